Background: an optimization exercise with open tools, aiming at small area, a short achievable clock period and few clock cycles per item. Do not read the settings as production practice. Function was checked by simulation only, so behaviour that the tests miss may differ from the original. Order is by start time. A run may have started before the one above it ended, and the first run may already hold edits. Some runs may be left out. An edit can pass the tests and still lose a function that they never use.

===== design/flow/design.v =====
module btc (
    input  wire        clk,
    input  wire        rst,         
    input  wire        in_valid,
    output wire        in_ready,
    input  wire [15:0] in_data,
    output wire        out_valid,
    input  wire        out_ready,
    output reg  [15:0] out_data
);
    localparam CAP_MAX = 16;
    localparam [7:0] ST_OK        = 8'h00;
    localparam [7:0] ST_ALREADY   = 8'h04;
    localparam [7:0] ST_FULL      = 8'h05;
    localparam [7:0] ST_EMPTY     = 8'h06;
    localparam [7:0] ST_INVCAP    = 8'h0B;
    localparam [7:0] ST_ILLEGAL   = 8'h0C;
    localparam [7:0] ST_NOBUF     = 8'h0D;
    localparam [7:0] OP_RB_ALLOC  = 8'h10;
    localparam [7:0] OP_RB_FREE   = 8'h11;
    localparam [7:0] OP_RB_PUSH   = 8'h12;
    localparam [7:0] OP_RB_POP    = 8'h13;
    localparam [7:0] OP_RB_RBULK  = 8'h14;
    localparam [7:0] OP_RB_WBULK  = 8'h15;
    localparam [7:0] OP_RB_LEN    = 8'h16;
    localparam [7:0] OP_TB_ALLOC  = 8'h20;
    localparam [7:0] OP_TB_FREE   = 8'h21;
    localparam [7:0] OP_TB_PUSH   = 8'h22;
    localparam [7:0] OP_TB_POP    = 8'h23;
    localparam [7:0] OP_TB_PEEK   = 8'h24;
    localparam [7:0] OP_TB_RBULK  = 8'h25;
    localparam [7:0] OP_TB_LEN    = 8'h26;
    localparam [2:0] F_NONE = 3'd0;   
    localparam [2:0] F_H    = 3'd1;
    localparam [2:0] F_A    = 3'd2;
    localparam [2:0] F_I    = 3'd3;
    localparam [2:0] F_AI   = 3'd4;
    localparam [2:0] F_N    = 3'd5;
    localparam [2:0] F_Q    = 3'd6;
    localparam [3:0] S_HHI   = 4'd0;   
    localparam [3:0] S_HLO   = 4'd1;   
    localparam [3:0] S_DEC   = 4'd2;   
    localparam [3:0] S_PAY   = 4'd3;   
    localparam [3:0] S_EXEC  = 4'd4;   
    localparam [3:0] S_RHI   = 4'd5;   
    localparam [3:0] S_RLO   = 4'd6;   
    localparam [3:0] S_RBD   = 4'd7;   
    localparam [3:0] S_TBC   = 4'd8;   
    localparam [3:0] S_TBD   = 4'd9;   
    reg [3:0] state;
    reg        rb_present;
    reg  [4:0] rb_c;           
    reg  [4:0] rb_r, rb_w;     
    reg [15:0] rbm [0:CAP_MAX-1];
    reg        tb_present;
    reg  [4:0] tb_c;
    reg  [4:0] tb_r, tb_w;
    reg [15:0] tbm [0:4*CAP_MAX-1];
    reg [31:0] hdr;
    wire [7:0]  opc = hdr[31:24];
    wire [5:0]  rsv = hdr[23:18];
    wire [1:0]  a2  = hdr[17:16];
    wire [15:0] imm = hdr[15:0];
    reg        legal;          
    reg [15:0] pay_left;       
    reg [15:0] q [0:3];        
    reg  [1:0] q_idx;
    reg [15:0] wb_k;           
    reg  [7:0] status;
    reg [15:0] value;
    reg  [4:0] rd;             
    reg  [4:0] res_left;       
    reg  [4:0] n [0:3];        
    reg  [1:0] lane;
    reg  [4:0] lane_left;
    function [4:0] adv1;            
        input [4:0] x;
        input [4:0] c;
        begin
            if ({1'b0, x} + 6'd1 == {c, 1'b0})
                adv1 = 5'd0;
            else
                adv1 = x + 5'd1;
        end
    endfunction
    function [4:0] advk;            
        input [4:0] x;
        input [4:0] k;
        input [4:0] c;
        reg [5:0] s;
        begin
            s = {1'b0, x} + {1'b0, k};
            if (s >= {c, 1'b0})
                advk = s - {c, 1'b0};
            else
                advk = s[4:0];
        end
    endfunction
    function [4:0] slot;            
        input [4:0] x;
        input [4:0] c;
        begin
            if (x >= c)
                slot = x - c;
            else
                slot = x;
        end
    endfunction
    function [4:0] occf;            
        input [4:0] w;
        input [4:0] r;
        input [4:0] c;
        reg [5:0] d;
        begin
            if (w >= r)
                d = {1'b0, w} - {1'b0, r};
            else
                d = {1'b0, w} + {c, 1'b0} - {1'b0, r};
            occf = d[4:0];
        end
    endfunction
    function [5:0] taddr;
        input [1:0] p;
        input [4:0] x;
        input [4:0] c;
        begin
            taddr = p * c + {1'b0, slot(x, c)};
        end
    endfunction
    wire [4:0] rb_occ  = occf(rb_w, rb_r, rb_c);
    wire       rb_empty = (rb_w == rb_r);
    wire       rb_full  = (rb_occ == rb_c);
    wire [4:0] tb_occ  = occf(tb_w, tb_r, tb_c);
    wire       tb_empty = (tb_w == tb_r);
    wire       tb_full  = (tb_occ == tb_c);
    reg [2:0] fmt;
    reg       standalone_op;
    always @(*) begin
        fmt = F_NONE;
        standalone_op = 1'b0;
        case (opc)
            8'h01: fmt = F_A;
            8'h02, 8'h03, 8'h04, 8'h05, 8'h06: fmt = F_H;
            8'h07: fmt = F_I;
            8'h08: fmt = F_A;
            8'h09, 8'h0A: fmt = F_H;
            OP_RB_ALLOC:  begin fmt = F_I; standalone_op = 1'b1; end
            OP_RB_FREE:   begin fmt = F_H; standalone_op = 1'b1; end
            OP_RB_PUSH:   begin fmt = F_I; standalone_op = 1'b1; end
            OP_RB_POP:    begin fmt = F_H; standalone_op = 1'b1; end
            OP_RB_RBULK:  begin fmt = F_I; standalone_op = 1'b1; end
            OP_RB_WBULK:  begin fmt = F_N; standalone_op = 1'b1; end
            OP_RB_LEN:    begin fmt = F_H; standalone_op = 1'b1; end
            OP_TB_ALLOC:  begin fmt = F_I; standalone_op = 1'b1; end
            OP_TB_FREE:   begin fmt = F_H; standalone_op = 1'b1; end
            OP_TB_PUSH:   begin fmt = F_Q; standalone_op = 1'b1; end
            OP_TB_POP:    begin fmt = F_H; standalone_op = 1'b1; end
            OP_TB_PEEK:   begin fmt = F_H; standalone_op = 1'b1; end
            OP_TB_RBULK:  begin fmt = F_Q; standalone_op = 1'b1; end
            OP_TB_LEN:    begin fmt = F_H; standalone_op = 1'b1; end
            8'h30: fmt = F_AI;
            8'h31: fmt = F_N;
            8'h32: fmt = F_H;
            8'h33, 8'h34: fmt = F_Q;
            8'h35, 8'h36: fmt = F_H;
            8'h37: fmt = F_A;
            8'h38: fmt = F_H;
            8'h40: fmt = F_H;
            default: fmt = F_NONE;
        endcase
    end
    wire dec_legal = standalone_op && (rsv == 6'd0)
                  && !((fmt == F_H || fmt == F_I || fmt == F_N || fmt == F_Q) && a2 != 2'd0)
                  && !((fmt == F_H || fmt == F_A || fmt == F_Q) && imm != 16'd0);
    wire [15:0] dec_plen = (fmt == F_N) ? imm : (fmt == F_Q) ? 16'd4 : 16'd0;
    wire wb_active = legal && (opc == OP_RB_WBULK) && rb_present;
    assign in_ready  = (state == S_HHI) || (state == S_HLO) || (state == S_PAY);
    assign out_valid = (state == S_RHI) || (state == S_RLO) || (state == S_RBD)
                    || (state == S_TBC) || (state == S_TBD);
    wire in_fire  = in_valid && in_ready;
    wire out_fire = out_valid && out_ready;
    wire [3:0] lane_nz = {n[3] != 5'd0, n[2] != 5'd0, n[1] != 5'd0, n[0] != 5'd0};
    function [2:0] next_lane;
        input [2:0] from;
        input [3:0] nz;
        integer i;
        begin
            next_lane = 3'b000;
            for (i = 3; i >= 0; i = i - 1)
                if (i >= from && nz[i])
                    next_lane = {1'b1, i[1:0]};
        end
    endfunction
    wire [2:0] nl_first = next_lane(3'd0, lane_nz);
    wire [2:0] nl_after = next_lane({1'b0, lane} + 3'd1, lane_nz);
    reg [4:0] tb_r_start;
    always @(*) begin
        case (state)
            S_RHI:   out_data = value;
            S_RLO:   out_data = {8'h00, status};
            S_RBD:   out_data = rbm[slot(rd, rb_c)];
            S_TBC:   out_data = {11'd0, n[lane]};
            S_TBD:   out_data = tbm[taddr(lane, rd, tb_c)];
            default: out_data = 16'd0;
        endcase
    end
    reg [4:0] tb_a;
    reg [4:0] rbk_n [0:3];
    reg [4:0] rbk_m;
    integer  p;
    always @(*) begin
        tb_a = tb_occ;
        rbk_m = tb_a;
        for (p = 0; p < 4; p = p + 1) begin
            rbk_n[p] = (q[p] < {11'd0, tb_a}) ? q[p][4:0] : tb_a;
            if (rbk_n[p] < rbk_m)
                rbk_m = rbk_n[p];
        end
    end
    wire [4:0] rbk_k = (imm < {11'd0, rb_occ}) ? imm[4:0] : rb_occ;
    always @(posedge clk) begin
        if (rst) begin
            state      <= S_HHI;
            rb_present <= 1'b0;
            rb_c       <= 5'd0;
            rb_r       <= 5'd0;
            rb_w       <= 5'd0;
            tb_present <= 1'b0;
            tb_c       <= 5'd0;
            tb_r       <= 5'd0;
            tb_w       <= 5'd0;
        end else begin
            case (state)
                S_HHI: if (in_fire) begin
                    hdr[31:16] <= in_data;
                    state <= S_HLO;
                end
                S_HLO: if (in_fire) begin
                    hdr[15:0] <= in_data;
                    state <= S_DEC;
                end
                S_DEC: begin
                    legal    <= dec_legal;
                    pay_left <= dec_plen;
                    q_idx    <= 2'd0;
                    wb_k     <= 16'd0;
                    if (dec_plen != 16'd0)
                        state <= S_PAY;
                    else
                        state <= S_EXEC;
                end
                S_PAY: if (in_fire) begin
                    if (fmt == F_Q) begin
                        q[q_idx] <= in_data;
                        q_idx    <= q_idx + 2'd1;
                    end
                    if (wb_active && !rb_full) begin
                        rbm[slot(rb_w, rb_c)] <= in_data;
                        rb_w <= adv1(rb_w, rb_c);
                        wb_k <= wb_k + 16'd1;
                    end
                    pay_left <= pay_left - 16'd1;
                    if (pay_left == 16'd1)
                        state <= S_EXEC;
                end
                S_EXEC: begin
                    status <= ST_OK;
                    value  <= 16'd0;
                    res_left <= 5'd0;
                    for (p = 0; p < 4; p = p + 1)
                        n[p] <= 5'd0;
                    lane <= 2'd0;
                    state <= S_RHI;
                    if (!legal) begin
                        status <= ST_ILLEGAL;
                    end else begin
                        case (opc)
                            OP_RB_ALLOC:
                                if (rb_present)
                                    status <= ST_ALREADY;
                                else if (imm == 16'd0 || imm > CAP_MAX)
                                    status <= ST_INVCAP;
                                else begin
                                    rb_present <= 1'b1;
                                    rb_c <= imm[4:0];
                                    rb_r <= 5'd0;
                                    rb_w <= 5'd0;
                                end
                            OP_RB_FREE:
                                if (!rb_present)
                                    status <= ST_NOBUF;
                                else begin
                                    rb_present <= 1'b0;
                                    rb_c <= 5'd0;
                                    rb_r <= 5'd0;
                                    rb_w <= 5'd0;
                                end
                            OP_RB_PUSH:
                                if (!rb_present)
                                    status <= ST_NOBUF;
                                else if (rb_full)
                                    status <= ST_FULL;
                                else begin
                                    rbm[slot(rb_w, rb_c)] <= imm;
                                    rb_w <= adv1(rb_w, rb_c);
                                end
                            OP_RB_POP:
                                if (!rb_present)
                                    status <= ST_NOBUF;
                                else if (rb_empty)
                                    status <= ST_EMPTY;
                                else begin
                                    value <= rbm[slot(rb_r, rb_c)];
                                    rb_r <= adv1(rb_r, rb_c);
                                end
                            OP_RB_RBULK:
                                if (!rb_present)
                                    status <= ST_NOBUF;
                                else begin
                                    value    <= {11'd0, rbk_k};
                                    res_left <= rbk_k;
                                    rd       <= rb_r;
                                    rb_r     <= advk(rb_r, rbk_k, rb_c);
                                end
                            OP_RB_WBULK:
                                if (!rb_present)
                                    status <= ST_NOBUF;
                                else
                                    value <= wb_k;
                            OP_RB_LEN:
                                if (!rb_present)
                                    status <= ST_NOBUF;
                                else
                                    value <= {11'd0, rb_occ};
                            OP_TB_ALLOC:
                                if (tb_present)
                                    status <= ST_ALREADY;
                                else if (imm == 16'd0 || imm > CAP_MAX)
                                    status <= ST_INVCAP;
                                else begin
                                    tb_present <= 1'b1;
                                    tb_c <= imm[4:0];
                                    tb_r <= 5'd0;
                                    tb_w <= 5'd0;
                                end
                            OP_TB_FREE:
                                if (!tb_present)
                                    status <= ST_NOBUF;
                                else begin
                                    tb_present <= 1'b0;
                                    tb_c <= 5'd0;
                                    tb_r <= 5'd0;
                                    tb_w <= 5'd0;
                                end
                            OP_TB_PUSH:
                                if (!tb_present)
                                    status <= ST_NOBUF;
                                else if (tb_full)
                                    status <= ST_FULL;
                                else begin
                                    for (p = 0; p < 4; p = p + 1)
                                        tbm[taddr(p[1:0], tb_w, tb_c)] <= q[p];
                                    tb_w <= adv1(tb_w, tb_c);
                                end
                            OP_TB_POP, OP_TB_PEEK:
                                if (!tb_present)
                                    status <= ST_NOBUF;
                                else if (tb_empty)
                                    status <= ST_EMPTY;
                                else begin
                                    for (p = 0; p < 4; p = p + 1)
                                        n[p] <= 5'd1;
                                    rd <= tb_r;
                                    if (opc == OP_TB_POP)
                                        tb_r <= adv1(tb_r, tb_c);
                                end
                            OP_TB_RBULK:
                                if (!tb_present)
                                    status <= ST_NOBUF;
                                else begin
                                    for (p = 0; p < 4; p = p + 1)
                                        n[p] <= rbk_n[p];
                                    rd   <= tb_r;
                                    tb_r <= advk(tb_r, rbk_m, tb_c);
                                end
                            OP_TB_LEN:
                                if (!tb_present)
                                    status <= ST_NOBUF;
                                else
                                    value <= {11'd0, tb_occ};
                            default: status <= ST_ILLEGAL;
                        endcase
                    end
                end
                S_RHI: if (out_fire)
                    state <= S_RLO;
                S_RLO: if (out_fire) begin
                    if (status != ST_OK)
                        state <= S_HHI;
                    else if (opc == OP_RB_RBULK && res_left != 5'd0)
                        state <= S_RBD;
                    else if (opc == OP_TB_RBULK) begin
                        lane  <= 2'd0;
                        state <= S_TBC;
                    end else if (opc == OP_TB_POP || opc == OP_TB_PEEK) begin
                        lane      <= 2'd0;
                        lane_left <= 5'd1;
                        state     <= S_TBD;
                    end else
                        state <= S_HHI;
                end
                S_RBD: if (out_fire) begin
                    rd       <= adv1(rd, rb_c);
                    res_left <= res_left - 5'd1;
                    if (res_left == 5'd1)
                        state <= S_HHI;
                end
                S_TBC: if (out_fire) begin
                    if (lane == 2'd3) begin
                        if (nl_first[2]) begin
                            lane      <= nl_first[1:0];
                            lane_left <= n[nl_first[1:0]];
                            state     <= S_TBD;
                        end else
                            state <= S_HHI;
                    end else
                        lane <= lane + 2'd1;
                end
                S_TBD: if (out_fire) begin
                    if (lane_left == 5'd1) begin
                        rd <= tb_r_start;
                        if (nl_after[2]) begin
                            lane      <= nl_after[1:0];
                            lane_left <= n[nl_after[1:0]];
                        end else
                            state <= S_HHI;
                    end else begin
                        rd        <= adv1(rd, tb_c);
                        lane_left <= lane_left - 5'd1;
                    end
                end
                default: state <= S_HHI;
            endcase
        end
    end
    always @(posedge clk)
        if (state == S_EXEC)
            tb_r_start <= tb_r;
endmodule

===== design/flow/constraint.sdc =====
create_clock -name core_clock -period 12.5 [get_ports {clk}]
set_input_delay 2.5000 -clock core_clock [delete_from_list [all_inputs] [get_ports {clk}]]
set_output_delay 2.5000 -clock core_clock [all_outputs]
set_load 0.01 [all_outputs]

===== design/flow/config.mk =====
export PLATFORM = sky130hd
export DESIGN_NAME = btc
export DESIGN_NICKNAME = btc
export VERILOG_FILES = /design/flow/design.v
export SDC_FILE = /design/flow/constraint.sdc
export NUM_CORES = 4
export LEC_CHECK = 0
export CAP_MARGIN = 20
export CORE_MARGIN = 2
export CORE_UTILIZATION = 30
export SLEW_MARGIN = 20

===== design/flow/run.sh =====
#!/bin/bash
# synth_recipe.tcl (not shown) runs the flow's synth.tcl, then flattens the netlist and writes it again
# the make line also repeats each setting of config.mk as NAME=value (left out here)
make -C /OpenROAD-flow-scripts/flow DESIGN_CONFIG=/design/flow/config.mk WORK_HOME=/design/flow/orfs CLKGATE_MAP_FILE= SYNTH_SCRIPT=/design/flow/synth_recipe.tcl finish

==> run notes, run 1 <==
TritonRoute pass-1 iters -> 12
PnR worst setup slack -> 0.640 ns
Worst r2r path cells -> 59
Placer Congestion -> 0.974
P&R area growth vs syn -> 11.3%
R2R setup slack -> 0.64 ns
CTS sink cnt -> 1513
Vias in the first global route -> 74951
Crit-path max cell delay -> 0.52 ns
Clock transition at path regs -> 0.07 ns
Max-slew violations -> 0
Hold Crit Depth -> 2
Worst reg2reg endpoint -> tb_r[1]$_SDFFE_PP0P_
GRT overflow -> 0
Finished Cell Area -> 109000 um^2
Hold_ws -> 0.557 ns
Ys flop type -> edfxtp_1
DRC Markers -> 0
Core area -> 327000 um^2
Placed cell areas -> 104000 um^2
Largest net degree at the start of global routing -> 93
All-Layer GR Usage -> 0.226
Sequential cell area fraction in the yosys report -> 0.458
CTS tree -> built
Initial core utilization -> 0.301
Critical Path End Type -> flop
Syn Area/Cell -> 10.9 um^2
Min-delay src -> rb_c[3]$_SDFFE_PP0P_
Share of the synthesized area in the top cell type -> 0.450
Wirelength per Cell -> 29.7 um
Syn nets -> 9222
Number of setup violations in the final report -> 0
Maximum root-to-sink buffer count -> 4
DP HPWL -> 241000 um
Setup TNS -> 0 ns
Syn Inst Count -> 9034
Port bufs -> 37
Tightest Pin Transition -> 1.29 ns
Max cap viols -> 0
Synth warnings -> 3
Synth unique cells -> 105
Routed Antenna Nets -> 0
Die Area -> 332000 um^2
CTS hold repair buffers -> 0
WL final -> 390000 um
WS Path Type -> reg2reg
Worst relative slew slack -> 0.143
Worst Setup Start Kind -> flop
Synthesized area -> 98200 um^2
First-pass GRT wire length -> 552000 um
Commonest cells in the netlist -> edfxtp_1, mux2i_1, nor2_1
Critical Path RT -> 13.26 ns
Final Cycle Share -> 0.949
Outcome -> complete, no violations
Reg-to-Reg Start -> tb_r[1]$_SDFFE_PP0P_
Row count -> 210
Crit path max fanout -> 7
Yosys reg bits -> 1513
F_max -> 84.3 MHz
Cell accounting for the most synthesized area -> edfxtp_1
Via density -> 6.01
Count leader, synth -> edfxtp_1
Final Hold Fails -> 0
Chip width -> 576 um
# H-tree levels -> 4
Final worst path period need -> 11.86 ns
Hold worst-path end -> rb_c[3]$_SDFFE_PP0P_
Hold Path Class -> reg2reg
Slowest-stage cell, CP -> fa_1
Async S/R FF share, synth -> 0
RSZ-0062 raised after global routing -> false
Final #Nets -> 8818
Clk latency of the worst-skew pair -> 0.89 ns
Most repeated library cell on the critical path -> ha_1
Placement Setup Slack -> 0.448 ns
CTS Buf Count -> 176
Crit path DAT -> 12.62 ns
Layout cell share with drive strength beyond 1 -> 0.150
Die Ht -> 576 um
Number of flops mapped to enable cells by yosys -> 1473
Clock Root Buffer -> clkbuf_16
Synth top area cells -> edfxtp_1, mux2i_1, mux4_2, nor2_1, a21oi_1
Initial antenna violation count -> 15
DR iter-0 viols -> 11865
IO Pins -> 38
Routed vias -> 78784
Fin Clk Skew -> 0.0759 ns
## cells by family (layout without fill, tap and decap cells)
kind of cell,count (synthesis),count (layout),share of synthesized area
AND/OR/NAND/NOR,2262,2262,0.100
AO/OA/AOI/OAI,2199,2199,0.138
multiplexers,1640,1640,0.221
flip-flops,1513,1513,0.458
buffers and inverters,1115,836,0.0467
adder cells (fa/ha/maj),170,170,0.0240
XOR/XNOR,135,135,0.0121
other,0,7,0
## placed cells by master, fill, tap and decap left out, types with 63 or more instances in the layout
cell | synthesis | final
buf_4 | 29 | 332
o21ai_1 | 56 | 67
edfxtp_1 | 1473 | 1473
nand2_1 | 757 | 743
xnor2_1 | 90 | 87
a211oi_1 | 359 | 351
inv_1 | 135 | 135
mux4_2 | 418 | 418
a21oi_1 | 659 | 655
nand3_1 | 82 | 81
a21o_1 | 294 | 293
mux2i_1 | 1181 | 1173
o21ai_0 | 576 | 556
clkbuf_16 | 0 | 180
nor2_1 | 1059 | 992
ha_1 | 137 | 135
nor2_2 | 10 | 63
## worst max-delay path: cells and delay by family, from the launching register on
kind	cells	cell delay [ns]
buf+inv	9	0.95
fa+ha+maj	10	3.00
simple gates	11	1.63
flops	1	0.33
compound gates	24	4.53
mux	3	0.90
xor+xnor	2	0.42
## per-stage QoR
step	util	cells
global route	0.335	13102
CTS	0.334	13091
global placement	0.316	12778
finish	0.335	13108
floorplan	-	9034
detailed placement	0.317	12788
## state kept, by name, summed over array words and instances (netlist names), 16 cells and up, named ones only
name,cells
tbm,1024
q,64
wb_k,16
value,16
rbm,256
n,20
hdr,32
pay_left,16
## layout make-up
type | instances | area (um^2)
clock inverters | 78 | 749
well taps | 4346 | 5440
clock buffers | 225 | 4680
diodes | 7 | 17.5
fillers | 31979 | 217000
flip-flops and latches | 1513 | 45000
inverters | 138 | 520
multi-input cells | 6406 | 49600
repair buffers | 395 | 3310
## layer usage
metal | GRT usage | up-vias | share of wire
li1 | - | 32964 | -
met1 | 0.296 | 39438 | 0.39
met2 | 0.343 | 5311 | 0.43
met3 | 0.0620 | 1059 | 0.12
met4 | 0.114 | 12 | 0.056
met5 | 0.00201 | - | 0.00045
## timing repair
action | CTS | global route
setup endpoints to repair | 0 | 4
gates resized for setup | 0 | 17
endpoints found under the hold margin | 0 | 0
setup buffers | 0 | 3
## worst max-delay path by stage
stage | from | end | slack, ns | cells after the start
2_1_floorplan | tb_c[2]$_SDFFE_PP0P_ | tb_r[1]$_SDFFE_PP0P_ | 0.51 | 57
3_3_place_gp | tb_r[1]$_SDFFE_PP0P_ | tb_r[1]$_SDFFE_PP0P_ | 0.20 | 58
3_5_place_dp | tb_r[2]$_SDFFE_PP0P_ | tb_r[1]$_SDFFE_PP0P_ | 0.45 | 56
4_1_cts | tb_r[2]$_SDFFE_PP0P_ | tb_r[1]$_SDFFE_PP0P_ | 0.41 | 56
5_1_grt | tb_r[1]$_SDFFE_PP0P_ | tb_r[1]$_SDFFE_PP0P_ | 0.02 | 58
6_report | tb_r[1]$_SDFFE_PP0P_ | tb_r[1]$_SDFFE_PP0P_ | 0.64 | 59
Testbench counts, summed over its fixed seeds: cycles 30,813, items 3,281.
Power of run 1 is not shown: the default activity estimate is doubtful for this run.
==> run 2, diff against run 1 <==
==> design/flow/design.v (replaced) <==
module btc (
    input  wire        clk,
    input  wire        rst,         
    input  wire        in_valid,
    output wire        in_ready,
    input  wire [15:0] in_data,
    output wire        out_valid,
    input  wire        out_ready,
    output wire [15:0] out_data
);
    localparam QD = 4;                  
    localparam QW = 2;                  
    localparam [2:0] S_OK      = 3'd0;
    localparam [2:0] S_ALREADY = 3'd1;
    localparam [2:0] S_FULL    = 3'd2;
    localparam [2:0] S_EMPTY   = 3'd3;
    localparam [2:0] S_INVCAP  = 3'd4;
    localparam [2:0] S_ILLEGAL = 3'd5;
    localparam [2:0] S_NOBUF   = 3'd6;
    function [7:0] stcode;
        input [2:0] s;
        begin
            case (s)
                S_ALREADY: stcode = 8'h04;
                S_FULL:    stcode = 8'h05;
                S_EMPTY:   stcode = 8'h06;
                S_INVCAP:  stcode = 8'h0B;
                S_ILLEGAL: stcode = 8'h0C;
                S_NOBUF:   stcode = 8'h0D;
                default:   stcode = 8'h00;
            endcase
        end
    endfunction
    localparam [1:0] K_SIMPLE = 2'd0;   
    localparam [1:0] K_RBPOP  = 2'd1;   
    localparam [1:0] K_RBBULK = 2'd2;   
    localparam [1:0] K_TBDAT  = 2'd3;   
    reg [15:0] rbm [0:15];
    reg [15:0] tbm0 [0:15];
    reg [15:0] tbm1 [0:15];
    reg [15:0] tbm2 [0:15];
    reg [15:0] tbm3 [0:15];
    reg        rb_present, tb_present;
    reg  [4:0] rb_c, tb_c;              
    reg  [3:0] rb_h, rb_w, tb_h, tb_w;  
    reg  [4:0] rb_occ, tb_occ;          
    reg  [4:0] rb_pend, tb_pend;        
    reg [15:0] f0, f1;
    reg  [1:0] fcnt;
    reg        in_ready_r;
    assign in_ready = in_ready_r;
    wire in_fire = in_valid & in_ready_r;
    wire fv = (fcnt != 2'd0);
    wire [15:0] x = f0;                 
    localparam [1:0] P_HI = 2'd0, P_LO = 2'd1, P_PAY = 2'd2;
    reg  [1:0] pst;
    reg [15:0] pay_left;
    reg  [1:0] pidx;
    reg  [3:0] cmd;                     
    reg        legal_hi;
    reg        need_imm0;
    reg        is_n, is_q;
    localparam [3:0] C_RB_ALLOC = 4'd0, C_RB_FREE = 4'd1, C_RB_PUSH = 4'd2,
                     C_RB_POP = 4'd3, C_RB_RBULK = 4'd4, C_RB_WBULK = 4'd5,
                     C_RB_LEN = 4'd6, C_TB_ALLOC = 4'd8, C_TB_FREE = 4'd9,
                     C_TB_PUSH = 4'd10, C_TB_POP = 4'd11, C_TB_PEEK = 4'd12,
                     C_TB_RBULK = 4'd13, C_TB_LEN = 4'd14, C_NONE = 4'd15;
    reg [3:0] hi_cmd;
    reg       hi_known, hi_h;
    always @(*) begin
        hi_known = 1'b1;
        hi_h     = 1'b0;
        hi_cmd   = C_NONE;
        case (x[15:8])
            8'h10: hi_cmd = C_RB_ALLOC;
            8'h11: begin hi_cmd = C_RB_FREE;  hi_h = 1'b1; end
            8'h12: hi_cmd = C_RB_PUSH;
            8'h13: begin hi_cmd = C_RB_POP;   hi_h = 1'b1; end
            8'h14: hi_cmd = C_RB_RBULK;
            8'h15: hi_cmd = C_RB_WBULK;
            8'h16: begin hi_cmd = C_RB_LEN;   hi_h = 1'b1; end
            8'h20: hi_cmd = C_TB_ALLOC;
            8'h21: begin hi_cmd = C_TB_FREE;  hi_h = 1'b1; end
            8'h22: begin hi_cmd = C_TB_PUSH;  hi_h = 1'b1; end
            8'h23: begin hi_cmd = C_TB_POP;   hi_h = 1'b1; end
            8'h24: begin hi_cmd = C_TB_PEEK;  hi_h = 1'b1; end
            8'h25: begin hi_cmd = C_TB_RBULK; hi_h = 1'b1; end
            8'h26: begin hi_cmd = C_TB_LEN;   hi_h = 1'b1; end
            default: hi_known = 1'b0;
        endcase
    end
    reg  [1:0] q_kind  [0:QD-1];
    reg        q_cf    [0:QD-1];
    reg  [2:0] q_st    [0:QD-1];
    reg  [4:0] q_val   [0:QD-1];
    reg  [3:0] q_ptr   [0:QD-1];
    reg [19:0] q_n     [0:QD-1];
    reg        q_tb    [0:QD-1];
    reg  [4:0] q_fr    [0:QD-1];
    reg [QW-1:0] qh, qt;
    reg [QW:0]   qcnt;
    reg        a_v;
    reg  [1:0] a_kind;
    reg        a_cf;
    reg  [2:0] a_st;
    reg  [4:0] a_val;
    reg  [3:0] a_ptr;
    reg [19:0] a_n;
    reg        a_tb;
    reg  [4:0] a_fr;
    reg  [2:0] a_ph;                    
    reg  [1:0] a_lane;
    reg  [4:0] a_cnt;
    reg  [3:0] a_rd;
    reg [15:0] od;
    reg        ov;
    assign out_data  = od;
    assign out_valid = ov;
    wire adv = ~ov | out_ready;
    reg        e_enq;                   
    reg  [1:0] e_kind;
    reg        e_cf;
    reg  [2:0] e_st;
    reg  [4:0] e_val;
    reg  [3:0] e_ptr;
    reg [19:0] e_n;
    reg        e_tb;
    reg  [4:0] e_fr;
    reg        e_rbw;                   
    reg        e_tbw;                   
    reg        e_stall;
    wire [15:0] imm = x;
    wire legal = legal_hi & ~(need_imm0 & (imm != 16'd0));
    wire [15:0] plen = is_n ? imm : (is_q ? 16'd4 : 16'd0);
    wire bad_cap = (imm == 16'd0) || (imm > 16'd16);
    wire rb_full  = (rb_occ == rb_c);
    wire rb_empty = (rb_occ == 5'd0);
    wire tb_full  = (tb_occ == tb_c);
    wire tb_empty = (tb_occ == 5'd0);
    wire [5:0] rb_use = {1'b0, rb_occ} + {1'b0, rb_pend};
    wire [5:0] tb_use = {1'b0, tb_occ} + {1'b0, tb_pend};
    wire rb_room = (rb_use < 6'd16);
    wire tb_room = (tb_use < 6'd16);
    wire [4:0] rb_free = rb_c - rb_occ;
    wire [4:0] rb_k  = (imm < {11'd0, rb_occ}) ? imm[4:0] : rb_occ;    
    wire [4:0] wb_k  = (imm < {11'd0, rb_free}) ? imm[4:0] : rb_free;  
    wire [4:0] tb_np = (imm < {11'd0, tb_occ}) ? imm[4:0] : tb_occ;    
    reg        wb_on;                   
    reg  [4:0] wb_left;
    reg        tp_on;                   
    reg        tr_on;                   
    reg [14:0] tr_n;                    
    reg  [4:0] tr_m;                    
    wire [4:0] tr_m3 = (tb_np < tr_m) ? tb_np : tr_m;
    wire [4:0] tr_mnext = (pidx == 2'd0) ? tb_np : tr_m3;
    wire q_full = (qcnt == QD);
    always @(*) begin
        e_enq  = 1'b0;
        e_kind = K_SIMPLE;
        e_cf   = 1'b0;
        e_st   = S_OK;
        e_val  = 5'd0;
        e_ptr  = 4'd0;
        e_n    = 20'd0;
        e_tb   = 1'b0;
        e_fr   = 5'd0;
        e_rbw  = 1'b0;
        e_tbw  = 1'b0;
        if (pst == P_LO) begin
            e_enq = 1'b1;
            if (!legal) begin
                e_st = S_ILLEGAL;
            end else begin
                case (cmd)
                    C_RB_ALLOC:
                        if (rb_present)   e_st = S_ALREADY;
                        else if (bad_cap) e_st = S_INVCAP;
                    C_RB_FREE:
                        if (!rb_present) e_st = S_NOBUF;
                        else e_fr = rb_occ;
                    C_RB_PUSH:
                        if (!rb_present)  e_st = S_NOBUF;
                        else if (rb_full) e_st = S_FULL;
                        else e_rbw = 1'b1;
                    C_RB_POP:
                        if (!rb_present)   e_st = S_NOBUF;
                        else if (rb_empty) e_st = S_EMPTY;
                        else begin
                            e_kind = K_RBPOP;
                            e_ptr  = rb_h;
                            e_fr   = 5'd1;
                        end
                    C_RB_RBULK:
                        if (!rb_present) e_st = S_NOBUF;
                        else begin
                            e_kind = K_RBBULK;
                            e_val  = rb_k;
                            e_ptr  = rb_h;
                            e_fr   = rb_k;
                        end
                    C_RB_WBULK:
                        if (!rb_present) e_st = S_NOBUF;
                        else e_val = wb_k;
                    C_RB_LEN:
                        if (!rb_present) e_st = S_NOBUF;
                        else e_val = rb_occ;
                    C_TB_ALLOC:
                        if (tb_present)   e_st = S_ALREADY;
                        else if (bad_cap) e_st = S_INVCAP;
                    C_TB_FREE:
                        if (!tb_present) e_st = S_NOBUF;
                        else e_fr = tb_occ;
                    C_TB_PUSH:
                        if (!tb_present)  e_st = S_NOBUF;
                        else if (tb_full) e_st = S_FULL;
                    C_TB_POP, C_TB_PEEK:
                        if (!tb_present)   e_st = S_NOBUF;
                        else if (tb_empty) e_st = S_EMPTY;
                        else begin
                            e_kind = K_TBDAT;
                            e_ptr  = tb_h;
                            e_n    = {5'd1, 5'd1, 5'd1, 5'd1};
                            e_fr   = (cmd == C_TB_POP) ? 5'd1 : 5'd0;
                        end
                    C_TB_RBULK:
                        if (!tb_present) e_st = S_NOBUF;
                        else e_enq = 1'b0;       
                    C_TB_LEN:
                        if (!tb_present) e_st = S_NOBUF;
                        else e_val = tb_occ;
                    default: e_st = S_ILLEGAL;
                endcase
            end
        end else if (pst == P_PAY) begin
            e_rbw = wb_on & (wb_left != 5'd0);
            e_tbw = tp_on;
            if (tr_on && pidx == 2'd3) begin
                e_enq  = 1'b1;
                e_kind = K_TBDAT;
                e_cf   = 1'b1;
                e_ptr  = tb_h;
                e_n    = {tb_np, tr_n};
                e_fr   = tr_mnext;
            end
        end
        e_tb = (pst == P_LO) ? cmd[3] : 1'b1;
        e_stall = (e_enq & q_full) | (e_rbw & ~rb_room) | (e_tbw & ~tb_room);
    end
    wire e_go = fv & ~e_stall;          
    wire [4:0] an0 = a_n[4:0], an1 = a_n[9:5], an2 = a_n[14:10], an3 = a_n[19:15];
    wire [3:0] nz = {an3 != 5'd0, an2 != 5'd0, an1 != 5'd0, an0 != 5'd0};
    reg  [3:0] nz_after;
    always @(*) begin
        case (a_lane)
            2'd0: nz_after = {nz[3:1], 1'b0};
            2'd1: nz_after = {nz[3:2], 2'b0};
            2'd2: nz_after = {nz[3], 3'b0};
            default: nz_after = 4'b0;
        endcase
    end
    wire [3:0] nz_sel = (a_ph == 3'd4) ? nz_after : nz;
    wire       nl_any = (nz_sel != 4'b0);
    wire [1:0] nl     = nz_sel[0] ? 2'd0 : nz_sel[1] ? 2'd1 : nz_sel[2] ? 2'd2 : 2'd3;
    reg  [4:0] n_nl;
    always @(*) begin
        case (nl)
            2'd0: n_nl = an0;
            2'd1: n_nl = an1;
            2'd2: n_nl = an2;
            default: n_nl = an3;
        endcase
    end
    reg [4:0] n_lane;
    always @(*) begin
        case (a_lane)
            2'd0: n_lane = an0;
            2'd1: n_lane = an1;
            2'd2: n_lane = an2;
            default: n_lane = an3;
        endcase
    end
    wire [3:0] rb_ra = (a_ph == 3'd0) ? a_ptr : a_rd;
    reg [15:0] tb_rd;
    always @(*) begin
        case (a_lane)
            2'd0: tb_rd = tbm0[a_rd];
            2'd1: tb_rd = tbm1[a_rd];
            2'd2: tb_rd = tbm2[a_rd];
            default: tb_rd = tbm3[a_rd];
        endcase
    end
    reg [15:0] g_word;
    reg        g_last;
    always @(*) begin
        g_word = 16'd0;
        g_last = 1'b0;
        case (a_ph)
            3'd0: g_word = (a_kind == K_RBPOP) ? rbm[rb_ra] : {11'd0, a_val};
            3'd1: begin
                g_word = {8'h00, stcode(a_st)};
                g_last = (a_kind == K_SIMPLE) || (a_kind == K_RBPOP)
                      || (a_kind == K_RBBULK && a_val == 5'd0);
            end
            3'd2: begin
                g_word = {11'd0, n_lane};
                g_last = (a_lane == 2'd3) && !nl_any;
            end
            3'd3: begin
                g_word = rbm[rb_ra];
                g_last = (a_cnt == 5'd1);
            end
            default: begin
                g_word = tb_rd;
                g_last = (a_cnt == 5'd1) && !nl_any;
            end
        endcase
    end
    wire a_step = a_v & adv;
    wire a_done = a_step & g_last;
    wire a_free = ~a_v | a_done;
    wire f_pop = e_go;
    wire [1:0] fcnt_next = fcnt + {1'b0, in_fire} - {1'b0, f_pop};
    always @(posedge clk) begin
        case ({in_fire, f_pop})
            2'b10: begin
                if (fcnt == 2'd0) f0 <= in_data;
                else              f1 <= in_data;
            end
            2'b01: f0 <= f1;
            2'b11: begin
                if (fcnt == 2'd1) f0 <= in_data;
                else begin
                    f0 <= f1;
                    f1 <= in_data;
                end
            end
            default: ;
        endcase
        if (adv) begin
            od <= g_word;
        end
    end
    always @(posedge clk) begin
        if (rst) begin
            fcnt       <= 2'd0;
            in_ready_r <= 1'b0;
            pst        <= P_HI;
            wb_on      <= 1'b0;
            tp_on      <= 1'b0;
            tr_on      <= 1'b0;
            rb_present <= 1'b0;
            tb_present <= 1'b0;
            rb_occ     <= 5'd0;
            tb_occ     <= 5'd0;
            rb_pend    <= 5'd0;
            tb_pend    <= 5'd0;
            rb_h       <= 4'd0;
            rb_w       <= 4'd0;
            tb_h       <= 4'd0;
            tb_w       <= 4'd0;
            qh         <= {QW{1'b0}};
            qt         <= {QW{1'b0}};
            qcnt       <= {(QW+1){1'b0}};
            a_v        <= 1'b0;
            ov         <= 1'b0;
        end else begin
            fcnt       <= fcnt_next;
            in_ready_r <= (fcnt_next != 2'd2);
            if (adv)
                ov <= a_v;
            if (e_go) begin
                case (pst)
                    P_HI: begin
                        cmd       <= hi_cmd;
                        legal_hi  <= hi_known & (x[7:0] == 8'd0);
                        need_imm0 <= hi_h;
                        is_n      <= (x[15:8] == 8'h15) || (x[15:8] == 8'h31);
                        is_q      <= (x[15:8] == 8'h22) || (x[15:8] == 8'h25)
                                  || (x[15:8] == 8'h33) || (x[15:8] == 8'h34);
                        pst       <= P_LO;
                    end
                    P_LO: begin
                        pay_left <= plen;
                        pidx     <= 2'd0;
                        pst      <= (plen != 16'd0) ? P_PAY : P_HI;
                        wb_on    <= legal & (cmd == C_RB_WBULK) & rb_present;
                        wb_left  <= wb_k;
                        tp_on    <= legal & (cmd == C_TB_PUSH) & tb_present & ~tb_full;
                        tr_on    <= legal & (cmd == C_TB_RBULK) & tb_present;
                        if (legal) begin
                            case (cmd)
                                C_RB_ALLOC:
                                    if (!rb_present && !bad_cap) begin
                                        rb_present <= 1'b1;
                                        rb_c       <= imm[4:0];
                                        rb_occ     <= 5'd0;
                                    end
                                C_RB_FREE:
                                    if (rb_present) begin
                                        rb_present <= 1'b0;
                                        rb_occ     <= 5'd0;
                                        rb_h       <= rb_w;
                                    end
                                C_RB_PUSH:
                                    if (rb_present && !rb_full) begin
                                        rb_w   <= rb_w + 4'd1;
                                        rb_occ <= rb_occ + 5'd1;
                                    end
                                C_RB_POP:
                                    if (rb_present && !rb_empty) begin
                                        rb_h   <= rb_h + 4'd1;
                                        rb_occ <= rb_occ - 5'd1;
                                    end
                                C_RB_RBULK:
                                    if (rb_present) begin
                                        rb_h   <= rb_h + rb_k[3:0];
                                        rb_occ <= rb_occ - rb_k;
                                    end
                                C_TB_ALLOC:
                                    if (!tb_present && !bad_cap) begin
                                        tb_present <= 1'b1;
                                        tb_c       <= imm[4:0];
                                        tb_occ     <= 5'd0;
                                    end
                                C_TB_FREE:
                                    if (tb_present) begin
                                        tb_present <= 1'b0;
                                        tb_occ     <= 5'd0;
                                        tb_h       <= tb_w;
                                    end
                                C_TB_POP:
                                    if (tb_present && !tb_empty) begin
                                        tb_h   <= tb_h + 4'd1;
                                        tb_occ <= tb_occ - 5'd1;
                                    end
                                default: ;
                            endcase
                        end
                    end
                    default: begin  
                        pay_left <= pay_left - 16'd1;
                        pidx     <= pidx + 2'd1;
                        if (pay_left == 16'd1)
                            pst <= P_HI;
                        if (e_rbw) begin
                            wb_left <= wb_left - 5'd1;
                            rb_w    <= rb_w + 4'd1;
                            rb_occ  <= rb_occ + 5'd1;
                        end
                        if (tp_on && pidx == 2'd3) begin
                            tb_w   <= tb_w + 4'd1;
                            tb_occ <= tb_occ + 5'd1;
                        end
                        if (tr_on) begin
                            case (pidx)
                                2'd0: tr_n[4:0]   <= tb_np;
                                2'd1: tr_n[9:5]   <= tb_np;
                                2'd2: tr_n[14:10] <= tb_np;
                                default: ;
                            endcase
                            tr_m <= tr_mnext;
                            if (pidx == 2'd3) begin
                                tb_h   <= tb_h + tr_mnext[3:0];
                                tb_occ <= tb_occ - tr_mnext;
                            end
                        end
                    end
                endcase
            end
            rb_pend <= rb_pend + ((e_go & e_enq & ~e_tb) ? e_fr : 5'd0)
                               - ((a_done & ~a_tb) ? a_fr : 5'd0);
            tb_pend <= tb_pend + ((e_go & e_enq & e_tb) ? e_fr : 5'd0)
                               - ((a_done & a_tb) ? a_fr : 5'd0);
            if (a_free) begin
                if (qcnt != 0) begin
                    a_v    <= 1'b1;
                    a_kind <= q_kind[qh];
                    a_cf   <= q_cf[qh];
                    a_st   <= q_st[qh];
                    a_val  <= q_val[qh];
                    a_ptr  <= q_ptr[qh];
                    a_n    <= q_n[qh];
                    a_tb   <= q_tb[qh];
                    a_fr   <= q_fr[qh];
                    a_ph   <= 3'd0;
                    qh     <= qh + 1'b1;
                end else if (e_go & e_enq) begin
                    a_v    <= 1'b1;
                    a_kind <= e_kind;
                    a_cf   <= e_cf;
                    a_st   <= e_st;
                    a_val  <= e_val;
                    a_ptr  <= e_ptr;
                    a_n    <= e_n;
                    a_tb   <= e_tb;
                    a_fr   <= e_fr;
                    a_ph   <= 3'd0;
                end else
                    a_v <= 1'b0;
            end else if (a_step) begin
                case (a_ph)
                    3'd0: a_ph <= 3'd1;
                    3'd1: begin
                        a_rd <= a_ptr;
                        if (a_kind == K_RBBULK) begin
                            a_ph  <= 3'd3;
                            a_cnt <= a_val;
                        end else if (a_cf) begin
                            a_ph   <= 3'd2;
                            a_lane <= 2'd0;
                        end else begin
                            a_ph   <= 3'd4;
                            a_lane <= 2'd0;
                            a_cnt  <= 5'd1;
                        end
                    end
                    3'd2: begin
                        if (a_lane == 2'd3) begin
                            a_ph   <= 3'd4;
                            a_lane <= nl;
                            a_cnt  <= n_nl;
                        end else
                            a_lane <= a_lane + 2'd1;
                    end
                    3'd3: begin
                        a_rd  <= a_rd + 4'd1;
                        a_cnt <= a_cnt - 5'd1;
                    end
                    default: begin
                        if (a_cnt == 5'd1) begin
                            a_rd   <= a_ptr;
                            a_lane <= nl;
                            a_cnt  <= n_nl;
                        end else begin
                            a_rd  <= a_rd + 4'd1;
                            a_cnt <= a_cnt - 5'd1;
                        end
                    end
                endcase
            end
            if (e_go & e_enq & ~(a_free & (qcnt == 0))) begin
                qt <= qt + 1'b1;
            end
            qcnt <= qcnt + ((e_go & e_enq & ~(a_free & (qcnt == 0))) ? 1'b1 : 1'b0)
                         - ((a_free & (qcnt != 0)) ? 1'b1 : 1'b0);
        end
    end
    always @(posedge clk) begin
        if (!rst && e_go && e_enq && !(a_free && qcnt == 0)) begin
            q_kind[qt] <= e_kind;
            q_cf[qt]   <= e_cf;
            q_st[qt]   <= e_st;
            q_val[qt]  <= e_val;
            q_ptr[qt]  <= e_ptr;
            q_n[qt]    <= e_n;
            q_tb[qt]   <= e_tb;
            q_fr[qt]   <= e_fr;
        end
    end
    always @(posedge clk) begin
        if (e_go && e_rbw)
            rbm[rb_w] <= x;
        if (e_go && e_tbw) begin
            case (pidx)
                2'd0: tbm0[tb_w] <= x;
                2'd1: tbm1[tb_w] <= x;
                2'd2: tbm2[tb_w] <= x;
                default: tbm3[tb_w] <= x;
            endcase
        end
    end
endmodule
==> run notes, run 2 <==
Die Ht -> 484 um (-16%)
Most common cell after layout, fill and taps aside -> edfxtp_1
Sequential cell area fraction in the yosys report -> 0.717 (+0.259)
Async S/R FF share, synth -> 0 (unchanged)
Setup TNS -> 0 ns (unchanged)
Worst r2r path cells -> 23 (-61%)
Max-slew violations -> 0 (unchanged)
Clock transition at path regs -> 0.06 ns (about the same)
Final worst path period need -> 7.16 ns (-4.70 ns)
Final Cycle Share -> 0.573 (-0.376)
Chip width -> 484 um (-16%)
Placed cell areas -> 73900 um^2 (-29%)
DR iter-0 viols -> 3913 (-67%)
Tightest Pin Transition -> 1.16 ns (-0.127 ns)
Final Hold Fails -> 0 (unchanged)
Count leader, synth -> edfxtp_1
Row count -> 176 (-16%)
CTS sink cnt -> 1675 (+11%)
Multi-input gate area -> 18700 um^2 (-62%)
DP HPWL -> 106000 um (-56%)
Routed vias -> 35907 (-54%)
Max cap viols -> 0 (unchanged)
Initial core utilization -> 0.301 (+0.000516)
Synthesized area -> 69200 um^2 (-30%)
Layout cell share with drive strength beyond 1 -> 0.229 (+0.0788)
Critical Path End Type -> flop
WS Path Type -> reg2reg
Final #Nets -> 4011 (-55%)
Number of setup violations in the final report -> 0 (unchanged)
RSZ-0062 raised after global routing -> false
Port bufs -> 37 (unchanged)
Worst relative slew slack -> 0.227 (+0.0845)
Outcome -> complete, no violations
Crit path DAT -> 7.93 ns (-4.69 ns)
IO Pins -> 38 (unchanged)
Register area -> 49600 um^2 (+10%)
Worst Setup Start Kind -> flop
Hold worst-path end -> wb_on$_SDFFE_PP0P_
Routed Antenna Nets -> 0 (unchanged)
Worst reg2reg endpoint -> tb_pend[4]$_SDFF_PP0_
Finished Core Util -> 0.346 (+0.0114)
Syn Inst Count -> 3718 (-59%)
WL final -> 173000 um (-56%)
Number of fill cells -> 21383 (-33%)
Vias in the first global route -> 36248 (-52%)
Synth warnings -> 1 (-2)
Reg-to-Reg Start -> f0[15]$_DFFE_PP_
Share of the synthesized area in the top cell type -> 0.698 (+0.247)
Syn nets -> 3844 (-58%)
Placer Congestion -> 0.885 (-9.1%)
Hold Path Class -> reg2reg
Critical Path RT -> 13.27 ns (about the same)
Resized Gates After CTS -> 0 (unchanged)
Syn Area/Cell -> 18.6 um^2 (+71%)
Initial antenna violation count -> 14 (-1)
Yosys reg bits -> 1675 (+11%)
TritonRoute pass-1 iters -> 6 (-6)
F_max -> 140 MHz (+66%)
Cell accounting for the most synthesized area -> edfxtp_1
Synth unique cells -> 86 (-18%)
Wirelength per Cell -> 24.5 um (-17%)
DRC Markers -> 0 (unchanged)
Synth top area cells -> edfxtp_1, mux4_2, dfxtp_1, ha_1, nor2_1
# H-tree levels -> 4 (unchanged)
Number of flops mapped to enable cells by yosys -> 1608 (+9.2%)
GRT overflow -> 0 (unchanged)
Fin Clk Skew -> 0.0481 ns (-0.0278 ns)
R2R setup slack -> 5.34 ns (+4.70 ns)
Most frequent cells in the layout -> edfxtp_1, mux4_2, nand2_1
CTS tree -> built
Via density -> 5.09 (-15%)
Min-delay src -> wb_on$_SDFFE_PP0P_
Commonest cells in the netlist -> edfxtp_1, mux4_2, nor2_1
Largest net degree at the start of global routing -> 98 (+5.4%)
All-Layer GR Usage -> 0.145 (-0.0812)
Hold Crit Depth -> 2 (unchanged)
Maximum root-to-sink buffer count -> 3 (-1)
Die Area -> 235000 um^2 (-29%)
CTS Buf Count -> 167 (-5.1%)
Post-CTS setup buffer count -> 0 (unchanged)
First-pass GRT wire length -> 253000 um (-54%)
Crit path max fanout -> 87 (+80)
Core area -> 230000 um^2 (-30%)
Clk latency of the worst-skew pair -> 0.82 ns (-0.07 ns)
Finished Cell Area -> 79500 um^2 (-27%)
CTS hold repair buffers -> 0 (unchanged)
Clock Root Buffer -> clkbuf_16
Ys flop type -> edfxtp_1
P&R area growth vs syn -> 14.8%
Hold_ws -> 0.480 ns (-0.0776 ns)
run 2: changes by cell type after synthesis, moves of 48 or more:
cell,before,now
o21ai_0,576,70
clkbuf_1,718,133
nand2_1,757,200
o21ai_1,56,2
buf_2,116,5
buf_1,94,46
a21o_1,294,24
mux2i_1,1181,56
edfxtp_1,1473,1608
a211oi_1,359,15
nor2_1,1059,215
a21oi_1,659,84
run 2: worst max-delay path by stage:
stage | startpoint | to | slack [ns]
CTS | f0[15]$_DFFE_PP_ | tb_pend[4]$_SDFF_PP0_ | 5.37
finish | f0[15]$_DFFE_PP_ | tb_pend[4]$_SDFF_PP0_ | 5.34
global placement | f0[15]$_DFFE_PP_ | tb_pend[4]$_SDFF_PP0_ | 5.63
floorplan | out_ready | a_cf$_DFFE_PP_ | 5.60
detailed placement | f0[15]$_DFFE_PP_ | tb_pend[4]$_SDFF_PP0_ | 5.37
global route | f0[15]$_DFFE_PP_ | tb_pend[4]$_SDFF_PP0_ | 4.87
run 2: layout make-up:
cell class                      count  share of cell area
Antenna cell                        2           0.0000630
Timing Repair Buffer              183              0.0187
Sequential cell                  1675               0.625
Clock inverter                    107              0.0141
Tap cell                         3026              0.0476
Multi-Input combinational cell   1759               0.235
Inverter                           99             0.00468
Clock buffer                      202              0.0553
run 2: metrics by stage:
stage / setup slack, ns / cells
3_5_place_dp: 5.37 / 6742
5_1_grt: 4.87 / 7052
2_1_floorplan: 5.60 / 3718
3_3_place_gp: 5.63 / 6742
4_1_cts: 5.37 / 7051
6_report: 5.34 / 7053
run 2: metal layers:
metal | GRT usage | wire length, um | part of all wire | vias to the layer above
li1 | - | - | - | 15382
met2 | 0.230 | 81600 | 0.47 | 1290
met5 | 0 | 123 | 0.00071 | -
met3 | 0.0293 | 12100 | 0.070 | 235
met1 | 0.204 | 75600 | 0.44 | 18980
met4 | 0.0380 | 3570 | 0.021 | 20
run 2: logic make-up after synthesis:
family,after synthesis,synth area share
simple gates,668,0.0451
mux,522,0.153
compound gates,394,0.0395
buf+inv,284,0.0156
xor+xnor,69,0.00873
flops,1675,0.717
fa+ha+maj,106,0.0207
run 2: critical path, stage by stage, from the launching register on:
cell       delay, ns
edfxtp_1        0.37
buf_4           0.39
or4_4           0.69
nor3_1          0.50
o21ai_1         0.32
o21ai_0         0.64
ha_1            0.37
a21o_1          0.18
a21oi_1         0.20
nor2_1          0.08
nor2_1          0.24
a21o_1          0.24
mux2i_1         0.16
o22ai_1         0.54
nand2_1         0.15
fa_1            0.54
fa_1            0.42
nor2b_1         0.18
o21a_1          0.14
nor2_1          0.05
xnor2_1         0.13
xnor2_1         0.20
o2111ai_1       0.14
a21bo_2         0.22
Testbench counts for the RTL of run 2, summed over its fixed seeds: cycles 13,776, items 3,281.
Power of run 2 is not shown: the default activity estimate is doubtful for this run.
==> run 3, diff against run 2 <==
--- a/design/flow/design.v
+++ b/design/flow/design.v
@@ -10,4 +10,3 @@
 );
-    localparam QD = 4;                  
-    localparam QW = 2;                  
+    localparam QD = 5;                  
     localparam [2:0] S_OK      = 3'd0;
@@ -37,2 +36,3 @@
     localparam [1:0] K_TBDAT  = 2'd3;   
+    localparam DW = 41;                 
     reg [15:0] rbm [0:15];
@@ -47,3 +47,6 @@
     reg  [4:0] rb_pend, tb_pend;        
+    reg  [4:0] rb_pf, tb_pf;            
     reg [15:0] f0, f1;
+    reg        f0_z, f1_z;              
+    reg        f0_hz, f1_hz;            
     reg  [1:0] fcnt;
@@ -54,2 +57,4 @@
     wire [15:0] x = f0;                 
+    wire in_z  = (in_data == 16'd0);
+    wire in_hz = (in_data[15:5] == 11'd0);
     localparam [1:0] P_HI = 2'd0, P_LO = 2'd1, P_PAY = 2'd2;
@@ -57,4 +62,5 @@
     reg [15:0] pay_left;
+    reg        pay_last;
     reg  [1:0] pidx;
-    reg  [3:0] cmd;                     
+    reg  [3:0] cmd;
     reg        legal_hi;
@@ -91,21 +97,14 @@
     end
-    reg  [1:0] q_kind  [0:QD-1];
-    reg        q_cf    [0:QD-1];
-    reg  [2:0] q_st    [0:QD-1];
-    reg  [4:0] q_val   [0:QD-1];
-    reg  [3:0] q_ptr   [0:QD-1];
-    reg [19:0] q_n     [0:QD-1];
-    reg        q_tb    [0:QD-1];
-    reg  [4:0] q_fr    [0:QD-1];
-    reg [QW-1:0] qh, qt;
-    reg [QW:0]   qcnt;
-    reg        a_v;
-    reg  [1:0] a_kind;
-    reg        a_cf;
-    reg  [2:0] a_st;
-    reg  [4:0] a_val;
-    reg  [3:0] a_ptr;
-    reg [19:0] a_n;
-    reg        a_tb;
-    reg  [4:0] a_fr;
+    reg [DW-1:0] q [0:QD-1];
+    reg [QD:0]   qv;                    
+    wire [DW-1:0] hd = q[0];
+    wire [1:0]  a_kind = hd[1:0];
+    wire        a_cf   = hd[2];
+    wire [2:0]  a_st   = hd[5:3];
+    wire [4:0]  a_val  = hd[10:6];
+    wire [3:0]  a_ptr  = hd[14:11];
+    wire [19:0] a_n    = hd[34:15];
+    wire        a_tb   = hd[35];
+    wire [4:0]  a_fr   = hd[40:36];
+    wire        a_v    = qv[0];
     reg  [2:0] a_ph;                    
@@ -119,3 +118,3 @@
     wire adv = ~ov | out_ready;
-    reg        e_enq;                   
+    reg        e_enq;
     reg  [1:0] e_kind;
@@ -128,9 +127,4 @@
     reg  [4:0] e_fr;
-    reg        e_rbw;                   
-    reg        e_tbw;                   
-    reg        e_stall;
-    wire [15:0] imm = x;
-    wire legal = legal_hi & ~(need_imm0 & (imm != 16'd0));
-    wire [15:0] plen = is_n ? imm : (is_q ? 16'd4 : 16'd0);
-    wire bad_cap = (imm == 16'd0) || (imm > 16'd16);
+    wire legal = legal_hi & ~(need_imm0 & ~f0_z);
+    wire bad_cap = f0_z | ~f0_hz | (x[4] & (x[3:0] != 4'd0));
     wire rb_full  = (rb_occ == rb_c);
@@ -141,8 +135,8 @@
     wire [5:0] tb_use = {1'b0, tb_occ} + {1'b0, tb_pend};
-    wire rb_room = (rb_use < 6'd16);
-    wire tb_room = (tb_use < 6'd16);
+    wire rb_room = ~rb_use[5] & ~rb_use[4];
+    wire tb_room = ~tb_use[5] & ~tb_use[4];
     wire [4:0] rb_free = rb_c - rb_occ;
-    wire [4:0] rb_k  = (imm < {11'd0, rb_occ}) ? imm[4:0] : rb_occ;    
-    wire [4:0] wb_k  = (imm < {11'd0, rb_free}) ? imm[4:0] : rb_free;  
-    wire [4:0] tb_np = (imm < {11'd0, tb_occ}) ? imm[4:0] : tb_occ;    
+    wire [4:0] rb_k  = (f0_hz && x[4:0] < rb_occ)  ? x[4:0] : rb_occ;    
+    wire [4:0] wb_k  = (f0_hz && x[4:0] < rb_free) ? x[4:0] : rb_free;   
+    wire [4:0] tb_np = (f0_hz && x[4:0] < tb_occ)  ? x[4:0] : tb_occ;    
     reg        wb_on;                   
@@ -153,5 +147,12 @@
     reg  [4:0] tr_m;                    
-    wire [4:0] tr_m3 = (tb_np < tr_m) ? tb_np : tr_m;
-    wire [4:0] tr_mnext = (pidx == 2'd0) ? tb_np : tr_m3;
-    wire q_full = (qcnt == QD);
+    reg        tr_fin;                  
+    wire [4:0] tr_ml = (f0_hz && x[4:0] < tr_m) ? x[4:0] : tr_m;
+    wire [4:0] tr_mnext = (pidx == 2'd0) ? tb_np : tr_ml;
+    wire q_full = qv[QD-1];
+    wire rbw_lo  = (pst == P_LO) & (cmd == C_RB_PUSH) & legal_hi & rb_present & ~rb_full;
+    wire rbw_pay = (pst == P_PAY) & wb_on & (wb_left != 5'd0);
+    wire e_rbw = rbw_lo | rbw_pay;
+    wire e_tbw = (pst == P_PAY) & tp_on;
+    wire rb_we = fv & e_rbw & rb_room;
+    wire tb_we = fv & e_tbw & tb_room;
     always @(*) begin
@@ -164,6 +165,4 @@
         e_n    = 20'd0;
-        e_tb   = 1'b0;
+        e_tb   = cmd[3];
         e_fr   = 5'd0;
-        e_rbw  = 1'b0;
-        e_tbw  = 1'b0;
         if (pst == P_LO) begin
@@ -183,3 +182,2 @@
                         else if (rb_full) e_st = S_FULL;
-                        else e_rbw = 1'b1;
                     C_RB_POP:
@@ -233,18 +231,16 @@
             end
-        end else if (pst == P_PAY) begin
-            e_rbw = wb_on & (wb_left != 5'd0);
-            e_tbw = tp_on;
-            if (tr_on && pidx == 2'd3) begin
-                e_enq  = 1'b1;
-                e_kind = K_TBDAT;
-                e_cf   = 1'b1;
-                e_ptr  = tb_h;
-                e_n    = {tb_np, tr_n};
-                e_fr   = tr_mnext;
-            end
+        end else if (pst == P_PAY && tr_on && pidx == 2'd3) begin
+            e_enq  = 1'b1;
+            e_kind = K_TBDAT;
+            e_cf   = 1'b1;
+            e_ptr  = tb_h;
+            e_n    = {tb_np, tr_n};
+            e_tb   = 1'b1;
+            e_fr   = tr_ml;
         end
-        e_tb = (pst == P_LO) ? cmd[3] : 1'b1;
-        e_stall = (e_enq & q_full) | (e_rbw & ~rb_room) | (e_tbw & ~tb_room);
     end
-    wire e_go = fv & ~e_stall;          
+    wire e_stall = (e_enq & q_full) | (e_rbw & ~rb_room) | (e_tbw & ~tb_room);
+    wire e_go = fv & ~e_stall;
+    wire e_push = e_go & e_enq;
+    wire [DW-1:0] e_desc = {e_fr, e_tb, e_n, e_ptr, e_val, e_st, e_cf, e_kind};
     wire [4:0] an0 = a_n[4:0], an1 = a_n[9:5], an2 = a_n[14:10], an3 = a_n[19:15];
@@ -319,3 +315,2 @@
     wire a_done = a_step & g_last;
-    wire a_free = ~a_v | a_done;
     wire f_pop = e_go;
@@ -323,21 +318,20 @@
     always @(posedge clk) begin
-        case ({in_fire, f_pop})
-            2'b10: begin
-                if (fcnt == 2'd0) f0 <= in_data;
-                else              f1 <= in_data;
-            end
-            2'b01: f0 <= f1;
-            2'b11: begin
-                if (fcnt == 2'd1) f0 <= in_data;
-                else begin
-                    f0 <= f1;
-                    f1 <= in_data;
-                end
-            end
-            default: ;
-        endcase
-        if (adv) begin
-            od <= g_word;
+        if ((in_fire & ~f_pop & (fcnt == 2'd0)) | (in_fire & f_pop & (fcnt == 2'd1))) begin
+            f0    <= in_data;
+            f0_z  <= in_z;
+            f0_hz <= in_hz;
+        end else if (f_pop) begin
+            f0    <= f1;
+            f0_z  <= f1_z;
+            f0_hz <= f1_hz;
         end
+        if (in_fire & ((fcnt == 2'd1 & ~f_pop) | (fcnt == 2'd2))) begin
+            f1    <= in_data;
+            f1_z  <= in_z;
+            f1_hz <= in_hz;
+        end
+        if (adv)
+            od <= g_word;
     end
+    integer i;
     always @(posedge clk) begin
@@ -350,2 +344,3 @@
             tr_on      <= 1'b0;
+            tr_fin     <= 1'b0;
             rb_present <= 1'b0;
@@ -356,2 +351,4 @@
             tb_pend    <= 5'd0;
+            rb_pf      <= 5'd0;
+            tb_pf      <= 5'd0;
             rb_h       <= 4'd0;
@@ -360,6 +357,4 @@
             tb_w       <= 4'd0;
-            qh         <= {QW{1'b0}};
-            qt         <= {QW{1'b0}};
-            qcnt       <= {(QW+1){1'b0}};
-            a_v        <= 1'b0;
+            qv         <= {(QD+1){1'b0}};
+            a_ph       <= 3'd0;
             ov         <= 1'b0;
@@ -370,2 +365,7 @@
                 ov <= a_v;
+            tr_fin <= 1'b0;
+            if (tr_fin) begin
+                tb_h   <= tb_h + tr_m[3:0];
+                tb_occ <= tb_occ - tr_m;
+            end
             if (e_go) begin
@@ -382,5 +382,6 @@
                     P_LO: begin
-                        pay_left <= plen;
+                        pay_left <= is_n ? x : 16'd4;
+                        pay_last <= is_n ? (x == 16'd1) : 1'b0;
                         pidx     <= 2'd0;
-                        pst      <= (plen != 16'd0) ? P_PAY : P_HI;
+                        pst      <= ((is_n & ~f0_z) | is_q) ? P_PAY : P_HI;
                         wb_on    <= legal & (cmd == C_RB_WBULK) & rb_present;
@@ -394,3 +395,3 @@
                                         rb_present <= 1'b1;
-                                        rb_c       <= imm[4:0];
+                                        rb_c       <= x[4:0];
                                         rb_occ     <= 5'd0;
@@ -421,3 +422,3 @@
                                         tb_present <= 1'b1;
-                                        tb_c       <= imm[4:0];
+                                        tb_c       <= x[4:0];
                                         tb_occ     <= 5'd0;
@@ -441,4 +442,5 @@
                         pay_left <= pay_left - 16'd1;
+                        pay_last <= (pay_left == 16'd2);
                         pidx     <= pidx + 2'd1;
-                        if (pay_left == 16'd1)
+                        if (pay_last)
                             pst <= P_HI;
@@ -461,6 +463,4 @@
                             tr_m <= tr_mnext;
-                            if (pidx == 2'd3) begin
-                                tb_h   <= tb_h + tr_mnext[3:0];
-                                tb_occ <= tb_occ - tr_mnext;
-                            end
+                            if (pidx == 2'd3)
+                                tr_fin <= 1'b1;
                         end
@@ -469,33 +469,10 @@
             end
-            rb_pend <= rb_pend + ((e_go & e_enq & ~e_tb) ? e_fr : 5'd0)
-                               - ((a_done & ~a_tb) ? a_fr : 5'd0);
-            tb_pend <= tb_pend + ((e_go & e_enq & e_tb) ? e_fr : 5'd0)
-                               - ((a_done & a_tb) ? a_fr : 5'd0);
-            if (a_free) begin
-                if (qcnt != 0) begin
-                    a_v    <= 1'b1;
-                    a_kind <= q_kind[qh];
-                    a_cf   <= q_cf[qh];
-                    a_st   <= q_st[qh];
-                    a_val  <= q_val[qh];
-                    a_ptr  <= q_ptr[qh];
-                    a_n    <= q_n[qh];
-                    a_tb   <= q_tb[qh];
-                    a_fr   <= q_fr[qh];
-                    a_ph   <= 3'd0;
-                    qh     <= qh + 1'b1;
-                end else if (e_go & e_enq) begin
-                    a_v    <= 1'b1;
-                    a_kind <= e_kind;
-                    a_cf   <= e_cf;
-                    a_st   <= e_st;
-                    a_val  <= e_val;
-                    a_ptr  <= e_ptr;
-                    a_n    <= e_n;
-                    a_tb   <= e_tb;
-                    a_fr   <= e_fr;
-                    a_ph   <= 3'd0;
-                end else
-                    a_v <= 1'b0;
-            end else if (a_step) begin
+            rb_pf <= (e_push & ~e_tb) ? e_fr : 5'd0;
+            tb_pf <= (e_push & e_tb) ? e_fr : 5'd0;
+            rb_pend <= rb_pend + rb_pf - ((a_done & ~a_tb) ? a_fr : 5'd0);
+            tb_pend <= tb_pend + tb_pf - ((a_done & a_tb) ? a_fr : 5'd0);
+            qv <= qv_next;
+            if (a_done)
+                a_ph <= 3'd0;
+            else if (a_step) begin
                 case (a_ph)
@@ -540,19 +517,13 @@
             end
-            if (e_go & e_enq & ~(a_free & (qcnt == 0))) begin
-                qt <= qt + 1'b1;
-            end
-            qcnt <= qcnt + ((e_go & e_enq & ~(a_free & (qcnt == 0))) ? 1'b1 : 1'b0)
-                         - ((a_free & (qcnt != 0)) ? 1'b1 : 1'b0);
         end
     end
+    wire [QD:0] qv_sh = a_done ? {1'b0, qv[QD:1]} : qv;
+    wire [QD:0] qv_ins  = qv_sh ^ {qv_sh[QD-1:0], 1'b1};    
+    wire [QD:0] qv_next = qv_sh | (e_push ? qv_ins : {(QD+1){1'b0}});
     always @(posedge clk) begin
-        if (!rst && e_go && e_enq && !(a_free && qcnt == 0)) begin
-            q_kind[qt] <= e_kind;
-            q_cf[qt]   <= e_cf;
-            q_st[qt]   <= e_st;
-            q_val[qt]  <= e_val;
-            q_ptr[qt]  <= e_ptr;
-            q_n[qt]    <= e_n;
-            q_tb[qt]   <= e_tb;
-            q_fr[qt]   <= e_fr;
+        for (i = 0; i < QD; i = i + 1) begin
+            if (e_push && qv_ins[i])
+                q[i] <= e_desc;
+            else if (a_done && i < QD-1)
+                q[i] <= q[(i < QD-1) ? i+1 : i];
         end
@@ -560,5 +531,5 @@
     always @(posedge clk) begin
-        if (e_go && e_rbw)
+        if (rb_we)
             rbm[rb_w] <= x;
-        if (e_go && e_tbw) begin
+        if (tb_we) begin
             case (pidx)
==> run notes, run 3 <==
Count leader, synth -> edfxtp_1
Crit-path max cell delay -> 0.53 ns (-0.16 ns)
WL final -> 169000 um (-2.1%)
Final worst path period need -> 6.11 ns (-1.05 ns)
WS Path Type -> in2reg
Met1 Wirelength -> 72700 um (-3.8%)
WP buf/inv -> 5 (+4)
P&R area growth vs syn -> 14.6%
Ant diodes -> 0 (-2)
Share of the synthesized area in the top cell type -> 0.690 (-0.00735)
Chip width -> 487 um (+0.59%)
Die Ht -> 487 um (+0.59%)
Via density -> 5.02 (-1.4%)
Vias in the first global route -> 36104 (-0.40%)
Final #Nets -> 4081 (+1.7%)
Crit path DAT -> 6.82 ns (-1.11 ns)
Fin Clk Skew -> 0.0520 ns (+0.00385 ns)
Core area -> 232000 um^2 (+1.1%)
Synthesized area -> 70000 um^2 (+1.2%)
Routed Antenna Nets -> 0 (unchanged)
Most repeated library cell on the critical path -> inv_1
R2R setup slack -> 6.88 ns (+1.54 ns)
# H-tree levels -> 4 (unchanged)
GRT overflow -> 0 (unchanged)
DP HPWL -> 103000 um (-2.6%)
Crit path max fanout -> 18 (-79%)
Worst relative slew slack -> 0.171 (-0.0560)
Placer Congestion -> 0.853 (-3.7%)
Commonest cells in the netlist -> edfxtp_1, mux4_2, nor2_1
Max-slew violations -> 0 (unchanged)
DR iter-0 viols -> 3342 (-15%)
Hold worst-path end -> cmd[3]$_SDFFCE_PP1P_
Sequential cell area fraction in the yosys report -> 0.712 (-0.00471)
Routed vias -> 35922 (+0.042%)
Ys flop type -> edfxtp_1
Most frequent cells in the layout -> edfxtp_1, mux4_2, nor2_1
CTS tree -> built
Syn Area/Cell -> 18.5 um^2 (-0.86%)
Hold_ws -> 0.475 ns (-0.00446 ns)
Hold Path Class -> reg2reg
Slowest-stage cell, CP -> a311oi_2
Largest net degree at the start of global routing -> 123 (+26%)
Initial antenna violation count -> 5 (-9)
Die Area -> 237000 um^2 (+1.2%)
TritonRoute pass-1 iters -> 6 (unchanged)
Met3 Routed Length -> 9670 um (-20%)
Cell accounting for the most synthesized area -> edfxtp_1
Critical Path RT -> 13.21 ns (-0.06 ns)
Worst r2r path cells -> 16 (-30%)
Clk latency of the worst-skew pair -> 0.83 ns (about the same)
Syn nets -> 3914 (+1.8%)
Clock Root Buffer -> clkbuf_16
CTS Buf Count -> 176 (+5.4%)
Number of setup violations in the final report -> 0 (unchanged)
Outcome -> complete, no violations
Synth unique cells -> 84 (-2.3%)
Port bufs -> 37 (unchanged)
Initial core utilization -> 0.301 (about the same)
Maximum root-to-sink buffer count -> 3 (unchanged)
Yosys reg bits -> 1687 (+0.72%)
Row count -> 177 (+0.57%)
Most common cell after layout, fill and taps aside -> edfxtp_1
Tightest Pin Transition -> 1.23 ns (+0.0746 ns)
Post-CTS setup buffer count -> 0 (unchanged)
Post-route insts no fill -> 7153 (+1.4%)
Max cap viols -> 0 (unchanged)
Async S/R FF share, synth -> 0 (unchanged)
Worst Setup Start Kind -> input port
Synth warnings -> 2 (+1)
Finished Core Util -> 0.346 (-0.000455)
Resized Gates After CTS -> 0 (unchanged)
CTS sink cnt -> 1687 (+0.72%)
Wirelength per Cell -> 23.7 um (-3.5%)
IO Pins -> 38 (unchanged)
CTS hold repair buffers -> 0 (unchanged)
DR top layer -> met5
Reg-to-Reg Start -> pst[1]$_SDFFE_PP0P_
All-Layer GR Usage -> 0.141 (-0.00440)
Synth top area cells -> edfxtp_1, mux4_2, mux2_2, dfxtp_1, ha_1
Clock transition at path regs -> 0.06 ns (about the same)
Layout cell share with drive strength beyond 1 -> 0.248 (+0.0186)
DRC Markers -> 0 (unchanged)
Syn Inst Count -> 3795 (+2.1%)
Largest delay share family, worst path -> simple AND/OR/NAND/NOR gates
Final Hold Fails -> 0 (unchanged)
Placed insts -> 6826 (+1.2%)
Crit-path cells -> clkdlybuf4s50_1, nand2b_1, buf_4, nand2_1, a311oi_2, nand2_1, nor2_1, and2_1, ha_1, inv_1, ha_1, inv_1, fa_1, inv_1, a21o_1, a21oi_1, xnor2_1, nand3_1, a21oi_1
Number of flops mapped to enable cells by yosys -> 1610 (+0.12%)
Critical Path End Type -> flop
Final Cycle Share -> 0.489 (-0.0838)
Met2 wire length -> 82800 um (+1.4%)
RSZ-0062 raised after global routing -> false
First-pass GRT wire length -> 250000 um (-1.5%)
Hold Crit Depth -> 1 (-1)
Setup TNS -> 0 ns (unchanged)
F_max -> 164 MHz (+17%)
==> run 3: cell types whose count changed after synthesis, moves of 18 or more <==
| cell | change |
|---|---|
| clkbuf_1 | -19 |
| mux2_2 | +122 |
| nor2_1 | +23 |
| a22o_1 | -18 |
| mux4_2 | -41 |
| buf_2 | +25 |
| mux2_4 | +38 |
| nand2_1 | -63 |
| a21oi_1 | +44 |
==> run 3: layer usage <==
metal  global-route usage  vias to the layer above
li1                     -                    15598
met1                0.193                    18896
met2                0.232                     1198
met3               0.0209                      228
met4               0.0398                        2
met5                    0                        -
==> run 3: through the flow <==
step,cell area (um^2),worst slack (ns)
global route,80300,6.03
floorplan,70000,6.16
finish,80300,6.39
CTS,80200,6.41
detailed placement,74600,5.58
global placement,74600,5.61
==> run 3: layout make-up <==
cell class | count | area, um^2
fillers | 21603 | 152000
flip-flops and latches | 1687 | 49900
inverters | 108 | 405
multi-input cells | 1815 | 19100
repair buffers | 174 | 1460
clock inverters | 96 | 912
clock buffers | 230 | 4680
well taps | 3043 | 3810
==> run 3: logic make-up (layout without fill, tap and decap cells) <==
logic type,count (synthesis),count (layout),synth area share
DFF,1687,1687,0.712
muxes,637,637,0.165
and+or+nand+nor,616,616,0.0413
AOI/OAI and AO/OA,397,397,0.0366
buffers and inverters,293,608,0.0170
adders and majority gates,99,99,0.0191
xor gates and xnor gates,66,66,0.00825
==> run 3: worst max-delay path by stage <==
stage / start / to / slack, ns / cells past startpoint
CTS: out_ready / rb_pend[4]$_SDFF_PP0_ / 6.41 / 19
global placement: out_ready / rb_pend[4]$_SDFF_PP0_ / 5.61 / 19
global route: out_ready / rb_pend[4]$_SDFF_PP0_ / 6.03 / 19
finish: out_ready / rb_pend[4]$_SDFF_PP0_ / 6.39 / 19
detailed placement: out_ready / rb_pend[4]$_SDFF_PP0_ / 5.58 / 19
floorplan: out_ready / q[4][0]$_DFFE_PP_ / 6.16 / 7
==> run 3: worst reg2reg max path: cells and delay by family (launching register included) <==
family                   cells  cell delay (ns)
XOR/XNOR                     1             0.16
AO/OA/AOI/OAI                4             0.77
buffers and inverters        3             1.63
adder cells (fa/ha/maj)      1             0.24
flip-flops                   1             0.57
multiplexers                 2             0.47
AND/OR/NAND/NOR              5             1.70
Testbench counts for the RTL of run 3, summed over its fixed seeds: cycles 13,776, items 3,281.
Power of run 3 is not shown: the default activity estimate is doubtful for this run.
==> run 4, diff against run 3 <==
--- a/design/flow/design.v
+++ b/design/flow/design.v
@@ -113,7 +113,9 @@
     reg  [3:0] a_rd;
-    reg [15:0] od;
+    reg [15:0] o0, o1;
+    reg  [1:0] ocnt;
     reg        ov;
-    assign out_data  = od;
+    assign out_data  = o0;
     assign out_valid = ov;
-    wire adv = ~ov | out_ready;
+    wire o_pop = ov & out_ready;
+    wire adv = ~ocnt[1];                
     reg        e_enq;
@@ -317,2 +319,3 @@
     wire [1:0] fcnt_next = fcnt + {1'b0, in_fire} - {1'b0, f_pop};
+    wire [1:0] ocnt_next = ocnt + {1'b0, a_step} - {1'b0, o_pop};
     always @(posedge clk) begin
@@ -332,4 +335,8 @@
         end
-        if (adv)
-            od <= g_word;
+        if ((a_step & ~o_pop & (ocnt == 2'd0)) | (a_step & o_pop & (ocnt == 2'd1)))
+            o0 <= g_word;
+        else if (o_pop)
+            o0 <= o1;
+        if (a_step & ((ocnt == 2'd1 & ~o_pop) | (ocnt == 2'd2)))
+            o1 <= g_word;
     end
@@ -360,2 +367,3 @@
             ov         <= 1'b0;
+            ocnt       <= 2'd0;
         end else begin
@@ -363,4 +371,4 @@
             in_ready_r <= (fcnt_next != 2'd2);
-            if (adv)
-                ov <= a_v;
+            ocnt <= ocnt_next;
+            ov   <= (ocnt_next != 2'd0);
             tr_fin <= 1'b0;
==> run notes, run 4 <==
Placed insts -> 7424 (+8.8%)
Layout cell share with drive strength beyond 1 -> 0.183 (-0.0644)
Largest delay share family, worst path -> simple AND/OR/NAND/NOR gates
Number of setup violations in the final report -> 0 (unchanged)
Post-CTS setup buffer count -> 0 (unchanged)
DP HPWL -> 117000 um (+13%)
Setup TNS -> 0 ns (unchanged)
All-Layer GR Usage -> 0.151 (+0.0103)
Crit path DAT -> 5.76 ns (-1.06 ns)
Crit-path cells -> buf_4, buf_4, mux2i_1, o221ai_1, a21oi_1, nand3_1, nor3_1, o22ai_1, or2_2
Resized Gates After CTS -> 0 (unchanged)
Chip width -> 492 um (+1.0%)
Post-route insts no fill -> 7745 (+8.3%)
Most common cell after layout, fill and taps aside -> edfxtp_1
F_max -> 192 MHz (+17%)
Max-slew violations -> 0 (unchanged)
Vias in the first global route -> 39510 (+9.4%)
P&R area growth vs syn -> 14.3%
Number of fill cells -> 22485 (+4.1%)
Placer Congestion -> 0.895 (+4.9%)
Yosys reg bits -> 1705 (+1.1%)
DRC Markers -> 0 (unchanged)
Syn nets -> 4407 (+13%)
Syn Area/Cell -> 16.7 um^2 (-9.6%)
Crit path max fanout -> 55 (+37)
Critical Path RT -> 13.05 ns (-0.16 ns)
WS Path Type -> reg2reg
Async S/R FF share, synth -> 0 (unchanged)
Final worst path period need -> 5.21 ns (-0.895 ns)
Die Ht -> 492 um (+1.0%)
Number of flops mapped to enable cells by yosys -> 1626 (+0.99%)
Row count -> 179 (+1.1%)
GRT overflow -> 0 (unchanged)
Slowest-stage cell, CP -> dfxtp_4
TritonRoute pass-1 iters -> 8 (+2)
Final #Nets -> 4557 (+12%)
CTS tree -> built
Clk latency of the worst-skew pair -> 0.81 ns (-0.02 ns)
DR iter-0 viols -> 4728 (+41%)
Critical Path End Type -> flop
CTS hold repair buffers -> 0 (unchanged)
Count leader, synth -> edfxtp_1
Most repeated library cell on the critical path -> buf_4
Final Hold Fails -> 0 (unchanged)
Core area -> 237000 um^2 (+2.2%)
Synth warnings -> 2 (unchanged)
IO Pins -> 38 (unchanged)
Maximum root-to-sink buffer count -> 3 (unchanged)
Outcome -> complete, no violations
Most frequent cells in the layout -> edfxtp_1, nand2_1, mux4_2
Sequential cell area fraction in the yosys report -> 0.705 (-0.00715)
Die Area -> 242000 um^2 (+2.0%)
CTS sink cnt -> 1705 (+1.1%)
Finished Core Util -> 0.344 (-0.00138)
Final Cycle Share -> 0.417 (-0.0716)
Via density -> 5.20 (+3.6%)
Cell accounting for the most synthesized area -> edfxtp_1
Fin Clk Skew -> 0.0495 ns (-0.00245 ns)
Tightest Pin Transition -> 1.14 ns (-0.0963 ns)
Worst Setup Start Kind -> flop
Routed vias -> 40279 (+12%)
First-pass GRT wire length -> 274000 um (+9.7%)
Max cap viols -> 0 (unchanged)
Port bufs -> 37 (unchanged)
Finished Cell Area -> 81700 um^2 (+1.8%)
CTS Buf Count -> 173 (-1.7%)
Worst relative slew slack -> 0.238 (+0.0670)
Ys flop type -> edfxtp_1
Commonest cells in the netlist -> edfxtp_1, nand2_1, mux4_2
Largest net degree at the start of global routing -> 97 (-21%)
WP buf/inv -> 2 (-3)
Routed Antenna Nets -> 0 (unchanged)
Wirelength per Cell -> 24.3 um (+2.5%)
# H-tree levels -> 4 (unchanged)
RSZ-0062 raised after global routing -> false
Clock Root Buffer -> clkbuf_16
Placed cell areas -> 76200 um^2 (+2.1%)
Synthesized area -> 71500 um^2 (+2.1%)
Share of the synthesized area in the top cell type -> 0.683 (-0.00726)
Clock transition at path regs -> 0.06 ns (about the same)
Initial core utilization -> 0.301 (-0.000363)
Crit-path max cell delay -> 0.92 ns (+0.39 ns)
WL final -> 188000 um (+11%)
Syn Inst Count -> 4284 (+13%)
Synth top area cells -> edfxtp_1, mux4_2, mux2i_1, mux2_2, dfxtp_1
Synth unique cells -> 95 (+13%)
Hold Path Class -> reg2reg
R2R setup slack -> 7.29 ns (+0.41 ns)
Initial antenna violation count -> 15 (+10)
run 4: cell count changes in the layout (fill, tap and decap cells not counted), moves of 38 or more:
cell     delta
nand3_1    +82
mux4_2    -151
mux2i_1   +123
a22oi_1    +55
and3_1     +38
mux2_1     +62
nand2_1    +98
mux2_4     -40
run 4: cells by family after synthesis:
| logic type | synth area share |
|---|---|
| AND/OR/NAND/NOR | 0.0601 |
| adder cells (fa/ha/maj) | 0.0194 |
| flip-flops | 0.705 |
| buffers and inverters | 0.0183 |
| multiplexers | 0.130 |
| XOR/XNOR | 0.00846 |
| AO/OA/AOI/OAI | 0.0587 |
run 4: path summary, 6_finish.rpt:
| kind | start | end | cells past startpoint |
|---|---|---|---|
| setup / recovery | flop | o1[14]$_DFFE_PP_ | 9 |
| hold / removal | wb_on$_SDFFE_PP0P_ | wb_on$_SDFFE_PP0P_ | 2 |
| setup reg to reg | flop | o1[14]$_DFFE_PP_ | 9 |
| hold reg to reg | wb_on$_SDFFE_PP0P_ | wb_on$_SDFFE_PP0P_ | 2 |
run 4: area by class of cell:
class	instances	area, um^2	share of cell area
Clock inverter	93	777	0.00951
Tap cell	3167	3960	0.0485
Antenna cell	7	17.5	0.000214
Timing Repair Buffer	199	1630	0.0199
Clock buffer	219	4600	0.0562
Sequential cell	1705	50400	0.617
Multi-Input combinational cell	2253	19900	0.244
Inverter	102	385	0.00472
run 4: metrics by stage:
stage	setup slack, ns	hold WS, ns
2_1_floorplan	6.89	0.445
3_3_place_gp	6.57	0.458
3_5_place_dp	6.57	0.462
4_1_cts	7.12	0.470
5_1_grt	6.89	0.508
6_report	7.29	0.472
run 4: routing by layer:
metal	vias to the layer above	routed length, um	GRT usage	part of all wire
met5	-	80	0	0.00043
met4	12	6010	0.0466	0.032
met3	323	15500	0.0309	0.082
met2	1686	87400	0.240	0.46
met1	20870	79100	0.208	0.42
li1	17388	-	-	-
run 4: worst min-delay path, stage by stage (launching register included):
cell	delay (ns)
dfxtp_1	0.30
o21ai_0	0.06
a21oi_1	0.06
Testbench counts for the RTL of run 4, summed over its fixed seeds: cycles 13,776, items 3,281.
Power of run 4 is not shown: the default activity estimate is doubtful for this run.
==> run 5, diff against run 4 <==
--- a/design/flow/config.mk
+++ b/design/flow/config.mk
@@ -7,2 +7,3 @@
 export LEC_CHECK = 0
+export ABC_CLOCK_PERIOD_IN_PS = 4000
 export CAP_MARGIN = 20
==> run notes, run 5 <==
Max cap viols -> 0 (unchanged)
Worst reg2reg endpoint -> o1[14]$_DFFE_PP_
DP HPWL -> 117000 um (unchanged)
DRC Markers -> 0 (unchanged)
Worst r2r path cells -> 9 (unchanged)
DR top layer -> met5
Final #Nets -> 4557 (unchanged)
Layout cell share with drive strength beyond 1 -> 0.183 (unchanged)
Placement Setup Slack -> 6.57 ns (unchanged)
RSZ-0062 raised after global routing -> false
Routed Antenna Nets -> 0 (unchanged)
Commonest cells in the netlist -> edfxtp_1, nand2_1, mux4_2
Yosys reg bits -> 1705 (unchanged)
Crit path max fanout -> 55 (unchanged)
Critical Path End Type -> flop
Final Cycle Share -> 0.417 (unchanged)
Count leader, synth -> edfxtp_1
Crit-path cells -> buf_4, buf_4, mux2i_1, o221ai_1, a21oi_1, nand3_1, nor3_1, o22ai_1, or2_2
Synth warnings -> 2 (unchanged)
Via density -> 5.20 (unchanged)
Slowest-stage cell, CP -> dfxtp_4
Hold_ws -> 0.472 ns (unchanged)
CTS sink cnt -> 1705 (unchanged)
Final Hold Fails -> 0 (unchanged)
Core area -> 237000 um^2 (unchanged)
Crit-path max cell delay -> 0.92 ns (about the same)
Number of setup violations in the final report -> 0 (unchanged)
Die Ht -> 492 um (unchanged)
Cell accounting for the most synthesized area -> edfxtp_1
Routed vias -> 40279 (unchanged)
TritonRoute pass-1 iters -> 8 (unchanged)
Met1 Wirelength -> 79100 um (unchanged)
Placer Congestion -> 0.895 (unchanged)
Resized Gates After CTS -> 0 (unchanged)
Clk latency of the worst-skew pair -> 0.81 ns (about the same)
Most common cell after layout, fill and taps aside -> edfxtp_1
F_max -> 192 MHz (unchanged)
Clock transition at path regs -> 0.06 ns (about the same)
WS Path Type -> reg2reg
# H-tree levels -> 4 (unchanged)
Vias in the first global route -> 39510 (unchanged)
Initial antenna violation count -> 15 (unchanged)
Synthesized area -> 71500 um^2 (unchanged)
P&R area growth vs syn -> 14.3% (unchanged)
Hold worst-path end -> wb_on$_SDFFE_PP0P_
Clock Root Buffer -> clkbuf_16
CTS tree -> built
CTS Buf Count -> 173 (unchanged)
Most frequent cells in the layout -> edfxtp_1, nand2_1, mux4_2
CTS hold repair buffers -> 0 (unchanged)
Syn nets -> 4407 (unchanged)
Sequential cell area fraction in the yosys report -> 0.705 (unchanged)
Hold Crit Depth -> 2 (unchanged)
All-Layer GR Usage -> 0.151 (unchanged)
Port bufs -> 37 (unchanged)
Tightest Pin Transition -> 1.14 ns (unchanged)
Hold Path Class -> reg2reg
Number of flops mapped to enable cells by yosys -> 1626 (unchanged)
Synth top area cells -> edfxtp_1, mux4_2, mux2i_1, mux2_2, dfxtp_1
WL final -> 188000 um (unchanged)
Initial core utilization -> 0.301 (unchanged)
Max-slew violations -> 0 (unchanged)
Post-CTS setup buffer count -> 0 (unchanged)
Chip width -> 492 um (unchanged)
Share of the synthesized area in the top cell type -> 0.683 (unchanged)
Finished Core Util -> 0.344 (unchanged)
Maximum root-to-sink buffer count -> 3 (unchanged)
Ys flop type -> edfxtp_1
IO Pins -> 38 (unchanged)
First-pass GRT wire length -> 274000 um (unchanged)
Synth unique cells -> 95 (unchanged)
Met2 wire length -> 87400 um (unchanged)
Crit path DAT -> 5.76 ns (about the same)
Syn Area/Cell -> 16.7 um^2 (unchanged)
Die Area -> 242000 um^2 (unchanged)
DR iter-0 viols -> 4728 (unchanged)
Critical Path RT -> 13.05 ns (about the same)
Row count -> 179 (unchanged)
Min-delay src -> wb_on$_SDFFE_PP0P_
GRT overflow -> 0 (unchanged)
Largest net degree at the start of global routing -> 97 (unchanged)
Worst Setup Start Kind -> flop
Setup TNS -> 0 ns (unchanged)
Async S/R FF share, synth -> 0 (unchanged)
Syn Inst Count -> 4284 (unchanged)
R2R setup slack -> 7.29 ns (about the same)
Final worst path period need -> 5.21 ns (unchanged)
Worst relative slew slack -> 0.238 (unchanged)
PnR worst setup slack -> 7.29 ns (unchanged)
Most repeated library cell on the critical path -> buf_4
Fin Clk Skew -> 0.0495 ns (unchanged)
Wirelength per Cell -> 24.3 um (unchanged)
Met3 Routed Length -> 15500 um (unchanged)
Outcome -> complete, no violations
run 5: cell counts in the layout (fill, tap and decap cells not counted):
No cell type changed its count.
run 5: stage by stage:
| step | cells | cell area, um^2 |
|---|---|---|
| 2_1_floorplan | 4284 | 71500 |
| 3_3_place_gp | 7424 | 76200 |
| 3_5_place_dp | 7424 | 76200 |
| 4_1_cts | 7736 | 81600 |
| 5_1_grt | 7741 | 81700 |
| 6_report | 7745 | 81700 |
run 5: how the worst max path moves through the flow:
stage	end	slack, ns	cells after the start
5_1_grt	flop	6.89	14
4_1_cts	flop	7.12	14
3_3_place_gp	flop	6.57	10
2_1_floorplan	q[1][0]$_DFFE_PP_	6.89	9
3_5_place_dp	flop	6.57	10
6_report	o1[14]$_DFFE_PP_	7.29	9
run 5: layer usage:
layer / global-route usage / vias up
met5: 0 / -
met4: 0.0466 / 12
met3: 0.0309 / 323
met2: 0.240 / 1686
met1: 0.208 / 20870
li1: - / 17388
run 5: kinds of logic (layout without fill, tap and decap cells):
| group | count (synthesis) | count (layout) | synth area share |
|---|---|---|---|
| AOI/OAI and AO/OA | 595 | 595 | 0.0587 |
| xor gates and xnor gates | 69 | 69 | 0.00846 |
| buffers and inverters | 326 | 613 | 0.0183 |
| adders and majority gates | 103 | 103 | 0.0194 |
| other | 0 | 7 | 0 |
| muxes | 610 | 610 | 0.130 |
| DFF | 1705 | 1705 | 0.705 |
| and+or+nand+nor | 876 | 876 | 0.0601 |
run 5: critical path, delay by kind of cell (launching register included):
kind                   cells  cell delay (ns)
AO/OA/AOI/OAI              3             0.88
buffers and inverters      2             1.34
multiplexers               1             0.30
flip-flops                 1             0.92
AND/OR/NAND/NOR            3             1.45
run 5: area by class of cell:
class                           count  area (um^2)
Multi-Input combinational cell   2253        19900
Clock inverter                     93          777
Tap cell                         3167         3960
Clock buffer                      219         4600
Sequential cell                  1705        50400
Fill cell                       22485       156000
Antenna cell                        7         17.5
Inverter                          102          385
Timing Repair Buffer              199         1630
Power of run 5 is not shown: the default activity estimate is doubtful for this run.
==> run 6, diff against run 5 <==
--- a/design/flow/design.v
+++ b/design/flow/design.v
@@ -10,3 +10,3 @@
 );
-    localparam QD = 5;                  
+    localparam QD = 8;                  
     localparam [2:0] S_OK      = 3'd0;
@@ -32,7 +32,12 @@
     endfunction
-    localparam [1:0] K_SIMPLE = 2'd0;   
-    localparam [1:0] K_RBPOP  = 2'd1;   
-    localparam [1:0] K_RBBULK = 2'd2;   
-    localparam [1:0] K_TBDAT  = 2'd3;   
-    localparam DW = 41;                 
+    localparam [2:0] K_SIMPLE = 3'd0;   
+    localparam [2:0] K_FREERB = 3'd1;   
+    localparam [2:0] K_RBPOP  = 3'd2;   
+    localparam [2:0] K_RBBULK = 3'd3;   
+    localparam [2:0] K_TBRB   = 3'd4;   
+    localparam [2:0] K_FREETB = 3'd5;   
+    localparam [2:0] K_TBPOP  = 3'd6;   
+    localparam [2:0] K_TBPEEK = 3'd7;   
+    localparam DW = 12;                 
+    localparam NQ = 2;                  
     reg [15:0] rbm [0:15];
@@ -99,11 +104,21 @@
     reg [QD:0]   qv;                    
+    reg [24:0] nq [0:NQ-1];
+    reg [NQ:0] nqv;
     wire [DW-1:0] hd = q[0];
-    wire [1:0]  a_kind = hd[1:0];
-    wire        a_cf   = hd[2];
-    wire [2:0]  a_st   = hd[5:3];
-    wire [4:0]  a_val  = hd[10:6];
-    wire [3:0]  a_ptr  = hd[14:11];
-    wire [19:0] a_n    = hd[34:15];
-    wire        a_tb   = hd[35];
-    wire [4:0]  a_fr   = hd[40:36];
+    wire [2:0]  a_kind = hd[2:0];
+    wire [4:0]  a_val  = hd[7:3];
+    wire [3:0]  a_ptr  = hd[11:8];
+    wire        a_cf   = (a_kind == K_TBRB);
+    wire [2:0]  a_st   = (a_kind == K_SIMPLE) ? a_ptr[2:0] : S_OK;
+    wire [19:0] a_n    = a_cf ? nq[0][19:0] : {5'd1, 5'd1, 5'd1, 5'd1};
+    wire        a_tb   = a_kind[2];
+    reg  [4:0]  a_fr;
+    always @(*) begin
+        case (a_kind)
+            K_FREERB, K_RBBULK, K_FREETB: a_fr = a_val;
+            K_RBPOP, K_TBPOP:             a_fr = 5'd1;
+            K_TBRB:                       a_fr = nq[0][24:20];
+            default:                      a_fr = 5'd0;
+        endcase
+    end
     wire        a_v    = qv[0];
@@ -112,3 +127,4 @@
     reg  [4:0] a_cnt;
-    reg  [3:0] a_rd;
+    reg [15:0] a_rd;                    
+    reg  [3:0] a_lo;                    
     reg [15:0] o0, o1;
@@ -121,10 +137,8 @@
     reg        e_enq;
-    reg  [1:0] e_kind;
-    reg        e_cf;
-    reg  [2:0] e_st;
+    reg  [2:0] e_kind;
     reg  [4:0] e_val;
     reg  [3:0] e_ptr;
-    reg [19:0] e_n;
-    reg        e_tb;
-    reg  [4:0] e_fr;
+    reg        e_nq;                    
+    reg        e_tb;                    
+    reg  [4:0] e_fr;                    
     wire legal = legal_hi & ~(need_imm0 & ~f0_z);
@@ -162,7 +176,5 @@
         e_kind = K_SIMPLE;
-        e_cf   = 1'b0;
-        e_st   = S_OK;
         e_val  = 5'd0;
-        e_ptr  = 4'd0;
-        e_n    = 20'd0;
+        e_ptr  = {1'b0, S_OK};
+        e_nq   = 1'b0;
         e_tb   = cmd[3];
@@ -172,3 +184,3 @@
             if (!legal) begin
-                e_st = S_ILLEGAL;
+                e_ptr = {1'b0, S_ILLEGAL};
             end else begin
@@ -176,13 +188,17 @@
                     C_RB_ALLOC:
-                        if (rb_present)   e_st = S_ALREADY;
-                        else if (bad_cap) e_st = S_INVCAP;
+                        if (rb_present)   e_ptr = {1'b0, S_ALREADY};
+                        else if (bad_cap) e_ptr = {1'b0, S_INVCAP};
                     C_RB_FREE:
-                        if (!rb_present) e_st = S_NOBUF;
-                        else e_fr = rb_occ;
+                        if (!rb_present) e_ptr = {1'b0, S_NOBUF};
+                        else begin
+                            e_kind = K_FREERB;
+                            e_val  = rb_occ;
+                            e_fr   = rb_occ;
+                        end
                     C_RB_PUSH:
-                        if (!rb_present)  e_st = S_NOBUF;
-                        else if (rb_full) e_st = S_FULL;
+                        if (!rb_present)  e_ptr = {1'b0, S_NOBUF};
+                        else if (rb_full) e_ptr = {1'b0, S_FULL};
                     C_RB_POP:
-                        if (!rb_present)   e_st = S_NOBUF;
-                        else if (rb_empty) e_st = S_EMPTY;
+                        if (!rb_present)   e_ptr = {1'b0, S_NOBUF};
+                        else if (rb_empty) e_ptr = {1'b0, S_EMPTY};
                         else begin
@@ -193,3 +209,3 @@
                     C_RB_RBULK:
-                        if (!rb_present) e_st = S_NOBUF;
+                        if (!rb_present) e_ptr = {1'b0, S_NOBUF};
                         else begin
@@ -201,23 +217,26 @@
                     C_RB_WBULK:
-                        if (!rb_present) e_st = S_NOBUF;
+                        if (!rb_present) e_ptr = {1'b0, S_NOBUF};
                         else e_val = wb_k;
                     C_RB_LEN:
-                        if (!rb_present) e_st = S_NOBUF;
+                        if (!rb_present) e_ptr = {1'b0, S_NOBUF};
                         else e_val = rb_occ;
                     C_TB_ALLOC:
-                        if (tb_present)   e_st = S_ALREADY;
-                        else if (bad_cap) e_st = S_INVCAP;
+                        if (tb_present)   e_ptr = {1'b0, S_ALREADY};
+                        else if (bad_cap) e_ptr = {1'b0, S_INVCAP};
                     C_TB_FREE:
-                        if (!tb_present) e_st = S_NOBUF;
-                        else e_fr = tb_occ;
+                        if (!tb_present) e_ptr = {1'b0, S_NOBUF};
+                        else begin
+                            e_kind = K_FREETB;
+                            e_val  = tb_occ;
+                            e_fr   = tb_occ;
+                        end
                     C_TB_PUSH:
-                        if (!tb_present)  e_st = S_NOBUF;
-                        else if (tb_full) e_st = S_FULL;
+                        if (!tb_present)  e_ptr = {1'b0, S_NOBUF};
+                        else if (tb_full) e_ptr = {1'b0, S_FULL};
                     C_TB_POP, C_TB_PEEK:
-                        if (!tb_present)   e_st = S_NOBUF;
-                        else if (tb_empty) e_st = S_EMPTY;
+                        if (!tb_present)   e_ptr = {1'b0, S_NOBUF};
+                        else if (tb_empty) e_ptr = {1'b0, S_EMPTY};
                         else begin
-                            e_kind = K_TBDAT;
+                            e_kind = (cmd == C_TB_POP) ? K_TBPOP : K_TBPEEK;
                             e_ptr  = tb_h;
-                            e_n    = {5'd1, 5'd1, 5'd1, 5'd1};
                             e_fr   = (cmd == C_TB_POP) ? 5'd1 : 5'd0;
@@ -225,8 +244,8 @@
                     C_TB_RBULK:
-                        if (!tb_present) e_st = S_NOBUF;
+                        if (!tb_present) e_ptr = {1'b0, S_NOBUF};
                         else e_enq = 1'b0;       
                     C_TB_LEN:
-                        if (!tb_present) e_st = S_NOBUF;
+                        if (!tb_present) e_ptr = {1'b0, S_NOBUF};
                         else e_val = tb_occ;
-                    default: e_st = S_ILLEGAL;
+                    default: e_ptr = {1'b0, S_ILLEGAL};
                 endcase
@@ -235,6 +254,5 @@
             e_enq  = 1'b1;
-            e_kind = K_TBDAT;
-            e_cf   = 1'b1;
+            e_nq   = 1'b1;
+            e_kind = K_TBRB;
             e_ptr  = tb_h;
-            e_n    = {tb_np, tr_n};
             e_tb   = 1'b1;
@@ -243,6 +261,7 @@
     end
-    wire e_stall = (e_enq & q_full) | (e_rbw & ~rb_room) | (e_tbw & ~tb_room);
+    wire e_stall = (e_enq & q_full) | (e_nq & nqv[NQ-1]) | (e_rbw & ~rb_room) | (e_tbw & ~tb_room);
     wire e_go = fv & ~e_stall;
     wire e_push = e_go & e_enq;
-    wire [DW-1:0] e_desc = {e_fr, e_tb, e_n, e_ptr, e_val, e_st, e_cf, e_kind};
+    wire [DW-1:0] e_desc = {e_ptr, e_val, e_kind};
+    wire [24:0] e_cnt = {tr_ml, tb_np, tr_n};
     wire [4:0] an0 = a_n[4:0], an1 = a_n[9:5], an2 = a_n[14:10], an3 = a_n[19:15];
@@ -279,11 +298,16 @@
     end
-    wire [3:0] rb_ra = (a_ph == 3'd0) ? a_ptr : a_rd;
-    reg [15:0] tb_rd;
+    wire [15:0] ptr_oh = 16'd1 << a_ptr;
+    wire [15:0] rb_sel = (a_ph == 3'd0) ? ptr_oh : a_rd;
+    reg [15:0] rb_rd, tb_rd;
+    integer j;
     always @(*) begin
-        case (a_lane)
-            2'd0: tb_rd = tbm0[a_rd];
-            2'd1: tb_rd = tbm1[a_rd];
-            2'd2: tb_rd = tbm2[a_rd];
-            default: tb_rd = tbm3[a_rd];
-        endcase
+        rb_rd = 16'd0;
+        tb_rd = 16'd0;
+        for (j = 0; j < 16; j = j + 1) begin
+            rb_rd = rb_rd | ({16{rb_sel[j]}} & rbm[j]);
+            tb_rd = tb_rd | ({16{a_lo[0] & a_rd[j]}} & tbm0[j])
+                          | ({16{a_lo[1] & a_rd[j]}} & tbm1[j])
+                          | ({16{a_lo[2] & a_rd[j]}} & tbm2[j])
+                          | ({16{a_lo[3] & a_rd[j]}} & tbm3[j]);
+        end
     end
@@ -295,7 +319,8 @@
         case (a_ph)
-            3'd0: g_word = (a_kind == K_RBPOP) ? rbm[rb_ra] : {11'd0, a_val};
+            3'd0: g_word = (a_kind == K_RBPOP) ? rb_rd :
+                           (a_kind == K_SIMPLE || a_kind == K_RBBULK) ? {11'd0, a_val} : 16'd0;
             3'd1: begin
                 g_word = {8'h00, stcode(a_st)};
-                g_last = (a_kind == K_SIMPLE) || (a_kind == K_RBPOP)
-                      || (a_kind == K_RBBULK && a_val == 5'd0);
+                g_last = ~a_kind[2] & ((a_kind != K_RBBULK) | (a_val == 5'd0))
+                       | (a_kind == K_FREETB);
             end
@@ -306,3 +331,3 @@
             3'd3: begin
-                g_word = rbm[rb_ra];
+                g_word = rb_rd;
                 g_last = (a_cnt == 5'd1);
@@ -488,3 +513,3 @@
                     3'd1: begin
-                        a_rd <= a_ptr;
+                        a_rd <= ptr_oh;
                         if (a_kind == K_RBBULK) begin
@@ -495,2 +520,3 @@
                             a_lane <= 2'd0;
+                            a_lo   <= 4'b0001;
                         end else begin
@@ -498,2 +524,3 @@
                             a_lane <= 2'd0;
+                            a_lo   <= 4'b0001;
                             a_cnt  <= 5'd1;
@@ -505,8 +532,11 @@
                             a_lane <= nl;
+                            a_lo   <= 4'b0001 << nl;
                             a_cnt  <= n_nl;
-                        end else
+                        end else begin
                             a_lane <= a_lane + 2'd1;
+                            a_lo   <= {a_lo[2:0], a_lo[3]};
+                        end
                     end
                     3'd3: begin
-                        a_rd  <= a_rd + 4'd1;
+                        a_rd  <= {a_rd[14:0], a_rd[15]};
                         a_cnt <= a_cnt - 5'd1;
@@ -515,7 +545,8 @@
                         if (a_cnt == 5'd1) begin
-                            a_rd   <= a_ptr;
+                            a_rd   <= ptr_oh;
                             a_lane <= nl;
+                            a_lo   <= 4'b0001 << nl;
                             a_cnt  <= n_nl;
                         end else begin
-                            a_rd  <= a_rd + 4'd1;
+                            a_rd  <= {a_rd[14:0], a_rd[15]};
                             a_cnt <= a_cnt - 5'd1;
@@ -537,2 +568,17 @@
         end
+    end
+    wire        nq_pop = a_done & a_cf;
+    wire [NQ:0] nqv_sh  = nq_pop ? {1'b0, nqv[NQ:1]} : nqv;
+    wire [NQ:0] nqv_ins = nqv_sh ^ {nqv_sh[NQ-1:0], 1'b1};
+    always @(posedge clk) begin
+        if (rst)
+            nqv <= {(NQ+1){1'b0}};
+        else
+            nqv <= nqv_sh | ((e_push & e_nq) ? nqv_ins : {(NQ+1){1'b0}});
+        for (i = 0; i < NQ; i = i + 1) begin
+            if (e_push && e_nq && nqv_ins[i])
+                nq[i] <= e_cnt;
+            else if (nq_pop && i < NQ-1)
+                nq[i] <= nq[(i < NQ-1) ? i+1 : i];
+        end
     end
--- a/design/flow/config.mk
+++ b/design/flow/config.mk
@@ -7,3 +7,2 @@
 export LEC_CHECK = 0
-export ABC_CLOCK_PERIOD_IN_PS = 4000
 export CAP_MARGIN = 20
==> run notes, run 6 <==
Ys flop type -> edfxtp_1
# H-tree levels -> 4 (unchanged)
Routed Antenna Nets -> 0 (unchanged)
Critical Path End Type -> flop
All-Layer GR Usage -> 0.185 (+0.0341)
Slowest-stage cell, CP -> clkinv_1
Outcome -> complete, no violations
Most frequent cells in the layout -> edfxtp_1, a22oi_1, nand2_1
Number of setup violations in the final report -> 0 (unchanged)
Synth top area cells -> edfxtp_1, a22oi_1, dfxtp_1, mux2_2, ha_1
Crit path DAT -> 6.14 ns (+0.38 ns)
WL final -> 219000 um (+17%)
Tightest Pin Transition -> 1.23 ns (+0.0895 ns)
Final #Nets -> 4592 (+0.77%)
Die Ht -> 478 um (-2.9%)
Port bufs -> 37 (unchanged)
Row count -> 173 (-3.4%)
Maximum root-to-sink buffer count -> 3 (unchanged)
Synth warnings -> 3 (+1)
Commonest cells in the netlist -> edfxtp_1, a22oi_1, nor2_1
Initial antenna violation count -> 16 (+1)
Crit path max fanout -> 25 (-55%)
Final Hold Fails -> 0 (unchanged)
Critical Path RT -> 13.15 ns (+0.10 ns)
Wirelength per Cell -> 28.9 um (+19%)
Clock Root Buffer -> clkbuf_16
Clk latency of the worst-skew pair -> 0.84 ns (+0.03 ns)
DRC Markers -> 0 (unchanged)
Yosys reg bits -> 1664 (-2.4%)
Worst Setup Start Kind -> flop
Placer Congestion -> 0.900 (+0.63%)
Max cap viols -> 0 (unchanged)
WP buf/inv -> 3 (+1)
F_max -> 182 MHz (-4.9%)
GRT overflow -> 0 (unchanged)
Largest delay share family, worst path -> compound AO/OA/AOI/OAI gates
Max-slew violations -> 0 (unchanged)
Share of the synthesized area in the top cell type -> 0.706 (+0.0226)
Worst relative slew slack -> 0.182 (-0.0561)
Most common cell after layout, fill and taps aside -> edfxtp_1
Via density -> 5.68 (+9.1%)
Setup TNS -> 0 ns (unchanged)
Resized Gates After CTS -> 0 (unchanged)
Crit-path cells -> inv_1, ha_1, nand4_1, o21ai_0, o31a_1, o211a_2, inv_2, ha_1, mux2i_1, nor2_1, nor2_1, clkinv_1, and3_1, a311oi_1, o22ai_1
Cell accounting for the most synthesized area -> edfxtp_1
Initial core utilization -> 0.302 (+0.00135)
Final Cycle Share -> 0.439 (+0.0216)
Layout cell share with drive strength beyond 1 -> 0.137 (-0.0459)
CTS hold repair buffers -> 0 (unchanged)
Hold Path Class -> reg2reg
Routed vias -> 43038 (+6.8%)
DR iter-0 viols -> 7723 (+63%)
Async S/R FF share, synth -> 0 (unchanged)
Vias in the first global route -> 40802 (+3.3%)
Chip width -> 478 um (-2.9%)
Synthesized area -> 67400 um^2 (-5.8%)
Post-CTS setup buffer count -> 0 (unchanged)
Largest net degree at the start of global routing -> 89 (-8.2%)
DP HPWL -> 128000 um (+9.9%)
CTS Buf Count -> 164 (-5.2%)
Syn nets -> 4506 (+2.2%)
Number of flops mapped to enable cells by yosys -> 1583 (-2.6%)
TritonRoute pass-1 iters -> 16 (+8)
Core area -> 223000 um^2 (-6.2%)
CTS tree -> built
RSZ-0062 raised after global routing -> false
CTS sink cnt -> 1664 (-2.4%)
Fin Clk Skew -> 0.0829 ns (+0.0334 ns)
Syn Inst Count -> 4385 (+2.4%)
Number of fill cells -> 21058 (-6.3%)
Final worst path period need -> 5.48 ns (+0.270 ns)
First-pass GRT wire length -> 309000 um (+13%)
WS Path Type -> reg2reg
Crit-path max cell delay -> 0.81 ns (-0.11 ns)
Count leader, synth -> edfxtp_1
IO Pins -> 38 (unchanged)
P&R area growth vs syn -> 14.7%
Clock transition at path regs -> 0.06 ns (about the same)
Syn Area/Cell -> 15.4 um^2 (-7.9%)
Die Area -> 228000 um^2 (-5.7%)
Sequential cell area fraction in the yosys report -> 0.730 (+0.0245)
Synth unique cells -> 89 (-6.3%)
-- run 6: changes by cell type in the layout (fill, tap and decap cells not counted), moves of 30 or more --
cell,previous run,this run
o21ai_0,77,110
nor2_2,5,35
mux2_1,62,7
mux2i_1,171,46
a22oi_1,75,311
nor2_4,5,36
a22o_1,8,102
mux4_2,233,0
nor2_1,193,152
edfxtp_1,1626,1583
a222oi_1,8,67
a221oi_1,11,94
nand4_1,15,53
-- run 6: metrics by stage --
step	std cells	area (um^2)	util	setup slack, ns	hold WS (ns)
2_1_floorplan	4385	67400	-	7.74	0.422
3_3_place_gp	7277	71900	0.323	6.72	0.431
3_5_place_dp	7279	71900	0.323	6.71	0.433
4_1_cts	7579	77200	0.347	7.15	0.444
5_1_grt	7580	77200	0.347	6.62	0.457
6_report	7583	77200	0.347	7.02	0.438
-- run 6: worst paths after layout --
path | start | to | slack, ns | cells past startpoint
worst min-delay path | tr_n[3]$_DFFE_PP_ | nq[1][3]$_DFFE_PP_ | 0.44 | 0
worst min register to register | tr_n[3]$_DFFE_PP_ | nq[1][3]$_DFFE_PP_ | 0.44 | 0
worst max register to register | rb_occ[1]$_SDFFE_PP0P_ | flop | 7.02 | 15
worst max-delay path | rb_occ[1]$_SDFFE_PP0P_ | flop | 7.02 | 15
-- run 6: cells by family after synthesis --
| kind of cell | Yosys count | synth area share |
|---|---|---|
| flops | 1664 | 0.730 |
| compound gates | 1071 | 0.119 |
| simple gates | 902 | 0.0662 |
| buf+inv | 372 | 0.0214 |
| mux | 207 | 0.0346 |
| fa+ha+maj | 101 | 0.0202 |
| xor+xnor | 68 | 0.00884 |
-- run 6: per-layer routing --
metal  share of wire  global-route usage  vias to the layer above
met5         0.00061                   0                        -
met4           0.037              0.0629                       22
met3            0.12              0.0428                      448
met2            0.45               0.283                     2976
met1            0.40               0.259                    21798
li1                -                   -                    17794
-- run 6: worst register-to-register path: cells and delay by family (launching register included) --
| kind | cells | cell delay [ns] |
|---|---|---|
| AOI/OAI and AO/OA | 5 | 1.56 |
| buffers and inverters | 3 | 1.30 |
| and+or+nand+nor | 4 | 1.16 |
| DFF | 1 | 0.61 |
| adders and majority gates | 2 | 0.59 |
| muxes | 1 | 0.15 |
-- run 6: area by class of cell --
class                      instances  area [um^2]  share of cell area
sequential                      1664        49200               0.636
multi-input combinational       2349        17200               0.223
clock buffer                     195         4220              0.0546
tap                             2975         3720              0.0482
timing repair buffer             177         1470              0.0191
clock inverter                   105         1040              0.0135
inverter                         115          432             0.00559
antenna                            3         7.51           0.0000972
Testbench counts for the RTL of run 6, summed over its fixed seeds: cycles 13,444, items 3,281.
Power of run 6 is not shown: the default activity estimate is doubtful for this run.
==> run 7, diff against run 6 <==
==> design/flow/flow/run.sh (new file) <==
#!/bin/bash
set -euo pipefail
bash standard.sh SETUP_SLACK_MARGIN=8 finish > standard_flow.log 2>&1
==> design/flow/standard.sh (new file) <==
#!/bin/bash
# synth_recipe.tcl (not shown) runs the flow's synth.tcl, then flattens the netlist and writes it again
# the make line also repeats each setting of config.mk as NAME=value (left out here)
make -C /OpenROAD-flow-scripts/flow DESIGN_CONFIG=/design/flow/config.mk WORK_HOME=/design/flow/orfs CLKGATE_MAP_FILE= SYNTH_SCRIPT=/design/flow/synth_recipe.tcl "${@:-finish}"
removed: design/flow/run.sh
==> run notes, run 7 <==
Synth top area cells -> edfxtp_1, a22oi_1, dfxtp_1, mux2_2, ha_1
Routed vias -> 42945 (-0.22%)
Syn nets -> 4506 (unchanged)
# H-tree levels -> 4 (unchanged)
Count leader, synth -> edfxtp_1
Initial core utilization -> 0.302 (unchanged)
P&R area growth vs syn -> 14.9%
Tightest Pin Transition -> 1.18 ns (-0.0435 ns)
Share of the synthesized area in the top cell type -> 0.706 (unchanged)
Crit path max fanout -> 14 (-44%)
Synth unique cells -> 89 (unchanged)
Post-route insts no fill -> 7595 (+0.16%)
XOR/XNOR Fraction of Synth Area -> 0.00884 (unchanged)
Die Area -> 228000 um^2 (unchanged)
Critical Path End Type -> flop
Clock Root Buffer -> clkbuf_16
First-pass GRT wire length -> 308000 um (-0.35%)
Number of setup violations in the final report -> 0 (unchanged)
CTS sink cnt -> 1664 (unchanged)
Worst reg2reg endpoint -> o0[13]$_DFFE_PP_
TritonRoute pass-1 iters -> 8 (-8)
Cell accounting for the most synthesized area -> edfxtp_1
Hold Path Class -> reg2reg
Syn Area/Cell -> 15.4 um^2 (unchanged)
GRT overflow -> 0 (unchanged)
Worst relative slew slack -> 0.211 (+0.0290)
Largest net degree at the start of global routing -> 89 (unchanged)
WS Path Type -> in2reg
WL final -> 219000 um (-0.15%)
Commonest cells in the netlist -> edfxtp_1, a22oi_1, nor2_1
Compound-Gate Fraction of Synth Area -> 0.119 (unchanged)
DRC Markers -> 0 (unchanged)
Routed Antenna Nets -> 0 (unchanged)
Final worst path period need -> 4.40 ns (-1.08 ns)
Largest family of logic cells by synthesized area -> compound AO/OA/AOI/OAI gates
Crit-path max cell delay -> 0.45 ns (-0.36 ns)
DP HPWL -> 128000 um (about the same)
Final Hold Fails -> 0 (unchanged)
Finished Core Util -> 0.348 (+0.000741)
Clk latency of the worst-skew pair -> 0.84 ns (about the same)
Mux share of post-synthesis cell area -> 0.0346 (unchanged)
Sequential cell area fraction in the yosys report -> 0.730 (unchanged)
CTS tree -> built
Max cap viols -> 0 (unchanged)
Fin Clk Skew -> 0.0726 ns (-0.0103 ns)
Crit-path cells -> clkdlybuf4s50_1, nand2_1, inv_1, ha_1, mux2i_1, or2_4, mux2_2, xor2_1, o31ai_2, o311ai_1, o22ai_1
Adder-Cell Fraction of Synth Area -> 0.0202 (unchanged)
Final #Nets -> 4605 (+0.28%)
Simple-gate area share of the yosys netlist -> 0.0662 (unchanged)
Syn Inst Count -> 4385 (unchanged)
All-Layer GR Usage -> 0.185 (-0.000345)
Vias in the first global route -> 40830 (+0.069%)
Initial antenna violation count -> 18 (+2)
F_max -> 227 MHz (+25%)
Largest delay share family, worst path -> compound AO/OA/AOI/OAI gates
Maximum root-to-sink buffer count -> 3 (unchanged)
Worst Setup Start Kind -> input port
R2R setup slack -> 8.11 ns (+1.09 ns)
Core area -> 223000 um^2 (unchanged)
Outcome -> complete, no violations
Wirelength per Cell -> 28.8 um (-0.31%)
Final Cycle Share -> 0.352 (-0.0866)
Async S/R FF share, synth -> 0 (unchanged)
Via density -> 5.65 (-0.37%)
Critical Path RT -> 13.22 ns (+0.07 ns)
Layout cell share with drive strength beyond 1 -> 0.141 (+0.00401)
Setup TNS -> 0 ns (unchanged)
Die Ht -> 478 um (unchanged)
Synthesized area -> 67400 um^2 (unchanged)
Number of flops mapped to enable cells by yosys -> 1583 (unchanged)
DR iter-0 viols -> 7519 (-2.6%)
Most frequent cells in the layout -> edfxtp_1, a22oi_1, nand2_1
IO Pins -> 38 (unchanged)
Placed insts -> 7276 (-0.041%)
Yosys reg bits -> 1664 (unchanged)
Crit. path cell count -> 11 (-4)
Reg-to-Reg Start -> a_rd[12]$_DFFE_PP_
Synth warnings -> 3 (unchanged)
Start point of the critical path -> in_valid
Slowest-stage cell, CP -> clkdlybuf4s50_1
Chip width -> 478 um (unchanged)
Max-slew violations -> 0 (unchanged)
CTS Buf Count -> 162 (-1.2%)
Most common cell after layout, fill and taps aside -> edfxtp_1
Port bufs -> 37 (unchanged)
Placer Congestion -> 0.902 (+0.16%)
Row count -> 173 (unchanged)
Clock transition at path regs -> 0.06 ns (about the same)
Worst r2r path cells -> 9 (-6)
Ys flop type -> edfxtp_1
RSZ-0062 raised after global routing -> true
Crit path DAT -> 5.12 ns (-1.02 ns)
WP buf/inv -> 2 (-1)
run 7: how the worst min path moves through the flow:
| stage | startpoint | end | cells after the start |
|---|---|---|---|
| after floorplan | tr_n[0]$_DFFE_PP_ | nq[1][0]$_DFFE_PP_ | 0 |
| after global placement | tr_n[0]$_DFFE_PP_ | nq[1][0]$_DFFE_PP_ | 0 |
| after detailed placement | tr_n[0]$_DFFE_PP_ | nq[1][0]$_DFFE_PP_ | 0 |
| after CTS | tr_n[5]$_DFFE_PP_ | nq[1][5]$_DFFE_PP_ | 0 |
| after global routing | tr_n[5]$_DFFE_PP_ | nq[1][5]$_DFFE_PP_ | 0 |
| final | tr_n[8]$_DFFE_PP_ | nq[1][8]$_DFFE_PP_ | 0 |
run 7: final cells by class:
| type | count | area [um^2] |
|---|---|---|
| fillers | 21026 | 145000 |
| flip-flops and latches | 1664 | 49200 |
| multi-input cells | 2350 | 17300 |
| clock buffers | 205 | 4260 |
| well taps | 2975 | 3720 |
| repair buffers | 191 | 1600 |
| clock inverters | 91 | 886 |
| inverters | 115 | 437 |
| diodes | 4 | 10.0 |
run 7: cells by family after synthesis:
group	count (synthesis)
flip-flops	1664
AO/OA/AOI/OAI	1071
AND/OR/NAND/NOR	902
buffers and inverters	372
multiplexers	207
adder cells (fa/ha/maj)	101
XOR/XNOR	68
run 7: what timing repair did:
item / in CTS / in global routing
setup endpoints to repair: 67 / 69
pin swaps: 1 / 0
gates resized for setup: 14 / 18
gates cloned: 1 / 1
setup buffers: 7 / 7
hold buffers: 0 / 0
run 7: worst reg2reg max path: stages (launching register included):
cell	delay, ns
edfxtp_1	0.41
buf_4	0.33
buf_4	0.42
and2_1	0.52
a221oi_1	0.56
nand4b_1	0.22
nor4_1	0.78
nand3_1	0.36
o2bb2ai_1	0.27
mux2_2	0.31
run 7: metrics by stage:
| step | hold WS [ns] | area (um^2) | setup slack (ns) |
|---|---|---|---|
| after floorplan | 0.422 | 67400 | 8.00 |
| final | 0.453 | 77400 | 8.10 |
| after global routing | 0.465 | 77400 | 7.92 |
| after detailed placement | 0.443 | 71900 | 7.08 |
| after CTS | 0.455 | 77200 | 8.00 |
| after global placement | 0.437 | 71900 | 6.98 |
run 7: metal layers:
layer / track usage / share of wire / vias to the layer above
li1: - / - / 17838
met1: 0.257 / 0.40 / 21929
met2: 0.288 / 0.45 / 2745
met3: 0.0428 / 0.12 / 413
met4: 0.0548 / 0.034 / 20
met5: 0 / 0.00054 / -
Power of run 7 is not shown: the default activity estimate is doubtful for this run.
==> run 8, diff against run 7 <==
==> design/flow/flow/run.sh (replaced) <==
#!/bin/bash
set -euo pipefail
bash standard.sh SETUP_SLACK_MARGIN=9 finish > standard_flow.log 2>&1
==> run notes, run 8 <==
TritonRoute pass-1 iters -> 9 (+1)
Crit. path cell count -> 1 (-10)
Crit-path cells -> buf_2
P&R area growth vs syn -> 20.0%
Cell accounting for the most synthesized area -> edfxtp_1
Routed Antenna Nets -> 0 (unchanged)
CTS sink cnt -> 1664 (unchanged)
Max-slew violations -> 0 (unchanged)
DRC Markers -> 0 (unchanged)
Min-delay src -> tr_n[10]$_DFFE_PP_
Async S/R FF share, synth -> 0 (unchanged)
Critical Path End Type -> primary output
Number of flops mapped to enable cells by yosys -> 1583 (unchanged)
Tightest Pin Transition -> 1.24 ns (+0.0559 ns)
Critical Path RT -> 10.00 ns (-3.22 ns)
Wirelength per Cell -> 29.8 um (+3.5%)
Core area -> 223000 um^2 (unchanged)
Number of setup violations in the final report -> 0 (unchanged)
Final Cycle Share -> 0.321 (-0.0316)
Syn nets -> 4506 (unchanged)
Maximum root-to-sink buffer count -> 3 (unchanged)
Die Ht -> 478 um (unchanged)
Start point of the critical path -> o0[4]$_DFFE_PP_
Hold worst-path end -> nq[1][10]$_DFFE_PP_
Yosys reg bits -> 1664 (unchanged)
Outcome -> complete, no violations
WL final -> 232000 um (+6.1%)
Layout cell share with drive strength beyond 1 -> 0.215 (+0.0730)
Placed insts -> 7283 (+0.096%)
Hold Crit Depth -> 0 (unchanged)
Largest delay share family, worst path -> flip-flops
Post-route insts no fill -> 7787 (+2.5%)
Row count -> 173 (unchanged)
F_max -> 250 MHz (+9.8%)
Fin Clk Skew -> 0.0840 ns (+0.0114 ns)
Clock transition at path regs -> 0.06 ns (about the same)
WS Path Type -> reg2out
CTS Buf Count -> 166 (+2.5%)
Routed vias -> 44349 (+3.3%)
Vias in the first global route -> 42056 (+3.0%)
Crit-path max cell delay -> 0.46 ns (about the same)
Final Hold Fails -> 0 (unchanged)
Count leader, synth -> edfxtp_1
WP buf/inv -> 1 (-1)
Placer Congestion -> 0.921 (+2.1%)
All-Layer GR Usage -> 0.192 (+0.00722)
Port bufs -> 37 (unchanged)
Synthesized area -> 67400 um^2 (unchanged)
Hold Path Class -> reg2reg
Worst Setup Start Kind -> flop
Worst r2r path cells -> 18 (+9)
Final #Nets -> 4796 (+4.1%)
Syn Inst Count -> 4385 (unchanged)
Clk latency of the worst-skew pair -> 0.86 ns (+0.02 ns)
DR iter-0 viols -> 6952 (-7.5%)
Synth top area cells -> edfxtp_1, a22oi_1, dfxtp_1, mux2_2, ha_1
RSZ-0062 raised after global routing -> true
Via density -> 5.70 (+0.72%)
Reg-to-Reg Start -> nq[0][11]$_DFFE_PP_
Final worst path period need -> 4.01 ns (-0.395 ns)
Initial core utilization -> 0.302 (unchanged)
Ys flop type -> edfxtp_1
Largest net degree at the start of global routing -> 88 (-1.1%)
Synth unique cells -> 89 (unchanged)
GRT overflow -> 0 (unchanged)
Crit path DAT -> 1.51 ns (-3.61 ns)
Register area -> 49200 um^2 (about the same)
Setup TNS -> 0 ns (unchanged)
Crit path max fanout -> 1 (-13)
Clock Root Buffer -> clkbuf_16
Syn Area/Cell -> 15.4 um^2 (unchanged)
CTS tree -> built
IO Pins -> 38 (unchanged)
Number of fill cells -> 20741 (-1.4%)
Most frequent cells in the layout -> edfxtp_1, a22oi_1, buf_4
Sequential cell area fraction in the yosys report -> 0.730 (unchanged)
Max cap viols -> 0 (unchanged)
Multi-input gate area -> 18600 um^2 (+7.4%)
Commonest cells in the netlist -> edfxtp_1, a22oi_1, nor2_1
Chip width -> 478 um (unchanged)
Synth warnings -> 3 (unchanged)
Worst reg2reg endpoint -> rb_pend[4]$_SDFF_PP0_
Worst relative slew slack -> 0.174 (-0.0373)
DP HPWL -> 128000 um (about the same)
Most common cell after layout, fill and taps aside -> edfxtp_1
R2R setup slack -> 8.58 ns (+0.47 ns)
Die Area -> 228000 um^2 (unchanged)
Share of the synthesized area in the top cell type -> 0.706 (unchanged)
Slowest-stage cell, CP -> edfxtp_1
# H-tree levels -> 4 (unchanged)
Initial antenna violation count -> 15 (-3)
First-pass GRT wire length -> 319000 um (+3.5%)
## run 8: cell count changes in the layout (fill, tap and decap cells not counted), moves of 14 or more
cell | before | now
o21ai_0 | 108 | 90
mux2_4 | 16 | 82
buf_12 | 4 | 28
inv_1 | 108 | 92
ha_1 | 88 | 72
buf_4 | 146 | 252
clkdlybuf4s50_1 | 36 | 16
mux2_2 | 135 | 74
buf_6 | 0 | 40
clkinv_1 | 45 | 31
## run 8: logic make-up (layout without fill, tap and decap cells)
| group | after synthesis | count (layout) | synth area share |
|---|---|---|---|
| buf+inv | 372 | 791 | 0.0214 |
| compound gates | 1071 | 1072 | 0.119 |
| mux | 207 | 207 | 0.0346 |
| other cells | 0 | 1 | 0 |
| fa+ha+maj | 101 | 101 | 0.0202 |
| simple gates | 902 | 908 | 0.0662 |
| flops | 1664 | 1664 | 0.730 |
| xor+xnor | 68 | 68 | 0.00884 |
## run 8: how the worst max path moves through the flow
stage | to | slack [ns]
detailed placement | flop | 7.31
global placement | flop | 7.27
floorplan | flop | 8.10
finish | out_data[4] | 8.49
CTS | out_data[4] | 8.42
global route | tb_pend[4]$_SDFF_PP0_ | 8.41
## run 8: timing repair
| item | CTS | global route |
|---|---|---|
| pin swaps | 45 | 65 |
| hold buffers | 0 | 0 |
| setup endpoints to repair | 1208 | 502 |
| setup buffers | 83 | 94 |
| gates cloned | 10 | 11 |
| resized for setup | 280 | 139 |
| endpoints found under the hold margin | 0 | 0 |
## run 8: routing by layer
metal / GRT usage / up-vias / wire length [um]
li1: - / 18225 / -
met1: 0.262 / 22600 / 90300
met2: 0.296 / 2986 / 103000
met3: 0.0480 / 518 / 28400
met4: 0.0676 / 20 / 9980
met5: 0 / - / 125
## run 8: per-stage QoR
stage	utilization	worst slack, ns	hold WS, ns	instance area, um^2
floorplan	-	8.10	0.422	67900
global placement	0.325	7.27	0.433	72400
detailed placement	0.325	7.31	0.436	72500
CTS	0.356	8.42	0.422	79400
global route	0.363	8.41	0.431	80900
finish	0.363	8.49	0.436	80900
## run 8: layout make-up
type,instances,area share
diodes,1,0.0000309
multi-input cells,2356,0.230
well taps,2975,0.0460
flip-flops and latches,1664,0.608
repair buffers,372,0.0450
inverters,115,0.00582
clock buffers,216,0.0537
clock inverters,88,0.0108
Power of run 8 is not shown: the default activity estimate is doubtful for this run.
==> run 9, diff against run 8 <==
--- a/design/flow/config.mk
+++ b/design/flow/config.mk
@@ -9,3 +9,3 @@
 export CORE_MARGIN = 2
-export CORE_UTILIZATION = 30
+export CORE_UTILIZATION = 50
 export SLEW_MARGIN = 20
==> run notes, run 9 <==
Syn Area/Cell -> 15.4 um^2 (unchanged)
Placer Congestion -> 0.907 (-1.5%)
Synth top area cells -> edfxtp_1, a22oi_1, dfxtp_1, mux2_2, ha_1
Syn nets -> 4506 (unchanged)
Final worst path period need -> 4.01 ns (+0.000150 ns)
GRT overflow -> 0 (unchanged)
Max cap viols -> 0 (unchanged)
Max-slew violations -> 0 (unchanged)
Die Ht -> 371 um (-22%)
Hold Crit Depth -> 0 (unchanged)
DRC Markers -> 0 (unchanged)
Tightest Pin Transition -> 1.16 ns (-0.0799 ns)
Final #Nets -> 4780 (-0.33%)
CTS tree -> built
Register area -> 49200 um^2 (about the same)
Setup TNS -> 0 ns (unchanged)
Commonest cells in the netlist -> edfxtp_1, a22oi_1, nor2_1
Count leader, synth -> edfxtp_1
Die Area -> 138000 um^2 (-40%)
Largest net degree at the start of global routing -> 88 (unchanged)
CTS hold repair buffers -> 0 (unchanged)
Maximum root-to-sink buffer count -> 3 (unchanged)
TritonRoute pass-1 iters -> 10 (+1)
RSZ-0062 raised after global routing -> true
Initial antenna violation count -> 6 (-9)
DR iter-0 viols -> 7433 (+6.9%)
Cell accounting for the most synthesized area -> edfxtp_1
CTS sink cnt -> 1664 (unchanged)
Ys flop type -> edfxtp_1
P&R area growth vs syn -> 17.8%
Hold worst-path end -> nq[1][2]$_DFFE_PP_
First-pass GRT wire length -> 313000 um (-1.8%)
Synthesized area -> 67400 um^2 (unchanged)
Worst r2r path cells -> 18 (unchanged)
Yosys reg bits -> 1664 (unchanged)
Number of flops mapped to enable cells by yosys -> 1583 (unchanged)
Hold Path Class -> reg2reg
Clk latency of the worst-skew pair -> 0.82 ns (-0.04 ns)
Slowest-stage cell, CP -> edfxtp_1
WS Path Type -> reg2out
Worst Setup Start Kind -> flop
Clock transition at path regs -> 0.06 ns (about the same)
Crit-path max cell delay -> 0.51 ns (+0.05 ns)
IO Pins -> 38 (unchanged)
Worst reg2reg endpoint -> tb_pend[4]$_SDFF_PP0_
Start point of the critical path -> o0[0]$_DFFE_PP_
Min-delay src -> tr_n[2]$_DFFE_PP_
Wirelength per Cell -> 34.0 um (+14%)
Async S/R FF share, synth -> 0 (unchanged)
Critical Path RT -> 10.00 ns (about the same)
Port bufs -> 37 (unchanged)
Outcome -> complete, no violations
Crit path DAT -> 1.51 ns (about the same)
Core area -> 134000 um^2 (-40%)
Initial core utilization -> 0.504 (+0.202)
Number of fill cells -> 10146 (-51%)
Vias in the first global route -> 41923 (-0.32%)
Routed vias -> 44027 (-0.73%)
Synth warnings -> 3 (unchanged)
Critical Path End Type -> primary output
Crit-path cells -> buf_2
Via density -> 6.71 (+18%)
Most common cell after layout, fill and taps aside -> edfxtp_1
Final Cycle Share -> 0.321 (about the same)
R2R setup slack -> 8.60 ns (+0.02 ns)
Routed Antenna Nets -> 0 (unchanged)
Reg-to-Reg Start -> nq[0][6]$_DFFE_PP_
Multi-input gate area -> 18700 um^2 (+0.73%)
Worst relative slew slack -> 0.227 (+0.0532)
WL final -> 223000 um (-3.9%)
# H-tree levels -> 4 (unchanged)
Chip width -> 371 um (-22%)
Sequential cell area fraction in the yosys report -> 0.730 (unchanged)
Crit path max fanout -> 1 (unchanged)
Fin Clk Skew -> 0.0323 ns (-0.0517 ns)
CTS Buf Count -> 169 (+1.8%)
Share of the synthesized area in the top cell type -> 0.706 (unchanged)
Number of setup violations in the final report -> 0 (unchanged)
Clock Root Buffer -> clkbuf_16
WP buf/inv -> 1 (unchanged)
All-Layer GR Usage -> 0.321 (+0.129)
Final Hold Fails -> 0 (unchanged)
Syn Inst Count -> 4385 (unchanged)
Ant diodes -> 0 (-1)
Most frequent cells in the layout -> edfxtp_1, a22oi_1, buf_4
Largest delay share family, worst path -> flip-flops
DP HPWL -> 126000 um (-1.5%)
Row count -> 134 (-23%)
Layout cell share with drive strength beyond 1 -> 0.211 (-0.00313)
F_max -> 250 MHz (about the same)
Synth unique cells -> 89 (unchanged)
[run 9: cell count changes in the layout (fill, tap and decap cells not counted), moves of 5 or more]
| cell | delta |
|---|---|
| mux2_4 | +27 |
| clkbuf_8 | +5 |
| clkinv_2 | -7 |
| clkinv_16 | -10 |
| inv_6 | +6 |
| o21ai_2 | -5 |
| clkinv_1 | +8 |
| mux2i_1 | -5 |
| buf_4 | -29 |
| mux2_2 | -25 |
[run 9: layer usage]
metal / routed length (um) / up-vias / global-route usage
li1: - / 18198 / -
met5: 58 / - / 0
met4: 10600 / 8 / 0.125
met2: 102000 / 2987 / 0.501
met3: 25800 / 550 / 0.0665
met1: 85000 / 22284 / 0.443
[run 9: worst max path at each step]
stage / endpoint / slack, ns / depth (start not counted)
6_report: out_data[0] / 8.49 / 1
5_1_grt: tb_pend[4]$_SDFF_PP0_ / 8.43 / 18
4_1_cts: out_data[0] / 8.43 / 1
3_5_place_dp: flop / 7.24 / 11
3_3_place_gp: flop / 7.24 / 11
2_1_floorplan: flop / 8.10 / 11
[run 9: kinds of logic after synthesis]
group | Yosys count | share of synthesized area
AO/OA/AOI/OAI | 1071 | 0.119
flip-flops | 1664 | 0.730
buffers and inverters | 372 | 0.0214
AND/OR/NAND/NOR | 902 | 0.0662
XOR/XNOR | 68 | 0.00884
multiplexers | 207 | 0.0346
adder cells (fa/ha/maj) | 101 | 0.0202
[run 9: final cells by class]
| class | count | area share |
|---|---|---|
| clock buffer | 223 | 0.0568 |
| clock inverter | 86 | 0.00880 |
| tap | 1768 | 0.0279 |
| sequential | 1664 | 0.620 |
| multi-input combinational | 2358 | 0.236 |
| inverter | 115 | 0.00595 |
| timing repair buffer | 351 | 0.0443 |
[run 9: per-stage QoR]
stage	hold WS [ns]	utilization	area, um^2	setup WS [ns]	instances
2_1_floorplan	0.422	-	67900	8.10	4385
3_3_place_gp	0.430	0.531	71000	7.24	6079
3_5_place_dp	0.431	0.531	71000	7.24	6080
4_1_cts	0.444	0.585	78200	8.43	6508
5_1_grt	0.460	0.594	79300	8.43	6565
6_report	0.442	0.594	79300	8.49	6565
[run 9: repair_timing]
action | in CTS | in global routing
gates resized for setup | 329 | 139
setup buffers | 106 | 49
hold endpoints to repair | 0 | 0
pin swaps | 52 | 37
cloned | 13 | 8
endpoints found under the setup margin | 1321 | 293
Power of run 9 is not shown: the default activity estimate is doubtful for this run.
==> run 10, diff against run 9 <==
==> design/flow/flow/run.sh (replaced) <==
#!/bin/bash
set -euo pipefail
bash standard.sh \
  SETUP_SLACK_MARGIN=9 \
  "BUFFER_PORTS_ARGS=-buffer_cell sky130_fd_sc_hd__buf_4" \
  "CTS_ARGS=-sink_clustering_enable -repair_clock_nets -sink_clustering_size 24 -buf_list sky130_fd_sc_hd__clkbuf_8 -dont_use_dummy_load" \
  finish > standard_flow.log 2>&1
--- a/design/flow/config.mk
+++ b/design/flow/config.mk
@@ -9,3 +9,3 @@
 export CORE_MARGIN = 2
-export CORE_UTILIZATION = 50
+export CORE_UTILIZATION = 30
 export SLEW_MARGIN = 20
==> run notes, run 10 <==
Number of fill cells -> 20835 (+110%)
Largest delay share family, worst path -> flip-flops
Row count -> 173 (+29%)
Chip width -> 478 um (+29%)
CTS tree -> built
Cell accounting for the most synthesized area -> edfxtp_1
Final Cycle Share -> 0.338 (+0.0172)
Async S/R FF share, synth -> 0 (unchanged)
Port bufs -> 37 (unchanged)
RSZ-0062 raised after global routing -> true
Max cap viols -> 0 (unchanged)
DR iter-0 viols -> 7406 (-0.36%)
Max-slew violations -> 0 (unchanged)
TritonRoute pass-1 iters -> 9 (-1)
First-pass GRT wire length -> 317000 um (+1.3%)
Final #Nets -> 4916 (+2.8%)
Most common cell after layout, fill and taps aside -> edfxtp_1
Vias in the first global route -> 41847 (-0.18%)
Routed Antenna Nets -> 0 (unchanged)
WS Path Type -> reg2out
Fin Clk Skew -> 0.142 ns (+0.110 ns)
WL final -> 232000 um (+3.8%)
Core area -> 223000 um^2 (+67%)
Syn nets -> 4506 (unchanged)
Worst Setup Start Kind -> flop
Sequential cell area fraction in the yosys report -> 0.730 (unchanged)
Initial antenna violation count -> 13 (+7)
CTS sink cnt -> 1664 (unchanged)
GRT overflow -> 0 (unchanged)
Final worst path period need -> 4.22 ns (+0.215 ns)
Crit-path cells -> buf_6
IO Pins -> 38 (unchanged)
F_max -> 237 MHz (-5.1%)
Share of the synthesized area in the top cell type -> 0.706 (unchanged)
Clk latency of the worst-skew pair -> 1.07 ns (+0.25 ns)
# H-tree levels -> 5 (+1)
Met3 Resource Use GR -> 0.0460 (-0.0205)
GR peak layer -> met2
Yosys reg bits -> 1664 (unchanged)
Outcome -> complete, no violations
Finished Core Util -> 0.358 (-0.236)
Tightest Pin Transition -> 1.30 ns (+0.140 ns)
All-Layer GR Usage -> 0.192 (-0.129)
Synth top area cells -> edfxtp_1, a22oi_1, dfxtp_1, mux2_2, ha_1
Die Area -> 228000 um^2 (+66%)
Largest net degree at the start of global routing -> 88 (unchanged)
Ys flop type -> edfxtp_1
Placer Congestion -> 0.889 (-2.0%)
Synth warnings -> 3 (unchanged)
Crit-path max cell delay -> 0.50 ns (about the same)
Via density -> 5.74 (-14%)
Synthesized area -> 67400 um^2 (unchanged)
Setup TNS -> 0 ns (unchanged)
Count leader, synth -> edfxtp_1
Initial core utilization -> 0.302 (-0.202)
Most frequent cells in the layout -> edfxtp_1, a22oi_1, clkbuf_8
Syn Area/Cell -> 15.4 um^2 (unchanged)
P&R area growth vs syn -> 18.4%
Routed vias -> 44588 (+1.3%)
Layout cell share with drive strength beyond 1 -> 0.233 (+0.0212)
DP HPWL -> 128000 um (+1.8%)
Final Hold Fails -> 0 (unchanged)
Critical Path RT -> 10.00 ns (about the same)
Synth unique cells -> 89 (unchanged)
Critical Path End Type -> primary output
Clock transition at path regs -> 0.07 ns (about the same)
Maximum root-to-sink buffer count -> 4 (+1)
WP buf/inv -> 1 (unchanged)
Number of setup violations in the final report -> 0 (unchanged)
CTS Buf Count -> 285 (+69%)
DRC Markers -> 0 (unchanged)
Commonest cells in the netlist -> edfxtp_1, a22oi_1, nor2_1
Worst relative slew slack -> 0.133 (-0.0936)
Number of flops mapped to enable cells by yosys -> 1583 (unchanged)
Met2 GRT Util -> 0.289 (-0.212)
Wirelength per Cell -> 29.8 um (-12%)
Slowest-stage cell, CP -> edfxtp_1
CTS hold repair buffers -> 0 (unchanged)
Die Ht -> 478 um (+29%)
Hold Path Class -> reg2reg
Syn Inst Count -> 4385 (unchanged)
Grt met1 use -> 0.264 (-0.179)
Crit path DAT -> 1.72 ns (+0.21 ns)
Clock Root Buffer -> clkbuf_8
Crit path max fanout -> 1 (unchanged)
[run 10: stage by stage]
step,instance area [um^2],instances,hold slack [ns],setup WS [ns]
finish,79800,7774,0.441,8.28
global route,79800,7773,0.461,8.21
CTS,78200,7658,0.448,8.19
detailed placement,72300,7276,0.434,7.26
global placement,72300,7276,0.433,7.36
floorplan,67900,4385,0.422,8.10
[run 10: worst paths after layout]
| path | from | to | slack, ns | cells after the start |
|---|---|---|---|---|
| worst max-delay path | o0[4]$_DFFE_PP_ | out_data[4] | 8.28 | 1 |
| worst min register to register | tr_n[1]$_DFFE_PP_ | nq[1][1]$_DFFE_PP_ | 0.44 | 0 |
| worst min-delay path | tr_n[1]$_DFFE_PP_ | nq[1][1]$_DFFE_PP_ | 0.44 | 0 |
| worst max register to register | nq[0][11]$_DFFE_PP_ | rb_pend[4]$_SDFF_PP0_ | 8.45 | 19 |
[run 10: area by class of cell]
class | instances | area, um^2 | area share
flip-flops and latches | 1664 | 49200 | 0.617
multi-input cells | 2354 | 18600 | 0.234
inverters | 115 | 477 | 0.00598
clock buffers | 285 | 3920 | 0.0492
diodes | 6 | 15.0 | 0.000188
well taps | 2975 | 3720 | 0.0467
repair buffers | 375 | 3810 | 0.0478
[run 10: kinds of logic (layout without fill, tap and decap cells)]
logic type	after synthesis	after routing	share of synthesized area
other	0	6	0
buffers and inverters	372	775	0.0214
DFF	1664	1664	0.730
and+or+nand+nor	902	906	0.0662
muxes	207	207	0.0346
xor gates and xnor gates	68	68	0.00884
AOI/OAI and AO/OA	1071	1072	0.119
adders and majority gates	101	101	0.0202
[run 10: layer usage]
metal	up-vias	routed length, um
li1	18314	-
met1	22559	90300
met2	3152	102000
met3	555	28500
met4	8	10600
met5	-	44
[run 10: timing repair]
| action | 4_1_cts | 5_1_grt |
|---|---|---|
| pin swaps | 47 | 63 |
| setup endpoints to repair | 1092 | 279 |
| setup buffers | 90 | 95 |
| hold endpoints to repair | 0 | 0 |
| resized for setup | 231 | 139 |
| cloned | 7 | 15 |
Power of run 10 is not shown: the default activity estimate is doubtful for this run.
==> run 11, diff against run 10 <==
--- a/design/flow/design.v
+++ b/design/flow/design.v
@@ -261,3 +261,5 @@
     end
-    wire e_stall = (e_enq & q_full) | (e_nq & nqv[NQ-1]) | (e_rbw & ~rb_room) | (e_tbw & ~tb_room);
+    wire tr_last = (pst == P_PAY) & tr_on & (pidx == 2'd3);
+    wire e_stall = (q_full & ((pst == P_LO) | tr_last)) | (nqv[NQ-1] & tr_last)
+                 | (e_rbw & ~rb_room) | (e_tbw & ~tb_room);
     wire e_go = fv & ~e_stall;
@@ -395,3 +397,3 @@
             fcnt       <= fcnt_next;
-            in_ready_r <= (fcnt_next != 2'd2);
+            in_ready_r <= ~(~f_pop & (fcnt[1] | (fcnt[0] & in_valid)));
             ocnt <= ocnt_next;
==> run notes, run 11 <==
Most frequent cells in the layout -> edfxtp_1, clkbuf_8, a22oi_1
Maximum root-to-sink buffer count -> 4 (unchanged)
Worst r2r path cells -> 16 (-3)
Clock transition at path regs -> 0.06 ns (about the same)
Row count -> 174 (+0.58%)
Port bufs -> 37 (unchanged)
CTS Buf Count -> 295 (+3.5%)
Ys flop type -> edfxtp_1
Final worst path period need -> 4.09 ns (-0.132 ns)
Outcome -> complete, no violations
Wirelength per Cell -> 31.2 um (+4.7%)
Chip width -> 479 um (+0.17%)
Die Area -> 229000 um^2 (+0.33%)
Clock Root Buffer -> clkbuf_8
Worst relative slew slack -> 0.193 (+0.0591)
Share of the synthesized area in the top cell type -> 0.703 (-0.00235)
DRC Markers -> 0 (unchanged)
Slowest-stage cell, CP -> edfxtp_1
Synthesized area -> 67600 um^2 (+0.33%)
Crit path DAT -> 1.59 ns (-0.13 ns)
Core area -> 224000 um^2 (+0.77%)
# H-tree levels -> 5 (unchanged)
Number of fill cells -> 20811 (-0.12%)
Largest net degree at the start of global routing -> 82 (-6.8%)
Hold worst-path end -> nq[1][14]$_DFFE_PP_
Count leader, synth -> edfxtp_1
DR top layer -> met5
Placer Congestion -> 1.03 (+16%)
Syn Inst Count -> 4356 (-0.66%)
Max cap viols -> 0 (unchanged)
RSZ-0062 raised after global routing -> true
Number of flops mapped to enable cells by yosys -> 1583 (unchanged)
Layout cell share with drive strength beyond 1 -> 0.251 (+0.0183)
Crit-path cells -> buf_6
P&R area growth vs syn -> 20.2%
Worst Setup Start Kind -> flop
Async S/R FF share, synth -> 0 (unchanged)
Met3 Routed Length -> 26800 um (-5.9%)
Clk latency of the worst-skew pair -> 1.05 ns (-0.02 ns)
Final #Nets -> 4912 (-0.081%)
F_max -> 245 MHz (+3.2%)
CTS sink cnt -> 1664 (unchanged)
Commonest cells in the netlist -> edfxtp_1, a22oi_1, nor2_1
Yosys reg bits -> 1664 (unchanged)
CTS tree -> built
Synth top area cells -> edfxtp_1, a22oi_1, dfxtp_1, a22o_1, mux2_2
GRT overflow -> 0 (unchanged)
WL final -> 243000 um (+4.9%)
CTS hold repair buffers -> 0 (unchanged)
Fin Clk Skew -> 0.0828 ns (-0.0595 ns)
Most common cell after layout, fill and taps aside -> edfxtp_1
Met2 wire length -> 109000 um (+6.8%)
Via density -> 5.74 (about the same)
Initial antenna violation count -> 9 (-4)
Die Ht -> 479 um (+0.17%)
Hold Crit Depth -> 0 (unchanged)
Syn Area/Cell -> 15.5 um^2 (+1.0%)
Max-slew violations -> 0 (unchanged)
TritonRoute pass-1 iters -> 8 (-1)
Critical Path End Type -> primary output
Synth warnings -> 3 (unchanged)
Met1 Wirelength -> 91200 um (+0.95%)
All-Layer GR Usage -> 0.204 (+0.0119)
Hold Path Class -> reg2reg
Crit path max fanout -> 1 (unchanged)
IO Pins -> 38 (unchanged)
Vias in the first global route -> 42936 (+2.6%)
Reg-to-Reg Start -> q[0][1]$_DFFE_PP_
Number of setup violations in the final report -> 0 (unchanged)
R2R setup slack -> 8.72 ns (+0.27 ns)
WS Path Type -> reg2out
DR iter-0 viols -> 6459 (-13%)
Sequential cell area fraction in the yosys report -> 0.727 (-0.00243)
Worst reg2reg endpoint -> rb_pend[4]$_SDFF_PP0_
Routed Antenna Nets -> 0 (unchanged)
Setup TNS -> 0 ns (unchanged)
WP buf/inv -> 1 (unchanged)
Min-delay src -> tr_n[14]$_DFFE_PP_
Crit-path max cell delay -> 0.40 ns (-0.10 ns)
Syn nets -> 4475 (-0.69%)
Synth unique cells -> 93 (+4.5%)
Routed vias -> 44671 (+0.19%)
Initial core utilization -> 0.301 (-0.00132)
First-pass GRT wire length -> 335000 um (+5.6%)
Final Hold Fails -> 0 (unchanged)
Tightest Pin Transition -> 1.21 ns (-0.0886 ns)
DP HPWL -> 146000 um (+14%)
Critical Path RT -> 10.00 ns (about the same)
Largest delay share family, worst path -> flip-flops
Cell accounting for the most synthesized area -> edfxtp_1
Final Cycle Share -> 0.327 (-0.0105)
==> run 11: changes by cell type after synthesis, moves of 11 or more <==
| cell | change |
|---|---|
| a21oi_1 | +12 |
| a221oi_1 | +15 |
| a22o_1 | +28 |
| a22oi_1 | -35 |
| and2_1 | -13 |
| mux2_2 | -34 |
| mux2_4 | +34 |
| nand2_1 | -24 |
| o21ai_0 | -20 |
| o22ai_1 | -11 |
==> run 11: stage by stage <==
| step | area, um^2 | worst slack [ns] | instances | hold slack, ns | util |
|---|---|---|---|---|---|
| 2_1_floorplan | 68100 | 8.26 | 4356 | 0.426 | - |
| 3_3_place_gp | 72200 | 7.18 | 7245 | 0.434 | 0.321 |
| 3_5_place_dp | 72200 | 7.23 | 7246 | 0.439 | 0.322 |
| 4_1_cts | 79200 | 8.32 | 7673 | 0.447 | 0.353 |
| 5_1_grt | 81200 | 8.35 | 7784 | 0.457 | 0.362 |
| 6_report | 81200 | 8.41 | 7788 | 0.439 | 0.362 |
==> run 11: kinds of logic (layout without fill, tap and decap cells) <==
group / after synthesis / in the layout / share of synthesized area
AOI/OAI and AO/OA: 1082 / 1082 / 0.122
xor gates and xnor gates: 71 / 71 / 0.00920
adders and majority gates: 99 / 99 / 0.0198
buffers and inverters: 376 / 810 / 0.0220
DFF: 1664 / 1664 / 0.727
muxes: 191 / 191 / 0.0339
other: 0 / 5 / 0
and+or+nand+nor: 873 / 874 / 0.0658
==> run 11: how the worst max path moves through the flow <==
stage                                       from           end  slack [ns]  depth (start not counted)
final                            o0[5]$_DFFE_PP_   out_data[5]        8.41                          1
after floorplan                         in_valid          flop        8.26                         12
after global placement    rb_occ[2]$_SDFFE_PP0P_          flop        7.18                         16
after detailed placement  rb_occ[2]$_SDFFE_PP0P_          flop        7.23                         16
after global routing            o0[10]$_DFFE_PP_  out_data[10]        8.35                          1
after CTS                        o0[5]$_DFFE_PP_   out_data[5]        8.32                          1
==> run 11: metal layers <==
metal	vias to the layer above	track usage
met2	3017	0.314
met5	-	0
li1	18305	-
met1	22705	0.261
met4	6	0.112
met3	638	0.0538
==> run 11: cell type report <==
type | instances | area [um^2] | area share
repair buffers | 398 | 4540 | 0.0559
clock buffers | 295 | 4060 | 0.0500
diodes | 5 | 12.5 | 0.000154
well taps | 2992 | 3740 | 0.0461
repair inverters | 1 | 7.51 | 0.0000924
multi-input cells | 2317 | 19200 | 0.236
inverters | 116 | 455 | 0.00561
flip-flops and latches | 1664 | 49200 | 0.606
==> run 11: what timing repair did <==
action	in CTS	in global routing
pin swaps	89	110
setup endpoints to repair	1791	1095
resized for setup	377	113
cloned	10	7
setup buffers	122	102
Testbench counts for the RTL of run 11, summed over its fixed seeds: cycles 13,448, items 3,281.
Power of run 11 is not shown: the default activity estimate is doubtful for this run.
==> run 12, diff against run 11 <==
--- a/design/flow/design.v
+++ b/design/flow/design.v
@@ -53,2 +53,3 @@
     reg  [4:0] rb_pf, tb_pf;            
+    reg  [4:0] rb_rl, tb_rl;            
     reg [15:0] f0, f1;
@@ -387,2 +388,4 @@
             tb_pf      <= 5'd0;
+            rb_rl      <= 5'd0;
+            tb_rl      <= 5'd0;
             rb_h       <= 4'd0;
@@ -506,4 +509,6 @@
             tb_pf <= (e_push & e_tb) ? e_fr : 5'd0;
-            rb_pend <= rb_pend + rb_pf - ((a_done & ~a_tb) ? a_fr : 5'd0);
-            tb_pend <= tb_pend + tb_pf - ((a_done & a_tb) ? a_fr : 5'd0);
+            rb_rl <= (a_done & ~a_tb) ? a_fr : 5'd0;
+            tb_rl <= (a_done & a_tb) ? a_fr : 5'd0;
+            rb_pend <= rb_pend + rb_pf - rb_rl;
+            tb_pend <= tb_pend + tb_pf - tb_rl;
             qv <= qv_next;
==> design/flow/flow/run.sh (replaced) <==
#!/bin/bash
set -euo pipefail
bash standard.sh \
  SETUP_SLACK_MARGIN=9 \
  "BUFFER_PORTS_ARGS=-buffer_cell sky130_fd_sc_hd__buf_4" \
  "CTS_ARGS=-sink_clustering_enable -repair_clock_nets -dont_use_dummy_load" \
  finish > standard_flow.log 2>&1
==> run notes, run 12 <==
Final Cycle Share -> 0.306 (-0.0214)
Largest delay share family, worst path -> flip-flops
IO Pins -> 38 (unchanged)
Crit-path max cell delay -> 0.42 ns (+0.02 ns)
Outcome -> complete, no violations
Via density -> 5.70 (-0.62%)
P&R area growth vs syn -> 19.2%
Die Ht -> 478 um (-0.14%)
Final #Nets -> 4802 (-2.2%)
Max cap viols -> 0 (unchanged)
Crit path DAT -> 1.32 ns (-0.27 ns)
Routed vias -> 43668 (-2.2%)
Worst relative slew slack -> 0.159 (-0.0332)
Maximum root-to-sink buffer count -> 3 (-1)
DR iter-0 viols -> 6404 (-0.85%)
F_max -> 262 MHz (+7.0%)
Crit-path cells -> buf_6
Clock Root Buffer -> clkbuf_16
Routed Antenna Nets -> 0 (unchanged)
Row count -> 173 (-0.57%)
Slowest-stage cell, CP -> edfxtp_1
Ys flop type -> edfxtp_1
Synthesized area -> 67400 um^2 (-0.28%)
Worst Setup Start Kind -> flop
Placer Congestion -> 0.916 (-11%)
Synth top area cells -> edfxtp_1, a22oi_1, dfxtp_1, ha_1, mux2_1
Final Hold Fails -> 0 (unchanged)
Most common cell after layout, fill and taps aside -> edfxtp_1
Hold Path Class -> reg2reg
CTS sink cnt -> 1674 (+0.60%)
Cell accounting for the most synthesized area -> edfxtp_1
Critical Path End Type -> primary output
Synth warnings -> 3 (unchanged)
Syn Area/Cell -> 15.3 um^2 (-1.5%)
All-Layer GR Usage -> 0.187 (-0.0161)
CTS Buf Count -> 172 (-42%)
Wirelength per Cell -> 29.4 um (-5.7%)
TritonRoute pass-1 iters -> 9 (+1)
Vias in the first global route -> 41958 (-2.3%)
Clk latency of the worst-skew pair -> 0.83 ns (-0.22 ns)
Number of setup violations in the final report -> 0 (unchanged)
Largest net degree at the start of global routing -> 88 (+7.3%)
Syn nets -> 4528 (+1.2%)
# H-tree levels -> 4 (-1)
Most frequent cells in the layout -> edfxtp_1, a22oi_1, buf_4
Async S/R FF share, synth -> 0 (unchanged)
Layout cell share with drive strength beyond 1 -> 0.207 (-0.0434)
Tightest Pin Transition -> 1.26 ns (+0.0498 ns)
Setup TNS -> 0 ns (unchanged)
DP HPWL -> 131000 um (-11%)
Syn Inst Count -> 4408 (+1.2%)
Crit path max fanout -> 1 (unchanged)
WS Path Type -> reg2out
Commonest cells in the netlist -> edfxtp_1, a22oi_1, nor2_1
Fin Clk Skew -> 0.110 ns (+0.0275 ns)
Clock transition at path regs -> 0.06 ns (about the same)
Finished Cell Area -> 80300 um^2 (-1.1%)
Synth unique cells -> 89 (-4.3%)
Max-slew violations -> 0 (unchanged)
RSZ-0062 raised after global routing -> true
Die Area -> 228000 um^2 (-0.28%)
Core area -> 223000 um^2 (-0.77%)
CTS hold repair buffers -> 0 (unchanged)
Port bufs -> 37 (unchanged)
Number of flops mapped to enable cells by yosys -> 1583 (unchanged)
Initial core utilization -> 0.303 (+0.00148)
Sequential cell area fraction in the yosys report -> 0.732 (+0.00501)
Count leader, synth -> edfxtp_1
Final worst path period need -> 3.82 ns (-0.268 ns)
Chip width -> 478 um (-0.14%)
Initial antenna violation count -> 7 (-2)
Share of the synthesized area in the top cell type -> 0.705 (+0.00197)
Placed cell areas -> 72500 um^2 (+0.40%)
Critical Path RT -> 10.00 ns (about the same)
CTS tree -> built
First-pass GRT wire length -> 313000 um (-6.4%)
WP buf/inv -> 1 (unchanged)
WL final -> 225000 um (-7.3%)
Yosys reg bits -> 1674 (+0.60%)
GRT overflow -> 0 (unchanged)
DRC Markers -> 0 (unchanged)
[run 12: worst paths after layout]
path / from / to / slack [ns] / cells after the start
min: tr_n[0]$_DFFE_PP_ / nq[1][0]$_DFFE_PP_ / 0.45 / 0
max reg2reg: q[0][0]$_DFFE_PP_ / q[4][7]$_DFFE_PP_ / 8.81 / 13
min reg2reg: tr_n[0]$_DFFE_PP_ / nq[1][0]$_DFFE_PP_ / 0.45 / 0
max: o0[13]$_DFFE_PP_ / out_data[13] / 8.68 / 1
[run 12: routing by layer]
layer / up-vias / global-route usage / share of wire / routed length, um
li1: 18118 / - / - / -
met1: 22133 / 0.248 / 0.38 / 86400
met2: 2871 / 0.296 / 0.46 / 104000
met3: 540 / 0.0416 / 0.11 / 24100
met4: 6 / 0.0791 / 0.049 / 11000
met5: - / 0 / 0.00015 / 33
[run 12: cell families after synthesis]
| logic type | share of synthesized area |
|---|---|
| buffers and inverters | 0.0220 |
| and+or+nand+nor | 0.0651 |
| DFF | 0.732 |
| xor gates and xnor gates | 0.00910 |
| muxes | 0.0318 |
| AOI/OAI and AO/OA | 0.119 |
| adders and majority gates | 0.0202 |
[run 12: area by class of cell]
class / instances / area (um^2)
fill: 20685 / 142000
sequential: 1674 / 49400
multi-input combinational: 2368 / 18900
clock buffer: 172 / 4300
tap: 2975 / 3720
timing repair buffer: 349 / 3480
inverter: 116 / 472
antenna: 6 / 15.0
timing repair inverter: 1 / 5.00
[run 12: repair_timing]
item / 4_1_cts / 5_1_grt
pin swaps: 39 / 66
endpoints found under the setup margin: 1788 / 446
cloned: 7 / 20
resized for setup: 198 / 211
setup buffers: 76 / 70
[run 12: metrics by stage]
step            util  setup WS [ns]  instances  hold WS (ns)
2_1_floorplan      -           8.30       4408         0.419
3_3_place_gp   0.325           7.58       7308         0.431
3_5_place_dp   0.325           7.63       7310         0.435
4_1_cts        0.352           8.60       7565         0.449
5_1_grt        0.361           8.61       7660         0.467
6_report       0.361           8.68       7661         0.453
Testbench counts for the RTL of run 12, summed over its fixed seeds: cycles 13,462, items 3,281.
Power of run 12 is not shown: the default activity estimate is doubtful for this run.
==> run 13, diff against run 12 <==
--- a/design/flow/flow/run.sh
+++ b/design/flow/flow/run.sh
@@ -3,3 +3,3 @@
 bash standard.sh \
-  SETUP_SLACK_MARGIN=9 \
+  SETUP_SLACK_MARGIN=9.5 \
   "BUFFER_PORTS_ARGS=-buffer_cell sky130_fd_sc_hd__buf_4" \
==> run notes, run 13 <==
Fin Clk Skew -> 0.109 ns (-0.000850 ns)
Hold Path Class -> reg2reg
Commonest cells in the netlist -> edfxtp_1, a22oi_1, nor2_1
Worst reg2reg endpoint -> q[5][4]$_DFFE_PP_
Count leader, synth -> edfxtp_1
Crit path DAT -> 1.44 ns (+0.12 ns)
Row count -> 173 (unchanged)
Min-delay src -> tr_n[3]$_DFFE_PP_
Synth top area cells -> edfxtp_1, a22oi_1, dfxtp_1, ha_1, mux2_1
P&R area growth vs syn -> 28.0%
Synthesized area -> 67400 um^2 (unchanged)
Layout cell share with drive strength beyond 1 -> 0.294 (+0.0867)
DP HPWL -> 135000 um (+3.2%)
Ys flop type -> edfxtp_1
Post-route insts no fill -> 7923 (+3.4%)
Vias in the first global route -> 43500 (+3.7%)
Worst relative slew slack -> 0.176 (+0.0165)
Hold Crit Depth -> 0 (unchanged)
Crit path max fanout -> 1 (unchanged)
Clock transition at path regs -> 0.07 ns (about the same)
Maximum root-to-sink buffer count -> 3 (unchanged)
WP buf/inv -> 1 (unchanged)
Yosys reg bits -> 1674 (unchanged)
All-Layer GR Usage -> 0.205 (+0.0174)
Initial antenna violation count -> 10 (+3)
Critical Path End Type -> primary output
Setup TNS -> 0 ns (unchanged)
Number of setup violations in the final report -> 0 (unchanged)
Crit-path cells -> buf_6
Core area -> 223000 um^2 (unchanged)
Reg-to-Reg Start -> rb_c[1]$_DFFE_PP_
Share of the synthesized area in the top cell type -> 0.705 (unchanged)
Slowest-stage cell, CP -> edfxtp_1
Syn nets -> 4528 (unchanged)
Final #Nets -> 5068 (+5.5%)
GRT overflow -> 0 (unchanged)
Crit. path cell count -> 1 (unchanged)
Syn Inst Count -> 4408 (unchanged)
Sequential cell area fraction in the yosys report -> 0.732 (unchanged)
Placer Congestion -> 0.933 (+1.9%)
R2R setup slack -> 8.89 ns (+0.08 ns)
RSZ-0062 raised after global routing -> true
Initial core utilization -> 0.303 (unchanged)
Clock Root Buffer -> clkbuf_16
Placed cell areas -> 73100 um^2 (+0.83%)
Port bufs -> 37 (unchanged)
Most common cell after layout, fill and taps aside -> edfxtp_1
Worst r2r path cells -> 14 (+1)
IO Pins -> 38 (unchanged)
CTS sink cnt -> 1674 (unchanged)
Die Ht -> 478 um (unchanged)
Multi-input gate area -> 21000 um^2 (+11%)
Number of fill cells -> 20105 (-2.8%)
Routed vias -> 45992 (+5.3%)
Worst Setup Start Kind -> flop
Final Hold Fails -> 0 (unchanged)
Finished Cell Area -> 86200 um^2 (+7.4%)
Cell accounting for the most synthesized area -> edfxtp_1
CTS tree -> built
WS Path Type -> reg2out
# H-tree levels -> 4 (unchanged)
Die Area -> 228000 um^2 (unchanged)
Chip width -> 478 um (unchanged)
Crit-path max cell delay -> 0.45 ns (+0.03 ns)
Final worst path period need -> 3.94 ns (+0.119 ns)
F_max -> 254 MHz (-3.0%)
Syn Area/Cell -> 15.3 um^2 (unchanged)
Number of flops mapped to enable cells by yosys -> 1583 (unchanged)
TritonRoute pass-1 iters -> 6 (-3)
Routed Antenna Nets -> 0 (unchanged)
First-pass GRT wire length -> 337000 um (+7.5%)
Max-slew violations -> 0 (unchanged)
Most frequent cells in the layout -> edfxtp_1, buf_4, a22oi_1
Clk latency of the worst-skew pair -> 0.83 ns (about the same)
Async S/R FF share, synth -> 0 (unchanged)
Hold worst-path end -> nq[1][3]$_DFFE_PP_
Wirelength per Cell -> 31.2 um (+6.0%)
Synth unique cells -> 89 (unchanged)
Via density -> 5.80 (+1.8%)
Max cap viols -> 0 (unchanged)
Largest net degree at the start of global routing -> 87 (-1.1%)
CTS Buf Count -> 171 (-0.58%)
Outcome -> complete, no violations
Placed insts -> 7283 (-0.37%)
WL final -> 247000 um (+9.6%)
CTS hold repair buffers -> 0 (unchanged)
Synth warnings -> 3 (unchanged)
Largest delay share family, worst path -> flip-flops
DRC Markers -> 0 (unchanged)
Critical Path RT -> 10.00 ns (about the same)
DR iter-0 viols -> 7396 (+15%)
Final Cycle Share -> 0.315 (+0.00955)
Register area -> 49400 um^2 (about the same)
Tightest Pin Transition -> 1.24 ns (-0.0248 ns)
-- run 13: cell counts after synthesis --
Identical to the previous run, type by type.
-- run 13: through the flow --
step	worst slack, ns	util	hold slack (ns)
2_1_floorplan	8.30	-	0.427
3_3_place_gp	7.12	0.327	0.438
3_5_place_dp	7.48	0.328	0.435
4_1_cts	8.47	0.377	0.455
5_1_grt	8.51	0.387	0.461
6_report	8.56	0.387	0.450
-- run 13: timing repair --
item,4_1_cts,5_1_grt
setup buffers,298,97
gates resized for setup,572,225
endpoints found under the setup margin,1849,661
pin swaps,180,150
gates cloned,50,21
-- run 13: worst max-delay path by stage --
stage	startpoint	end	slack, ns
after floorplan	in_valid	flop	8.30
final	o0[15]$_DFFE_PP_	out_data[15]	8.56
after global routing	o0[15]$_DFFE_PP_	out_data[15]	8.51
after global placement	in_valid	flop	7.12
after CTS	o0[15]$_DFFE_PP_	out_data[15]	8.47
after detailed placement	in_valid	flop	7.48
-- run 13: cell type report --
cell class                 instances  area share
timing repair inverter             2    0.000290
clock buffer                     171      0.0496
tap                             2975      0.0432
inverter                         116     0.00547
sequential                      1674       0.573
timing repair buffer             602      0.0857
multi-input combinational       2381       0.243
antenna                            2   0.0000580
-- run 13: metal layers --
| layer | track usage | routed length [um] | vias up | share of wire |
|---|---|---|---|---|
| met1 | 0.268 | 92200 | 23551 | 0.37 |
| met4 | 0.101 | 14900 | 6 | 0.060 |
| li1 | - | - | 18671 | - |
| met2 | 0.320 | 112000 | 3137 | 0.45 |
| met5 | 0 | 43 | - | 0.00017 |
| met3 | 0.0456 | 27800 | 627 | 0.11 |
-- run 13: cell families (layout without fill, tap and decap cells) --
logic type,Yosys count,after routing,synth area share
AO/OA/AOI/OAI,1085,1088,0.119
XOR/XNOR,70,70,0.00910
adder cells (fa/ha/maj),101,101,0.0202
buffers and inverters,378,891,0.0220
flip-flops,1674,1674,0.732
multiplexers,192,192,0.0318
other,0,2,0
AND/OR/NAND/NOR,908,930,0.0651
Power of run 13 is not shown: the default activity estimate is doubtful for this run.
==> run 14, diff against run 13 <==
--- a/design/flow/flow/run.sh
+++ b/design/flow/flow/run.sh
@@ -3,3 +3,3 @@
 bash standard.sh \
-  SETUP_SLACK_MARGIN=9.5 \
+  SETUP_SLACK_MARGIN=9.2 \
   "BUFFER_PORTS_ARGS=-buffer_cell sky130_fd_sc_hd__buf_4" \
==> run notes, run 14 <==
Via density -> 5.70 (-1.8%)
IO Pins -> 38 (unchanged)
Setup TNS -> 0 ns (unchanged)
Largest net degree at the start of global routing -> 90 (+3.4%)
Worst Setup Start Kind -> flop
Max-slew violations -> 0 (unchanged)
Reg-to-Reg Start -> nq[0][11]$_DFFE_PP_
Die Ht -> 478 um (unchanged)
DR iter-0 viols -> 7273 (-1.7%)
Final Hold Fails -> 0 (unchanged)
Hold Path Class -> reg2reg
Cell accounting for the most synthesized area -> edfxtp_1
Initial core utilization -> 0.303 (unchanged)
Fin Clk Skew -> 0.0932 ns (-0.0163 ns)
GRT overflow -> 0 (unchanged)
Synth top area cells -> edfxtp_1, a22oi_1, dfxtp_1, ha_1, mux2_1
Final Cycle Share -> 0.322 (+0.00706)
Final worst path period need -> 4.03 ns (+0.0883 ns)
F_max -> 248 MHz (-2.2%)
Async S/R FF share, synth -> 0 (unchanged)
Vias in the first global route -> 42762 (-1.7%)
# H-tree levels -> 4 (unchanged)
Hold worst-path end -> nq[1][1]$_DFFE_PP_
R2R setup slack -> 8.89 ns (about the same)
Syn Inst Count -> 4408 (unchanged)
Crit path max fanout -> 1 (unchanged)
DRC Markers -> 0 (unchanged)
DP HPWL -> 130000 um (-3.8%)
Synthesized area -> 67400 um^2 (unchanged)
Met3 Routed Length -> 24400 um (-12%)
Hold Crit Depth -> 0 (unchanged)
Routed vias -> 44247 (-3.8%)
Yosys reg bits -> 1674 (unchanged)
Worst reg2reg endpoint -> q[1][3]$_DFFE_PP_
First-pass GRT wire length -> 319000 um (-5.2%)
Row count -> 173 (unchanged)
Die Area -> 228000 um^2 (unchanged)
Wirelength per Cell -> 29.4 um (-5.6%)
CTS tree -> built
Core area -> 223000 um^2 (unchanged)
CTS hold repair buffers -> 0 (unchanged)
Met1 Wirelength -> 86100 um (-6.6%)
Crit path DAT -> 1.53 ns (+0.09 ns)
Number of setup violations in the final report -> 0 (unchanged)
Port bufs -> 37 (unchanged)
Placer Congestion -> 0.928 (-0.63%)
Placed cell areas -> 72900 um^2 (-0.29%)
Share of the synthesized area in the top cell type -> 0.705 (unchanged)
Largest delay share family, worst path -> flip-flops
Syn Area/Cell -> 15.3 um^2 (unchanged)
CTS sink cnt -> 1674 (unchanged)
Slowest-stage cell, CP -> edfxtp_1
Number of fill cells -> 20471 (+1.8%)
TritonRoute pass-1 iters -> 8 (+2)
WS Path Type -> reg2out
DR top layer -> met5
Sequential cell area fraction in the yosys report -> 0.732 (unchanged)
Critical Path RT -> 10.00 ns (about the same)
Worst r2r path cells -> 12 (-2)
Outcome -> complete, no violations
Layout cell share with drive strength beyond 1 -> 0.245 (-0.0488)
Crit-path max cell delay -> 0.53 ns (+0.08 ns)
Met2 wire length -> 106000 um (-5.5%)
Maximum root-to-sink buffer count -> 3 (unchanged)
WL final -> 229000 um (-7.5%)
Clk latency of the worst-skew pair -> 0.83 ns (about the same)
Most frequent cells in the layout -> edfxtp_1, a22oi_1, buf_4
Tightest Pin Transition -> 1.14 ns (-0.0911 ns)
Final #Nets -> 4911 (-3.1%)
Start point of the critical path -> o0[5]$_DFFE_PP_
Finished Cell Area -> 82400 um^2 (-4.5%)
Count leader, synth -> edfxtp_1
Number of flops mapped to enable cells by yosys -> 1583 (unchanged)
Syn nets -> 4528 (unchanged)
Critical Path End Type -> primary output
Initial antenna violation count -> 11 (+1)
Most common cell after layout, fill and taps aside -> edfxtp_1
All-Layer GR Usage -> 0.191 (-0.0135)
RSZ-0062 raised after global routing -> true
Min-delay src -> tr_n[1]$_DFFE_PP_
Crit-path cells -> buf_6
CTS Buf Count -> 171 (unchanged)
Synth unique cells -> 89 (unchanged)
Routed Antenna Nets -> 0 (unchanged)
Ys flop type -> edfxtp_1
Synth warnings -> 3 (unchanged)
P&R area growth vs syn -> 22.2%
Chip width -> 478 um (unchanged)
Clock Root Buffer -> clkbuf_16
Clock transition at path regs -> 0.05 ns (-0.02 ns)
WP buf/inv -> 1 (unchanged)
Worst relative slew slack -> 0.237 (+0.0608)
Commonest cells in the netlist -> edfxtp_1, a22oi_1, nor2_1
Max cap viols -> 0 (unchanged)
==> run 14: cell counts after synthesis <==
No cell type changed its count.
==> run 14: what timing repair did <==
action                     4_1_cts  5_1_grt
setup endpoints to repair     1842      891
setup buffers                  141      103
pin swaps                       82      100
gates resized for setup        348      171
gates cloned                    25       12
==> run 14: cell families after synthesis <==
kind of cell,synth area share
multiplexers,0.0318
adder cells (fa/ha/maj),0.0202
AND/OR/NAND/NOR,0.0651
flip-flops,0.732
buffers and inverters,0.0220
AO/OA/AOI/OAI,0.119
XOR/XNOR,0.00910
==> run 14: metal layers <==
metal,track usage,vias to the layer above
met5,0,-
met4,0.0855,10
met3,0.0407,510
met2,0.306,2847
met1,0.250,22535
li1,-,18345
==> run 14: worst max path at each step <==
| stage | endpoint | cells past startpoint |
|---|---|---|
| detailed placement | flop | 17 |
| finish | out_data[5] | 1 |
| floorplan | flop | 10 |
| CTS | out_data[8] | 1 |
| global placement | flop | 17 |
| global route | out_data[8] | 1 |
==> run 14: area by class of cell <==
| class | instances | area (um^2) | share of cell area |
|---|---|---|---|
| sequential | 1674 | 49400 | 0.600 |
| clock buffer | 171 | 4280 | 0.0519 |
| timing repair inverter | 1 | 6.26 | 0.0000759 |
| tap | 2975 | 3720 | 0.0452 |
| timing repair buffer | 448 | 4770 | 0.0579 |
| antenna | 2 | 5.00 | 0.0000608 |
| inverter | 116 | 474 | 0.00576 |
| multi-input combinational | 2379 | 19700 | 0.239 |
==> run 14: stage by stage <==
step                worst slack, ns   util  instances  hold WS, ns
floorplan                      8.30      -       4408        0.427
global placement               7.21  0.327       7310        0.439
detailed placement             7.13  0.327       7310        0.438
CTS                            8.40  0.361       7647        0.418
global route                   8.42  0.370       7764        0.430
finish                         8.47  0.370       7766        0.424
Power of run 14 is not shown: the default activity estimate is doubtful for this run.
==> run 15, diff against run 14 <==
==> design/flow/flow/run.sh (replaced) <==
#!/bin/bash
set -euo pipefail
bash standard.sh \
  SETUP_SLACK_MARGIN=9 \
  "BUFFER_PORTS_ARGS=-buffer_cell sky130_fd_sc_hd__buf_4" \
  "CTS_ARGS=-sink_clustering_enable -repair_clock_nets -dont_use_dummy_load -sink_clustering_size 22 -sink_clustering_max_diameter 80" \
  finish > standard_flow.log 2>&1
==> run notes, run 15 <==
Placement Setup Slack -> 7.63 ns (+0.503 ns)
Synthesized area -> 67400 um^2 (unchanged)
GRT overflow -> 0 (unchanged)
P&R area growth vs syn -> 16.3%
Largest delay share family, worst path -> flip-flops
Routed Antenna Nets -> 0 (unchanged)
Die Area -> 228000 um^2 (unchanged)
CTS Buf Count -> 95 (-44%)
Clock Root Buffer -> clkbuf_16
PnR worst setup slack -> 8.69 ns (+0.215 ns)
Final Hold Fails -> 0 (unchanged)
Hold Path Class -> reg2reg
Count leader, synth -> edfxtp_1
Max-slew violations -> 0 (unchanged)
CTS sink cnt -> 1674 (unchanged)
Setup TNS -> 0 ns (unchanged)
Final #Nets -> 4723 (-3.8%)
Hold_ws -> 0.432 ns (+0.00833 ns)
Share of the synthesized area in the top cell type -> 0.705 (unchanged)
Critical Path RT -> 10.00 ns (about the same)
Maximum root-to-sink buffer count -> 3 (unchanged)
Number of flops mapped to enable cells by yosys -> 1583 (unchanged)
Slowest-stage cell, CP -> edfxtp_1
Async S/R FF share, synth -> 0 (unchanged)
Crit path DAT -> 1.31 ns (-0.22 ns)
Most common cell after layout, fill and taps aside -> edfxtp_1
Synth warnings -> 3 (unchanged)
WP buf/inv -> 1 (unchanged)
All-Layer GR Usage -> 0.185 (-0.00618)
RSZ-0062 raised after global routing -> true
Syn Inst Count -> 4408 (unchanged)
Fin Clk Skew -> 0.0781 ns (-0.0150 ns)
IO Pins -> 38 (unchanged)
Crit path max fanout -> 1 (unchanged)
Core area -> 223000 um^2 (unchanged)
Final worst path period need -> 3.81 ns (-0.215 ns)
Outcome -> complete, no violations
Synth unique cells -> 89 (unchanged)
Wirelength per Cell -> 29.6 um (+0.54%)
DP HPWL -> 131000 um (+0.80%)
Yosys reg bits -> 1674 (unchanged)
Largest net degree at the start of global routing -> 88 (-2.2%)
Cell accounting for the most synthesized area -> edfxtp_1
CTS tree -> built
Tightest Pin Transition -> 1.21 ns (+0.0649 ns)
Layout cell share with drive strength beyond 1 -> 0.194 (-0.0515)
Final Cycle Share -> 0.305 (-0.0172)
Clk latency of the worst-skew pair -> 0.75 ns (-0.08 ns)
Routed vias -> 43435 (-1.8%)
Max cap viols -> 0 (unchanged)
Initial antenna violation count -> 8 (-3)
Worst relative slew slack -> 0.193 (-0.0433)
Clock transition at path regs -> 0.09 ns (+0.04 ns)
F_max -> 262 MHz (+5.6%)
WL final -> 224000 um (-1.9%)
Sequential cell area fraction in the yosys report -> 0.732 (unchanged)
Crit-path max cell delay -> 0.44 ns (-0.09 ns)
Syn nets -> 4528 (unchanged)
Vias in the first global route -> 41387 (-3.2%)
# H-tree levels -> 3 (-1)
Placer Congestion -> 0.916 (-1.2%)
WS Path Type -> reg2out
Chip width -> 478 um (unchanged)
Crit-path cells -> buf_6
Die Ht -> 478 um (unchanged)
Critical Path End Type -> primary output
Row count -> 173 (unchanged)
Commonest cells in the netlist -> edfxtp_1, a22oi_1, nor2_1
DR iter-0 viols -> 6380 (-12%)
Via density -> 5.73 (+0.60%)
DRC Markers -> 0 (unchanged)
Syn Area/Cell -> 15.3 um^2 (unchanged)
Most frequent cells in the layout -> edfxtp_1, a22oi_1, buf_4
Synth top area cells -> edfxtp_1, a22oi_1, dfxtp_1, ha_1, mux2_1
Port bufs -> 37 (unchanged)
Initial core utilization -> 0.303 (unchanged)
Worst Setup Start Kind -> flop
TritonRoute pass-1 iters -> 8 (unchanged)
Number of setup violations in the final report -> 0 (unchanged)
First-pass GRT wire length -> 310000 um (-2.9%)
Ys flop type -> edfxtp_1
run 15: changes by cell type in the layout (fill, tap and decap cells not counted), moves of 10 or more:
cell and delta:
clkbuf_16 -65, buf_4 -37, buf_6 -31, buf_12 -23, nand2_1 +20, nand2_2 -15, nor2_1 +13, nand2_8 -10
run 15: cell type report:
cell class                 instances  area [um^2]
fill                           20890       144000
timing repair inverter             1         5.00
antenna                            2         5.00
sequential                      1674        49400
tap                             2975         3720
multi-input combinational       2364        18900
clock buffer                      95         2380
timing repair buffer             351         3540
inverter                         116          473
run 15: logic make-up after synthesis:
| group | count (synthesis) | synth area share |
|---|---|---|
| XOR/XNOR | 70 | 0.00910 |
| multiplexers | 192 | 0.0318 |
| AND/OR/NAND/NOR | 908 | 0.0651 |
| AO/OA/AOI/OAI | 1085 | 0.119 |
| adder cells (fa/ha/maj) | 101 | 0.0202 |
| flip-flops | 1674 | 0.732 |
| buffers and inverters | 378 | 0.0220 |
run 15: path summary, 6_finish.rpt:
| kind | from | to | slack [ns] | cells past startpoint |
|---|---|---|---|---|
| worst min register to register | tr_n[2]$_DFFE_PP_ | nq[1][2]$_DFFE_PP_ | 0.43 | 0 |
| worst max-delay path | o0[13]$_DFFE_PP_ | out_data[13] | 8.69 | 1 |
| worst max register to register | nq[0][6]$_DFFE_PP_ | q[1][0]$_DFFE_PP_ | 8.92 | 11 |
| worst min-delay path | tr_n[2]$_DFFE_PP_ | nq[1][2]$_DFFE_PP_ | 0.43 | 0 |
run 15: repair_timing:
| action | 4_1_cts | 5_1_grt |
|---|---|---|
| endpoints found under the setup margin | 1788 | 535 |
| gates resized for setup | 193 | 207 |
| setup buffers | 84 | 62 |
| hold buffers | 0 | 0 |
| gates cloned | 7 | 17 |
| pin swaps | 45 | 62 |
run 15: metal layers:
layer  up-vias  share of wire  GRT usage
li1      17922              -          -
met4         8          0.048     0.0746
met1     22210           0.38      0.244
met3       498           0.11     0.0426
met2      2797           0.46      0.295
met5         -        0.00019          0
run 15: through the flow:
step                utilization  cell area (um^2)  std cells
floorplan                     -             68100       4408
global placement          0.325             72400       7308
detailed placement        0.325             72500       7310
CTS                       0.344             76500       7496
global route              0.352             78400       7576
finish                    0.352             78400       7578
Power of run 15 is not shown: the default activity estimate is doubtful for this run.
==> run 16, diff against run 15 <==
--- a/design/flow/design.v
+++ b/design/flow/design.v
@@ -130,6 +130,6 @@
     reg  [3:0] a_lo;                    
-    reg [15:0] o0, o1;
+    reg [15:0] o0, o1, od;
     reg  [1:0] ocnt;
     reg        ov;
-    assign out_data  = o0;
+    assign out_data  = od;
     assign out_valid = ov;
@@ -347,2 +347,3 @@
     wire [1:0] fcnt_next = fcnt + {1'b0, in_fire} - {1'b0, f_pop};
+    wire o0_ldg = (a_step & ~o_pop & (ocnt == 2'd0)) | (a_step & o_pop & (ocnt == 2'd1));
     wire [1:0] ocnt_next = ocnt + {1'b0, a_step} - {1'b0, o_pop};
@@ -363,3 +364,3 @@
         end
-        if ((a_step & ~o_pop & (ocnt == 2'd0)) | (a_step & o_pop & (ocnt == 2'd1)))
+        if (o0_ldg)
             o0 <= g_word;
@@ -367,2 +368,3 @@
             o0 <= o1;
+        od <= (ocnt_next == 2'd0) ? 16'd0 : (o0_ldg ? g_word : (o_pop ? o1 : o0));
         if (a_step & ((ocnt == 2'd1 & ~o_pop) | (ocnt == 2'd2)))
==> run notes, run 16 <==
DP HPWL -> 126000 um (-3.4%)
Maximum root-to-sink buffer count -> 3 (unchanged)
Count leader, synth -> edfxtp_1
Die Area -> 230000 um^2 (+0.69%)
Initial antenna violation count -> 5 (-3)
WP buf/inv -> 3 (+2)
Synthesized area -> 67900 um^2 (+0.70%)
Placed cell areas -> 72700 um^2 (+0.40%)
Core area -> 225000 um^2 (+0.97%)
Multi-input gate area -> 18500 um^2 (-2.0%)
Final worst path period need -> 3.82 ns (+0.00253 ns)
Finished Core Util -> 0.346 (-0.00623)
Most frequent cells in the layout -> edfxtp_1, a22oi_1, buf_4
Slowest-stage cell, CP -> mux2_4
Vias in the first global route -> 41221 (-0.40%)
Cell accounting for the most synthesized area -> edfxtp_1
# H-tree levels -> 3 (unchanged)
WL final -> 216000 um (-3.6%)
Hold_ws -> 0.450 ns (+0.0185 ns)
Final Hold Fails -> 0 (unchanged)
Critical Path RT -> 13.10 ns (+3.10 ns)
Worst relative slew slack -> 0.209 (+0.0152)
Initial core utilization -> 0.302 (-0.000818)
Yosys reg bits -> 1690 (+0.96%)
DR iter-0 viols -> 6585 (+3.2%)
Syn Area/Cell -> 15.3 um^2 (+0.13%)
TritonRoute pass-1 iters -> 9 (+1)
Outcome -> complete, no violations
Final Cycle Share -> 0.305 (about the same)
Register area -> 49600 um^2 (+0.40%)
Commonest cells in the netlist -> edfxtp_1, a22oi_1, nor2_1
Layout cell share with drive strength beyond 1 -> 0.192 (-0.00170)
First-pass GRT wire length -> 305000 um (-1.7%)
Number of fill cells -> 21250 (+1.7%)
Sequential cell area fraction in the yosys report -> 0.730 (-0.00270)
Hold Path Class -> reg2reg
Crit path DAT -> 4.42 ns (+3.11 ns)
Largest net degree at the start of global routing -> 88 (unchanged)
Port bufs -> 37 (unchanged)
Most common cell after layout, fill and taps aside -> edfxtp_1
Clock Root Buffer -> clkbuf_16
Chip width -> 480 um (+0.34%)
CTS tree -> built
Setup TNS -> 0 ns (unchanged)
Tightest Pin Transition -> 1.19 ns (-0.0228 ns)
Max cap viols -> 0 (unchanged)
Clk latency of the worst-skew pair -> 0.81 ns (+0.06 ns)
Placer Congestion -> 0.918 (+0.21%)
Final #Nets -> 4721 (-0.042%)
Largest delay share family, worst path -> compound AO/OA/AOI/OAI gates
Clock transition at path regs -> 0.09 ns (about the same)
IO Pins -> 38 (unchanged)
Syn Inst Count -> 4433 (+0.57%)
RSZ-0062 raised after global routing -> true
DRC Markers -> 0 (unchanged)
CTS Buf Count -> 95 (unchanged)
Fin Clk Skew -> 0.144 ns (+0.0663 ns)
Number of flops mapped to enable cells by yosys -> 1567 (-1.0%)
Crit path max fanout -> 4 (+3)
Crit-path cells -> buf_8, nand2_8, clkinv_4, ha_4, nand2_4, a21oi_4, mux2_4, buf_4, nor3_2, mux2i_1, o21a_1, a221oi_2
Ys flop type -> edfxtp_1
Worst Setup Start Kind -> input port
Routed Antenna Nets -> 0 (unchanged)
Finished Cell Area -> 77700 um^2 (-0.82%)
Wirelength per Cell -> 28.5 um (-3.8%)
Synth warnings -> 3 (unchanged)
All-Layer GR Usage -> 0.181 (-0.00438)
F_max -> 262 MHz (about the same)
Routed vias -> 42773 (-1.5%)
Syn nets -> 4552 (+0.53%)
Critical Path End Type -> flop
Synth unique cells -> 91 (+2.2%)
Max-slew violations -> 0 (unchanged)
CTS sink cnt -> 1690 (+0.96%)
Die Ht -> 480 um (+0.34%)
Synth top area cells -> edfxtp_1, dfxtp_1, a22oi_1, mux2_2, ha_1
Async S/R FF share, synth -> 0 (unchanged)
Via density -> 5.63 (-1.7%)
Ant diodes -> 0 (-2)
Crit-path max cell delay -> 0.34 ns (-0.10 ns)
Number of setup violations in the final report -> 0 (unchanged)
GRT overflow -> 0 (unchanged)
P&R area growth vs syn -> 14.5%
Share of the synthesized area in the top cell type -> 0.693 (-0.0120)
Row count -> 174 (+0.58%)
WS Path Type -> in2reg
==> run 16: through the flow <==
stage          setup slack (ns)  std cells
6_report                   8.68       7592
5_1_grt                    8.64       7592
4_1_cts                    8.65       7531
3_5_place_dp               7.31       7359
3_3_place_gp               7.45       7358
2_1_floorplan              8.13       4433
==> run 16: kinds of logic after synthesis <==
| kind of cell | share of synthesized area |
|---|---|
| DFF | 0.730 |
| xor gates and xnor gates | 0.00878 |
| AOI/OAI and AO/OA | 0.122 |
| adders and majority gates | 0.0197 |
| and+or+nand+nor | 0.0661 |
| muxes | 0.0310 |
| buffers and inverters | 0.0225 |
==> run 16: final cells by class <==
cell class              count  area share
inverters                 123     0.00631
repair inverters            1   0.0000644
flip-flops and latches   1690       0.638
multi-input cells        2362       0.238
clock buffers              95      0.0306
well taps                2992      0.0482
repair buffers            329      0.0391
==> run 16: per-layer routing <==
layer,up-vias,track usage,share of wire
met4,8,0.0589,0.039
li1,18000,-,-
met2,2528,0.283,0.45
met5,-,0,0.00022
met1,21836,0.251,0.40
met3,401,0.0370,0.11
==> run 16: worst paths after layout <==
kind / from / to / slack, ns / depth (start not counted)
max reg2reg: pidx[0]$_SDFFCE_PP0P_ / flop / 8.79 / 15
max: in_valid / flop / 8.68 / 12
min reg2reg: nqv[2]$_SDFF_PP0_ / nqv[2]$_SDFF_PP0_ / 0.45 / 2
min: nqv[2]$_SDFF_PP0_ / nqv[2]$_SDFF_PP0_ / 0.45 / 2
==> run 16: what timing repair did <==
action / 4_1_cts / 5_1_grt
gates resized for setup: 253 / 96
hold buffers: 0 / 0
cloned: 2 / 2
endpoints found under the setup margin: 1096 / 643
setup buffers: 75 / 58
pin swaps: 25 / 29
==> run 16: tightest hold or removal path, stage by stage, from the launching register on <==
cell and delay, ns:
dfxtp_1 0.30, inv_1 0.06, a311oi_1 0.04
Testbench counts for the RTL of run 16, summed over its fixed seeds: cycles 13,462, items 3,281.
Power of run 16 is not shown: the default activity estimate is doubtful for this run.
==> run 17, diff against run 16 <==
--- a/design/flow/flow/run.sh
+++ b/design/flow/flow/run.sh
@@ -3,3 +3,3 @@
 bash standard.sh \
-  SETUP_SLACK_MARGIN=9 \
+  SETUP_SLACK_MARGIN=9.3 \
   "BUFFER_PORTS_ARGS=-buffer_cell sky130_fd_sc_hd__buf_4" \
==> run notes, run 17 <==
Count leader, synth -> edfxtp_1
Critical Path End Type -> flop
Register area -> 49600 um^2 (about the same)
Final Cycle Share -> 0.299 (-0.00667)
Placed cell areas -> 72900 um^2 (+0.25%)
Wirelength per Cell -> 29.0 um (+2.0%)
Min-delay src -> tr_n[7]$_DFFE_PP_
Syn Inst Count -> 4433 (unchanged)
Async S/R FF share, synth -> 0 (unchanged)
Routed vias -> 44021 (+2.9%)
Worst Setup Start Kind -> input port
Synth warnings -> 3 (unchanged)
Via density -> 5.70 (+1.1%)
Sequential cell area fraction in the yosys report -> 0.730 (unchanged)
Number of setup violations in the final report -> 0 (unchanged)
F_max -> 268 MHz (+2.2%)
All-Layer GR Usage -> 0.185 (+0.00365)
Row count -> 174 (unchanged)
Layout cell share with drive strength beyond 1 -> 0.233 (+0.0407)
Port bufs -> 37 (unchanged)
Crit path DAT -> 4.31 ns (-0.11 ns)
Syn nets -> 4552 (unchanged)
Final #Nets -> 4854 (+2.8%)
Tightest Pin Transition -> 1.16 ns (-0.0287 ns)
Crit path max fanout -> 4 (unchanged)
CTS tree -> built
Initial core utilization -> 0.302 (unchanged)
P&R area growth vs syn -> 18.7%
IO Pins -> 38 (unchanged)
Share of the synthesized area in the top cell type -> 0.693 (unchanged)
Cell accounting for the most synthesized area -> edfxtp_1
Yosys reg bits -> 1690 (unchanged)
Vias in the first global route -> 41725 (+1.2%)
Critical Path RT -> 13.08 ns (-0.02 ns)
Die Ht -> 480 um (unchanged)
Slowest-stage cell, CP -> or3_4
RSZ-0062 raised after global routing -> true
CTS Buf Count -> 95 (unchanged)
Number of fill cells -> 21010 (-1.1%)
DRC Markers -> 0 (unchanged)
WL final -> 224000 um (+3.8%)
Most frequent cells in the layout -> edfxtp_1, buf_4, a22oi_1
DR iter-0 viols -> 7263 (+10%)
Multi-input gate area -> 19400 um^2 (+4.9%)
Core area -> 225000 um^2 (unchanged)
Maximum root-to-sink buffer count -> 3 (unchanged)
Die Area -> 230000 um^2 (unchanged)
Clock transition at path regs -> 0.07 ns (-0.02 ns)
GRT overflow -> 0 (unchanged)
Crit-path cells -> buf_8, nand2_8, clkinv_4, ha_4, nand2_4, a21oi_4, buf_6, mux2_4, or3_4, o31ai_4, buf_4, nand2_2
First-pass GRT wire length -> 310000 um (+1.7%)
CTS sink cnt -> 1690 (unchanged)
Routed Antenna Nets -> 0 (unchanged)
Synth unique cells -> 91 (unchanged)
Most common cell after layout, fill and taps aside -> edfxtp_1
Start point of the critical path -> in_valid
Initial antenna violation count -> 6 (+1)
Finished Cell Area -> 80600 um^2 (+3.6%)
Worst relative slew slack -> 0.228 (+0.0191)
Hold Path Class -> reg2reg
Placer Congestion -> 0.906 (-1.4%)
Chip width -> 480 um (unchanged)
Syn Area/Cell -> 15.3 um^2 (unchanged)
Max cap viols -> 0 (unchanged)
CTS hold repair buffers -> 0 (unchanged)
Reg-to-Reg Start -> rb_occ[1]$_SDFFE_PP0P_
Clock Root Buffer -> clkbuf_16
Setup TNS -> 0 ns (unchanged)
Placement Setup Slack -> 7.34 ns (+0.0340 ns)
Ys flop type -> edfxtp_1
Clk latency of the worst-skew pair -> 0.80 ns (about the same)
WS Path Type -> in2reg
# H-tree levels -> 3 (unchanged)
Synthesized area -> 67900 um^2 (unchanged)
Crit-path max cell delay -> 0.41 ns (+0.07 ns)
DP HPWL -> 127000 um (+0.30%)
Synth top area cells -> edfxtp_1, dfxtp_1, a22oi_1, mux2_2, ha_1
TritonRoute pass-1 iters -> 7 (-2)
Number of flops mapped to enable cells by yosys -> 1567 (unchanged)
Commonest cells in the netlist -> edfxtp_1, a22oi_1, nor2_1
Max-slew violations -> 0 (unchanged)
PnR worst setup slack -> 8.77 ns (+0.0834 ns)
Final worst path period need -> 3.73 ns (-0.0834 ns)
Largest net degree at the start of global routing -> 88 (unchanged)
Fin Clk Skew -> 0.117 ns (-0.0276 ns)
Final Hold Fails -> 0 (unchanged)
Outcome -> complete, no violations
Hold_ws -> 0.447 ns (-0.00377 ns)
[run 17: worst max-delay path, delay by kind of cell]
| kind | cells | cell delay [ns] |
|---|---|---|
| and+or+nand+nor | 4 | 0.55 |
| AOI/OAI and AO/OA | 2 | 0.35 |
| muxes | 1 | 0.32 |
| adders and majority gates | 1 | 0.12 |
| buffers and inverters | 4 | 0.46 |
[run 17: timing repair]
item / in CTS / in global routing
endpoints found under the setup margin: 1712 / 524
pin swaps: 84 / 75
setup buffers: 141 / 104
gates resized for setup: 388 / 153
gates cloned: 16 / 14
[run 17: final timing paths]
path	to	slack, ns	cells after the start
max	flop	8.77	12
max reg2reg	flop	8.84	16
min reg2reg	nq[1][7]$_DFFE_PP_	0.45	0
min	nq[1][7]$_DFFE_PP_	0.45	0
[run 17: routing by layer]
layer	GRT usage	routed length [um]	up-vias
met3	0.0397	24700	463
met1	0.252	87700	22515
met5	0	22	-
met4	0.0678	10300	4
li1	-	-	18263
met2	0.288	102000	2776
[run 17: final cells by class]
cell class / instances / share of cell area
Clock buffer: 95 / 0.0295
Tap cell: 2992 / 0.0465
Antenna cell: 1 / 0.0000311
Timing Repair Buffer: 458 / 0.0613
Sequential cell: 1690 / 0.616
Inverter: 123 / 0.00615
Multi-Input combinational cell: 2365 / 0.241
Timing Repair inverter: 2 / 0.000155
[run 17: stage by stage]
| step | std cells | utilization |
|---|---|---|
| after CTS | 7605 | 0.350 |
| final | 7726 | 0.358 |
| after global routing | 7725 | 0.358 |
| after detailed placement | 7353 | 0.324 |
| after global placement | 7353 | 0.324 |
| after floorplan | 4433 | - |
[run 17: kinds of logic after synthesis]
| kind of cell | Yosys count | synth area share |
|---|---|---|
| flip-flops | 1690 | 0.730 |
| multiplexers | 188 | 0.0310 |
| adder cells (fa/ha/maj) | 99 | 0.0197 |
| XOR/XNOR | 68 | 0.00878 |
| AND/OR/NAND/NOR | 899 | 0.0661 |
| buffers and inverters | 383 | 0.0225 |
| AO/OA/AOI/OAI | 1106 | 0.122 |
Power of run 17 is not shown: the default activity estimate is doubtful for this run.
==> run 18, diff against run 17 <==
--- a/design/flow/design.v
+++ b/design/flow/design.v
@@ -43,2 +43,3 @@
     reg [15:0] rbm [0:15];
+    reg  [3:0] rT;
     reg [15:0] tbm0 [0:15];
@@ -129,7 +130,8 @@
     reg [15:0] a_rd;                    
+    reg [15:0] a_trd;                   
     reg  [3:0] a_lo;                    
-    reg [15:0] o0, o1, od;
+    reg [15:0] o0, o1;
     reg  [1:0] ocnt;
     reg        ov;
-    assign out_data  = od;
+    assign out_data  = o0;
     assign out_valid = ov;
@@ -173,3 +175,16 @@
     wire rb_we = fv & e_rbw & rb_room;
-    wire tb_we = fv & e_tbw & tb_room;
+    reg [15:0] xd;
+    reg        xd_v;
+    reg  [1:0] xd_l;
+    reg  [3:0] xd_w;
+    wire [3:0]  tb_wt = tb_w - rT - 4'd1;       
+    wire        tb_al = ~(tb_wt[0] ^ pidx[0]);   
+    wire tb_ok  = tb_room & ~(xd_v & tb_al);
+    wire tb_go  = fv & e_tbw & tb_ok;            
+    wire tb_dir = tb_go & tb_al;                 
+    wire tb_toxd = tb_go & ~tb_al;               
+    wire        rw_en = tb_dir | xd_v;
+    wire [15:0] rw_d  = xd_v ? xd : x;
+    wire  [1:0] rw_l  = xd_v ? xd_l : pidx;
+    wire  [3:0] rw_p  = xd_v ? (xd_w - rT - 4'd1) : tb_wt;
     always @(*) begin
@@ -264,3 +279,3 @@
     wire e_stall = (q_full & ((pst == P_LO) | tr_last)) | (nqv[NQ-1] & tr_last)
-                 | (e_rbw & ~rb_room) | (e_tbw & ~tb_room);
+                 | (e_rbw & ~rb_room) | (e_tbw & ~tb_ok);
     wire e_go = fv & ~e_stall;
@@ -310,6 +325,6 @@
             rb_rd = rb_rd | ({16{rb_sel[j]}} & rbm[j]);
-            tb_rd = tb_rd | ({16{a_lo[0] & a_rd[j]}} & tbm0[j])
-                          | ({16{a_lo[1] & a_rd[j]}} & tbm1[j])
-                          | ({16{a_lo[2] & a_rd[j]}} & tbm2[j])
-                          | ({16{a_lo[3] & a_rd[j]}} & tbm3[j]);
+            tb_rd = tb_rd | ({16{a_lo[0] & a_trd[j]}} & tbm0[j])
+                          | ({16{a_lo[1] & a_trd[j]}} & tbm1[j])
+                          | ({16{a_lo[2] & a_trd[j]}} & tbm2[j])
+                          | ({16{a_lo[3] & a_trd[j]}} & tbm3[j]);
         end
@@ -347,3 +362,2 @@
     wire [1:0] fcnt_next = fcnt + {1'b0, in_fire} - {1'b0, f_pop};
-    wire o0_ldg = (a_step & ~o_pop & (ocnt == 2'd0)) | (a_step & o_pop & (ocnt == 2'd1));
     wire [1:0] ocnt_next = ocnt + {1'b0, a_step} - {1'b0, o_pop};
@@ -364,3 +378,3 @@
         end
-        if (o0_ldg)
+        if ((a_step & ~o_pop & (ocnt == 2'd0)) | (a_step & o_pop & (ocnt == 2'd1)))
             o0 <= g_word;
@@ -368,3 +382,2 @@
             o0 <= o1;
-        od <= (ocnt_next == 2'd0) ? 16'd0 : (o0_ldg ? g_word : (o_pop ? o1 : o0));
         if (a_step & ((ocnt == 2'd1 & ~o_pop) | (ocnt == 2'd2)))
@@ -596,11 +609,38 @@
             rbm[rb_w] <= x;
-        if (tb_we) begin
-            case (pidx)
-                2'd0: tbm0[tb_w] <= x;
-                2'd1: tbm1[tb_w] <= x;
-                2'd2: tbm2[tb_w] <= x;
-                default: tbm3[tb_w] <= x;
-            endcase
+    end
+    wire [15:0] rw_oh = 16'd1 << rw_p;
+    always @(posedge clk) begin
+        if (rst)
+            xd_v <= 1'b0;
+        else
+            xd_v <= tb_toxd;
+        if (tb_toxd) begin
+            xd   <= x;
+            xd_l <= pidx;
+            xd_w <= tb_w;
+        end
+    end
+    always @(posedge clk) begin
+        for (j = 0; j < 16; j = j + 1) begin
+            if ((j % 2 == 0) && rw_en && rw_l == 2'd0 && rw_oh[j]) tbm0[j] <= rw_d;
+            else tbm0[j] <= tbm0[(j + 1) % 16];
+            if ((j % 2 == 1) && rw_en && rw_l == 2'd1 && rw_oh[j]) tbm1[j] <= rw_d;
+            else tbm1[j] <= tbm1[(j + 1) % 16];
+            if ((j % 2 == 0) && rw_en && rw_l == 2'd2 && rw_oh[j]) tbm2[j] <= rw_d;
+            else tbm2[j] <= tbm2[(j + 1) % 16];
+            if ((j % 2 == 1) && rw_en && rw_l == 2'd3 && rw_oh[j]) tbm3[j] <= rw_d;
+            else tbm3[j] <= tbm3[(j + 1) % 16];
         end
     end
+    wire [3:0]  trd_ld = a_ptr - rT - 4'd1;
+    always @(posedge clk) begin
+        if (rst)
+            rT <= 4'd0;
+        else
+            rT <= rT + 4'd1;
+        if (a_step && (a_ph == 3'd1 || (a_ph == 3'd4 && a_cnt == 5'd1)))
+            a_trd <= 16'd1 << trd_ld;
+        else if (!(a_step && a_ph == 3'd4))
+            a_trd <= {a_trd[0], a_trd[15:1]};
+    end
 endmodule
--- a/design/flow/flow/run.sh
+++ b/design/flow/flow/run.sh
@@ -3,3 +3,3 @@
 bash standard.sh \
-  SETUP_SLACK_MARGIN=9.3 \
+  SETUP_SLACK_MARGIN=9 \
   "BUFFER_PORTS_ARGS=-buffer_cell sky130_fd_sc_hd__buf_4" \
==> run notes, run 18 <==
Outcome -> complete, no violations
Commonest cells in the netlist -> dfxtp_1, edfxtp_1, nor2_1
Syn Area/Cell -> 11.4 um^2 (-26%)
Clock transition at path regs -> 0.09 ns (+0.02 ns)
DR iter-0 viols -> 6289 (-13%)
Synth warnings -> 7 (+4)
Vias in the first global route -> 45211 (+8.4%)
Row count -> 170 (-2.3%)
GRT overflow -> 0 (unchanged)
Count leader, synth -> dfxtp_1
WS Path Type -> reg2out
Crit path max fanout -> 1 (-3)
Adder-Cell Fraction of Synth Area -> 0.0228 (+0.00310)
Share of the synthesized area in the top cell type -> 0.347 (-0.346)
Via density -> 5.58 (-2.0%)
Clk latency of the worst-skew pair -> 0.80 ns (about the same)
Clock Root Buffer -> clkbuf_16
Final #Nets -> 5777 (+19%)
Compound-Gate Fraction of Synth Area -> 0.174 (+0.0513)
F_max -> 252 MHz (-5.9%)
Synth unique cells -> 98 (+7.7%)
Crit path DAT -> 1.47 ns (-2.84 ns)
Sequential cell area fraction in the yosys report -> 0.625 (-0.105)
Syn nets -> 5789 (+27%)
Hold_ws -> 0.309 ns (-0.137 ns)
Setup TNS -> 0 ns (unchanged)
All-Layer GR Usage -> 0.188 (+0.00360)
Synthesized area -> 64600 um^2 (-4.9%)
Yosys reg bits -> 1717 (+1.6%)
Max-slew violations -> 0 (unchanged)
Async S/R FF share, synth -> 0 (unchanged)
Number of flops mapped to enable cells by yosys -> 597 (-62%)
Chip width -> 468 um (-2.5%)
Critical Path End Type -> primary output
Largest delay share family, worst path -> flip-flops
First-pass GRT wire length -> 308000 um (-0.55%)
Largest net degree at the start of global routing -> 50 (-43%)
Mux share of post-synthesis cell area -> 0.0378 (+0.00675)
XOR/XNOR Fraction of Synth Area -> 0.0109 (+0.00208)
CTS Buf Count -> 91 (-4.2%)
Initial core utilization -> 0.301 (-0.000393)
WP buf/inv -> 1 (-3)
Worst Setup Start Kind -> flop
WL final -> 215000 um (-4.4%)
P&R area growth vs syn -> 13.0%
Fin Clk Skew -> 0.121 ns (+0.00385 ns)
CTS sink cnt -> 1717 (+1.6%)
Number of setup violations in the final report -> 0 (unchanged)
Final Hold Fails -> 0 (unchanged)
IO Pins -> 38 (unchanged)
Maximum root-to-sink buffer count -> 3 (unchanged)
Die Ht -> 468 um (-2.5%)
Max cap viols -> 0 (unchanged)
Critical Path RT -> 10.00 ns (-3.08 ns)
Syn Inst Count -> 5661 (+28%)
Port bufs -> 37 (unchanged)
Routed vias -> 47395 (+7.7%)
# H-tree levels -> 3 (unchanged)
Final Cycle Share -> 0.318 (+0.0189)
Hold Path Class -> reg2reg
Simple-gate area share of the yosys netlist -> 0.0973 (+0.0312)
Most common cell after layout, fill and taps aside -> dfxtp_1
Crit-path cells -> buf_6
Routed Antenna Nets -> 0 (unchanged)
Largest family of logic cells by synthesized area -> compound AO/OA/AOI/OAI gates
Initial antenna violation count -> 9 (+3)
Placer Congestion -> 0.876 (-3.3%)
Core area -> 214000 um^2 (-4.8%)
Synth top area cells -> dfxtp_1, edfxtp_1, a22oi_1, a21oi_1, o21ai_0
Tightest Pin Transition -> 1.10 ns (-0.0538 ns)
Most frequent cells in the layout -> dfxtp_1, edfxtp_1, nor2_1
TritonRoute pass-1 iters -> 8 (+1)
Cell accounting for the most synthesized area -> dfxtp_1
RSZ-0062 raised after global routing -> true
DP HPWL -> 126000 um (-0.82%)
Ys flop type -> dfxtp_1
Layout cell share with drive strength beyond 1 -> 0.135 (-0.0979)
Final worst path period need -> 3.97 ns (+0.236 ns)
CTS tree -> built
Worst relative slew slack -> 0.264 (+0.0358)
DRC Markers -> 0 (unchanged)
Slowest-stage cell, CP -> edfxtp_1
Wirelength per Cell -> 25.3 um (-13%)
CTS hold repair buffers -> 0 (unchanged)
Die Area -> 219000 um^2 (-4.8%)
Crit-path max cell delay -> 0.54 ns (+0.13 ns)
==> run 18: cell types whose count changed in the layout (fill, tap and decap cells not counted), moves of 247 or more <==
cell | previous run | this run
a21oi_1 | 112 | 362
nand2_1 | 171 | 418
o21ai_0 | 64 | 355
nor2_1 | 150 | 428
dfxtp_1 | 90 | 1103
edfxtp_1 | 1567 | 597
==> run 18: final cells by class <==
type	count	area, um^2
timing repair buffer	308	2750
inverter	124	497
clock buffer	91	2280
timing repair inverter	1	7.51
fill	20928	141000
tap	2838	3550
multi-input combinational	3406	23500
sequential	1717	40400
antenna	4	10.0
==> run 18: stage by stage <==
| stage | util | cells | cell area [um^2] | worst slack (ns) |
|---|---|---|---|---|
| after floorplan | - | 5661 | 64900 | 8.19 |
| after global placement | 0.320 | 8272 | 68500 | 7.60 |
| after detailed placement | 0.320 | 8275 | 68500 | 7.56 |
| after CTS | 0.336 | 8436 | 72000 | 8.41 |
| after global routing | 0.341 | 8486 | 73000 | 8.46 |
| final | 0.341 | 8489 | 73000 | 8.53 |
==> run 18: final timing paths <==
check / startpoint / end / slack, ns / depth (start not counted)
hold reg to reg: tbm3[13][12]$_DFF_P_ / tbm3[12][12]$_DFF_P_ / 0.31 / 0
setup / recovery: o0[1]$_DFFE_PP_ / out_data[1] / 8.53 / 1
hold / removal: tbm3[13][12]$_DFF_P_ / tbm3[12][12]$_DFF_P_ / 0.31 / 0
setup reg to reg: rb_occ[1]$_SDFFE_PP0P_ / flop / 8.81 / 18
==> run 18: logic make-up (layout without fill, tap and decap cells) <==
logic type,after synthesis,count (layout)
xor gates and xnor gates,80,80
other,0,4
adders and majority gates,108,108
buffers and inverters,540,524
and+or+nand+nor,1351,1353
DFF,1717,1717
AOI/OAI and AO/OA,1656,1656
muxes,209,209
==> run 18: worst reg2reg max path, stage by stage (launching register included) <==
cell and delay (ns):
dfxtp_4 0.36, buf_6 0.10, clkinvlp_4 0.12, ha_4 0.29, nand4_1 0.14, o211ai_1 0.28
o21ai_2 0.10, a2111o_2 0.50, inv_8 0.10, ha_4 0.12, nand2_2 0.05, o21ai_2 0.07
nor2b_4 0.16, buf_6 0.14, mux2_4 0.33, xor2_2 0.14, or3_4 0.40, o31ai_4 0.08
o311a_1 0.20
==> run 18: timing repair <==
item                       CTS  global route
resized for setup          157           120
pin swaps                   31            40
cloned                       1             4
setup endpoints to repair  576           291
setup buffers               69            44
==> run 18: metal layers <==
layer	share of wire	GRT usage	up-vias
met5	0.00019	0	-
met4	0.044	0.0778	6
met3	0.098	0.0346	462
met2	0.45	0.295	2576
met1	0.41	0.255	23450
li1	-	-	20901
Testbench counts for the RTL of run 18, summed over its fixed seeds: cycles 13,462, items 3,281.
Power of run 18 is not shown: the default activity estimate is doubtful for this run.
==> run 19, diff against run 18 <==
--- a/design/flow/design.v
+++ b/design/flow/design.v
@@ -132,6 +132,6 @@
     reg  [3:0] a_lo;                    
-    reg [15:0] o0, o1;
+    reg [15:0] o0, o1, od;
     reg  [1:0] ocnt;
     reg        ov;
-    assign out_data  = o0;
+    assign out_data  = od;
     assign out_valid = ov;
@@ -362,2 +362,3 @@
     wire [1:0] fcnt_next = fcnt + {1'b0, in_fire} - {1'b0, f_pop};
+    wire o0_ldg = (a_step & ~o_pop & (ocnt == 2'd0)) | (a_step & o_pop & (ocnt == 2'd1));
     wire [1:0] ocnt_next = ocnt + {1'b0, a_step} - {1'b0, o_pop};
@@ -378,3 +379,3 @@
         end
-        if ((a_step & ~o_pop & (ocnt == 2'd0)) | (a_step & o_pop & (ocnt == 2'd1)))
+        if (o0_ldg)
             o0 <= g_word;
@@ -382,2 +383,3 @@
             o0 <= o1;
+        od <= (ocnt_next == 2'd0) ? 16'd0 : (o0_ldg ? g_word : (o_pop ? o1 : o0));
         if (a_step & ((ocnt == 2'd1 & ~o_pop) | (ocnt == 2'd2)))
==> run notes, run 19 <==
Clk latency of the worst-skew pair -> 0.76 ns (-0.04 ns)
Maximum root-to-sink buffer count -> 3 (unchanged)
Wirelength per Cell -> 24.4 um (-3.6%)
Ys flop type -> dfxtp_1
Sequential cell area fraction in the yosys report -> 0.627 (+0.00187)
Synth warnings -> 7 (unchanged)
Synthesized area -> 64600 um^2 (about the same)
Largest net degree at the start of global routing -> 64 (+28%)
DP HPWL -> 120000 um (-4.2%)
Synth top area cells -> dfxtp_1, edfxtp_1, a22oi_1, o21ai_0, nand2_1
Initial antenna violation count -> 6 (-3)
Crit path max fanout -> 1 (unchanged)
Clock transition at path regs -> 0.09 ns (about the same)
GRT overflow -> 0 (unchanged)
Final Cycle Share -> 0.307 (-0.0103)
Port bufs -> 37 (unchanged)
Critical Path RT -> 10.00 ns (about the same)
Crit path DAT -> 1.34 ns (-0.13 ns)
All-Layer GR Usage -> 0.184 (-0.00415)
WP buf/inv -> 1 (unchanged)
Share of the synthesized area in the top cell type -> 0.357 (+0.00958)
Clock Root Buffer -> clkbuf_16
R2R setup slack -> 8.80 ns (about the same)
Critical Path End Type -> primary output
Tightest Pin Transition -> 1.06 ns (-0.0456 ns)
Syn Inst Count -> 5792 (+2.3%)
Syn nets -> 5920 (+2.3%)
Final worst path period need -> 3.84 ns (-0.129 ns)
Worst Setup Start Kind -> flop
Vias in the first global route -> 45856 (+1.4%)
Initial core utilization -> 0.301 (about the same)
Worst r2r path cells -> 10 (-8)
Die Ht -> 468 um (about the same)
Number of setup violations in the final report -> 0 (unchanged)
Final Hold Fails -> 0 (unchanged)
Layout cell share with drive strength beyond 1 -> 0.141 (+0.00558)
TritonRoute pass-1 iters -> 8 (unchanged)
Max-slew violations -> 0 (unchanged)
Hold_ws -> 0.326 ns (+0.0167 ns)
CTS tree -> built
Worst relative slew slack -> 0.288 (+0.0245)
DRC Markers -> 0 (unchanged)
Min-delay src -> tbm0[14][9]$_DFF_P_
Row count -> 170 (unchanged)
Via density -> 5.54 (-0.69%)
WS Path Type -> reg2out
IO Pins -> 38 (unchanged)
Hold Path Class -> reg2reg
Chip width -> 468 um (about the same)
CTS hold repair buffers -> 0 (unchanged)
Slowest-stage cell, CP -> dfxtp_4
Reg-to-Reg Start -> nq[0][12]$_DFFE_PP_
WL final -> 210000 um (-1.9%)
Crit-path max cell delay -> 0.47 ns (-0.07 ns)
RSZ-0062 raised after global routing -> true
CTS Buf Count -> 92 (+1.1%)
F_max -> 260 MHz (+3.3%)
Commonest cells in the netlist -> dfxtp_1, edfxtp_1, nand2_1
Async S/R FF share, synth -> 0 (unchanged)
Number of flops mapped to enable cells by yosys -> 581 (-2.7%)
Outcome -> complete, no violations
Max cap viols -> 0 (unchanged)
DR iter-0 viols -> 6169 (-1.9%)
Synth unique cells -> 81 (-17%)
Count leader, synth -> dfxtp_1
Die Area -> 219000 um^2 (about the same)
Syn Area/Cell -> 11.2 um^2 (-2.2%)
Worst reg2reg endpoint -> q[2][5]$_DFFE_PP_
Routed vias -> 47906 (+1.1%)
Fin Clk Skew -> 0.108 ns (-0.0130 ns)
Cell accounting for the most synthesized area -> dfxtp_1
Routed Antenna Nets -> 0 (unchanged)
# H-tree levels -> 3 (unchanged)
Final #Nets -> 5930 (+2.6%)
Most common cell after layout, fill and taps aside -> dfxtp_1
Number of fill cells -> 21162 (+1.1%)
CTS sink cnt -> 1733 (+0.93%)
Hold Crit Depth -> 0 (unchanged)
Crit-path cells -> buf_6
First-pass GRT wire length -> 304000 um (-1.3%)
Most frequent cells in the layout -> dfxtp_1, edfxtp_1, nand2_1
Core area -> 214000 um^2 (about the same)
Hold worst-path end -> tbm0[13][9]$_DFF_P_
P&R area growth vs syn -> 14.5%
Placer Congestion -> 0.861 (-1.7%)
Setup TNS -> 0 ns (unchanged)
Yosys reg bits -> 1733 (+0.93%)
Largest delay share family, worst path -> flip-flops
## run 19: cell types whose count changed after synthesis, moves of 17 or more
cell     before   now
nor2_1      445   384
buf_1        48    67
mux2_4       41     8
a32oi_1      49     4
nand3_1     146   177
a21oi_1     378   347
o21ai_1      23     6
mux2i_1      54    71
mux2_2       73    98
nand2_1     432   563
dfxtp_1    1120  1152
mux2_1       41     4
o21ai_0     365   424
## run 19: how the worst max path moves through the flow
| stage | start | to | slack, ns | cells past startpoint |
|---|---|---|---|---|
| floorplan | in_valid | flop | 8.26 | 10 |
| global placement | out_ready | od[1]$_SDFF_PN0_ | 7.31 | 11 |
| detailed placement | out_ready | od[1]$_SDFF_PN0_ | 7.36 | 11 |
| CTS | od[0]$_SDFF_PN0_ | out_data[0] | 8.60 | 1 |
| global route | od[0]$_SDFF_PN0_ | out_data[0] | 8.61 | 1 |
| finish | od[0]$_SDFF_PN0_ | out_data[0] | 8.66 | 1 |
## run 19: cell families after synthesis
group / synth area share
xor gates and xnor gates: 0.0113
DFF: 0.627
adders and majority gates: 0.0228
and+or+nand+nor: 0.101
AOI/OAI and AO/OA: 0.174
buffers and inverters: 0.0328
muxes: 0.0306
## run 19: area by class of cell
type	instances	area (um^2)	share of cell area
repair buffers	336	3200	0.0433
inverters	125	498	0.00673
well taps	2838	3550	0.0480
diodes	2	5.00	0.0000677
clock buffers	92	2300	0.0311
flip-flops and latches	1733	40600	0.549
multi-input cells	3514	23800	0.322
## run 19: repair_timing
action / in CTS / in global routing
resized for setup: 230 / 124
setup buffers: 98 / 37
pin swaps: 38 / 48
cloned: 13 / 5
hold endpoints to repair: 0 / 0
setup endpoints to repair: 1161 / 606
## run 19: per-stage QoR
| stage | cells | cell area, um^2 | utilization | setup WS (ns) |
|---|---|---|---|---|
| 4_1_cts | 8596 | 73100 | 0.341 | 8.60 |
| 6_report | 8640 | 74000 | 0.345 | 8.66 |
| 3_3_place_gp | 8391 | 68700 | 0.320 | 7.31 |
| 2_1_floorplan | 5792 | 65300 | - | 8.26 |
| 3_5_place_dp | 8393 | 68700 | 0.321 | 7.36 |
| 5_1_grt | 8640 | 74000 | 0.345 | 8.61 |
## run 19: routing by layer
| metal | GRT usage | vias up | share of wire |
|---|---|---|---|
| met5 | 0 | - | 0 |
| met4 | 0.0648 | 0 | 0.035 |
| met3 | 0.0257 | 399 | 0.083 |
| met2 | 0.296 | 2356 | 0.46 |
| met1 | 0.252 | 23861 | 0.42 |
| li1 | - | 21290 | - |
Testbench counts for the RTL of run 19, summed over its fixed seeds: cycles 13,462, items 3,281.
Power of run 19 is not shown: the default activity estimate is doubtful for this run.
==> run 20, diff against run 19 <==
--- a/design/flow/config.mk
+++ b/design/flow/config.mk
@@ -9,3 +9,3 @@
 export CORE_MARGIN = 2
-export CORE_UTILIZATION = 30
+export CORE_UTILIZATION = 45
 export SLEW_MARGIN = 20
==> run notes, run 20 <==
Outcome -> complete, no violations
Count leader, synth -> dfxtp_1
CTS Buf Count -> 94 (+2.2%)
Row count -> 139 (-18%)
TritonRoute pass-1 iters -> 6 (-2)
# H-tree levels -> 3 (unchanged)
Chip width -> 383 um (-18%)
Routed vias -> 47636 (-0.56%)
DP HPWL -> 124000 um (+3.4%)
Largest net degree at the start of global routing -> 61 (-4.7%)
WP buf/inv -> 1 (unchanged)
Crit-path max cell delay -> 0.37 ns (-0.10 ns)
Commonest cells in the netlist -> dfxtp_1, edfxtp_1, nand2_1
Sequential cell area fraction in the yosys report -> 0.627 (unchanged)
DRC Markers -> 0 (unchanged)
Crit path max fanout -> 2 (+1)
Max cap viols -> 0 (unchanged)
Critical Path End Type -> primary output
Cell accounting for the most synthesized area -> dfxtp_1
Final #Nets -> 5941 (+0.19%)
First-pass GRT wire length -> 306000 um (+0.50%)
All-Layer GR Usage -> 0.279 (+0.0951)
Max-slew violations -> 0 (unchanged)
Synth top area cells -> dfxtp_1, edfxtp_1, a22oi_1, o21ai_0, nand2_1
Clk latency of the worst-skew pair -> 0.74 ns (-0.02 ns)
Most frequent cells in the layout -> dfxtp_1, edfxtp_1, nand2_1
Most common cell after layout, fill and taps aside -> dfxtp_1
CTS tree -> built
Vias in the first global route -> 45239 (-1.3%)
Hold Path Class -> reg2reg
Clock transition at path regs -> 0.10 ns (about the same)
IO Pins -> 38 (unchanged)
Fin Clk Skew -> 0.0888 ns (-0.0189 ns)
Clock Root Buffer -> clkbuf_16
Maximum root-to-sink buffer count -> 3 (unchanged)
RSZ-0062 raised after global routing -> true
Initial core utilization -> 0.451 (+0.150)
Port bufs -> 37 (unchanged)
WL final -> 212000 um (+0.61%)
Die Area -> 147000 um^2 (-33%)
WS Path Type -> reg2out
Crit-path cells -> buf_6
Synthesized area -> 64600 um^2 (unchanged)
Tightest Pin Transition -> 1.05 ns (-0.0117 ns)
CTS sink cnt -> 1733 (unchanged)
Synth unique cells -> 81 (unchanged)
Ys flop type -> dfxtp_1
Largest delay share family, worst path -> flip-flops
Wirelength per Cell -> 27.4 um (+13%)
Die Ht -> 383 um (-18%)
Syn Inst Count -> 5792 (unchanged)
CTS hold repair buffers -> 0 (unchanged)
F_max -> 269 MHz (+3.4%)
Core area -> 143000 um^2 (-33%)
Worst Setup Start Kind -> flop
Routed Antenna Nets -> 0 (unchanged)
Worst relative slew slack -> 0.302 (+0.0138)
Critical Path RT -> 10.00 ns (about the same)
Initial antenna violation count -> 6 (unchanged)
Async S/R FF share, synth -> 0 (unchanged)
Crit path DAT -> 1.22 ns (-0.12 ns)
DR iter-0 viols -> 6161 (-0.13%)
GRT overflow -> 0 (unchanged)
Syn Area/Cell -> 11.2 um^2 (unchanged)
Slowest-stage cell, CP -> dfxtp_4
Syn nets -> 5920 (unchanged)
Layout cell share with drive strength beyond 1 -> 0.143 (+0.00266)
Setup TNS -> 0 ns (unchanged)
Number of setup violations in the final report -> 0 (unchanged)
Number of flops mapped to enable cells by yosys -> 581 (unchanged)
Final Cycle Share -> 0.297 (-0.00998)
Share of the synthesized area in the top cell type -> 0.357 (unchanged)
Yosys reg bits -> 1733 (unchanged)
Final worst path period need -> 3.72 ns (-0.125 ns)
Placer Congestion -> 0.880 (+2.2%)
Final Hold Fails -> 0 (unchanged)
Synth warnings -> 7 (unchanged)
P&R area growth vs syn -> 12.6%
Via density -> 6.17 (+11%)
## run 20: cell count changes in the layout (fill, tap and decap cells not counted), moves of 3 or more
cell / change
a41o_1: +3
o21ai_2: +3
mux2_2: +17
nor2_1: -3
buf_6: -11
a31o_4: -3
a31o_2: +3
dfxtp_1: +3
mux2_4: -17
buf_4: +20
nor2_2: +3
o21ai_1: -4
## run 20: worst paths after layout
check / slack (ns) / depth (start not counted) / to / start
setup / recovery: 8.78 / 1 / out_valid / ov$_SDFF_PP0_
hold / removal: 0.31 / 0 / tbm0[7][1]$_DFF_P_ / tbm0[8][1]$_DFF_P_
setup reg to reg: 8.91 / 15 / flop / rT[0]$_SDFF_PP0_
hold reg to reg: 0.31 / 0 / tbm0[7][1]$_DFF_P_ / tbm0[8][1]$_DFF_P_
## run 20: cell type report
type,count,area [um^2]
Sequential cell,1733,40600
Tap cell,1903,2380
Fill cell,12615,70400
Timing Repair Buffer,345,3130
Clock buffer,94,2350
Antenna cell,1,2.50
Inverter,125,492
Multi-Input combinational cell,3514,23800
## run 20: worst reg2reg max path, stage by stage, from the launching register on
cell and delay, ns:
dfxtp_2 0.37, inv_2 0.06, ha_2 0.35, xnor2_4 0.18
a2111oi_4 0.42, a21oi_2 0.15, a2111oi_4 0.26, buf_6 0.20
ha_4 0.15, nand2_4 0.05, a21oi_4 0.24, mux2_4 0.34
xor2_1 0.14, or3_4 0.40, o31ai_4 0.08, o211a_1 0.19
## run 20: cell families (layout without fill, tap and decap cells)
kind of cell	after synthesis	in the layout	share of synthesized area
compound gates	1685	1688	0.174
buf+inv	554	564	0.0328
xor+xnor	83	83	0.0113
simple gates	1448	1454	0.101
flops	1733	1733	0.627
fa+ha+maj	108	108	0.0228
mux	181	181	0.0306
other cells	0	1	0
## run 20: stage by stage
stage                     worst slack (ns)  hold slack [ns]   util  cells  area [um^2]
after floorplan                       8.26            0.324      -   5792        65300
after global placement                7.55            0.331  0.473   7470        67700
after detailed placement              7.51            0.333  0.473   7471        67700
after CTS                             8.74            0.309  0.502   7661        71800
after global routing                  8.74            0.303  0.508   7714        72700
final                                 8.78            0.310  0.508   7715        72700
## run 20: metal layers
| metal | track usage | up-vias | wire (um) |
|---|---|---|---|
| li1 | - | 21315 | - |
| met1 | 0.385 | 23556 | 87700 |
| met2 | 0.450 | 2323 | 97400 |
| met3 | 0.0424 | 434 | 18700 |
| met4 | 0.0924 | 8 | 7720 |
| met5 | 0 | - | 214 |
## run 20: timing repair
action	in CTS	in global routing
gates cloned	9	4
pin swaps	46	54
endpoints found under the setup margin	1062	407
setup buffers	87	47
resized for setup	221	92
Power of run 20 is not shown: the default activity estimate is doubtful for this run.
==> run 21, diff against run 20 <==
--- a/design/flow/config.mk
+++ b/design/flow/config.mk
@@ -9,3 +9,3 @@
 export CORE_MARGIN = 2
-export CORE_UTILIZATION = 45
+export CORE_UTILIZATION = 60
 export SLEW_MARGIN = 20
==> run notes, run 21 <==
Outcome -> complete, no violations
Final #Nets -> 5929 (-0.20%)
Sequential cell area fraction in the yosys report -> 0.627 (unchanged)
IO Pins -> 38 (unchanged)
Port bufs -> 37 (unchanged)
CTS Buf Count -> 90 (-4.3%)
Vias in the first global route -> 45754 (+1.1%)
Chip width -> 332 um (-13%)
Share of the synthesized area in the top cell type -> 0.357 (unchanged)
Max cap viols -> 0 (unchanged)
Adder-Cell Fraction of Synth Area -> 0.0228 (unchanged)
WL final -> 207000 um (-2.0%)
XOR/XNOR Fraction of Synth Area -> 0.0113 (unchanged)
Slowest-stage cell, CP -> edfxtp_1
TritonRoute pass-1 iters -> 9 (+3)
Async S/R FF share, synth -> 0 (unchanged)
DP HPWL -> 120000 um (-3.9%)
Routed Antenna Nets -> 0 (unchanged)
CTS sink cnt -> 1733 (unchanged)
P&R area growth vs syn -> 11.2%
Layout cell share with drive strength beyond 1 -> 0.142 (-0.000911)
Die Ht -> 332 um (-13%)
Tightest Pin Transition -> 1.07 ns (+0.0207 ns)
Cell accounting for the most synthesized area -> dfxtp_1
Placer Congestion -> 0.915 (+4.0%)
CTS tree -> built
Syn Inst Count -> 5792 (unchanged)
WP buf/inv -> 3 (+2)
Initial core utilization -> 0.604 (+0.153)
Largest family of logic cells by synthesized area -> compound AO/OA/AOI/OAI gates
Largest net degree at the start of global routing -> 53 (-13%)
Synth warnings -> 7 (unchanged)
Simple-gate area share of the yosys netlist -> 0.101 (unchanged)
Yosys reg bits -> 1733 (unchanged)
Final Cycle Share -> 0.301 (+0.00409)
Fin Clk Skew -> 0.0799 ns (-0.00893 ns)
Syn nets -> 5920 (unchanged)
Setup TNS -> 0 ns (unchanged)
Die Area -> 110000 um^2 (-25%)
Final worst path period need -> 3.77 ns (+0.0511 ns)
Number of flops mapped to enable cells by yosys -> 581 (unchanged)
GRT overflow -> 0 (unchanged)
Number of setup violations in the final report -> 0 (unchanged)
Finished Core Util -> 0.672 (+0.164)
DRC Markers -> 0 (unchanged)
Final Hold Fails -> 0 (unchanged)
Most frequent cells in the layout -> dfxtp_1, edfxtp_1, nand2_1
Core area -> 107000 um^2 (-25%)
Most common cell after layout, fill and taps aside -> dfxtp_1
Compound-Gate Fraction of Synth Area -> 0.174 (unchanged)
Worst Setup Start Kind -> flop
Crit path max fanout -> 9 (+7)
Synth top area cells -> dfxtp_1, edfxtp_1, a22oi_1, o21ai_0, nand2_1
F_max -> 265 MHz (-1.4%)
Via density -> 6.69 (+8.4%)
Clock transition at path regs -> 0.09 ns (about the same)
Synth unique cells -> 81 (unchanged)
Crit-path max cell delay -> 0.45 ns (+0.08 ns)
WS Path Type -> reg2reg
Maximum root-to-sink buffer count -> 3 (unchanged)
Max-slew violations -> 0 (unchanged)
DR iter-0 viols -> 6631 (+7.6%)
Wirelength per Cell -> 28.8 um (+4.9%)
All-Layer GR Usage -> 0.362 (+0.0830)
Row count -> 120 (-14%)
Most repeated library cell on the critical path -> or3_4
CTS hold repair buffers -> 0 (unchanged)
Commonest cells in the netlist -> dfxtp_1, edfxtp_1, nand2_1
Clock Root Buffer -> clkbuf_16
Worst relative slew slack -> 0.285 (-0.0170)
First-pass GRT wire length -> 300000 um (-1.9%)
Hold Path Class -> reg2reg
# H-tree levels -> 3 (unchanged)
Initial antenna violation count -> 5 (-1)
Largest delay share family, worst path -> simple AND/OR/NAND/NOR gates
Count leader, synth -> dfxtp_1
RSZ-0062 raised after global routing -> true
Ys flop type -> dfxtp_1
Routed vias -> 48214 (+1.2%)
Crit path DAT -> 4.15 ns (+2.93 ns)
Clk latency of the worst-skew pair -> 0.71 ns (-0.03 ns)
Critical Path End Type -> flop
Number of fill cells -> 8194 (-35%)
Crit-path cells -> or3b_4, or3_4, a211o_4, o32a_4, buf_6, or3_4, mux2i_2, xor2_2, buf_4, nor2_4, buf_12
Critical Path RT -> 12.88 ns (+2.88 ns)
Mux share of post-synthesis cell area -> 0.0306 (unchanged)
Synthesized area -> 64600 um^2 (unchanged)
Syn Area/Cell -> 11.2 um^2 (unchanged)
-- run 21: what timing repair did --
item | in CTS | in global routing
cloned | 11 | 10
pin swaps | 36 | 52
resized for setup | 206 | 103
setup buffers | 92 | 45
setup endpoints to repair | 1168 | 835
-- run 21: final timing paths --
check                            from             endpoint  slack [ns]  depth (start not counted)
hold reg to reg   tbm0[12][1]$_DFF_P_  tbm0[11][1]$_DFF_P_        0.31                          0
setup / recovery    q[0][1]$_DFFE_PP_  nq[1][24]$_DFFE_PP_        8.73                         11
setup reg to reg    q[0][1]$_DFFE_PP_  nq[1][24]$_DFFE_PP_        8.73                         11
hold / removal    tbm0[12][1]$_DFF_P_  tbm0[11][1]$_DFF_P_        0.31                          0
-- run 21: cell families (layout without fill, tap and decap cells) --
family	count (synthesis)	after routing
XOR/XNOR	83	83
AND/OR/NAND/NOR	1448	1459
AO/OA/AOI/OAI	1685	1690
buffers and inverters	554	545
other	0	1
adder cells (fa/ha/maj)	108	108
flip-flops	1733	1733
multiplexers	181	181
-- run 21: through the flow --
step                      cell area (um^2)  worst slack [ns]  instances  hold slack, ns
after global routing                 71900              8.68       7202           0.332
after CTS                            71000              8.81       7147           0.317
after detailed placement             66900              7.59       6954           0.335
after floorplan                      65300              8.26       5792           0.324
after global placement               66900              7.61       6953           0.331
final                                71900              8.73       7203           0.315
-- run 21: final cells by class --
type | count | area [um^2] | share of cell area
Inverter | 125 | 500 | 0.00696
Timing Repair Buffer | 330 | 3020 | 0.0421
Clock buffer | 90 | 2250 | 0.0313
Sequential cell | 1733 | 40600 | 0.564
Multi-Input combinational cell | 3521 | 23800 | 0.331
Antenna cell | 1 | 2.50 | 0.0000348
Tap cell | 1403 | 1760 | 0.0244
-- run 21: worst register-to-register path: stages (launching register included) --
cell and delay (ns):
edfxtp_1 0.45, or3b_4 0.45, or3_4 0.39, a211o_4 0.37, o32a_4 0.42, buf_6 0.15
or3_4 0.41, mux2i_2 0.18, xor2_2 0.20, buf_4 0.17, nor2_4 0.14, buf_12 0.16
-- run 21: metal layers --
layer / wire, um / track usage
met2: 93900 / 0.573
met4: 10200 / 0.154
met3: 20100 / 0.0633
met5: 41 / 0
met1: 83300 / 0.494
Power of run 21 is not shown: the default activity estimate is doubtful for this run.
==> run 22, diff against run 21 <==
--- a/design/flow/flow/run.sh
+++ b/design/flow/flow/run.sh
@@ -3,3 +3,3 @@
 bash standard.sh \
-  SETUP_SLACK_MARGIN=9 \
+  SETUP_SLACK_MARGIN=9.2 \
   "BUFFER_PORTS_ARGS=-buffer_cell sky130_fd_sc_hd__buf_4" \
--- a/design/flow/config.mk
+++ b/design/flow/config.mk
@@ -9,3 +9,3 @@
 export CORE_MARGIN = 2
-export CORE_UTILIZATION = 60
+export CORE_UTILIZATION = 45
 export SLEW_MARGIN = 20
==> run notes, run 22 <==
PnR worst setup slack -> 8.75 ns (+0.0134 ns)
Vias in the first global route -> 46597 (+1.8%)
Crit-path cells -> inv_1, ha_2, inv_2, buf_4, buf_4, buf_4, buf_4, a21o_1, a21oi_2, xor2_1, ha_1, nand2_1, nand3b_1, a31oi_4, buf_12, buf_4, buf_6, buf_6, buf_6, a21oi_4, o221ai_2, and2_4, mux2_2
Synth unique cells -> 81 (unchanged)
Routed Antenna Nets -> 0 (unchanged)
Fin Clk Skew -> 0.0889 ns (+0.00904 ns)
Hold Path Class -> reg2reg
WL final -> 213000 um (+2.9%)
Initial core utilization -> 0.451 (-0.153)
Setup TNS -> 0 ns (unchanged)
Cell accounting for the most synthesized area -> dfxtp_1
Initial antenna violation count -> 6 (+1)
Start point of the critical path -> rb_c[0]$_DFFE_PP_
CTS hold repair buffers -> 0 (unchanged)
All-Layer GR Usage -> 0.281 (-0.0810)
Critical Path End Type -> flop
Synth top area cells -> dfxtp_1, edfxtp_1, a22oi_1, o21ai_0, nand2_1
Crit path max fanout -> 8 (-1)
Critical Path RT -> 12.97 ns (+0.09 ns)
Commonest cells in the netlist -> dfxtp_1, edfxtp_1, nand2_1
Yosys reg bits -> 1733 (unchanged)
Hold Crit Depth -> 0 (unchanged)
Hold_ws -> 0.323 ns (+0.00784 ns)
Crit-path max cell delay -> 0.36 ns (-0.09 ns)
First-pass GRT wire length -> 308000 um (+2.8%)
Number of setup violations in the final report -> 0 (unchanged)
Largest net degree at the start of global routing -> 42 (-21%)
Final Hold Fails -> 0 (unchanged)
Maximum root-to-sink buffer count -> 3 (unchanged)
IO Pins -> 38 (unchanged)
Worst reg2reg endpoint -> q[0][7]$_DFFE_PP_
F_max -> 266 MHz (+0.36%)
Final Cycle Share -> 0.300 (-0.00108)
Count leader, synth -> dfxtp_1
Die Area -> 147000 um^2 (+33%)
Finished Core Util -> 0.520 (-0.152)
Most common cell after layout, fill and taps aside -> dfxtp_1
Clock transition at path regs -> 0.09 ns (about the same)
Ant diodes -> 0 (-1)
Placer Congestion -> 0.884 (-3.3%)
P&R area growth vs syn -> 15.2%
Max-slew violations -> 0 (unchanged)
Core area -> 143000 um^2 (+34%)
WS Path Type -> reg2reg
Worst Setup Start Kind -> flop
Reg-to-Reg Start -> rb_c[0]$_DFFE_PP_
Outcome -> complete, no violations
Wirelength per Cell -> 27.4 um (-4.8%)
Placement Setup Slack -> 7.57 ns (-0.0237 ns)
Share of the synthesized area in the top cell type -> 0.357 (unchanged)
CTS Buf Count -> 92 (+2.2%)
Ys flop type -> dfxtp_1
Port bufs -> 37 (unchanged)
Synthesized area -> 64600 um^2 (unchanged)
TritonRoute pass-1 iters -> 6 (-3)
DP HPWL -> 120000 um (+0.75%)
Slowest-stage cell, CP -> edfxtp_1
Syn Inst Count -> 5792 (unchanged)
DR iter-0 viols -> 5943 (-10%)
Synth warnings -> 7 (unchanged)
Async S/R FF share, synth -> 0 (unchanged)
Routed vias -> 48286 (+0.15%)
Syn nets -> 5920 (unchanged)
Worst r2r path cells -> 23 (+12)
# H-tree levels -> 3 (unchanged)
Die Ht -> 383 um (+15%)
Most repeated library cell on the critical path -> buf_4
Via density -> 6.20 (-7.3%)
Chip width -> 383 um (+15%)
Min-delay src -> tbm2[8][1]$_DFF_P_
DRC Markers -> 0 (unchanged)
Hold worst-path end -> tbm2[7][1]$_DFF_P_
Number of flops mapped to enable cells by yosys -> 581 (unchanged)
Tightest Pin Transition -> 1.14 ns (+0.0687 ns)
Worst relative slew slack -> 0.234 (-0.0506)
CTS tree -> built
Final #Nets -> 6012 (+1.4%)
Most frequent cells in the layout -> dfxtp_1, edfxtp_1, nand2_1
Largest delay share family, worst path -> buffers and inverters
Sequential cell area fraction in the yosys report -> 0.627 (unchanged)
Row count -> 139 (+16%)
WP buf/inv -> 11 (+8)
Clock Root Buffer -> clkbuf_16
Syn Area/Cell -> 11.2 um^2 (unchanged)
GRT overflow -> 0 (unchanged)
CTS sink cnt -> 1733 (unchanged)
Max cap viols -> 0 (unchanged)
RSZ-0062 raised after global routing -> true
Layout cell share with drive strength beyond 1 -> 0.166 (+0.0237)
Crit path DAT -> 4.22 ns (+0.07 ns)
R2R setup slack -> 8.75 ns (about the same)
Final worst path period need -> 3.75 ns (-0.0134 ns)
Clk latency of the worst-skew pair -> 0.74 ns (+0.03 ns)
-- run 22: how the worst max path moves through the flow --
stage / to / cells past startpoint
2_1_floorplan: flop / 10
3_3_place_gp: od[1]$_SDFF_PN0_ / 11
3_5_place_dp: od[1]$_SDFF_PN0_ / 11
4_1_cts: out_data[6] / 1
5_1_grt: q[0][4]$_DFFE_PP_ / 17
6_report: q[0][7]$_DFFE_PP_ / 23
-- run 22: kinds of logic (layout without fill, tap and decap cells) --
kind of cell | Yosys count | count (layout) | synth area share
DFF | 1733 | 1733 | 0.627
AOI/OAI and AO/OA | 1685 | 1685 | 0.174
and+or+nand+nor | 1448 | 1463 | 0.101
buffers and inverters | 554 | 629 | 0.0328
muxes | 181 | 181 | 0.0306
adders and majority gates | 108 | 108 | 0.0228
xor gates and xnor gates | 83 | 83 | 0.0113
-- run 22: per-layer routing --
layer  part of all wire  GRT usage  routed length, um  up-vias
li1                   -          -                  -    21454
met3              0.085     0.0444              18100      476
met1               0.41      0.380              87700    23909
met2               0.46      0.452              98100     2441
met4              0.044      0.112               9380        6
met5            0.00017          0                 37        -
-- run 22: cell type report --
class,instances,area (um^2)
clock buffer,92,2300
fill,12359,68700
timing repair buffer,412,4290
sequential,1733,40600
tap,1903,2380
inverter,125,498
multi-input combinational,3520,24400
-- run 22: what timing repair did --
action,4_1_cts,5_1_grt
gates cloned,26,8
endpoints found under the setup margin,1325,881
gates resized for setup,286,173
pin swaps,66,72
setup buffers,144,51
-- run 22: stage by stage --
step,area (um^2),std cells
after floorplan,65600,5792
after global placement,67800,7463
after detailed placement,67800,7463
after CTS,73100,7725
after global routing,74400,7785
final,74400,7785
Power of run 22 is not shown: the default activity estimate is doubtful for this run.
==> run 23, diff against run 22 <==
==> design/flow/flow/run.sh (replaced) <==
#!/bin/bash
set -euo pipefail
bash standard.sh \
  SETUP_SLACK_MARGIN=9 \
  "BUFFER_PORTS_ARGS=-buffer_cell sky130_fd_sc_hd__buf_4" \
  "CTS_ARGS=-sink_clustering_enable -repair_clock_nets -dont_use_dummy_load -sink_clustering_size 30 -sink_clustering_max_diameter 60" \
  finish > standard_flow.log 2>&1
==> run notes, run 23 <==
Layout cell share with drive strength beyond 1 -> 0.142 (-0.0241)
Async S/R FF share, synth -> 0 (unchanged)
Sequential cell area fraction in the yosys report -> 0.627 (unchanged)
IO Pins -> 38 (unchanged)
Yosys reg bits -> 1733 (unchanged)
Maximum root-to-sink buffer count -> 3 (unchanged)
Number of flops mapped to enable cells by yosys -> 581 (unchanged)
Clock Root Buffer -> clkbuf_16
Routed Antenna Nets -> 0 (unchanged)
WL final -> 211000 um (-1.0%)
DRC Markers -> 0 (unchanged)
Tightest Pin Transition -> 1.04 ns (-0.0928 ns)
Worst Setup Start Kind -> flop
DP HPWL -> 124000 um (+3.3%)
Met2 wire length -> 96700 um (-1.5%)
Crit path max fanout -> 2 (-6)
Die Area -> 147000 um^2 (unchanged)
Chip width -> 383 um (unchanged)
First-pass GRT wire length -> 304000 um (-1.2%)
Max cap viols -> 0 (unchanged)
Initial antenna violation count -> 6 (unchanged)
Met1 Wirelength -> 87600 um (-0.17%)
Critical Path RT -> 10.00 ns (-2.97 ns)
DR iter-0 viols -> 5953 (+0.17%)
# H-tree levels -> 3 (unchanged)
Met3 Routed Length -> 19100 um (+5.5%)
Row count -> 139 (unchanged)
Vias in the first global route -> 45104 (-3.2%)
Worst relative slew slack -> 0.298 (+0.0639)
Port bufs -> 37 (unchanged)
CTS sink cnt -> 1733 (unchanged)
WP buf/inv -> 1 (-10)
Synth warnings -> 7 (unchanged)
RSZ-0062 raised after global routing -> true
Final #Nets -> 5934 (-1.3%)
Syn nets -> 5920 (unchanged)
Final Hold Fails -> 0 (unchanged)
Most common cell after layout, fill and taps aside -> dfxtp_1
Synth top area cells -> dfxtp_1, edfxtp_1, a22oi_1, o21ai_0, nand2_1
Cell accounting for the most synthesized area -> dfxtp_1
F_max -> 267 MHz (+0.33%)
Most frequent cells in the layout -> dfxtp_1, edfxtp_1, nand2_1
Core area -> 143000 um^2 (unchanged)
Ys flop type -> dfxtp_1
Syn Inst Count -> 5792 (unchanged)
Fin Clk Skew -> 0.102 ns (+0.0130 ns)
All-Layer GR Usage -> 0.278 (-0.00331)
Placed insts -> 7471 (+0.11%)
Final Cycle Share -> 0.299 (-0.000998)
Via density -> 6.18 (-0.38%)
Hold Path Class -> reg2reg
Placer Congestion -> 0.880 (-0.53%)
Crit path DAT -> 1.24 ns (-2.98 ns)
Largest delay share family, worst path -> flip-flops
CTS tree -> built
Syn Area/Cell -> 11.2 um^2 (unchanged)
Final worst path period need -> 3.74 ns (-0.0125 ns)
Count leader, synth -> dfxtp_1
Critical Path End Type -> primary output
Number of setup violations in the final report -> 0 (unchanged)
WS Path Type -> reg2out
Wirelength per Cell -> 27.4 um (about the same)
Outcome -> complete, no violations
Slowest-stage cell, CP -> dfxtp_4
Die Ht -> 383 um (unchanged)
Routed vias -> 47628 (-1.4%)
TritonRoute pass-1 iters -> 8 (+2)
Initial core utilization -> 0.451 (unchanged)
Clock transition at path regs -> 0.09 ns (about the same)
Largest net degree at the start of global routing -> 61 (+45%)
Clk latency of the worst-skew pair -> 0.77 ns (+0.03 ns)
Post-route insts no fill -> 7708 (-0.99%)
Share of the synthesized area in the top cell type -> 0.357 (unchanged)
CTS Buf Count -> 115 (+25%)
Setup TNS -> 0 ns (unchanged)
DR top layer -> met5
Crit-path cells -> buf_6
Commonest cells in the netlist -> dfxtp_1, edfxtp_1, nand2_1
Crit-path max cell delay -> 0.37 ns (about the same)
P&R area growth vs syn -> 12.8%
Synthesized area -> 64600 um^2 (unchanged)
GRT overflow -> 0 (unchanged)
Max-slew violations -> 0 (unchanged)
Synth unique cells -> 81 (unchanged)
run 23: logic make-up after synthesis:
group	share of synthesized area
flip-flops	0.627
multiplexers	0.0306
AO/OA/AOI/OAI	0.174
AND/OR/NAND/NOR	0.101
adder cells (fa/ha/maj)	0.0228
XOR/XNOR	0.0113
buffers and inverters	0.0328
run 23: routing by layer:
layer | up-vias | GRT usage
met1 | 23437 | 0.383
met4 | 4 | 0.0940
li1 | 21300 | -
met3 | 435 | 0.0427
met5 | - | 0
met2 | 2452 | 0.446
run 23: worst paths after layout:
path / start / to / slack, ns / cells past startpoint
setup reg to reg: nq[0][13]$_DFFE_PP_ / q[5][11]$_DFFE_PP_ / 8.91 / 10
hold reg to reg: tbm3[1][6]$_DFF_P_ / tbm3[0][6]$_DFF_P_ / 0.31 / 0
hold / removal: tbm3[1][6]$_DFF_P_ / tbm3[0][6]$_DFF_P_ / 0.31 / 0
setup / recovery: ov$_SDFF_PP0_ / out_valid / 8.76 / 1
run 23: area by class of cell:
class	instances	area, um^2
diodes	1	2.50
inverters	125	494
fillers	12579	70300
clock buffers	115	2880
well taps	1903	2380
flip-flops and latches	1733	40600
repair buffers	322	2840
multi-input cells	3509	23700
run 23: metrics by stage:
step                       util  setup WS [ns]  instance area, um^2  hold WS (ns)
after floorplan               -           8.26                65300         0.324
after global routing      0.509           8.71                72900         0.319
final                     0.509           8.76                72900         0.308
after detailed placement  0.473           7.51                67700         0.333
after CTS                 0.502           8.71                71900         0.303
after global placement    0.473           7.55                67700         0.331
run 23: timing repair:
item                        CTS  global route
setup endpoints to repair  1053           299
pin swaps                    24            45
cloned                        2             6
gates resized for setup     168           128
hold buffers                  0             0
setup buffers                69            42
Power of run 23 is not shown: the default activity estimate is doubtful for this run.
==> run 24, diff against run 23 <==
--- a/design/flow/design.v
+++ b/design/flow/design.v
@@ -175,16 +175,16 @@
     wire rb_we = fv & e_rbw & rb_room;
-    reg [15:0] xd;
-    reg        xd_v;
-    reg  [1:0] xd_l;
-    reg  [3:0] xd_w;
+    reg [15:0] s1d, s2d, s3d;
+    reg  [1:0] s1l, s2l, s3l;
+    reg  [3:0] s1w, s2w, s3w;
+    reg        s1v, s2v, s3v;
     wire [3:0]  tb_wt = tb_w - rT - 4'd1;       
-    wire        tb_al = ~(tb_wt[0] ^ pidx[0]);   
-    wire tb_ok  = tb_room & ~(xd_v & tb_al);
+    wire [1:0]  tb_d  = tb_wt[1:0] + pidx;      
+    wire tb_cf = (tb_d == 2'd0) ? s1v : (tb_d == 2'd1) ? s2v : (tb_d == 2'd2) ? s3v : 1'b0;
+    wire tb_ok  = tb_room & ~tb_cf;
     wire tb_go  = fv & e_tbw & tb_ok;            
-    wire tb_dir = tb_go & tb_al;                 
-    wire tb_toxd = tb_go & ~tb_al;               
-    wire        rw_en = tb_dir | xd_v;
-    wire [15:0] rw_d  = xd_v ? xd : x;
-    wire  [1:0] rw_l  = xd_v ? xd_l : pidx;
-    wire  [3:0] rw_p  = xd_v ? (xd_w - rT - 4'd1) : tb_wt;
+    wire tb_dir = tb_go & (tb_d == 2'd0);        
+    wire        rw_en = tb_dir | s1v;
+    wire [15:0] rw_d  = s1v ? s1d : x;
+    wire  [1:0] rw_l  = s1v ? s1l : pidx;
+    wire  [3:0] rw_p  = s1v ? (s1w - rT - 4'd1) : tb_wt;
     always @(*) begin
@@ -614,11 +614,18 @@
     always @(posedge clk) begin
-        if (rst)
-            xd_v <= 1'b0;
-        else
-            xd_v <= tb_toxd;
-        if (tb_toxd) begin
-            xd   <= x;
-            xd_l <= pidx;
-            xd_w <= tb_w;
+        if (rst) begin
+            s1v <= 1'b0;
+            s2v <= 1'b0;
+            s3v <= 1'b0;
+        end else begin
+            s1v <= (tb_go & (tb_d == 2'd1)) | s2v;
+            s2v <= (tb_go & (tb_d == 2'd2)) | s3v;
+            s3v <= tb_go & (tb_d == 2'd3);
         end
+        if (tb_go && tb_d == 2'd1) begin s1d <= x; s1l <= pidx; s1w <= tb_w; end
+        else begin s1d <= s2d; s1l <= s2l; s1w <= s2w; end
+        if (tb_go && tb_d == 2'd2) begin s2d <= x; s2l <= pidx; s2w <= tb_w; end
+        else begin s2d <= s3d; s2l <= s3l; s2w <= s3w; end
+        s3d <= x;
+        s3l <= pidx;
+        s3w <= tb_w;
     end
@@ -626,9 +633,9 @@
         for (j = 0; j < 16; j = j + 1) begin
-            if ((j % 2 == 0) && rw_en && rw_l == 2'd0 && rw_oh[j]) tbm0[j] <= rw_d;
+            if ((j % 4 == 0) && rw_en && rw_l == 2'd0 && rw_oh[j]) tbm0[j] <= rw_d;
             else tbm0[j] <= tbm0[(j + 1) % 16];
-            if ((j % 2 == 1) && rw_en && rw_l == 2'd1 && rw_oh[j]) tbm1[j] <= rw_d;
+            if ((j % 4 == 3) && rw_en && rw_l == 2'd1 && rw_oh[j]) tbm1[j] <= rw_d;
             else tbm1[j] <= tbm1[(j + 1) % 16];
-            if ((j % 2 == 0) && rw_en && rw_l == 2'd2 && rw_oh[j]) tbm2[j] <= rw_d;
+            if ((j % 4 == 2) && rw_en && rw_l == 2'd2 && rw_oh[j]) tbm2[j] <= rw_d;
             else tbm2[j] <= tbm2[(j + 1) % 16];
-            if ((j % 2 == 1) && rw_en && rw_l == 2'd3 && rw_oh[j]) tbm3[j] <= rw_d;
+            if ((j % 4 == 1) && rw_en && rw_l == 2'd3 && rw_oh[j]) tbm3[j] <= rw_d;
             else tbm3[j] <= tbm3[(j + 1) % 16];
==> design/flow/flow/run.sh (replaced) <==
#!/bin/bash
set -euo pipefail
bash standard.sh \
  SETUP_SLACK_MARGIN=9 \
  "BUFFER_PORTS_ARGS=-buffer_cell sky130_fd_sc_hd__buf_4" \
  "CTS_ARGS=-sink_clustering_enable -repair_clock_nets -dont_use_dummy_load -sink_clustering_size 22 -sink_clustering_max_diameter 80" \
  finish > standard_flow.log 2>&1
--- a/design/flow/config.mk
+++ b/design/flow/config.mk
@@ -7,3 +7,3 @@
 export LEC_CHECK = 0
-export CAP_MARGIN = 20
+export CAP_MARGIN = 30
 export CORE_MARGIN = 2
==> run notes, run 24 <==
Count leader, synth -> dfxtp_1
Tightest Pin Transition -> 1.03 ns (-0.0125 ns)
Slowest-stage cell, CP -> edfxtp_1
Critical Path RT -> 12.95 ns (+2.95 ns)
Port bufs -> 37 (unchanged)
Share of the synthesized area in the top cell type -> 0.384 (+0.0270)
IO Pins -> 38 (unchanged)
Ys flop type -> dfxtp_1
Clock Root Buffer -> clkbuf_16
WP buf/inv -> 3 (+2)
Synth unique cells -> 96 (+19%)
Most frequent cells in the layout -> dfxtp_1, edfxtp_1, nand2_1
Number of setup violations in the final report -> 0 (unchanged)
TritonRoute pass-1 iters -> 9 (+1)
CTS sink cnt -> 1779 (+2.7%)
Worst Setup Start Kind -> flop
Die Area -> 144000 um^2 (-1.5%)
Number of flops mapped to enable cells by yosys -> 559 (-3.8%)
Initial core utilization -> 0.455 (+0.00333)
All-Layer GR Usage -> 0.257 (-0.0206)
Setup TNS -> 0 ns (unchanged)
Worst relative slew slack -> 0.305 (+0.00699)
Vias in the first global route -> 42668 (-5.4%)
Final Cycle Share -> 0.309 (+0.00956)
First-pass GRT wire length -> 282000 um (-7.5%)
Largest net degree at the start of global routing -> 61 (unchanged)
DRC Markers -> 0 (unchanged)
Placer Congestion -> 0.868 (-1.3%)
CTS hold repair buffers -> 0 (unchanged)
RSZ-0062 raised after global routing -> true
# H-tree levels -> 3 (unchanged)
Crit path max fanout -> 8 (+6)
GRT overflow -> 0 (unchanged)
Critical Path End Type -> flop
DR iter-0 viols -> 5065 (-15%)
Final worst path period need -> 3.86 ns (+0.120 ns)
Wirelength per Cell -> 27.5 um (+0.46%)
Crit-path cells -> inv_1, ha_2, inv_2, fa_2, a21o_1, a21oi_2, xor2_1, ha_1, nand2_1, nand3b_1, a31oi_4, buf_6, mux2_4, a222oi_1, a21oi_2, mux2_4
Final #Nets -> 5493 (-7.4%)
Final Hold Fails -> 0 (unchanged)
Crit-path max cell delay -> 0.36 ns (about the same)
Sequential cell area fraction in the yosys report -> 0.648 (+0.0209)
Synth warnings -> 7 (unchanged)
Clk latency of the worst-skew pair -> 0.75 ns (-0.02 ns)
Die Ht -> 380 um (-0.77%)
Core area -> 140000 um^2 (-2.3%)
Yosys reg bits -> 1779 (+2.7%)
WS Path Type -> reg2reg
Hold Path Class -> reg2reg
Finished Cell Area -> 72800 um^2 (about the same)
Most common cell after layout, fill and taps aside -> dfxtp_1
Hold_ws -> 0.319 ns (+0.0109 ns)
Fin Clk Skew -> 0.0714 ns (-0.0305 ns)
Routed Antenna Nets -> 0 (unchanged)
Placement Setup Slack -> 7.15 ns (-0.364 ns)
Clock transition at path regs -> 0.09 ns (about the same)
Max-slew violations -> 0 (unchanged)
Routed vias -> 44471 (-6.6%)
F_max -> 259 MHz (-3.1%)
Crit path DAT -> 4.31 ns (+3.07 ns)
Via density -> 6.14 (-0.55%)
Synthesized area -> 63600 um^2 (-1.6%)
Largest delay share family, worst path -> compound AO/OA/AOI/OAI gates
Cell accounting for the most synthesized area -> dfxtp_1
Maximum root-to-sink buffer count -> 3 (unchanged)
PnR worst setup slack -> 8.64 ns (-0.120 ns)
Synth top area cells -> dfxtp_1, edfxtp_1, a22oi_1, mux2_2, o21ai_0
Initial antenna violation count -> 4 (-2)
Placed cell areas -> 66500 um^2 (-1.7%)
Chip width -> 380 um (-0.77%)
CTS tree -> built
Outcome -> complete, no violations
WL final -> 199000 um (-5.7%)
Row count -> 137 (-1.4%)
P&R area growth vs syn -> 14.5%
Syn nets -> 5400 (-8.8%)
Max cap viols -> 0 (unchanged)
CTS Buf Count -> 97 (-16%)
Syn Inst Count -> 5270 (-9.0%)
DP HPWL -> 112000 um (-10%)
Layout cell share with drive strength beyond 1 -> 0.185 (+0.0431)
Commonest cells in the netlist -> dfxtp_1, edfxtp_1, nand2_1
Ant diodes -> 0 (-1)
Syn Area/Cell -> 12.1 um^2 (+8.2%)
Async S/R FF share, synth -> 0 (unchanged)
run 24: cell count changes in the layout (fill, tap and decap cells not counted), sizes merged, moves of 68 or more:
cell and delta:
a21oi -145, mux2 +96, nor2 -151, nand2 -164
dfxtp +68, o21ai -118
run 24: stage by stage:
stage,utilization,cells
after floorplan,-,5270
after global placement,0.474,6947
after detailed placement,0.475,6962
after CTS,0.507,7148
after global routing,0.521,7237
final,0.521,7237
run 24: per-layer routing:
layer  up-vias  wire (um)  global-route usage
li1      19748          -                   -
met1     22288      83100               0.353
met2      2061      92800               0.425
met3       370      16300              0.0325
met4         4       6970              0.0794
met5         -         27                   0
run 24: logic make-up after synthesis:
group / count (synthesis) / synth area share
AO/OA/AOI/OAI: 1382 / 0.151
XOR/XNOR: 81 / 0.0114
adder cells (fa/ha/maj): 110 / 0.0235
buffers and inverters: 484 / 0.0299
flip-flops: 1779 / 0.648
multiplexers: 264 / 0.0472
AND/OR/NAND/NOR: 1170 / 0.0889
run 24: worst register-to-register path: stages, from the launching register on:
cell      delay (ns)
edfxtp_1        0.36
inv_1           0.06
ha_2            0.16
inv_2           0.04
fa_2            0.34
a21o_1          0.19
a21oi_2         0.16
xor2_1          0.21
ha_1            0.28
nand2_1         0.07
nand3b_1        0.12
a31oi_4         0.27
buf_6           0.15
mux2_4          0.33
a222oi_1        0.30
a21oi_2         0.23
mux2_4          0.35
run 24: layout make-up:
type | instances | area, um^2
fillers | 12046 | 67000
flip-flops and latches | 1779 | 41300
multi-input cells | 3020 | 22800
repair buffers | 331 | 3450
clock buffers | 97 | 2430
well taps | 1876 | 2350
inverters | 132 | 531
repair inverters | 2 | 15.0
run 24: final timing paths:
check                      start                  end  slack [ns]  depth (start not counted)
max reg2reg    rb_c[0]$_DFFE_PP_    q[1][5]$_DFFE_PP_        8.64                         16
max            rb_c[0]$_DFFE_PP_    q[1][5]$_DFFE_PP_        8.64                         16
min          tbm2[14][9]$_DFF_P_  tbm2[13][9]$_DFF_P_        0.32                          0
min reg2reg  tbm2[14][9]$_DFF_P_  tbm2[13][9]$_DFF_P_        0.32                          0
run 24: repair_timing:
item                                    in CTS  in global routing
setup buffers                               75                 68
gates cloned                                14                 18
gates resized for setup                    250                297
endpoints found under the setup margin    1027                560
pin swaps                                   34                 57
Testbench counts for the RTL of run 24, summed over its fixed seeds: cycles 13,462, items 3,281.
Power of run 24 is not shown: the default activity estimate is doubtful for this run.
==> run 25, diff against run 24 <==
--- a/design/flow/config.mk
+++ b/design/flow/config.mk
@@ -9,3 +9,3 @@
 export CORE_MARGIN = 2
-export CORE_UTILIZATION = 45
+export CORE_UTILIZATION = 60
 export SLEW_MARGIN = 20
==> run notes, run 25 <==
Outcome -> complete, no violations
F_max -> 263 MHz (+1.5%)
Routed Antenna Nets -> 0 (unchanged)
GRT overflow -> 0 (unchanged)
Critical Path RT -> 12.91 ns (-0.04 ns)
Routed vias -> 43749 (-1.6%)
Crit path DAT -> 4.21 ns (-0.10 ns)
IO Pins -> 38 (unchanged)
TritonRoute pass-1 iters -> 11 (+2)
Core area -> 105000 um^2 (-25%)
Syn Inst Count -> 5270 (unchanged)
# H-tree levels -> 3 (unchanged)
Final Hold Fails -> 0 (unchanged)
Number of setup violations in the final report -> 0 (unchanged)
Async S/R FF share, synth -> 0 (unchanged)
Min-delay src -> tbm2[1][4]$_DFF_P_
Setup TNS -> 0 ns (unchanged)
Compound-Gate Fraction of Synth Area -> 0.151 (unchanged)
Worst r2r path cells -> 16 (unchanged)
DRC Markers -> 0 (unchanged)
Synthesized area -> 63600 um^2 (unchanged)
Reg-to-Reg Start -> rb_c[0]$_DFFE_PP_
Syn nets -> 5400 (unchanged)
Crit-path max cell delay -> 0.39 ns (+0.03 ns)
Crit. path cell count -> 16 (unchanged)
Clock transition at path regs -> 0.09 ns (about the same)
Clk latency of the worst-skew pair -> 0.73 ns (-0.02 ns)
Die Area -> 109000 um^2 (-25%)
Crit-path cells -> inv_1, ha_2, inv_2, fa_2, a21o_1, a21oi_2, xor2_1, ha_1, nand2_1, nand3b_1, a31oi_4, buf_6, mux2_4, a222oi_1, a21oi_4, mux2_4
Sequential cell area fraction in the yosys report -> 0.648 (unchanged)
Cell accounting for the most synthesized area -> dfxtp_1
All-Layer GR Usage -> 0.332 (+0.0748)
DR iter-0 viols -> 4896 (-3.3%)
Hold worst-path end -> tbm2[0][4]$_DFF_P_
Final #Nets -> 5480 (-0.24%)
Initial core utilization -> 0.604 (+0.150)
Commonest cells in the netlist -> dfxtp_1, edfxtp_1, nand2_1
Mux share of post-synthesis cell area -> 0.0472 (unchanged)
Most common cell after layout, fill and taps aside -> dfxtp_1
Syn Area/Cell -> 12.1 um^2 (unchanged)
Clock Root Buffer -> clkbuf_16
Ant diodes -> 0 (unchanged)
Number of flops mapped to enable cells by yosys -> 559 (unchanged)
Die Ht -> 330 um (-13%)
Vias in the first global route -> 41961 (-1.7%)
Largest family of logic cells by synthesized area -> compound AO/OA/AOI/OAI gates
Maximum root-to-sink buffer count -> 3 (unchanged)
Critical Path End Type -> flop
RSZ-0062 raised after global routing -> true
Share of the synthesized area in the top cell type -> 0.384 (unchanged)
Synth top area cells -> dfxtp_1, edfxtp_1, a22oi_1, mux2_2, o21ai_0
Slowest-stage cell, CP -> a222oi_1
CTS Buf Count -> 92 (-5.2%)
WS Path Type -> reg2reg
Synth unique cells -> 96 (unchanged)
Most frequent cells in the layout -> dfxtp_1, edfxtp_1, nand2_1
P&R area growth vs syn -> 12.1%
XOR/XNOR Fraction of Synth Area -> 0.0114 (unchanged)
Final Cycle Share -> 0.304 (-0.00461)
Final worst path period need -> 3.80 ns (-0.0576 ns)
Largest net degree at the start of global routing -> 50 (-18%)
Simple-gate area share of the yosys netlist -> 0.0889 (unchanged)
Count leader, synth -> dfxtp_1
Max cap viols -> 0 (unchanged)
Fin Clk Skew -> 0.0796 ns (+0.00812 ns)
Hold Crit Depth -> 0 (unchanged)
DP HPWL -> 110000 um (-1.3%)
Chip width -> 330 um (-13%)
Adder-Cell Fraction of Synth Area -> 0.0235 (unchanged)
Placer Congestion -> 0.904 (+4.1%)
WP buf/inv -> 3 (unchanged)
Finished Core Util -> 0.677 (+0.157)
R2R setup slack -> 8.70 ns (+0.06 ns)
Worst Setup Start Kind -> flop
Layout cell share with drive strength beyond 1 -> 0.167 (-0.0181)
Most repeated library cell on the critical path -> mux2_4
Synth warnings -> 7 (unchanged)
Largest delay share family, worst path -> compound AO/OA/AOI/OAI gates
Max-slew violations -> 0 (unchanged)
Initial antenna violation count -> 5 (+1)
Worst reg2reg endpoint -> q[4][6]$_DFFE_PP_
Worst relative slew slack -> 0.255 (-0.0499)
WL final -> 186000 um (-6.5%)
First-pass GRT wire length -> 270000 um (-4.1%)
Ys flop type -> dfxtp_1
Row count -> 119 (-13%)
Crit path max fanout -> 8 (unchanged)
Port bufs -> 37 (unchanged)
Yosys reg bits -> 1779 (unchanged)
Wirelength per Cell -> 27.6 um (+0.46%)
CTS tree -> built
Hold Path Class -> reg2reg
CTS sink cnt -> 1779 (unchanged)
Via density -> 6.49 (+5.6%)
CTS hold repair buffers -> 0 (unchanged)
Tightest Pin Transition -> 1.11 ns (+0.0817 ns)
-- run 25: logic make-up after synthesis --
logic type	Yosys count
buffers and inverters	484
XOR/XNOR	81
AND/OR/NAND/NOR	1170
multiplexers	264
adder cells (fa/ha/maj)	110
flip-flops	1779
AO/OA/AOI/OAI	1382
-- run 25: final cells by class --
type                       count  area [um^2]
clock buffer                  92         2300
sequential                  1779        41300
tap                         1391         1740
timing repair inverter         2         15.0
timing repair buffer         324         3100
multi-input combinational   3019        22300
fill                        7737        34000
inverter                     132          527
-- run 25: worst reg2reg max path, cell delays in order, from the launching register on --
cell	delay, ns
edfxtp_1	0.36
inv_1	0.07
ha_2	0.17
inv_2	0.04
fa_2	0.35
a21o_1	0.18
a21oi_2	0.15
xor2_1	0.22
ha_1	0.29
nand2_1	0.07
nand3b_1	0.12
a31oi_4	0.21
buf_6	0.13
mux2_4	0.32
a222oi_1	0.39
a21oi_4	0.20
mux2_4	0.31
-- run 25: timing repair --
action | CTS | global route
setup buffers | 73 | 67
pin swaps | 28 | 42
gates cloned | 7 | 13
endpoints found under the setup margin | 992 | 538
resized for setup | 237 | 149
-- run 25: per-layer routing --
metal / GRT usage / share of wire
met2: 0.544 / 0.47
met3: 0.0452 / 0.074
met4: 0.121 / 0.040
met5: 0 / 0.00025
met1: 0.453 / 0.41
-- run 25: through the flow --
stage | area, um^2 | hold slack (ns) | std cells | setup slack [ns]
final | 71300 | 0.280 | 6739 | 8.70
after global routing | 71300 | 0.306 | 6739 | 8.52
after CTS | 70000 | 0.297 | 6655 | 8.78
after detailed placement | 65900 | 0.336 | 6483 | 7.47
after global placement | 65700 | 0.332 | 6469 | 7.59
after floorplan | 64100 | 0.324 | 5270 | 8.27
-- run 25: how the worst max path moves through the flow --
| stage | start | endpoint | slack, ns |
|---|---|---|---|
| 2_1_floorplan | in_valid | flop | 8.27 |
| 3_3_place_gp | rb_occ[2]$_SDFFE_PP0P_ | flop | 7.59 |
| 3_5_place_dp | rb_occ[2]$_SDFFE_PP0P_ | flop | 7.47 |
| 4_1_cts | rb_c[0]$_DFFE_PP_ | q[2][5]$_DFFE_PP_ | 8.78 |
| 5_1_grt | rb_c[0]$_DFFE_PP_ | q[1][6]$_DFFE_PP_ | 8.52 |
| 6_report | rb_c[0]$_DFFE_PP_ | q[4][6]$_DFFE_PP_ | 8.70 |
Power of run 25 is not shown: the default activity estimate is doubtful for this run.

==> port drivers added, routing unchanged <==
The flow's constraints put no driver on any port. The routed layouts listed below were extracted and timed again, unchanged, in two steps.
Step 1 (the two cells are an assumption about what drives the block):
set clk [get_ports {clk}]
set_driving_cell -lib_cell sky130_fd_sc_hd__clkbuf_16 $clk
set_driving_cell -lib_cell sky130_fd_sc_hd__buf_2 [delete_from_list [all_inputs] $clk]
Step 2 moves the port delays by t, midway between the first and last clock arrival at a register: inputs arrive t later, outputs are due t later. That takes back most of the time a late clock gives input paths.
a / b / c = ideal / step 1 / step 2; a / b = the first two.
| run | shift t [ns] | slack for setup (ns) | worst setup path at the end |
|---|---|---|---|
| run 1 | 0.946 | 0.640 / 0.614 / 0.640 | register to register |
| run 2 | 0.890 | 5.343 / 5.343 / 5.343 | register to register |
| run 3 | 0.878 | 6.392 / 6.447 / 5.569 | input to register |
| run 4 | 0.869 | 7.286 / 7.286 / 6.787 | input to register |
| run 5 | 0.869 | 7.286 / 7.286 / 6.787 | input to register |
| run 6 | 0.881 | 7.017 / 7.017 / 6.598 | input to register |
| run 7 | 0.883 | 8.099 / 8.110 / 7.272 | input to register |
| run 8 | 0.903 | 8.494 / 8.410 / 8.030 | input to register |
| run 9 | 0.887 | 8.494 / 8.412 / 7.962 | input to register |
| run 10 | 1.062 | 8.279 / 8.202 / 7.972 | input to register |
| run 11 | 1.089 | 8.410 / 8.332 / 7.898 | input to register |
| run 12 | 0.863 | 8.678 / 8.592 / 8.083 | input to register |
| run 13 | 0.866 | 8.559 / 8.473 / 8.045 | input to register |
| run 14 | 0.863 | 8.471 / 8.390 / 8.009 | input to register |
| run 15 | 0.801 | 8.686 / 8.600 / 8.112 | input to register |
| run 16 | 0.815 | 8.683 / 8.626 / 7.818 | input to register |
| run 17 | 0.810 | 8.767 / 8.695 / 7.956 | input to register |
| run 18 | 0.820 | 8.531 / 8.445 / 7.989 | input to register |
| run 19 | 0.796 | 8.659 / 8.568 / 8.074 | input to register |
| run 20 | 0.773 | 8.784 / 8.707 / 8.173 | input to register |
| run 21 | 0.750 | 8.733 / 8.733 / 8.125 | input to register |
| run 22 | 0.777 | 8.746 / 8.740 / 8.128 | input to register |
| run 23 | 0.796 | 8.759 / 8.684 / 8.189 | input to register |
| run 24 | 0.789 | 8.639 / 8.621 / 8.027 | input to register |
| run 25 | 0.754 | 8.697 / 8.697 / 8.067 | input to register |
After both steps setup and hold are still met in every run listed. The setup slack of run 16, which loses most, moves by -0.057 ns with the drivers and by -0.865 ns with both steps.
